From an optimization exercise on the open Yosys and OpenROAD flow, aimed at small area; shortcuts taken in it are not production practice.
At most, simulation tests tie the RTL to the original design; equivalence was not proved.
The runs stand in the order in which they began. Some may have run side by side, so a run need not build on the results above it, and the first need not be the original design.
The series may have gaps, and a smaller design here may also do less where the tests do not look.
Only the layout flow was run in runs 6, 7 and 9; the RTL was not checked for function there.
Power and IR drop assume default switching activity.

===== design/flow/run.sh =====
#!/bin/bash
# synth_recipe.tcl (not shown) runs the flow's synth.tcl, then flattens the netlist and writes it again
# the make line also repeats each setting of config.mk as NAME=value (left out here)
make -C /OpenROAD-flow-scripts/flow DESIGN_CONFIG=/design/flow/config.mk WORK_HOME=/design/flow/orfs CLKGATE_MAP_FILE= SYNTH_SCRIPT=/design/flow/synth_recipe.tcl finish

===== design/flow/design.v =====
module necir_core #(
    parameter [7:0] DEV_ADDR       = 8'h00,
    parameter [7:0] CMD_POWER_ON   = 8'h08,
    parameter [7:0] CMD_POWER_OFF  = 8'h09,
    parameter [7:0] CMD_MODE_COOL  = 8'h30,
    parameter [7:0] CMD_MODE_HEAT  = 8'h31,
    parameter [7:0] CMD_MODE_FAN   = 8'h32,
    parameter [7:0] CMD_MODE_DRY   = 8'h33,
    parameter [7:0] CMD_MODE_AUTO  = 8'h34,
    parameter [7:0] TEMP_BASE      = 8'h10,
    parameter [7:0] CMD_FAN_LOW    = 8'h40,
    parameter [7:0] CMD_FAN_MEDIUM = 8'h41,
    parameter [7:0] CMD_FAN_HIGH   = 8'h42,
    parameter [7:0] CMD_FAN_AUTO   = 8'h43
) (
    input             clk,
    input             rst_n,        
    input             soft_rst,     
    input             bus_req,
    input             bus_we,
    input      [1:0]  bus_size,     
    input      [11:0] bus_addr,
    input      [31:0] bus_wdata,
    output            bus_ack,
    output            bus_err,
    output reg [31:0] bus_rdata,
    output reg        tx_call,      
    output            tx_send,      
    output     [15:0] tx_freq,
    output     [15:0] tx_duty,
    output            tx_pvalid,    
    output     [15:0] tx_pdata,
    input             tx_pready,
    input             tx_rvalid,
    input             tx_rerr,
    input      [7:0]  tx_rcode
);
    localparam [15:0] T_HDR_MARK   = 16'd9000;
    localparam [15:0] T_HDR_SPACE  = 16'd4500;
    localparam [15:0] T_BIT_MARK   = 16'd560;
    localparam [15:0] T_ONE_SPACE  = 16'd1690;
    localparam [15:0] T_ZERO_SPACE = 16'd560;
    localparam [15:0] T_STOP_MARK  = 16'd560;
    localparam [15:0] CARRIER_HZ   = 16'd38000;
    localparam [15:0] CARRIER_DUTY = 16'd500;
    localparam [2:0] ERR_NONE     = 3'h0;
    localparam [2:0] ERR_RANGE    = 3'h1;
    localparam [2:0] ERR_ENUM     = 3'h2;
    localparam [2:0] ERR_ILLEGAL  = 3'h3;
    localparam [2:0] ERR_NO_FRAME = 3'h4;
    localparam [2:0] ERR_HARDWARE = 3'h5;
    localparam [1:0] TX_IDLE     = 2'd0;
    localparam [1:0] TX_WAIT_ON  = 2'd1;
    localparam [1:0] TX_WAIT_SND = 2'd2;
    localparam [1:0] TX_WAIT_OFF = 2'd3;
    localparam [1:0] PH_IDLE = 2'd0;
    localparam [1:0] PH_P1   = 2'd1;    
    localparam [1:0] PH_P2   = 2'd2;    
    localparam [1:0] PH_BAD  = 2'd3;    
    reg [31:0] cmd_q;
    reg        frame_ready;
    reg        carrier_on;
    reg        drain;
    reg [1:0]  txstate;
    reg [2:0]  err;
    reg [16*67-1:0] ring;         
    reg [6:0]  ptr;
    reg        zflag;             
    reg [7:0]  pair_addr;
    reg [7:0]  pair_cmd;
    reg        pair_valid;
    reg [31:0] rxword;
    reg        rx_fmt, rx_aok, rx_cok;
    reg [7:0]  rx_addr, rx_cmd;
    reg        hw_rec;            
    reg [7:0]  hw_code;
    reg [1:0]  hw_step;
    reg [1:0]  ph;
    reg [6:0]  send_idx;
    wire        busy  = (txstate != TX_IDLE);
    wire [15:0] head  = ring[15:0];
    wire        p_end = (ptr == 7'd66);
    assign tx_send   = (txstate == TX_WAIT_SND);
    assign tx_freq   = (txstate == TX_WAIT_ON) ? CARRIER_HZ   : 16'h0;
    assign tx_duty   = (txstate == TX_WAIT_ON) ? CARRIER_DUTY : 16'h0;
    assign tx_pvalid = tx_send & (ptr == send_idx);
    assign tx_pdata  = head;
    wire        aligned   = (bus_size == 2'd2) && (bus_addr[1:0] == 2'b00);
    wire        is_reg    = (bus_addr < 12'h020);
    wire        is_pulse  = (bus_addr >= 12'h100) && (bus_addr <= 12'h208);
    wire        acc_ok    = aligned & (is_reg | is_pulse);
    wire [6:0]  pulse_k   = {~bus_addr[8], bus_addr[7:2]};    
    wire        k_hit     = (ptr == pulse_k) & ~zflag;
    wire        rd        = bus_req & acc_ok & ~bus_we;
    wire        wr        = bus_req & acc_ok & bus_we & ~busy;
    wire        wr_cmd    = wr & is_reg & (bus_addr[4:2] == 3'd0);
    wire        wr_rxword = wr & is_reg & (bus_addr[4:2] == 3'd4);
    wire        wr_pulse  = wr & is_pulse & k_hit;
    wire [7:0] op  = bus_wdata[31:24];
    wire [7:0] rsv = bus_wdata[23:16];
    wire [7:0] opa = bus_wdata[15:8];
    wire [7:0] opb = bus_wdata[7:0];
    wire illegal = (op == 8'h00) || (op > 8'h08) || (rsv != 8'h00) ||
                   ((op != 8'h05) && (opa != 8'h00)) ||
                   ((op == 8'h01) && (opb[7:1] != 7'h00)) ||
                   ((op >= 8'h06) && (opb != 8'h00));
    reg [7:0] enc_addr;
    reg [7:0] enc_cmd;
    reg [2:0] enc_err;
    always @(*) begin
        enc_addr = DEV_ADDR;
        enc_cmd  = 8'h00;
        enc_err  = ERR_NONE;
        case (op)
            8'h01: enc_cmd = opb[0] ? CMD_POWER_ON : CMD_POWER_OFF;
            8'h02: case (opb)
                       8'd0: enc_cmd = CMD_MODE_COOL;
                       8'd1: enc_cmd = CMD_MODE_HEAT;
                       8'd2: enc_cmd = CMD_MODE_FAN;
                       8'd3: enc_cmd = CMD_MODE_DRY;
                       8'd4: enc_cmd = CMD_MODE_AUTO;
                       default: enc_err = ERR_ENUM;
                   endcase
            8'h03: begin
                       if ($signed(opb) < 16 || $signed(opb) > 30)
                           enc_err = ERR_RANGE;
                       else
                           enc_cmd = TEMP_BASE + (opb - 8'd16);
                   end
            8'h04: case (opb)
                       8'd0: enc_cmd = CMD_FAN_LOW;
                       8'd1: enc_cmd = CMD_FAN_MEDIUM;
                       8'd2: enc_cmd = CMD_FAN_HIGH;
                       8'd3: enc_cmd = CMD_FAN_AUTO;
                       default: enc_err = ERR_ENUM;
                   endcase
            8'h05: begin
                       enc_addr = opa;
                       enc_cmd  = opb;
                   end
            default: ;
        endcase
    end
    wire is_encode = (op >= 8'h01) && (op <= 8'h05);
    wire emit_op   = !illegal && is_encode && (enc_err == ERR_NONE);
    wire vpul_op   = !illegal && (op == 8'h07);
    wire [31:0] emit_word = {~enc_cmd, enc_cmd, ~enc_addr, enc_addr};
    wire [4:0]  emit_n    = ptr[5:1] - 5'd1;               
    reg  [15:0] emit_val;
    always @(*) begin
        if (ptr == 7'd0)
            emit_val = T_HDR_MARK;
        else if (ptr == 7'd1)
            emit_val = T_HDR_SPACE;
        else if (ptr[0] && emit_word[emit_n])
            emit_val = T_ONE_SPACE;
        else
            emit_val = T_BIT_MARK;
    end
    wire head_one = (head == T_ONE_SPACE);
    reg  head_ok;
    always @(*) begin
        if (ptr == 7'd0)
            head_ok = (head == T_HDR_MARK);
        else if (ptr == 7'd1)
            head_ok = (head == T_HDR_SPACE);
        else if (ptr[0])
            head_ok = (head == T_ZERO_SPACE) || head_one;
        else
            head_ok = (head == T_BIT_MARK);
    end
    wire long_op = emit_op | vpul_op;
    wire p1      = wr_cmd & long_op & ~zflag & ((ph == PH_P1) | (ph == PH_BAD) | ((ph == PH_IDLE) & (ptr == 7'd0)));
    wire p2      = wr_cmd & (ph == PH_P2);
    wire p1_bad  = (ph == PH_BAD) | ~head_ok;
    wire cmd_done = ~long_op | (p1 & p_end & (emit_op | p1_bad)) | (p2 & p_end);
    wire rxw_addr_ok = ((rxword[7:0] ^ rxword[15:8]) == 8'hFF);
    wire rxw_cmd_ok  = ((rxword[23:16] ^ rxword[31:24]) == 8'hFF);
    assign bus_err = ~acc_ok;
    assign bus_ack = bus_req & (~acc_ok |
                                (~bus_we & (is_reg | k_hit)) |
                                (wr & (is_pulse ? k_hit : (bus_addr[4:2] != 3'd0) | cmd_done)));
    always @(*) begin
        bus_rdata = 32'h0;
        if (~is_reg) begin
            bus_rdata = {16'h0, head};
        end else begin
            case (bus_addr[4:2])
                3'd0: bus_rdata = cmd_q;
                3'd1: bus_rdata = {20'h0, 1'b0, err, 2'b00, txstate, drain, carrier_on, frame_ready, busy};
                3'd2: bus_rdata = {15'h0, pair_valid, pair_cmd, pair_addr};
                3'd3: bus_rdata = {~pair_cmd, pair_cmd, ~pair_addr, pair_addr} & {32{pair_valid}};
                3'd4: bus_rdata = rxword;
                3'd5: bus_rdata = {12'h0, rx_aok & rx_cok, rx_fmt, rx_cok, rx_aok, rx_cmd, rx_addr};
                3'd6: bus_rdata = {22'h0, hw_step, hw_code} & {32{hw_rec & ~busy}};
                3'd7: bus_rdata = {CARRIER_DUTY, CARRIER_HZ};
            endcase
        end
    end
    reg [15:0] ins;
    always @(*) begin
        if (zflag)
            ins = 16'h0;
        else if (p1 & emit_op)
            ins = emit_val;
        else if (wr_pulse)
            ins = bus_wdata[15:0];
        else
            ins = head;
    end
    always @(posedge clk)
        ring <= {ins, ring[16*67-1:16]};
    wire rec_now = tx_rvalid & tx_rerr & ~drain & ~hw_rec;
    always @(posedge clk) begin
        if (rec_now) begin
            hw_code <= tx_rcode;
            hw_step <= txstate;
        end
        if (tx_pvalid & tx_pready)
            send_idx <= send_idx + 7'd1;
        if (tx_rvalid && txstate == TX_WAIT_ON)
            send_idx <= 7'd0;
    end
    always @(posedge clk) begin
        if (!rst_n) begin
            tx_call     <= 1'b0;
            cmd_q       <= 32'h0;
            frame_ready <= 1'b0;
            carrier_on  <= 1'b0;
            drain       <= 1'b0;
            txstate     <= TX_IDLE;
            err         <= ERR_NONE;
            ptr         <= 7'd0;
            zflag       <= 1'b1;
            pair_addr   <= 8'h0;
            pair_cmd    <= 8'h0;
            pair_valid  <= 1'b0;
            rxword      <= 32'h0;
            rx_fmt      <= 1'b0;
            rx_aok      <= 1'b0;
            rx_cok      <= 1'b0;
            rx_addr     <= 8'h0;
            rx_cmd      <= 8'h0;
            hw_rec      <= 1'b0;
            ph          <= PH_IDLE;
        end else begin
            tx_call <= 1'b0;
            ptr     <= p_end ? 7'd0 : ptr + 7'd1;
            if (p_end)
                zflag <= 1'b0;
            if (bus_ack)
                ph <= PH_IDLE;
            else if (p1)
                ph <= p_end ? PH_P2 : (vpul_op & p1_bad) ? PH_BAD : PH_P1;
            if (p2 && ptr[0] && ptr != 7'd1)
                rxword <= {head_one, rxword[31:1]};
            if (wr_rxword)
                rxword <= bus_wdata;
            if (wr_pulse)
                frame_ready <= 1'b0;
            if (wr_cmd && cmd_done) begin
                cmd_q <= bus_wdata;
                if (illegal) begin
                    err <= ERR_ILLEGAL;
                end else if (is_encode) begin
                    err <= enc_err;
                    if (emit_op) begin
                        pair_addr   <= enc_addr;
                        pair_cmd    <= enc_cmd;
                        pair_valid  <= 1'b1;
                        frame_ready <= 1'b1;
                    end
                end else if (op == 8'h06 || op == 8'h07) begin
                    if (op == 8'h06 || p2) begin
                        rx_fmt  <= 1'b1;
                        rx_aok  <= rxw_addr_ok;
                        rx_cok  <= rxw_cmd_ok;
                        rx_addr <= rxword[7:0];
                        rx_cmd  <= rxword[23:16];
                    end else begin
                        rx_fmt  <= 1'b0;
                        rx_aok  <= 1'b0;
                        rx_cok  <= 1'b0;
                        rx_addr <= 8'h0;
                        rx_cmd  <= 8'h0;
                    end
                    err <= ERR_NONE;
                end else begin
                    if (!frame_ready) begin
                        err <= ERR_NO_FRAME;
                    end else begin
                        err        <= ERR_NONE;
                        hw_rec     <= 1'b0;
                        carrier_on <= 1'b1;
                        txstate    <= TX_WAIT_ON;
                        tx_call    <= 1'b1;
                    end
                end
            end
            if (tx_rvalid && busy) begin
                if (rec_now)
                    hw_rec <= 1'b1;
                case (txstate)
                    TX_WAIT_ON: begin
                        tx_call <= 1'b1;
                        if (!tx_rerr && !drain)
                            txstate <= TX_WAIT_SND;
                        else
                            txstate <= TX_WAIT_OFF;
                    end
                    TX_WAIT_SND: begin
                        txstate <= TX_WAIT_OFF;
                        tx_call <= 1'b1;
                    end
                    default: begin  
                        if (!tx_rerr)
                            carrier_on <= 1'b0;
                        if (!drain)
                            err <= (hw_rec | rec_now) ? ERR_HARDWARE : ERR_NONE;
                        drain   <= 1'b0;
                        txstate <= TX_IDLE;
                    end
                endcase
            end
            if (soft_rst) begin
                cmd_q       <= 32'h0;
                frame_ready <= 1'b0;
                err         <= ERR_NONE;
                ptr         <= 7'd0;
                zflag       <= 1'b1;
                pair_addr   <= 8'h0;
                pair_cmd    <= 8'h0;
                pair_valid  <= 1'b0;
                rxword      <= 32'h0;
                rx_fmt      <= 1'b0;
                rx_aok      <= 1'b0;
                rx_cok      <= 1'b0;
                rx_addr     <= 8'h0;
                rx_cmd      <= 8'h0;
                hw_rec      <= 1'b0;
                if (busy)
                    drain   <= 1'b1;
            end
        end
    end
endmodule

===== design/flow/constraint.sdc =====
create_clock -name core_clock -period 10.0 [get_ports {clk}]
set_input_delay 2.0000 -clock core_clock [delete_from_list [all_inputs] [get_ports {clk}]]
set_output_delay 2.0000 -clock core_clock [all_outputs]
set_load 0.01 [all_outputs]

===== design/flow/config.mk =====
export PLATFORM = sky130hd
export DESIGN_NAME = necir_core
export DESIGN_NICKNAME = necir_core
export VERILOG_FILES = /design/flow/design.v
export SDC_FILE = /design/flow/constraint.sdc
export NUM_CORES = 4
export LEC_CHECK = 0
export CAP_MARGIN = 20
export CORE_MARGIN = 2
export CORE_UTILIZATION = 40
export SLEW_MARGIN = 20

==> run notes, run 1 <==
status=complete, no violations; Synth top area share=0.787; sequential area share after synthesis=0.797; Synth Warn #=1; Final Power=9.22 mW; Initial Util=0.403; Core Box Area=~0.076 mm²; share of cells above drive strength 1=0.0980; Synth Instances=around 2.2k; hold crit path type=flip-flop to flip-flop; hold buffers post-CTS=0; port bufs=126; CP Capture Type=output port; WS Path Type=input port to output port; die height=280 µm; fin cells=about 3.4k; PostCTS Resize Cnt=0; Post-synth ARST share=0; Post-route DRC=0; WHS Path Cells=0; DRT Pass-1 Iters=6; DP Wirelength=between 40000 and 50000 µm; multi-input logic area=0.00551 mm²; worst r2r path cells=8; CP required=8.00 ns; Nets=about 2.5k; synth top area cells=dfxtp_1 (79%), mux2i_1 (2.2%), nand2_1 (2.1%), a21oi_1 (1.5%), o21ai_0 (1.5%); largest area contributor in the netlist=dfxtp_1; routed wire length=67400 µm; power per cell area=between 200 and 300 mW/mm²; post-route clock skew=0.0346 ns; syn avg cell area=13.6 µm²; Max Cap Viol=0; number of synthesized flops with an enable pin=10; Tcrit/Tclk final=0.744; die area=roughly 0.078 mm²; Root Driver=clkbuf_16; final hold vios=0; Seq. cell area=around 0.024 mm²; Hold Path Sink=ring[201]$_DFF_P_; Final GP Congestion=between 0.9 and 1; Achievable Freq=~130 MHz; FF-to-FF setup slack=approximately 6.3 ns; DP Cell Count=between 3k and 4k; setup TNS=0 ns; initial antenna violation count=2; total CTS buffers=between 100 and 150; row count=~100; Util after Layout=0.480; total track usage=0.174; post-synthesis instance area=~0.031 mm²; IO Pins=~150; count of cell types in the netlist=88; Iter 0 DRT Violations=1372; Worst slew margin=0.264; Final Setup Violations=0; reg2reg start=ptr[0]$_SDFF_PP0_; clock latency (worst-skew pair)=between 0.6 and 0.7 ns; largest net degree at the start of global routing=87; clk slew on worst S/H paths=roughly 0.06 ns; max-slew violations=0; Post-synth top flop=dfxtp_1; vias in the first global route=16.1k; postcts setup bufs=0; Synth Register Bits=between 1k and 1.5k; CTS tree=done; CP startpoint kind=input port; RSZ-0062 raised after global routing=no; ANT nets after route=0; CP Max Fanout=15; Vias=between 15k and 20k; P_leak=13.8 nW; vias per cell=4.69; fillers=roughly 6.5k; Routed WL per cell=~20 µm; gr ovfl total=0; Area growth syn-to-layout=19.1%; Longest Clk Path Bufs=3; Worst-Margin Slew=~1.1 ns; critical path arrival=around 5.4 ns; VDD IR-drop max=approximately 140 µV; H-tree lvl count=3; first-pass GRT wire length=about 100000 µm; min Tclk post-route=about 7.4 ns; chip width=280 µm; RR Endpoint=cmd_q[11]$_SDFFE_PP0N_; Worst Hold Launch=ring[217]$_DFF_P_; # clock sinks=1209; crit path launch=bus_wdata[26]
==> critical path: stages <==
cell and delay, ns:
clkdlybuf4s50_1 0.90, nand2b_1 0.37, o21ai_0 0.24, a21oi_1 0.13
o311ai_1 0.44, o2111ai_2 0.21, a2111oi_0 0.48, nor2_1 0.13
clkdlybuf4s50_1 0.52
==> power by group <==
group	switching, mW	internal (mW)
Combinational	0.0889	0.0470
Clock	1.74	2.51
Sequential	0.00606	4.82
Total	1.84	7.38
==> through the flow <==
step | hold slack, ns | setup WS, ns | area [µm²]
final | 0.309 | 2.56 | 36300
after global routing | 0.316 | 2.27 | 36300
after global placement | 0.310 | 2.66 | 32500
after detailed placement | 0.312 | 2.61 | 32500
after CTS | 0.312 | 2.60 | 36300
after floorplan | 0.310 | 4.30 | 30600
==> cell families after synthesis <==
family,synth area share
xor gates and xnor gates,0.0129
DFF,0.797
other,0.000123
muxes,0.0257
and+or+nand+nor,0.0667
AOI/OAI and AO/OA,0.0675
adders and majority gates,0.00410
buffers and inverters,0.0262
==> cell usage after synthesis (all sizes together), types with 3 or more instances <==
cell type and n:
dfxtp 1199, nand2 170, nor2 104, o21ai 100, a21oi 95, buf 75, mux2i 66, clkbuf 54
a211oi 39, xor2 31, nand3 24, inv 21, nor3 20, nor2b 16, nand4 15, nor4 15
xnor2 14, nand2b 12, o211a 11, edfxtp 10, ha 10, a22oi 9, and2 9, o22ai 9
mux2 7, o211ai 7, or3 6, a221oi 5, nor4b 5, or4 5, a221o 4, a31oi 4
and3 4, nand3b 4, o21a 4, a2111oi 3, nor3b 3, o2111ai 3, o311ai 3
==> cell usage in the layout, fill, tap and decap left out, drive strengths merged, types with 20 or more instances in the layout <==
| cell | n |
|---|---|
| nor2 | 104 |
| a21oi | 95 |
| nand2 | 170 |
| nor3 | 20 |
| nand3 | 24 |
| o21ai | 100 |
| clkdlybuf4s50 | 126 |
| clkbuf | 144 |
| mux2i | 66 |
| a211oi | 39 |
| dfxtp | 1199 |
| conb | 20 |
| clkinv | 30 |
| xor2 | 31 |
| inv | 26 |
==> layer usage <==
metal / global-route usage / up-vias / wire length (µm)
li1: - / 7709 / -
met3: 0.0473 / 118 / 4960
met4: 0.0594 / 0 / 2040
met5: 0 / - / 0
met1: 0.247 / 7799 / 32100
met2: 0.254 / 550 / 28200
==> sequential cells by signal (all words and copies together), names as in the netlist, 2 cells and up <==
name and count:
cmd_q 32, err 3, pair_addr 8, rx_addr 8, ring 1072, rx_cmd 8, hw_code 8, pair_cmd 8
ptr 7, hw_step 2, rxword 32, ph 2, txstate 2, send_idx 7
==> area by class of cell <==
type / instances / share of cell area
timing repair buffer: 145 / 0.0387
inverter: 22 / 0.00227
clock buffer: 144 / 0.0856
antenna: 1 / 0.0000689
multi-input combinational: 896 / 0.152
tap: 978 / 0.0337
sequential: 1209 / 0.669
clock inverter: 54 / 0.0190
==> worst max path at each step <==
stage | endpoint | cells past startpoint
finish | bus_ack | 9
global placement | bus_ack | 9
floorplan | bus_ack | 8
global route | bus_ack | 9
CTS | bus_ack | 9
detailed placement | bus_ack | 9
==> run 2: changes to the inputs <==
==> design/flow/flow/run.sh (new file) <==
#!/bin/bash
# Standard ORFS layout, with CTS dummy loads disabled and the smallest buffer on the ports.
set -euo pipefail
export CTS_ARGS="-sink_clustering_enable -repair_clock_nets -dont_use_dummy_load"
export BUFFER_PORTS_ARGS="-buffer_cell sky130_fd_sc_hd__buf_1"
bash standard.sh > standard.log 2>&1
==> design/flow/standard.sh (new file) <==
#!/bin/bash
# synth_recipe.tcl (not shown) runs the flow's synth.tcl, then flattens the netlist and writes it again
# the make line also repeats each setting of config.mk as NAME=value (left out here)
make -C /OpenROAD-flow-scripts/flow DESIGN_CONFIG=/design/flow/config.mk WORK_HOME=/design/flow/orfs CLKGATE_MAP_FILE= SYNTH_SCRIPT=/design/flow/synth_recipe.tcl "${@:-finish}"
--- a/design/flow/config.mk
+++ b/design/flow/config.mk
@@ -5,6 +5,7 @@
 export SDC_FILE = /design/flow/constraint.sdc
 export NUM_CORES = 4
 export LEC_CHECK = 0
+export ABC_AREA = 1
 export CAP_MARGIN = 20
 export CORE_MARGIN = 2
 export CORE_UTILIZATION = 40
removed: design/flow/run.sh
==> run 2 against run 1 <==
  * Setup slack improved by 0.32 ns
  * Cell count grew 4.6%
  * Flip-flop and latch count stayed put
  * Global-route usage fell by 0.66 points
  * Largest power group unchanged
==> run notes, run 2 <==
status=complete, no violations (unchanged); max FFs per register=1072 (unchanged); Place WS=2.93 ns (was 2.61 ns); Internal=6.77 mW (was 7.38 mW); gr ovfl total=0 (unchanged); Compound-Gate Fraction of Synth Area=0.0627 (was 0.0675); routed wire length=65600 µm (was 67400 µm); DP Cell Count=3497 (was 3250); commonest non-fill, non-tap cell in the layout=dfxtp_1 (unchanged); Achievable Freq=140 MHz (was 134 MHz); P_leak=13.4 nW (was 13.8 nW); vias in the first global route=16.7k (was 16.1k); min Tclk post-route=7.12 ns (was 7.44 ns); biggest regs=ring (1072), cmd_q (32), rxword (32) (unchanged); DRT Pass-1 Iters=5 (was 6); Post-route DRC=0 (unchanged); CTS tree=done (unchanged); Core Box Area=0.0758 mm² (was 0.0757 mm²); sequential power share=0.576 (was 0.524); hold crit path type=flip-flop to flip-flop (unchanged); row count=101 (unchanged); Placed Area=0.0318 mm² (was 0.0325 mm²); final hold vios=0 (unchanged); first-pass GRT wire length=98800 µm (was 102000 µm); Max Cap Viol=0 (unchanged); Final Power=8.40 mW (was 9.22 mW); Final Setup Violations=0 (unchanged); ANT nets after route=0 (unchanged); adder and majority gate portion of the synthesized area=0.00409 (was 0.00410); clock latency (worst-skew pair)=0.67 ns (was 0.68 ns); mux cell area share after synthesis=0 (was 0.0257); most frequent cells after synthesis=dfxtp_1 (1199), nand2_1 (328), nor2_1 (160) (was dfxtp_1 (1199), nand2_1 (170), nor2_1 (103)); Root Driver=clkbuf_16 (unchanged); number of synthesized flops with an enable pin=10 (unchanged); vias per cell=4.63 (was 4.69); clk slew on worst S/H paths=0.06 ns (about the same); Longest Clk Path Bufs=3 (unchanged); CP startpoint kind=input port (unchanged); Vias=16.7k (was 16.2k); CP Max Fanout=29 (was 15); die height=280 µm (about the same); Top reg by flops=ring (unchanged); Post-synth ARST share=0 (unchanged); die area=0.0786 mm² (was 0.0785 mm²); share of cells above drive strength 1=0.0639 (was 0.0980); final setup margin=2.88 ns (was 2.56 ns); Synth Register Bits=1209 (unchanged); chip width=280 µm (about the same); largest net degree at the start of global routing=65 (was 87); Synth Instances=2473 (was 2237); Gate power share=0.013 (was 0.015); max-slew violations=0 (unchanged); top-count cell post-synth=dfxtp_1 (unchanged); area share of xor/xnor cells in the synthesized design=0.00745 (was 0.0129); power per cell area=243 mW/mm² (was 254 mW/mm²); Routed WL per cell=18.2 µm (was 19.5 µm); commonest non-fill, non-tap cells in the layout=dfxtp_1 (1199), nand2_1 (328), nor2_1 (158) (was dfxtp_1 (1199), nand2_1 (170), clkdlybuf4s50_1 (126)); PostCTS Resize Cnt=0 (unchanged); Final Instance Area=0.0345 mm² (was 0.0363 mm²); sw power=1.63 mW (was 1.84 mW); IO Pins=147 (unchanged); FF-to-FF setup slack=5.57 ns (was 6.32 ns); Sw Share=0.194 (was 0.199); fin cells=3607 (was 3449); port bufs=126 (unchanged); Area growth syn-to-layout=12.9% (was 19.1%); DP Wirelength=45100 µm (was 45600 µm); total CTS buffers=110 (was 108); post-synthesis instance area=0.0306 mm² (was 0.0305 mm²); VDD IR-drop max=187 µV (was 139 µV); synth top area cells=dfxtp_1 (79%), nand2_1 (4.0%), nor2_1 (2.0%), o21ai_0 (1.9%), inv_1 (1.8%) (was dfxtp_1 (79%), mux2i_1 (2.2%), nand2_1 (2.1%), a21oi_1 (1.5%), o21ai_0 (1.5%)); Synth top area share=0.785 (was 0.787); H-tree lvl count=3 (unchanged); setup TNS=0 ns (unchanged); CP Capture Type=output port (unchanged); Post-synth top flop=dfxtp_1 (unchanged); main combinational cell family by area after synthesis=simple AND/OR/NAND/NOR gates (was compound AO/OA/AOI/OAI gates); Worst-Margin Slew=1.13 ns (was 1.10 ns); CP required=8.00 ns (about the same); Tcrit/Tclk final=0.712 (was 0.744); WS Path Type=input port to output port (unchanged); Final GP Congestion=0.933 (was 0.903); largest area contributor in the netlist=dfxtp_1 (unchanged); postcts setup bufs=0 (unchanged); Iter 0 DRT Violations=1355 (was 1372); post-route clock skew=0.0827 ns (was 0.0346 ns); syn avg cell area=12.4 µm² (was 13.6 µm²); hold buffers post-CTS=0 (unchanged); initial antenna violation count=4 (was 2); Ant. Diodes=0 (was 1); count of cell types in the netlist=50 (was 88); Initial Util=0.403 (about the same); total track usage=0.167 (was 0.174); clock power share=0.411 (was 0.461); Worst slew margin=0.243 (was 0.264); RSZ-0062 raised after global routing=no (unchanged); simple-gate portion of the synthesized area=0.0883 (was 0.0667); sequential area share after synthesis=0.795 (was 0.797); Synth Warn #=1 (unchanged); # clock sinks=1209 (unchanged); critical path arrival=5.12 ns (was 5.44 ns); Nets=2703 (was 2454)
==> run 2: cell types whose count changed after synthesis, sizes merged, moves of 21 or more <==
cell | before | now
nor2 | 104 | 176
a211oi | 39 | 6
mux2i | 66 | 0
xor2 | 31 | 9
o21ai | 100 | 133
a311oi | 1 | 30
nand3 | 24 | 67
nand2 | 170 | 336
clkbuf | 54 | 33
inv | 21 | 160
==> run 2: area by class of cell <==
class | instances | area [µm²]
timing repair buffer | 136 | 548
sequential | 1209 | 24300
fill | 6906 | 41300
clock buffer | 110 | 2750
inverter | 165 | 624
multi-input combinational | 1009 | 5060
tap | 978 | 1220
==> run 2: worst paths after layout <==
kind                     startpoint                       end  cells past startpoint
hold reg to reg    ring[41]$_DFF_P_          ring[25]$_DFF_P_                      0
setup reg to reg  ptr[1]$_SDFF_PP0_  pair_cmd[7]$_SDFFE_PP0P_                     16
hold / removal     ring[41]$_DFF_P_          ring[25]$_DFF_P_                      0
setup / recovery        bus_addr[3]              bus_rdata[5]                     13
==> run 2: power groups by stage <==
stage	Sequential, mW	Clock [mW]	Combinational (mW)
2_1_floorplan	4.94	0	0.0649
3_3_place_gp	4.95	0	0.104
3_5_place_dp	4.95	0	0.105
4_1_cts	4.84	3.56	0.106
5_1_grt	4.84	3.76	0.117
6_report	4.84	3.45	0.107
==> run 2: critical path: stages <==
cell and delay, ns:
buf_1 0.25, nor2_4 0.41, inv_2 0.09, nor2_2 0.37
inv_2 0.37, nand2_1 0.33, inv_1 0.18, o21ai_0 0.11
a221oi_1 0.07, a31oi_1 0.32, o21ai_0 0.14, o21ai_0 0.26
buf_1 0.23
==> run 2: logic make-up (layout without fill, tap and decap cells) <==
group / after synthesis / count (layout)
AO/OA/AOI/OAI: 326 / 326
XOR/XNOR: 26 / 26
adder cells (fa/ha/maj): 10 / 10
buffers and inverters: 274 / 411
flip-flops: 1209 / 1209
other: 1 / 20
AND/OR/NAND/NOR: 627 / 627
==> run 2: routing by layer <==
layer	track usage	wire length (µm)	part of all wire	vias up
met1	0.223	30300	0.46	7930
met4	0.0758	2480	0.038	8
met5	0	46	0.00070	-
met2	0.250	27800	0.42	500
met3	0.0489	4970	0.076	146
li1	-	-	-	8112
==> run 2: stage by stage <==
stage,hold WS [ns],utilization
after floorplan,0.310,-
after global placement,0.310,0.419
after detailed placement,0.312,0.419
after CTS,0.243,0.455
after global routing,0.247,0.455
final,0.255,0.455
==> run 3: changes to the inputs <==
==> design/flow/run.sh (new file) <==
#!/bin/bash
# synth_recipe.tcl (not shown) runs the flow's synth.tcl, then flattens the netlist and writes it again
# the make line also repeats each setting of config.mk as NAME=value (left out here)
make -C /OpenROAD-flow-scripts/flow DESIGN_CONFIG=/design/flow/config.mk WORK_HOME=/design/flow/orfs CLKGATE_MAP_FILE= SYNTH_SCRIPT=/design/flow/synth_recipe.tcl finish
removed: design/flow/flow/run.sh
removed: design/flow/standard.sh
==> run 3 against run 2 <==
  * Hold slack improved by 0.058 ns
  * Sequential power barely moved
  * Wire length rose by 2.8%
  * Largest power group unchanged
  * Clock skew down 0.049 ns
  * Critical path depth unchanged
  * Register-to-register slack worse by 0.09 ns
  * Non-clock buffer count shrank 3
==> run notes, run 3 <==
CP Max Fanout=29 (unchanged); Gate power share=0.014 (was 0.013); commonest non-fill, non-tap cells in the layout=dfxtp_1 (1199), nand2_1 (328), nor2_1 (157) (was dfxtp_1 (1199), nand2_1 (328), nor2_1 (158)); max-slew violations=0 (unchanged); Routed WL per cell=18.3 µm (was 18.2 µm); initial antenna violation count=5 (was 4); Hold Slack=0.313 ns (was 0.255 ns); Tcrit/Tclk final=0.804 (was 0.712); total track usage=0.172 (was 0.167); total CTS buffers=107 (was 110); count of cell types in the netlist=50 (unchanged); clk slew on worst S/H paths=0.06 ns (about the same); FF-to-FF setup slack=5.48 ns (was 5.57 ns); row count=101 (unchanged); commonest non-fill, non-tap cell in the layout=dfxtp_1 (unchanged); most frequent cells after synthesis=dfxtp_1 (1199), nand2_1 (328), nor2_1 (160) (unchanged); Synth Register Bits=1209 (unchanged); WHS Path Cells=0 (unchanged); Root Driver=clkbuf_16 (unchanged); vias in the first global route=16.7k (about the same); Final GP Congestion=0.908 (was 0.933); biggest regs=ring (1072), cmd_q (32), rxword (32) (unchanged); PostCTS Resize Cnt=0 (unchanged); largest net degree at the start of global routing=65 (unchanged); Achievable Freq=124 MHz (was 140 MHz); DRT Pass-1 Iters=6 (was 5); Place WS=1.97 ns (was 2.93 ns); DP Wirelength=45800 µm (was 45100 µm); number of synthesized flops with an enable pin=10 (unchanged); clock power share=0.451 (was 0.411); CP startpoint kind=input port (unchanged); most frequent CP cell=o21ai_0 (unchanged); Worst slew margin=0.363 (was 0.243); # clock sinks=1209 (unchanged); CTS tree=done (unchanged); reg2reg start=ptr[1]$_SDFF_PP0_ (unchanged); final hold vios=0 (unchanged); RSZ-0062 raised after global routing=no (unchanged); syn avg cell area=12.4 µm² (unchanged); WS Path Type=input port to output port (unchanged); Internal=7.20 mW (was 6.77 mW); fillers=6764 (was 6906); P_leak=14.1 nW (was 13.4 nW); Hold Path Sink=ring[361]$_DFF_P_ (was ring[25]$_DFF_P_); largest area contributor in the netlist=dfxtp_1 (unchanged); Iter 0 DRT Violations=1329 (was 1355); IO Pins=147 (unchanged); share of cells above drive strength 1=0.0870 (was 0.0639); status=complete, no violations (unchanged); min Tclk post-route=8.04 ns (was 7.12 ns); CP Capture Type=output port (unchanged); Post-synth ARST share=0 (unchanged); Final Instance Area=0.0362 mm² (was 0.0345 mm²); first-pass GRT wire length=102000 µm (was 98800 µm); worst r2r path cells=16 (unchanged); top-count cell post-synth=dfxtp_1 (unchanged); Post-synth top flop=dfxtp_1 (unchanged); Synth Warn #=1 (unchanged); chip width=280 µm (unchanged); critical path arrival=6.04 ns (was 5.12 ns); postcts setup bufs=0 (unchanged); die area=0.0786 mm² (unchanged); Post-route DRC=0 (unchanged); power per cell area=250 mW/mm² (was 243 mW/mm²); RR Endpoint=pair_cmd[2]$_SDFFE_PP0P_ (was pair_cmd[7]$_SDFFE_PP0P_); sw power=1.84 mW (was 1.63 mW); Worst-Margin Slew=0.947 ns (was 1.13 ns); gr ovfl total=0 (unchanged); Worst Hold Launch=ring[377]$_DFF_P_ (was ring[41]$_DFF_P_); hold crit path type=flip-flop to flip-flop (unchanged); Final Setup Violations=0 (unchanged); Synth Instances=2473 (unchanged); Nets=2697 (was 2703); post-route clock skew=0.0335 ns (was 0.0827 ns); die height=280 µm (unchanged); worst path cell trace=clkdlybuf4s50_1 > nor2_4 > inv_2 > nor2_2 > inv_2 > nand2_1 > inv_1 > o21ai_0 > a221oi_1 > a31oi_1 > o21ai_0 > o21ai_0 > clkdlybuf4s50_1 (was buf_1 > nor2_4 > inv_2 > nor2_2 > inv_2 > nand2_1 > inv_1 > o21ai_0 > a221oi_1 > a31oi_1 > o21ai_0 > o21ai_0 > buf_1); routed wire length=67400 µm (was 65600 µm); Max Cap Viol=0 (unchanged); Vias=17.0k (was 16.7k); synth top area cells=dfxtp_1 (79%), nand2_1 (4.0%), nor2_1 (2.0%), o21ai_0 (1.9%), inv_1 (1.8%) (unchanged); CP required=8.00 ns (about the same); clock latency (worst-skew pair)=0.68 ns (was 0.67 ns); Placed Area=0.0325 mm² (was 0.0318 mm²); vias per cell=4.59 (was 4.63); Util after Layout=0.477 (was 0.455); Core Box Area=0.0758 mm² (unchanged); setup TNS=0 ns (unchanged); slowest CP cell=clkdlybuf4s50_1 (was nor2_4); sequential power share=0.535 (was 0.576); VDD IR-drop max=148 µV (was 187 µV); port bufs=126 (unchanged); Area growth syn-to-layout=18.4% (was 12.9%); Synth top area share=0.785 (unchanged); sequential area share after synthesis=0.795 (unchanged); Initial Util=0.403 (unchanged); slowest stage delay, CP=0.68 ns (was 0.41 ns); Sw Share=0.204 (was 0.194); post-synthesis instance area=0.0306 mm² (unchanged); hold buffers post-CTS=0 (unchanged); H-tree lvl count=3 (unchanged); final setup margin=1.96 ns (was 2.88 ns); ANT nets after route=0 (unchanged); Top reg by flops=ring (unchanged); Longest Clk Path Bufs=3 (unchanged); max FFs per register=1072 (unchanged)
[run 3: cell counts after synthesis]
Identical to the previous run, type by type.
[run 3: layout make-up]
class	count	area [µm²]	area share
Inverter	165	624	0.0173
Timing Repair Buffer	133	1310	0.0363
Multi-Input combinational cell	1009	5070	0.140
Clock buffer	159	3230	0.0892
Clock inverter	39	419	0.0116
Antenna cell	1	2.50	0.0000692
Sequential cell	1209	24300	0.672
Tap cell	978	1220	0.0338
[run 3: cell families after synthesis]
group	share of synthesized area
flip-flops	0.795
AND/OR/NAND/NOR	0.0883
AO/OA/AOI/OAI	0.0627
buffers and inverters	0.0422
XOR/XNOR	0.00745
adder cells (fa/ha/maj)	0.00409
other	0.000123
[run 3: metal layers]
metal  GRT usage  share of wire  wire [µm]
met5           0        0.00068         46
met4      0.0605          0.030       2010
met3      0.0381          0.061       4110
met2       0.261           0.43      29000
met1       0.242           0.48      32200
[run 3: per-stage QoR]
stage                     power [mW]  cells
after floorplan                 5.01   2492
after global placement          5.07   3494
after detailed placement        5.07   3494
after CTS                       9.17   3692
after global routing            9.38   3692
final                           9.04   3693
[run 3: worst max path at each step]
| stage | slack (ns) | end | from | cells past startpoint |
|---|---|---|---|---|
| floorplan | 4.45 | bus_rdata[5] | bus_addr[3] | 13 |
| global placement | 1.99 | bus_ack | bus_addr[6] | 17 |
| detailed placement | 1.97 | bus_ack | bus_addr[6] | 15 |
| CTS | 1.95 | bus_ack | bus_addr[6] | 15 |
| global route | 1.74 | bus_rdata[5] | bus_addr[3] | 13 |
| finish | 1.96 | bus_rdata[5] | bus_addr[3] | 13 |
[run 3: power by group through the flow]
stage	Sequential, mW	Clock [mW]	Combinational [mW]
2_1_floorplan	4.94	0	0.0649
3_3_place_gp	4.95	0	0.124
3_5_place_dp	4.95	0	0.125
4_1_cts	4.84	4.21	0.126
5_1_grt	4.83	4.41	0.136
6_report	4.84	4.08	0.126
[run 3: worst max-delay path, delay by kind of cell]
family / cells / cell delay (ns)
buffers and inverters: 5 / 2.02
and+or+nand+nor: 3 / 1.24
AOI/OAI and AO/OA: 5 / 0.77
==> run 4: changes to the inputs <==
==> design/flow/flow/run.sh (new file) <==
#!/bin/bash
# Standard ORFS layout; CTS with clkbuf_8 leaves and no dummy loads, smallest buffer on the ports.
set -euo pipefail
export CTS_ARGS="-sink_clustering_enable -repair_clock_nets -dont_use_dummy_load -buf_list {sky130_fd_sc_hd__clkbuf_8} -sink_clustering_size 24 -sink_clustering_max_diameter 80"
export BUFFER_PORTS_ARGS="-buffer_cell sky130_fd_sc_hd__buf_1"
bash standard.sh > standard.log 2>&1
==> design/flow/standard.sh (new file) <==
#!/bin/bash
# synth_recipe.tcl (not shown) runs the flow's synth.tcl, then flattens the netlist and writes it again
# the make line also repeats each setting of config.mk as NAME=value (left out here)
make -C /OpenROAD-flow-scripts/flow DESIGN_CONFIG=/design/flow/config.mk WORK_HOME=/design/flow/orfs CLKGATE_MAP_FILE= SYNTH_SCRIPT=/design/flow/synth_recipe.tcl "${@:-finish}"
--- a/design/flow/config.mk
+++ b/design/flow/config.mk
@@ -5,7 +5,6 @@
 export SDC_FILE = /design/flow/constraint.sdc
 export NUM_CORES = 4
 export LEC_CHECK = 0
-export ABC_AREA = 1
 export CAP_MARGIN = 20
 export CORE_MARGIN = 2
 export CORE_UTILIZATION = 40
removed: design/flow/run.sh
==> run 4 against run 3 <==
  * Still clean on timing, DRC and antenna
  * Clock power fell by 53%
  * Critical path depth is 6 lower
  * Synthesized cell count down 9.5%
  * Sequential power about the same
  * Flip-flop and latch count did not move
  * Register-to-register slack better by 0.81 ns
  * Die area fell by 0.20%
  * Total power is 24% lower
  * Hold slack worse by 0.075 ns
  * Critical path type unchanged
  * Critical endpoint is now bus_rdata[1]
==> run notes, run 4 <==
Synth top area share=0.787 (was 0.785); Routed WL per cell=19.5 µm (was 18.3 µm); clock latency (worst-skew pair)=0.69 ns (was 0.68 ns); WS Path Type=input port to output port (unchanged); DP Wirelength=45100 µm (was 45800 µm); post-synthesis instance area=0.0305 mm² (was 0.0306 mm²); count of cell types in the netlist=88 (was 50); routed wire length=65000 µm (was 67400 µm); Placed Area=0.0317 mm² (was 0.0325 mm²); total CTS buffers=67 (was 107); Worst slew margin=0.295 (was 0.363); postcts setup bufs=0 (unchanged); Final GP Congestion=0.927 (was 0.908); Util after Layout=0.432 (was 0.477); CP startpoint kind=input port (unchanged); sequential power share=0.705 (was 0.535); Top reg by flops=ring (unchanged); Core Box Area=0.0757 mm² (was 0.0758 mm²); power per cell area=210 mW/mm² (was 250 mW/mm²); worst path cell trace=buf_1 > buf_4 > clkinv_1 > nand2_1 > o21ai_0 > o21ai_0 > buf_1 (was clkdlybuf4s50_1 > nor2_4 > inv_2 > nor2_2 > inv_2 > nand2_1 > inv_1 > o21ai_0 > a221oi_1 > a31oi_1 > o21ai_0 > o21ai_0 > clkdlybuf4s50_1); final setup margin=3.08 ns (was 1.96 ns); Synth Instances=2237 (was 2473); Sw Share=0.202 (was 0.204); Internal=5.46 mW (was 7.20 mW); Post-synth ARST share=0 (unchanged); Vias=15.8k (was 17.0k); largest area contributor in the netlist=dfxtp_1 (unchanged); gr ovfl total=0 (unchanged); Max Cap Viol=0 (unchanged); top-count cell post-synth=dfxtp_1 (unchanged); Gate power share=0.018 (was 0.014); sw power=1.38 mW (was 1.84 mW); number of synthesized flops with an enable pin=10 (unchanged); IO Pins=147 (unchanged); vias per cell=4.76 (was 4.59); min Tclk post-route=6.92 ns (was 8.04 ns); slowest stage delay, CP=1.02 ns (was 0.68 ns); total track usage=0.165 (was 0.172); max FFs per register=1072 (unchanged); die area=0.0785 mm² (was 0.0786 mm²); WHS Path Cells=0 (unchanged); Nets=2417 (was 2697); PostCTS Resize Cnt=0 (unchanged); first-pass GRT wire length=96900 µm (was 102000 µm); Post-synth top flop=dfxtp_1 (unchanged); die height=280 µm (about the same); CP Max Fanout=32 (was 29); Final Setup Violations=0 (unchanged); synth top area cells=dfxtp_1 (79%), mux2i_1 (2.2%), nand2_1 (2.1%), a21oi_1 (1.5%), o21ai_0 (1.5%) (was dfxtp_1 (79%), nand2_1 (4.0%), nor2_1 (2.0%), o21ai_0 (1.9%), inv_1 (1.8%)); status=complete, no violations (unchanged); sequential area share after synthesis=0.797 (was 0.795); CP Capture Type=output port (unchanged); largest net degree at the start of global routing=87 (was 65); max-slew violations=0 (unchanged); Achievable Freq=145 MHz (was 124 MHz); worst r2r path cells=11 (was 16); ANT nets after route=0 (unchanged); hold buffers post-CTS=0 (unchanged); fillers=6931 (was 6764); initial antenna violation count=9 (was 5); commonest non-fill, non-tap cell in the layout=dfxtp_1 (unchanged); slowest CP cell=nand2_1 (was clkdlybuf4s50_1); Final Instance Area=0.0327 mm² (was 0.0362 mm²); most frequent cells after synthesis=dfxtp_1 (1199), nand2_1 (170), nor2_1 (103) (was dfxtp_1 (1199), nand2_1 (328), nor2_1 (160)); Synth Warn #=1 (unchanged); clock power share=0.277 (was 0.451); post-route clock skew=0.107 ns (was 0.0335 ns); chip width=280 µm (about the same); Root Driver=clkbuf_8 (was clkbuf_16); Longest Clk Path Bufs=3 (unchanged); Area growth syn-to-layout=7.11% (was 18.4%); # clock sinks=1209 (unchanged); Tcrit/Tclk final=0.692 (was 0.804); multi-input logic area=0.00548 mm² (was 0.00507 mm²); H-tree lvl count=3 (unchanged); Worst-Margin Slew=1.06 ns (was 0.947 ns); Final Power=6.85 mW (was 9.04 mW); DRT Pass-1 Iters=7 (was 6); Iter 0 DRT Violations=1126 (was 1329); commonest non-fill, non-tap cells in the layout=dfxtp_1 (1199), nand2_1 (170), buf_1 (125) (was dfxtp_1 (1199), nand2_1 (328), nor2_1 (157)); RSZ-0062 raised after global routing=no (unchanged); P_leak=12.1 nW (was 14.1 nW); Post-route DRC=0 (unchanged); syn avg cell area=13.6 µm² (was 12.4 µm²); Worst path top cell family by delay=buffers and inverters (unchanged); Buf+Inv Stages, Crit Path=4 (was 5); Place WS=3.16 ns (was 1.97 ns); CTS tree=done (unchanged); biggest regs=ring (1072), cmd_q (32), rxword (32) (unchanged); Synth Register Bits=1209 (unchanged); share of cells above drive strength 1=0.0529 (was 0.0870); setup TNS=0 ns (unchanged); Seq. cell area=0.0243 mm² (unchanged); Initial Util=0.403 (about the same); final hold vios=0 (unchanged); port bufs=126 (unchanged); row count=101 (unchanged); vias in the first global route=15.3k (was 16.7k); critical path arrival=4.92 ns (was 6.04 ns); VDD IR-drop max=126 µV (was 148 µV); number of cells on the critical path=7 (was 13); hold crit path type=flip-flop to flip-flop (unchanged); CP required=8.00 ns (about the same); clk slew on worst S/H paths=0.12 ns (was 0.06 ns)
[run 4: layout make-up]
cell class | count | area share
Clock buffer | 67 | 0.0282
Antenna cell | 6 | 0.000460
Timing Repair Buffer | 149 | 0.0197
Inverter | 22 | 0.00253
Multi-Input combinational cell | 896 | 0.168
Tap cell | 978 | 0.0375
Sequential cell | 1209 | 0.744
[run 4: path summary, 6_finish.rpt]
path                          start                 endpoint  slack, ns
setup reg to reg    ring[9]$_DFF_P_  rx_addr[2]$_SDFFE_PP0P_       6.29
setup / recovery        bus_addr[4]             bus_rdata[1]       3.08
hold reg to reg   ring[770]$_DFF_P_        ring[754]$_DFF_P_       0.24
hold / removal    ring[770]$_DFF_P_        ring[754]$_DFF_P_       0.24
[run 4: cell families after synthesis]
logic type	share of synthesized area
DFF	0.797
and+or+nand+nor	0.0667
AOI/OAI and AO/OA	0.0675
buffers and inverters	0.0262
muxes	0.0257
xor gates and xnor gates	0.0129
adders and majority gates	0.00410
other	0.000123
[run 4: metrics by stage]
stage,std cells,hold WS (ns)
floorplan,2256,0.310
global placement,3253,0.310
detailed placement,3254,0.312
CTS,3321,0.235
global route,3327,0.234
finish,3327,0.238
[run 4: power groups by stage]
stage | Clock, mW | Sequential [mW] | Combinational (mW)
2_1_floorplan | 0 | 4.93 | 0.0686
3_3_place_gp | 0 | 4.94 | 0.118
3_5_place_dp | 0 | 4.94 | 0.119
4_1_cts | 2.00 | 4.83 | 0.119
5_1_grt | 2.17 | 4.83 | 0.128
6_report | 1.90 | 4.83 | 0.121
[run 4: per-layer routing]
metal	global-route usage	vias up	routed length, µm
met3	0.0311	124	3820
met5	0	-	22
li1	-	7545	-
met4	0.0607	4	2100
met1	0.238	7679	31300
met2	0.247	468	27700
==> run 5: changes to the inputs <==
==> design/flow/flow/run.sh (replaced) <==
#!/bin/bash
# Standard ORFS layout; CTS with small clock buffers and no dummy loads, smallest buffer on the ports.
set -euo pipefail
export CTS_ARGS="-sink_clustering_enable -repair_clock_nets -dont_use_dummy_load -buf_list {sky130_fd_sc_hd__clkbuf_4 sky130_fd_sc_hd__clkbuf_8} -sink_clustering_size 16 -sink_clustering_max_diameter 60"
export BUFFER_PORTS_ARGS="-buffer_cell sky130_fd_sc_hd__buf_1"
bash standard.sh > standard.log 2>&1
==> run 5 against run 4 <==
  * Total power is 4.1% higher
  * Clock power is 15% higher
  * Synthesized cell count stayed put
  * Clock skew is 0.036 ns lower
  * Wire length is 0.26% higher
  * Critical path type unchanged
  * Largest cell class unchanged
==> run notes, run 5 <==
status=complete, no violations (unchanged); DR top layer=met5 (unchanged); final hold vios=0 (unchanged); number of synthesized flops with an enable pin=10 (unchanged); Routed WL per cell=19.4 µm (was 19.5 µm); hold buffers post-CTS=0 (unchanged); Final Setup Violations=0 (unchanged); critical path arrival=4.96 ns (was 4.92 ns); setup TNS=0 ns (unchanged); routed wire length=65100 µm (was 65000 µm); # clock sinks=1209 (unchanged); Synth Instances=2237 (unchanged); Nets=2445 (was 2417); initial antenna violation count=8 (was 9); simple-gate portion of the synthesized area=0.0667 (unchanged); top-count cell post-synth=dfxtp_1 (unchanged); max FFs per register=1072 (unchanged); Buf+Inv Stages, Crit Path=4 (unchanged); CP startpoint kind=input port (unchanged); Final GP Congestion=0.927 (unchanged); adder and majority gate portion of the synthesized area=0.00410 (unchanged); fillers=6903 (was 6931); slowest stage delay, CP=1.03 ns (was 1.02 ns); Post-route DRC=0 (unchanged); Iter 0 DRT Violations=1166 (was 1126); largest net degree at the start of global routing=87 (unchanged); port bufs=126 (unchanged); max-slew violations=0 (unchanged); slowest CP cell=nand2_1 (unchanged); first-pass GRT wire length=97400 µm (was 96900 µm); Util after Layout=0.437 (was 0.432); vias per cell=4.76 (about the same); main combinational cell family by area after synthesis=compound AO/OA/AOI/OAI gates (unchanged); post-route clock skew=0.0710 ns (was 0.107 ns); Tcrit/Tclk final=0.696 (was 0.692); Post-synth ARST share=0 (unchanged); sequential area share after synthesis=0.797 (unchanged); most frequent cells after synthesis=dfxtp_1 (1199), nand2_1 (170), nor2_1 (103) (unchanged); largest area contributor in the netlist=dfxtp_1 (unchanged); clk slew on worst S/H paths=0.09 ns (was 0.12 ns); VDD IR-drop max=121 µV (was 126 µV); Final Power=7.13 mW (was 6.85 mW); Worst-Margin Slew=1.06 ns (about the same); commonest non-fill, non-tap cell in the layout=dfxtp_1 (unchanged); CP Capture Type=output port (unchanged); CTS tree=done (unchanged); PostCTS Resize Cnt=0 (unchanged); worst path cell trace=buf_1 > buf_4 > clkinv_1 > nand2_1 > o21ai_0 > o21ai_0 > buf_1 (unchanged); DP Wirelength=45100 µm (unchanged); synth top area cells=dfxtp_1 (79%), mux2i_1 (2.2%), nand2_1 (2.1%), a21oi_1 (1.5%), o21ai_0 (1.5%) (unchanged); Initial Util=0.403 (unchanged); Met3 Wirelength=3720 µm (was 3820 µm); die height=280 µm (unchanged); Root Driver=clkbuf_8 (unchanged); CP required=8.00 ns (about the same); gr ovfl total=0 (unchanged); hold crit path type=flip-flop to flip-flop (unchanged); clock latency (worst-skew pair)=0.67 ns (was 0.69 ns); chip width=280 µm (unchanged); post-synthesis instance area=0.0305 mm² (unchanged); Worst slew margin=0.296 (was 0.295); Max Cap Viol=0 (unchanged); postcts setup bufs=0 (unchanged); Synth top area share=0.787 (unchanged); Synth Register Bits=1209 (unchanged); total track usage=0.166 (was 0.165); IO Pins=147 (unchanged); commonest non-fill, non-tap cells in the layout=dfxtp_1 (1199), nand2_1 (170), buf_1 (125) (unchanged); multi-input logic area=0.00548 mm² (unchanged); Core Box Area=0.0757 mm² (unchanged); power per cell area=216 mW/mm² (was 210 mW/mm²); H-tree lvl count=3 (unchanged); Post-synth top flop=dfxtp_1 (unchanged); die area=0.0785 mm² (unchanged); biggest regs=ring (1072), cmd_q (32), rxword (32) (unchanged); Worst path top cell family by delay=buffers and inverters (unchanged); CP Max Fanout=32 (unchanged); ANT nets after route=0 (unchanged); DRT met1 WL=31600 µm (was 31300 µm); Synth Warn #=1 (unchanged); syn avg cell area=13.6 µm² (unchanged); Area growth syn-to-layout=8.36% (was 7.11%); mux cell area share after synthesis=0.0257 (unchanged); Top reg by flops=ring (unchanged); Vias=16.0k (was 15.8k); share of cells above drive strength 1=0.0641 (was 0.0529); row count=101 (unchanged); Longest Clk Path Bufs=3 (unchanged); vias in the first global route=15.6k (was 15.3k); area share of xor/xnor cells in the synthesized design=0.0129 (unchanged); count of cell types in the netlist=88 (unchanged); RSZ-0062 raised after global routing=no (unchanged); Achievable Freq=144 MHz (was 145 MHz); DRT Pass-1 Iters=5 (was 7); Compound-Gate Fraction of Synth Area=0.0675 (unchanged); DR WL met2=27400 µm (was 27700 µm); WS Path Type=input port to output port (unchanged); P_leak=12.3 nW (was 12.1 nW); min Tclk post-route=6.96 ns (was 6.92 ns); Seq. cell area=0.0243 mm² (unchanged); total CTS buffers=95 (was 67)
## run 5: cell count changes in the layout (fill, tap and decap cells not counted), sizes merged
cell    delta
clkbuf    +28
diode      -1
## run 5: layout make-up
type	count	share of cell area
timing repair buffer	149	0.0195
clock buffer	95	0.0396
sequential	1209	0.735
tap	978	0.0370
inverter	22	0.00250
antenna	5	0.000379
multi-input combinational	896	0.166
## run 5: layer usage
| layer | vias up | track usage |
|---|---|---|
| met2 | 477 | 0.245 |
| met3 | 136 | 0.0333 |
| met4 | 4 | 0.0668 |
| met1 | 7735 | 0.238 |
| met5 | - | 0 |
| li1 | 7599 | - |
## run 5: metrics by stage
stage | cells | instance area, µm² | hold WS, ns | setup slack (ns)
after floorplan | 2256 | 30600 | 0.310 | 4.30
after global placement | 3253 | 31700 | 0.310 | 3.29
after detailed placement | 3254 | 31700 | 0.312 | 3.16
after CTS | 3349 | 33000 | 0.263 | 3.17
after global routing | 3354 | 33100 | 0.266 | 2.82
final | 3354 | 33100 | 0.268 | 3.04
## run 5: where the power goes
part	total [mW]	internal [mW]	leakage, nW	switching (mW)
logic	0.121	0.0312	1.91	0.0894
clock network	2.18	0.848	0.683	1.34
registers	4.83	4.82	9.75	0.00652
total	7.13	5.70	12.3	1.43
## run 5: path summary, 6_finish.rpt
check	from	end	slack, ns	cells after the start
worst max-delay path	bus_addr[4]	bus_rdata[1]	3.04	7
worst max register to register	ring[9]$_DFF_P_	rx_addr[4]$_SDFFE_PP0P_	6.31	11
worst min-delay path	ring[770]$_DFF_P_	ring[754]$_DFF_P_	0.27	0
worst min register to register	ring[770]$_DFF_P_	ring[754]$_DFF_P_	0.27	0
## run 5: cells by family after synthesis
logic type	count (synthesis)
AO/OA/AOI/OAI	323
XOR/XNOR	45
adder cells (fa/ha/maj)	10
buffers and inverters	151
flip-flops	1209
multiplexers	75
other	1
AND/OR/NAND/NOR	423
==> run 6: changes to the inputs <==
--- a/design/flow/design.v
+++ b/design/flow/design.v
@@ -57,7 +57,8 @@
     localparam [1:0] PH_P1   = 2'd1;    
     localparam [1:0] PH_P2   = 2'd2;    
     localparam [1:0] PH_BAD  = 2'd3;    
-    reg [31:0] cmd_q;
+    reg [31:0] cmd_q;             
+    reg        cmd_v;
     reg        frame_ready;
     reg        carrier_on;
     reg        drain;
@@ -66,11 +67,11 @@
     reg [16*67-1:0] ring;         
     reg [6:0]  ptr;
     reg        zflag;             
-    reg [7:0]  pair_addr;
+    reg [7:0]  pair_addr;         
     reg [7:0]  pair_cmd;
     reg        pair_valid;
     reg [31:0] rxword;
-    reg        rx_fmt, rx_aok, rx_cok;
+    reg        rx_fmt, rx_aok, rx_cok;    
     reg [7:0]  rx_addr, rx_cmd;
     reg        hw_rec;            
     reg [7:0]  hw_code;
@@ -81,8 +82,14 @@
     wire [15:0] head  = ring[15:0];
     wire        p_end = (ptr == 7'd66);
     assign tx_send   = (txstate == TX_WAIT_SND);
-    assign tx_freq   = (txstate == TX_WAIT_ON) ? CARRIER_HZ   : 16'h0;
-    assign tx_duty   = (txstate == TX_WAIT_ON) ? CARRIER_DUTY : 16'h0;
+    wire st_on = (txstate == TX_WAIT_ON);
+    genvar gi;
+    generate
+        for (gi = 0; gi < 16; gi = gi + 1) begin : g_carrier
+            assign tx_freq[gi] = CARRIER_HZ[gi]   ? st_on : tx_send;
+            assign tx_duty[gi] = CARRIER_DUTY[gi] ? st_on : tx_send;
+        end
+    endgenerate
     assign tx_pvalid = tx_send & (ptr == send_idx);
     assign tx_pdata  = head;
     wire        aligned   = (bus_size == 2'd2) && (bus_addr[1:0] == 2'b00);
@@ -144,7 +151,7 @@
     wire is_encode = (op >= 8'h01) && (op <= 8'h05);
     wire emit_op   = !illegal && is_encode && (enc_err == ERR_NONE);
     wire vpul_op   = !illegal && (op == 8'h07);
-    wire [31:0] emit_word = {~enc_cmd, enc_cmd, ~enc_addr, enc_addr};
+    wire [31:0] emit_word = {~pair_cmd, pair_cmd, ~pair_addr, pair_addr};
     wire [4:0]  emit_n    = ptr[5:1] - 5'd1;               
     reg  [15:0] emit_val;
     always @(*) begin
@@ -186,12 +193,12 @@
             bus_rdata = {16'h0, head};
         end else begin
             case (bus_addr[4:2])
-                3'd0: bus_rdata = cmd_q;
+                3'd0: bus_rdata = cmd_q & {32{cmd_v}};
                 3'd1: bus_rdata = {20'h0, 1'b0, err, 2'b00, txstate, drain, carrier_on, frame_ready, busy};
-                3'd2: bus_rdata = {15'h0, pair_valid, pair_cmd, pair_addr};
-                3'd3: bus_rdata = {~pair_cmd, pair_cmd, ~pair_addr, pair_addr} & {32{pair_valid}};
+                3'd2: bus_rdata = {15'h0, pair_valid, pair_cmd & {8{pair_valid}}, pair_addr & {8{pair_valid}}};
+                3'd3: bus_rdata = emit_word & {32{pair_valid}};
                 3'd4: bus_rdata = rxword;
-                3'd5: bus_rdata = {12'h0, rx_aok & rx_cok, rx_fmt, rx_cok, rx_aok, rx_cmd, rx_addr};
+                3'd5: bus_rdata = {12'h0, rx_aok & rx_cok, 1'b1, rx_cok, rx_aok, rx_cmd, rx_addr} & {32{rx_fmt}};
                 3'd6: bus_rdata = {22'h0, hw_step, hw_code} & {32{hw_rec & ~busy}};
                 3'd7: bus_rdata = {CARRIER_DUTY, CARRIER_HZ};
             endcase
@@ -224,7 +231,7 @@
     always @(posedge clk) begin
         if (!rst_n) begin
             tx_call     <= 1'b0;
-            cmd_q       <= 32'h0;
+            cmd_v       <= 1'b0;
             frame_ready <= 1'b0;
             carrier_on  <= 1'b0;
             drain       <= 1'b0;
@@ -232,15 +239,9 @@
             err         <= ERR_NONE;
             ptr         <= 7'd0;
             zflag       <= 1'b1;
-            pair_addr   <= 8'h0;
-            pair_cmd    <= 8'h0;
             pair_valid  <= 1'b0;
             rxword      <= 32'h0;
             rx_fmt      <= 1'b0;
-            rx_aok      <= 1'b0;
-            rx_cok      <= 1'b0;
-            rx_addr     <= 8'h0;
-            rx_cmd      <= 8'h0;
             hw_rec      <= 1'b0;
             ph          <= PH_IDLE;
         end else begin
@@ -252,6 +253,10 @@
                 ph <= PH_IDLE;
             else if (p1)
                 ph <= p_end ? PH_P2 : (vpul_op & p1_bad) ? PH_BAD : PH_P1;
+            if (p1 && emit_op && ph == PH_IDLE) begin
+                pair_addr <= enc_addr;
+                pair_cmd  <= enc_cmd;
+            end
             if (p2 && ptr[0] && ptr != 7'd1)
                 rxword <= {head_one, rxword[31:1]};
             if (wr_rxword)
@@ -260,13 +265,12 @@
                 frame_ready <= 1'b0;
             if (wr_cmd && cmd_done) begin
                 cmd_q <= bus_wdata;
+                cmd_v <= 1'b1;
                 if (illegal) begin
                     err <= ERR_ILLEGAL;
                 end else if (is_encode) begin
                     err <= enc_err;
                     if (emit_op) begin
-                        pair_addr   <= enc_addr;
-                        pair_cmd    <= enc_cmd;
                         pair_valid  <= 1'b1;
                         frame_ready <= 1'b1;
                     end
@@ -279,10 +283,6 @@
                         rx_cmd  <= rxword[23:16];
                     end else begin
                         rx_fmt  <= 1'b0;
-                        rx_aok  <= 1'b0;
-                        rx_cok  <= 1'b0;
-                        rx_addr <= 8'h0;
-                        rx_cmd  <= 8'h0;
                     end
                     err <= ERR_NONE;
                 end else begin
@@ -323,20 +323,14 @@
                 endcase
             end
             if (soft_rst) begin
-                cmd_q       <= 32'h0;
+                cmd_v       <= 1'b0;
                 frame_ready <= 1'b0;
                 err         <= ERR_NONE;
                 ptr         <= 7'd0;
                 zflag       <= 1'b1;
-                pair_addr   <= 8'h0;
-                pair_cmd    <= 8'h0;
                 pair_valid  <= 1'b0;
                 rxword      <= 32'h0;
                 rx_fmt      <= 1'b0;
-                rx_aok      <= 1'b0;
-                rx_cok      <= 1'b0;
-                rx_addr     <= 8'h0;
-                rx_cmd      <= 8'h0;
                 hw_rec      <= 1'b0;
                 if (busy)
                     drain   <= 1'b1;
==> design/flow/flow/run.sh (replaced) <==
#!/bin/bash
# Standard ORFS layout; CTS with one clock buffer size, larger sink clusters and no dummy
# loads; the smallest buffer on the ports. Output goes to standard.log.
set -euo pipefail
export CTS_ARGS="-sink_clustering_enable -repair_clock_nets -dont_use_dummy_load -buf_list {sky130_fd_sc_hd__clkbuf_8} -sink_clustering_size 20 -sink_clustering_max_diameter 50"
export BUFFER_PORTS_ARGS="-buffer_cell sky130_fd_sc_hd__buf_1"
bash standard.sh > standard.log 2>&1
--- a/design/flow/config.mk
+++ b/design/flow/config.mk
@@ -7,5 +7,5 @@
 export LEC_CHECK = 0
 export CAP_MARGIN = 20
 export CORE_MARGIN = 2
-export CORE_UTILIZATION = 40
+export CORE_UTILIZATION = 60
 export SLEW_MARGIN = 20
==> run 6 against run 5 <==
  * Register-to-register slack got worse by 0.03 ns
  * Highest routed layer is now met4
  * Global-route usage rose by 4.2 points
  * Non-clock buffer count rose by 13
  * Synthesized cell count fell by 11%
  * Still clean
  * Sequential power rose by 0.8%
  * Critical path depth rose by 4
  * Clock power fell by 6%
==> run notes, run 6 <==
Worst-Margin Slew=1.12 ns (was 1.06 ns); Post-synth ARST share=0 (unchanged); Area growth syn-to-layout=6.99% (was 8.36%); PostCTS Resize Cnt=0 (unchanged); gr ovfl total=0 (unchanged); row count=81 (was 101); CP startpoint kind=input port (unchanged); top-count cell post-synth=dfxtp_1 (unchanged); die area=0.0516 mm² (was 0.0785 mm²); VDD IR-drop max=170 µV (was 121 µV); Final Setup Violations=0 (unchanged); vias in the first global route=13.6k (was 15.6k); post-route clock skew=0.0939 ns (was 0.0710 ns); # clock sinks=1210 (was 1209); Synth Instances=1989 (was 2237); reg2reg start=txstate[1]$_SDFFE_PN0P_ (was ring[9]$_DFF_P_); Iter 0 DRT Violations=1246 (was 1166); Vias=14.3k (was 16.0k); Top reg by flops=ring (unchanged); Longest Clk Path Bufs=3 (unchanged); DP Wirelength=35100 µm (was 45100 µm); Worst Hold Launch=ring[64]$_DFF_P_ (was ring[770]$_DFF_P_); setup TNS=0 ns (unchanged); Post-route DRC=0 (unchanged); RSZ-0062 raised after global routing=no (unchanged); max-slew violations=0 (unchanged); hold crit path type=flip-flop to flip-flop (unchanged); CP required=8.00 ns (about the same); critical path arrival=5.19 ns (was 4.96 ns); biggest regs=ring (1072), cmd_q (32), rxword (32) (unchanged); most frequent cells after synthesis=dfxtp_1 (1134), nor2_1 (102), edfxtp_1 (76) (was dfxtp_1 (1199), nand2_1 (170), nor2_1 (103)); max FFs per register=1072 (unchanged); CP Max Fanout=24 (was 32); final hold vios=0 (unchanged); count of cell types in the netlist=67 (was 88); total CTS buffers=82 (was 95); Nets=2207 (was 2445); Worst slew margin=0.255 (was 0.296); Internal=5.62 mW (was 5.70 mW); Tcrit/Tclk final=0.719 (was 0.696); Ant. Diodes=0 (was 5); vias per cell=5.12 (was 4.76); postcts setup bufs=0 (unchanged); die height=227 µm (was 280 µm); largest net degree at the start of global routing=65 (was 87); CP Capture Type=output port (unchanged); ANT nets after route=0 (unchanged); clock latency (worst-skew pair)=0.70 ns (was 0.67 ns); sequential power share=0.697 (was 0.677); Root Driver=clkbuf_8 (unchanged); WS Path Type=input port to output port (unchanged); Core Box Area=0.0491 mm² (was 0.0757 mm²); sequential area share after synthesis=0.836 (was 0.797); chip width=227 µm (was 280 µm); sw power=1.36 mW (was 1.43 mW); initial antenna violation count=1 (was 8); Achievable Freq=139 MHz (was 144 MHz); P_leak=12.1 nW (was 12.3 nW); port bufs=146 (was 126); first-pass GRT wire length=79900 µm (was 97400 µm); Final Power=6.98 mW (was 7.13 mW); Final GP Congestion=0.896 (was 0.927); synth top area cells=dfxtp_1 (76%), edfxtp_1 (7.6%), mux2i_1 (1.8%), nor2_1 (1.3%), a21oi_1 (1.2%) (was dfxtp_1 (79%), mux2i_1 (2.2%), nand2_1 (2.1%), a21oi_1 (1.5%), o21ai_0 (1.5%)); RR Endpoint=cmd_q[25]$_DFFE_PP_ (was rx_addr[4]$_SDFFE_PP0P_); post-synthesis instance area=0.0299 mm² (was 0.0305 mm²); largest area contributor in the netlist=dfxtp_1 (unchanged); Util after Layout=0.651 (was 0.437); Gate power share=0.011 (was 0.017); Synth Register Bits=1210 (was 1209); commonest non-fill, non-tap cells in the layout=dfxtp_1 (1134), buf_1 (146), nor2_1 (102) (was dfxtp_1 (1199), nand2_1 (170), buf_1 (125)); Routed WL per cell=19.0 µm (was 19.4 µm); IO Pins=147 (unchanged); status=complete, no violations (unchanged); Initial Util=0.609 (was 0.403); commonest non-fill, non-tap cell in the layout=dfxtp_1 (unchanged); clock power share=0.292 (was 0.306); min Tclk post-route=7.19 ns (was 6.96 ns); routed wire length=53300 µm (was 65100 µm); number of synthesized flops with an enable pin=76 (was 10); syn avg cell area=15.0 µm² (was 13.6 µm²); Max Cap Viol=0 (unchanged); total track usage=0.208 (was 0.166); DRT Pass-1 Iters=6 (was 5); WHS Path Cells=0 (unchanged); Hold Path Sink=ring[48]$_DFF_P_ (was ring[754]$_DFF_P_); Sw Share=0.195 (was 0.201); H-tree lvl count=3 (unchanged); CTS tree=done (unchanged); Post-synth top flop=dfxtp_1 (unchanged); clk slew on worst S/H paths=0.11 ns (was 0.09 ns); Synth top area share=0.760 (was 0.787); hold buffers post-CTS=0 (unchanged); worst r2r path cells=11 (unchanged); fillers=3534 (was 6903); FF-to-FF setup slack=6.28 ns (was 6.31 ns); Synth Warn #=1 (unchanged); power per cell area=219 mW/mm² (was 216 mW/mm²); share of cells above drive strength 1=0.0567 (was 0.0641)
## run 6: how the worst max path moves through the flow
stage	from	to	slack, ns	cells after the start
after global routing	bus_addr[2]	bus_ack	2.59	11
after CTS	bus_addr[2]	bus_ack	2.85	11
after global placement	bus_wdata[31]	bus_ack	2.95	9
after detailed placement	bus_addr[2]	bus_ack	2.87	11
final	bus_addr[2]	bus_ack	2.81	11
after floorplan	bus_wdata[31]	bus_ack	3.60	7
## run 6: metal layers
| metal | vias to the layer above | track usage | part of all wire |
|---|---|---|---|
| li1 | 6858 | - | - |
| met1 | 6817 | 0.303 | 0.47 |
| met2 | 531 | 0.299 | 0.42 |
| met3 | 118 | 0.0599 | 0.087 |
| met4 | 0 | 0.0719 | 0.031 |
| met5 | - | 0 | 0 |
## run 6: power by group through the flow
stage / clock [mW] / sequential [mW] / combinational [mW]
after floorplan: 0 / 4.98 / 0.0372
after global placement: 0 / 4.98 / 0.0745
after detailed placement: 0 / 4.98 / 0.0757
after CTS: 2.11 / 4.87 / 0.0761
after global routing: 2.27 / 4.87 / 0.0828
final: 2.04 / 4.87 / 0.0779
## run 6: cells by family after synthesis
group	count (synthesis)	share of synthesized area
flops	1210	0.836
fa+ha+maj	10	0.00419
buf+inv	119	0.0212
simple gates	317	0.0524
mux	60	0.0219
compound gates	228	0.0508
xor+xnor	45	0.0132
## run 6: layout make-up
| class | instances | area, µm² | area share |
|---|---|---|---|
| multi-input cells | 660 | 4270 | 0.134 |
| repair buffers | 162 | 668 | 0.0209 |
| flip-flops and latches | 1210 | 25000 | 0.782 |
| well taps | 664 | 831 | 0.0260 |
| inverters | 19 | 71.3 | 0.00223 |
| clock buffers | 82 | 1130 | 0.0353 |
## run 6: metrics by stage
| stage | hold slack [ns] | cell area (µm²) | cells | setup WS [ns] |
|---|---|---|---|---|
| 2_1_floorplan | 0.310 | 29900 | 1989 | 3.60 |
| 3_3_place_gp | 0.310 | 30800 | 2715 | 2.95 |
| 3_5_place_dp | 0.312 | 30800 | 2715 | 2.87 |
| 4_1_cts | 0.261 | 32000 | 2797 | 2.85 |
| 5_1_grt | 0.270 | 32000 | 2797 | 2.59 |
| 6_report | 0.271 | 32000 | 2797 | 2.81 |
## run 6: critical path, stage by stage
cell and delay [ns]:
buf_1 0.07, buf_4 0.23, nor2_1 0.60, nand2_1 0.11, buf_4 0.26, or4_1 0.71
nor2_1 0.28, inv_1 0.11, a211o_1 0.29, a31oi_1 0.28, buf_1 0.22
==> run 7: changes to the inputs <==
--- a/design/flow/design.v
+++ b/design/flow/design.v
@@ -53,34 +53,36 @@
     localparam [1:0] TX_WAIT_ON  = 2'd1;
     localparam [1:0] TX_WAIT_SND = 2'd2;
     localparam [1:0] TX_WAIT_OFF = 2'd3;
+    localparam        NENT     = 71;
+    localparam [6:0]  E_PAIR   = 7'd67;
+    localparam [6:0]  E_RXR    = 7'd68;
+    localparam [6:0]  E_CMD_LO = 7'd69;
+    localparam [6:0]  E_CMD_HI = 7'd70;
     localparam [1:0] PH_IDLE = 2'd0;
-    localparam [1:0] PH_P1   = 2'd1;    
-    localparam [1:0] PH_P2   = 2'd2;    
-    localparam [1:0] PH_BAD  = 2'd3;    
-    reg [31:0] cmd_q;             
-    reg        cmd_v;
+    localparam [1:0] PH_P1OK = 2'd1;
+    localparam [1:0] PH_FIN  = 2'd2;
+    localparam [1:0] PH_BAD  = 2'd3;
     reg        frame_ready;
     reg        carrier_on;
     reg        drain;
     reg [1:0]  txstate;
     reg [2:0]  err;
-    reg [16*67-1:0] ring;         
+    reg [16*NENT-1:0] ring;       
     reg [6:0]  ptr;
     reg        zflag;             
-    reg [7:0]  pair_addr;         
-    reg [7:0]  pair_cmd;
     reg        pair_valid;
     reg [31:0] rxword;
-    reg        rx_fmt, rx_aok, rx_cok;    
-    reg [7:0]  rx_addr, rx_cmd;
+    reg        rx_fmt, rx_aok, rx_cok;
     reg        hw_rec;            
     reg [7:0]  hw_code;
     reg [1:0]  hw_step;
     reg [1:0]  ph;
     reg [6:0]  send_idx;
-    wire        busy  = (txstate != TX_IDLE);
-    wire [15:0] head  = ring[15:0];
-    wire        p_end = (ptr == 7'd66);
+    wire        busy   = (txstate != TX_IDLE);
+    wire [15:0] head   = ring[15:0];
+    wire [15:0] head1  = ring[31:16];
+    wire        p_end  = (ptr == E_CMD_HI);
+    wire        in_pul = (ptr < 7'd67);
     assign tx_send   = (txstate == TX_WAIT_SND);
     wire st_on = (txstate == TX_WAIT_ON);
     genvar gi;
@@ -90,19 +92,33 @@
             assign tx_duty[gi] = CARRIER_DUTY[gi] ? st_on : tx_send;
         end
     endgenerate
-    assign tx_pvalid = tx_send & (ptr == send_idx);
+    assign tx_pvalid = tx_send & in_pul & (ptr == send_idx);
     assign tx_pdata  = head;
     wire        aligned   = (bus_size == 2'd2) && (bus_addr[1:0] == 2'b00);
     wire        is_reg    = (bus_addr < 12'h020);
     wire        is_pulse  = (bus_addr >= 12'h100) && (bus_addr <= 12'h208);
     wire        acc_ok    = aligned & (is_reg | is_pulse);
-    wire [6:0]  pulse_k   = {~bus_addr[8], bus_addr[7:2]};    
-    wire        k_hit     = (ptr == pulse_k) & ~zflag;
+    wire [2:0]  ra        = bus_addr[4:2];
+    reg  [6:0]  tgt;
+    reg         in_ring;
+    always @(*) begin
+        tgt     = {~bus_addr[8], bus_addr[7:2]};               
+        in_ring = 1'b1;
+        if (is_reg) begin
+            case (ra)
+                3'd0:       tgt = E_CMD_LO;
+                3'd2, 3'd3: tgt = E_PAIR;
+                3'd5:       tgt = E_RXR;
+                default:    in_ring = 1'b0;
+            endcase
+        end
+    end
+    wire        hit       = (ptr == tgt) & ~zflag;
     wire        rd        = bus_req & acc_ok & ~bus_we;
     wire        wr        = bus_req & acc_ok & bus_we & ~busy;
-    wire        wr_cmd    = wr & is_reg & (bus_addr[4:2] == 3'd0);
-    wire        wr_rxword = wr & is_reg & (bus_addr[4:2] == 3'd4);
-    wire        wr_pulse  = wr & is_pulse & k_hit;
+    wire        wr_cmd    = wr & is_reg & (ra == 3'd0);
+    wire        wr_rxword = wr & is_reg & (ra == 3'd4);
+    wire        wr_pulse  = wr & is_pulse & hit;
     wire [7:0] op  = bus_wdata[31:24];
     wire [7:0] rsv = bus_wdata[23:16];
     wire [7:0] opa = bus_wdata[15:8];
@@ -150,16 +166,17 @@
     end
     wire is_encode = (op >= 8'h01) && (op <= 8'h05);
     wire emit_op   = !illegal && is_encode && (enc_err == ERR_NONE);
+    wire vwrd_op   = !illegal && (op == 8'h06);
     wire vpul_op   = !illegal && (op == 8'h07);
-    wire [31:0] emit_word = {~pair_cmd, pair_cmd, ~pair_addr, pair_addr};
-    wire [4:0]  emit_n    = ptr[5:1] - 5'd1;               
+    wire [4:0]  emit_n    = ptr[5:1] - 5'd1;
+    wire        emit_bit  = (emit_n[4] ? enc_cmd[emit_n[2:0]] : enc_addr[emit_n[2:0]]) ^ emit_n[3];
     reg  [15:0] emit_val;
     always @(*) begin
         if (ptr == 7'd0)
             emit_val = T_HDR_MARK;
         else if (ptr == 7'd1)
             emit_val = T_HDR_SPACE;
-        else if (ptr[0] && emit_word[emit_n])
+        else if (ptr[0] && emit_bit)
             emit_val = T_ONE_SPACE;
         else
             emit_val = T_BIT_MARK;
@@ -177,46 +194,65 @@
             head_ok = (head == T_BIT_MARK);
     end
     wire long_op = emit_op | vpul_op;
-    wire p1      = wr_cmd & long_op & ~zflag & ((ph == PH_P1) | (ph == PH_BAD) | ((ph == PH_IDLE) & (ptr == 7'd0)));
-    wire p2      = wr_cmd & (ph == PH_P2);
-    wire p1_bad  = (ph == PH_BAD) | ~head_ok;
-    wire cmd_done = ~long_op | (p1 & p_end & (emit_op | p1_bad)) | (p2 & p_end);
+    wire start   = (ph == PH_IDLE) & ~zflag & (long_op ? (ptr == 7'd0) : (ptr == E_PAIR));
+    reg  [1:0] eph;                         
+    always @(*) begin
+        eph = ph;
+        if (ph == PH_IDLE)
+            eph = start ? (vpul_op ? PH_P1OK : PH_FIN) : PH_IDLE;
+        if (!wr_cmd)
+            eph = PH_IDLE;
+    end
+    wire fin      = (eph == PH_FIN);
+    wire tail     = fin | (eph == PH_BAD);   
+    wire cmd_done = tail & p_end;
     wire rxw_addr_ok = ((rxword[7:0] ^ rxword[15:8]) == 8'hFF);
     wire rxw_cmd_ok  = ((rxword[23:16] ^ rxword[31:24]) == 8'hFF);
+    wire rx_good     = vwrd_op | fin;       
     assign bus_err = ~acc_ok;
     assign bus_ack = bus_req & (~acc_ok |
-                                (~bus_we & (is_reg | k_hit)) |
-                                (wr & (is_pulse ? k_hit : (bus_addr[4:2] != 3'd0) | cmd_done)));
+                                (~bus_we & (~in_ring | hit)) |
+                                (wr & (is_pulse ? hit : (ra != 3'd0) | cmd_done)));
     always @(*) begin
         bus_rdata = 32'h0;
         if (~is_reg) begin
             bus_rdata = {16'h0, head};
         end else begin
-            case (bus_addr[4:2])
-                3'd0: bus_rdata = cmd_q & {32{cmd_v}};
+            case (ra)
+                3'd0: bus_rdata = {head1, head};
                 3'd1: bus_rdata = {20'h0, 1'b0, err, 2'b00, txstate, drain, carrier_on, frame_ready, busy};
-                3'd2: bus_rdata = {15'h0, pair_valid, pair_cmd & {8{pair_valid}}, pair_addr & {8{pair_valid}}};
-                3'd3: bus_rdata = emit_word & {32{pair_valid}};
+                3'd2: bus_rdata = {15'h0, pair_valid, head};
+                3'd3: bus_rdata = {~head[15:8], head[15:8], ~head[7:0], head[7:0]} & {32{pair_valid}};
                 3'd4: bus_rdata = rxword;
-                3'd5: bus_rdata = {12'h0, rx_aok & rx_cok, 1'b1, rx_cok, rx_aok, rx_cmd, rx_addr} & {32{rx_fmt}};
+                3'd5: bus_rdata = {12'h0, rx_aok & rx_cok, rx_fmt, rx_cok, rx_aok, head};
                 3'd6: bus_rdata = {22'h0, hw_step, hw_code} & {32{hw_rec & ~busy}};
                 3'd7: bus_rdata = {CARRIER_DUTY, CARRIER_HZ};
             endcase
         end
     end
-    reg [15:0] ins;
-    always @(*) begin
-        if (zflag)
-            ins = 16'h0;
-        else if (p1 & emit_op)
-            ins = emit_val;
-        else if (wr_pulse)
-            ins = bus_wdata[15:0];
-        else
-            ins = head;
-    end
+    wire s_wlo  = ~zflag & (wr_pulse | (tail & (ptr == E_CMD_LO)));
+    wire s_whi  = ~zflag & cmd_done;
+    wire s_emit = ~zflag & fin & emit_op & in_pul;
+    wire s_pair = ~zflag & fin & emit_op & (ptr == E_PAIR);
+    wire s_rx   = ~zflag & tail & (vwrd_op | vpul_op) & (ptr == E_RXR);
+    wire s_head = ~zflag & ~(s_wlo | s_whi | s_emit | s_pair | s_rx);
+    wire [15:0] ins = ({16{s_head}} & head) |
+                      ({16{s_wlo}}  & bus_wdata[15:0]) |
+                      ({16{s_whi}}  & bus_wdata[31:16]) |
+                      ({16{s_emit}} & emit_val) |
+                      ({16{s_pair}} & {enc_cmd, enc_addr}) |
+                      ({16{s_rx & rx_good}} & {rxword[23:16], rxword[7:0]});
+    always @(posedge clk)
+        ring <= {ins, ring[16*NENT-1:16]};
+    wire rxw_clr  = ~rst_n | soft_rst;
+    wire rxw_shift = fin & vpul_op & ptr[0] & (ptr != 7'd1) & in_pul;
+    wire rxw_load = ~rxw_clr & wr_rxword;
+    wire rxw_sh   = ~rxw_clr & rxw_shift;
+    wire rxw_keep = ~rxw_clr & ~wr_rxword & ~rxw_shift;
     always @(posedge clk)
-        ring <= {ins, ring[16*67-1:16]};
+        rxword <= ({32{rxw_load}} & bus_wdata) |
+                  ({32{rxw_sh}}   & {head_one, rxword[31:1]}) |
+                  ({32{rxw_keep}} & rxword);
     wire rec_now = tx_rvalid & tx_rerr & ~drain & ~hw_rec;
     always @(posedge clk) begin
         if (rec_now) begin
@@ -231,7 +267,6 @@
     always @(posedge clk) begin
         if (!rst_n) begin
             tx_call     <= 1'b0;
-            cmd_v       <= 1'b0;
             frame_ready <= 1'b0;
             carrier_on  <= 1'b0;
             drain       <= 1'b0;
@@ -240,8 +275,9 @@
             ptr         <= 7'd0;
             zflag       <= 1'b1;
             pair_valid  <= 1'b0;
-            rxword      <= 32'h0;
             rx_fmt      <= 1'b0;
+            rx_aok      <= 1'b0;
+            rx_cok      <= 1'b0;
             hw_rec      <= 1'b0;
             ph          <= PH_IDLE;
         end else begin
@@ -251,21 +287,13 @@
                 zflag <= 1'b0;
             if (bus_ack)
                 ph <= PH_IDLE;
-            else if (p1)
-                ph <= p_end ? PH_P2 : (vpul_op & p1_bad) ? PH_BAD : PH_P1;
-            if (p1 && emit_op && ph == PH_IDLE) begin
-                pair_addr <= enc_addr;
-                pair_cmd  <= enc_cmd;
-            end
-            if (p2 && ptr[0] && ptr != 7'd1)
-                rxword <= {head_one, rxword[31:1]};
-            if (wr_rxword)
-                rxword <= bus_wdata;
+            else if (eph == PH_P1OK)
+                ph <= (in_pul & ~head_ok) ? PH_BAD : p_end ? PH_FIN : PH_P1OK;
+            else
+                ph <= eph;
             if (wr_pulse)
                 frame_ready <= 1'b0;
             if (wr_cmd && cmd_done) begin
-                cmd_q <= bus_wdata;
-                cmd_v <= 1'b1;
                 if (illegal) begin
                     err <= ERR_ILLEGAL;
                 end else if (is_encode) begin
@@ -274,17 +302,11 @@
                         pair_valid  <= 1'b1;
                         frame_ready <= 1'b1;
                     end
-                end else if (op == 8'h06 || op == 8'h07) begin
-                    if (op == 8'h06 || p2) begin
-                        rx_fmt  <= 1'b1;
-                        rx_aok  <= rxw_addr_ok;
-                        rx_cok  <= rxw_cmd_ok;
-                        rx_addr <= rxword[7:0];
-                        rx_cmd  <= rxword[23:16];
-                    end else begin
-                        rx_fmt  <= 1'b0;
-                    end
-                    err <= ERR_NONE;
+                end else if (vwrd_op || vpul_op) begin
+                    rx_fmt <= rx_good;
+                    rx_aok <= rx_good & rxw_addr_ok;
+                    rx_cok <= rx_good & rxw_cmd_ok;
+                    err    <= ERR_NONE;
                 end else begin
                     if (!frame_ready) begin
                         err <= ERR_NO_FRAME;
@@ -323,14 +345,14 @@
                 endcase
             end
             if (soft_rst) begin
-                cmd_v       <= 1'b0;
                 frame_ready <= 1'b0;
                 err         <= ERR_NONE;
                 ptr         <= 7'd0;
                 zflag       <= 1'b1;
                 pair_valid  <= 1'b0;
-                rxword      <= 32'h0;
                 rx_fmt      <= 1'b0;
+                rx_aok      <= 1'b0;
+                rx_cok      <= 1'b0;
                 hw_rec      <= 1'b0;
                 if (busy)
                     drain   <= 1'b1;
==> run 7 against run 6 <==
  * Combinational power up 18%
  * Largest cell class unchanged
  * Cell count down 0.32%
  * Flip-flop and latch count down 1
  * Fmax down 3.2%
  * Still clean
  * Critical path type unchanged
  * Synthesized cell count up 2.2%
  * Setup slack worse by 0.24 ns
  * Wire length up 11%
  * First-iteration DRC count up 2.0%
  * Count of clock-buffer cells in the layout down 4
  * Clock skew up 0.019 ns
  * Highest routed layer is now met5
==> run notes, run 7 <==
status=complete, no violations (unchanged); top-count cell post-synth=dfxtp_1 (unchanged); Hold Slack=0.238 ns (was 0.271 ns); count of cell types in the netlist=81 (was 67); Worst slew margin=0.263 (was 0.255); min Tclk post-route=7.42 ns (was 7.19 ns); commonest non-fill, non-tap cell in the layout=dfxtp_1 (unchanged); Synth Instances=2032 (was 1989); postcts setup bufs=0 (unchanged); synth top area cells=dfxtp_1 (82%), nand2_1 (1.5%), buf_4 (1.3%), a21oi_1 (1.2%), a22oi_1 (1.1%) (was dfxtp_1 (76%), edfxtp_1 (7.6%), mux2i_1 (1.8%), nor2_1 (1.3%), a21oi_1 (1.2%)); number of cells on the critical path=10 (was 11); gr ovfl total=0 (unchanged); ANT nets after route=0 (unchanged); Worst path top cell family by delay=compound AO/OA/AOI/OAI gates (was simple AND/OR/NAND/NOR gates); CP Capture Type=output port (unchanged); hold crit path type=flip-flop to flip-flop (unchanged); Buf+Inv Stages, Crit Path=2 (was 5); # clock sinks=1209 (was 1210); Post-synth ARST share=0 (unchanged); WS Path Type=input port to output port (unchanged); Post-synth top flop=dfxtp_1 (unchanged); Top reg by flops=ring (unchanged); crit path launch=bus_wdata[25] (was bus_addr[2]); FF-to-FF setup slack=5.62 ns (was 6.28 ns); critical path arrival=5.42 ns (was 5.19 ns); Longest Clk Path Bufs=3 (unchanged); Post-route DRC=0 (unchanged); CP startpoint kind=input port (unchanged); slowest CP cell=a2111oi_0 (was or4_1); sequential area share after synthesis=0.828 (was 0.836); initial antenna violation count=1 (unchanged); vias per cell=5.33 (was 5.12); first-pass GRT wire length=86700 µm (was 79900 µm); port bufs=146 (unchanged); RR Endpoint=ring[1130]$_DFF_P_ (was cmd_q[25]$_DFFE_PP_); setup TNS=0 ns (unchanged); row count=81 (unchanged); vias in the first global route=14.4k (was 13.6k); die area=0.0507 mm² (was 0.0516 mm²); syn avg cell area=14.5 µm² (was 15.0 µm²); VDD IR-drop max=150 µV (was 170 µV); chip width=225 µm (was 227 µm); Nets=2241 (was 2207); Worst Hold Launch=ring[306]$_DFF_P_ (was ring[64]$_DFF_P_); slowest stage delay, CP=0.57 ns (was 0.71 ns); CP required=8.00 ns (about the same); routed wire length=59100 µm (was 53300 µm); Final GP Congestion=0.894 (was 0.896); power per cell area=221 mW/mm² (was 219 mW/mm²); Max Cap Viol=0 (unchanged); Ant. Diodes=0 (unchanged); Core Box Area=0.0486 mm² (was 0.0491 mm²); total track usage=0.233 (was 0.208); RSZ-0062 raised after global routing=no (unchanged); share of cells above drive strength 1=0.0545 (was 0.0567); max FFs per register=1136 (was 1072); Synth Register Bits=1209 (was 1210); DP Cell Count=2710 (was 2715); DRT Pass-1 Iters=6 (unchanged); IO Pins=147 (unchanged); reg2reg start=ptr[3]$_SDFF_PP0_ (was txstate[1]$_SDFFE_PN0P_); Final Setup Violations=0 (unchanged); most frequent CP cell=buf_1; clock latency (worst-skew pair)=0.68 ns (was 0.70 ns); clk slew on worst S/H paths=0.10 ns (was 0.11 ns); CP Capture Point=bus_ack (unchanged); Tcrit/Tclk final=0.742 (was 0.719); Iter 0 DRT Violations=1271 (was 1246); H-tree lvl count=3 (unchanged); fin cells=2788 (was 2797); total CTS buffers=78 (was 82); worst path cell trace=buf_1 > or3b_1 > a2111oi_0 > o211a_2 > o2111a_1 > o22ai_2 > nor3_2 > o211ai_1 > a21boi_0 > buf_1 (was buf_1 > buf_4 > nor2_1 > nand2_1 > buf_4 > or4_1 > nor2_1 > inv_1 > a211o_1 > a31oi_1 > buf_1); commonest non-fill, non-tap cells in the layout=dfxtp_1 (1199), buf_1 (146), nand2_1 (115) (was dfxtp_1 (1134), buf_1 (146), nor2_1 (102)); Synth top area share=0.817 (was 0.760); Vias=14.9k (was 14.3k); Root Driver=clkbuf_8 (unchanged); P_leak=11.8 nW (was 12.1 nW); Area growth syn-to-layout=6.63% (was 6.99%); Routed WL per cell=21.2 µm (was 19.0 µm); biggest regs=ring (1136), rxword (32), hw_code (8) (was ring (1072), cmd_q (32), rxword (32)); Synth Warn #=1 (unchanged); worst r2r path cells=9 (was 11); CP Max Fanout=14 (was 24); largest area contributor in the netlist=dfxtp_1 (unchanged); most frequent cells after synthesis=dfxtp_1 (1199), nand2_1 (115), a21oi_1 (69) (was dfxtp_1 (1134), nor2_1 (102), edfxtp_1 (76)); die height=225 µm (was 227 µm); Achievable Freq=135 MHz (was 139 MHz); Initial Util=0.604 (was 0.609); Worst-Margin Slew=1.10 ns (was 1.12 ns); largest net degree at the start of global routing=38 (was 65); number of synthesized flops with an enable pin=10 (was 76); post-synthesis instance area=0.0294 mm² (was 0.0299 mm²); CTS tree=done (unchanged); DP Wirelength=40500 µm (was 35100 µm); post-route clock skew=0.113 ns (was 0.0939 ns); final hold vios=0 (unchanged); hold buffers post-CTS=0 (unchanged); PostCTS Resize Cnt=0 (unchanged); max-slew violations=0 (unchanged)
## run 7: changes by cell type after synthesis, moves of 10 or more
cell / previous run / this run
o21ai_0: 32 / 57
nor2_1: 102 / 66
nand2_1: 71 / 115
dfxtp_1: 1134 / 1199
nand3_1: 20 / 30
edfxtp_1: 76 / 10
mux2i_1: 54 / 11
a21o_1: 14 / 4
o211a_1: 0 / 12
a22oi_1: 7 / 42
xor2_1: 29 / 10
xnor2_1: 16 / 34
a211oi_1: 39 / 3
## run 7: how the worst min path moves through the flow
stage | to | slack [ns] | depth (start not counted)
2_1_floorplan | ring[1000]$_DFF_P_ | 0.31 | 0
3_3_place_gp | ring[585]$_DFF_P_ | 0.31 | 0
3_5_place_dp | ring[1069]$_DFF_P_ | 0.31 | 0
4_1_cts | ring[290]$_DFF_P_ | 0.21 | 0
5_1_grt | ring[290]$_DFF_P_ | 0.21 | 0
6_report | ring[290]$_DFF_P_ | 0.24 | 0
## run 7: area by class of cell
type	count	area, µm²
Clock buffer	78	1070
Tap cell	622	778
Multi-Input combinational cell	703	4440
Inverter	15	56.3
Fill cell	3424	17300
Timing Repair Buffer	161	661
Sequential cell	1209	24300
## run 7: per-stage QoR
| stage | cell area (µm²) | worst slack [ns] | total power, mW | util |
|---|---|---|---|---|
| global placement | 30200 | 2.71 | 5.03 | 0.621 |
| CTS | 31300 | 2.57 | 6.98 | 0.643 |
| detailed placement | 30200 | 2.59 | 5.03 | 0.621 |
| global route | 31300 | 2.29 | 7.14 | 0.644 |
| finish | 31300 | 2.58 | 6.91 | 0.644 |
| floorplan | 29400 | 3.57 | 4.98 | - |
## run 7: cell families after synthesis
logic type / share of synthesized area
mux: 0.00464
flops: 0.828
compound gates: 0.0669
simple gates: 0.0607
fa+ha+maj: 0.00469
buf+inv: 0.0224
xor+xnor: 0.0131
## run 7: routing by layer
metal  global-route usage  vias to the layer above  routed length (µm)
met4               0.0848                        4                1780
met2                0.334                      640               24700
met1                0.322                     7120               26300
met5               0.0108                        -                  85
met3               0.0889                      127                6230
li1                     -                     6978                   -
## run 7: report_power, final
part | internal, mW | switching, mW | leakage [nW]
clock | 0.703 | 1.29 | 0.561
sequential | 4.82 | 0.00439 | 9.75
combinational | 0.0251 | 0.0672 | 1.51
## run 7: worst register-to-register path: stages (launching register included)
cell      delay (ns)
dfxtp_1         0.53
nor4_1          0.83
and3b_1         0.64
and4_1          0.32
nand3_1         0.14
nand3_1         0.34
o21ai_1         0.29
and2_1          0.45
a221oi_1        0.50
nand3_1         0.15
==> run 8: changes to the inputs <==
--- a/design/flow/design.v
+++ b/design/flow/design.v
@@ -213,22 +213,28 @@
     assign bus_ack = bus_req & (~acc_ok |
                                 (~bus_we & (~in_ring | hit)) |
                                 (wr & (is_pulse ? hit : (ra != 3'd0) | cmd_done)));
+    wire r_head  = ~is_reg | (ra == 3'd0) | (ra == 3'd2) | (ra == 3'd5);    
+    wire r_fw    = is_reg & (ra == 3'd3);
+    wire r_cmd   = is_reg & (ra == 3'd0);
+    wire r_stat  = is_reg & (ra == 3'd1);
+    wire r_pair  = is_reg & (ra == 3'd2);
+    wire r_rxw   = is_reg & (ra == 3'd4);
+    wire r_rxr   = is_reg & (ra == 3'd5);
+    wire r_hw    = is_reg & (ra == 3'd6) & hw_rec & ~busy;
+    wire r_car   = is_reg & (ra == 3'd7);
+    wire r_fwinv = r_fw & pair_valid;
+    wire [31:0] status = {20'h0, 1'b0, err, 2'b00, txstate, drain, carrier_on, frame_ready, busy};
     always @(*) begin
-        bus_rdata = 32'h0;
-        if (~is_reg) begin
-            bus_rdata = {16'h0, head};
-        end else begin
-            case (ra)
-                3'd0: bus_rdata = {head1, head};
-                3'd1: bus_rdata = {20'h0, 1'b0, err, 2'b00, txstate, drain, carrier_on, frame_ready, busy};
-                3'd2: bus_rdata = {15'h0, pair_valid, head};
-                3'd3: bus_rdata = {~head[15:8], head[15:8], ~head[7:0], head[7:0]} & {32{pair_valid}};
-                3'd4: bus_rdata = rxword;
-                3'd5: bus_rdata = {12'h0, rx_aok & rx_cok, rx_fmt, rx_cok, rx_aok, head};
-                3'd6: bus_rdata = {22'h0, hw_step, hw_code} & {32{hw_rec & ~busy}};
-                3'd7: bus_rdata = {CARRIER_DUTY, CARRIER_HZ};
-            endcase
-        end
+        bus_rdata = ({32{r_rxw}}  & rxword) |
+                    ({32{r_stat}} & status) |
+                    ({32{r_hw}}   & {22'h0, hw_step, hw_code}) |
+                    ({32{r_car}}  & {CARRIER_DUTY, CARRIER_HZ}) |
+                    ({32{r_cmd}}  & {head1, 16'h0}) |
+                    ({32{r_pair}} & {15'h0, pair_valid, 16'h0}) |
+                    ({32{r_rxr}}  & {12'h0, rx_aok & rx_cok, rx_fmt, rx_cok, rx_aok, 16'h0}) |
+                    ({32{r_head}} & {16'h0, head}) |
+                    ({32{r_fw}}   & {8'h0, head[15:8], 8'h0, head[7:0]}) |
+                    ({32{r_fwinv}} & {~head[15:8], 8'h0, ~head[7:0], 8'h0});
     end
     wire s_wlo  = ~zflag & (wr_pulse | (tail & (ptr == E_CMD_LO)));
     wire s_whi  = ~zflag & cmd_done;
==> run 8 against run 7 <==
  * Largest cell class unchanged
  * Critical endpoint unchanged
  * Sequential power about the same
  * Total power fell by 0.24%
  * Still clean
  * Wire length decreased by 9.2%
  * Clock skew down 0.031 ns
  * Cell count is 1.9% lower
  * Global-route usage is 1.7 points lower
==> run notes, run 8 <==
status=complete, no violations (unchanged); Internal=5.55 mW (about the same); Final Instance Area=0.0311 mm² (was 0.0313 mm²); clock latency (worst-skew pair)=0.66 ns (was 0.68 ns); Final Power=6.90 mW (was 6.91 mW); sw power=1.35 mW (was 1.36 mW); Vias=14.3k (was 14.9k); main combinational cell family by area after synthesis=simple AND/OR/NAND/NOR gates (was compound AO/OA/AOI/OAI gates); setup TNS=0 ns (unchanged); Worst slew margin=0.242 (was 0.263); CP Capture Type=output port (unchanged); WS Path Type=input port to output port (unchanged); Tcrit/Tclk final=0.707 (was 0.742); slowest stage delay, CP=0.56 ns (was 0.57 ns); Worst-Margin Slew=1.13 ns (was 1.10 ns); Gate power share=0.010 (was 0.013); Root Driver=clkbuf_8 (unchanged); clock power share=0.290 (was 0.288); gr ovfl total=0 (unchanged); CP startpoint kind=input port (unchanged); biggest regs=ring (1136), rxword (32), hw_code (8) (unchanged); initial antenna violation count=5 (was 1); Synth Warn #=1 (unchanged); Max Cap Viol=0 (unchanged); post-synthesis instance area=0.0291 mm² (was 0.0294 mm²); critical path arrival=5.07 ns (was 5.42 ns); H-tree lvl count=3 (unchanged); largest net degree at the start of global routing=33 (was 38); power per cell area=222 mW/mm² (was 221 mW/mm²); clk slew on worst S/H paths=0.11 ns (was 0.10 ns); max FFs per register=1136 (unchanged); first-pass GRT wire length=81700 µm (was 86700 µm); worst path cell trace=buf_1 > nor3_1 > xor2_1 > a211oi_2 > a31oi_1 > nand3b_4 > or3_1 > a211oi_2 > o41a_4 > buf_1 (was buf_1 > or3b_1 > a2111oi_0 > o211a_2 > o2111a_1 > o22ai_2 > nor3_2 > o211ai_1 > a21boi_0 > buf_1); total CTS buffers=78 (unchanged); # clock sinks=1209 (unchanged); area share of xor/xnor cells in the synthesized design=0.0138 (was 0.0131); count of cell types in the netlist=80 (was 81); CP required=8.00 ns (about the same); row count=80 (was 81); Synth Instances=1980 (was 2032); slowest CP cell=nor3_1 (was a2111oi_0); postcts setup bufs=0 (unchanged); Top reg by flops=ring (unchanged); sequential area share after synthesis=0.834 (was 0.828); CP Max Fanout=12 (was 14); vias per cell=5.21 (was 5.33); Iter 0 DRT Violations=1127 (was 1271); Sw Share=0.196 (was 0.197); Synth top area share=0.823 (was 0.817); synth top area cells=dfxtp_1 (82%), nand2_1 (2.0%), a22oi_1 (1.4%), buf_4 (1.3%), xnor2_1 (1.1%) (was dfxtp_1 (82%), nand2_1 (1.5%), buf_4 (1.3%), a21oi_1 (1.2%), a22oi_1 (1.1%)); sequential power share=0.700 (was 0.698); ANT nets after route=0 (unchanged); DP Wirelength=36900 µm (was 40500 µm); max-slew violations=0 (unchanged); PostCTS Resize Cnt=0 (unchanged); Routed WL per cell=19.6 µm (was 21.2 µm); P_leak=12.0 nW (was 11.8 nW); port bufs=146 (unchanged); adder and majority gate portion of the synthesized area=0.00472 (was 0.00469); DRT Pass-1 Iters=8 (was 6); Compound-Gate Fraction of Synth Area=0.0540 (was 0.0669); Seq. cell area=0.0243 mm² (unchanged); Core Box Area=0.0478 mm² (was 0.0486 mm²); Achievable Freq=141 MHz (was 135 MHz); Final GP Congestion=0.880 (was 0.894); Placed Area=0.0300 mm² (was 0.0302 mm²); mux cell area share after synthesis=0.00528 (was 0.00464); crit path launch=bus_wdata[24] (was bus_wdata[25]); CTS tree=done (unchanged); RSZ-0062 raised after global routing=no (unchanged); hold crit path type=flip-flop to flip-flop (unchanged); multi-input logic area=0.00426 mm² (was 0.00444 mm²); Longest Clk Path Bufs=3 (unchanged); Synth Register Bits=1209 (unchanged); Initial Util=0.609 (was 0.604); Final Setup Violations=0 (unchanged); syn avg cell area=14.7 µm² (was 14.5 µm²); final hold vios=0 (unchanged); die height=224 µm (was 225 µm); commonest non-fill, non-tap cell in the layout=dfxtp_1 (unchanged); die area=0.0504 mm² (was 0.0507 mm²); most frequent cells after synthesis=dfxtp_1 (1199), nand2_1 (158), a22oi_1 (56), nor2_1 (56), buf_4 (49) (was dfxtp_1 (1199), nand2_1 (115), a21oi_1 (69)); post-route clock skew=0.0815 ns (was 0.113 ns); Post-synth top flop=dfxtp_1 (unchanged); hold buffers post-CTS=0 (unchanged); simple-gate portion of the synthesized area=0.0678 (was 0.0607); VDD IR-drop max=168 µV (was 150 µV); total track usage=0.216 (was 0.233); Nets=2192 (was 2241); min Tclk post-route=7.07 ns (was 7.42 ns); fillers=3456 (was 3424); largest area contributor in the netlist=dfxtp_1 (unchanged); share of cells above drive strength 1=0.0553 (was 0.0545); top-count cell post-synth=dfxtp_1 (unchanged); Area growth syn-to-layout=6.62% (was 6.63%); Post-synth ARST share=0 (unchanged); Post-route DRC=0 (unchanged); number of synthesized flops with an enable pin=10 (unchanged); commonest non-fill, non-tap cells in the layout=dfxtp_1 (1199), nand2_1 (158), buf_1 (147) (was dfxtp_1 (1199), buf_1 (146), nand2_1 (115)); Worst Hold Launch=ring[584]$_DFF_P_ (was ring[306]$_DFF_P_); routed wire length=53700 µm (was 59100 µm); vias in the first global route=13.7k (was 14.4k); IO Pins=147 (unchanged); reg2reg start=ptr[1]$_SDFF_PP0_ (was ptr[3]$_SDFF_PP0_); chip width=224 µm (was 225 µm)
-- run 8: kinds of logic after synthesis --
logic type,Yosys count
AO/OA/AOI/OAI,205
buffers and inverters,107
AND/OR/NAND/NOR,387
adder cells (fa/ha/maj),11
multiplexers,15
XOR/XNOR,46
flip-flops,1209
-- run 8: layout make-up --
| class | count | area share |
|---|---|---|
| Sequential cell | 1209 | 0.782 |
| Multi-Input combinational cell | 664 | 0.137 |
| Clock buffer | 78 | 0.0345 |
| Tap cell | 615 | 0.0248 |
| Timing Repair Buffer | 157 | 0.0202 |
| Inverter | 9 | 0.00109 |
| Antenna cell | 2 | 0.000161 |
-- run 8: path summary, 6_finish.rpt --
kind	slack [ns]	end	depth (start not counted)
worst max-delay path	2.93	bus_ack	10
worst max register to register	5.78	ring[1127]$_DFF_P_	11
worst min-delay path	0.27	ring[568]$_DFF_P_	0
worst min register to register	0.27	ring[568]$_DFF_P_	0
-- run 8: power groups by stage --
stage / sequential (mW) / combinational [mW] / clock (mW)
floorplan: 4.93 / 0.0368 / 0
global placement: 4.94 / 0.0698 / 0
detailed placement: 4.94 / 0.0710 / 0
CTS: 4.83 / 0.0714 / 2.07
global route: 4.83 / 0.0778 / 2.23
finish: 4.83 / 0.0723 / 2.00
-- run 8: metal layers --
metal  track usage  part of all wire  wire length [µm]
met1         0.339              0.50             26800
met2         0.289              0.39             20800
met3        0.0567             0.091              4870
met4        0.0656             0.023              1240
met5        0.0117           0.00045                24
-- run 8: critical path, delay by kind of cell --
family,cells,cell delay [ns]
buffers and inverters,2,0.51
xor gates and xnor gates,1,0.23
AOI/OAI and AO/OA,4,1.01
and+or+nand+nor,3,1.30
-- run 8: metrics by stage --
step | cells | setup slack [ns] | util | hold WS, ns
finish | 2734 | 2.93 | 0.650 | 0.273
global route | 2733 | 2.66 | 0.649 | 0.270
CTS | 2732 | 2.92 | 0.649 | 0.272
detailed placement | 2654 | 2.91 | 0.627 | 0.312
global placement | 2653 | 3.04 | 0.627 | 0.310
floorplan | 1980 | 3.81 | - | 0.310
==> run 9: changes to the inputs <==
--- a/design/flow/design.v
+++ b/design/flow/design.v
@@ -158,18 +158,19 @@
                        default: enc_err = ERR_ENUM;
                    endcase
             8'h05: begin
-                       enc_addr = opa;
+                       enc_addr = 8'h00;       
                        enc_cmd  = opb;
                    end
             default: ;
         endcase
     end
+    wire [7:0] pair_a = enc_addr | opa;
     wire is_encode = (op >= 8'h01) && (op <= 8'h05);
     wire emit_op   = !illegal && is_encode && (enc_err == ERR_NONE);
     wire vwrd_op   = !illegal && (op == 8'h06);
     wire vpul_op   = !illegal && (op == 8'h07);
     wire [4:0]  emit_n    = ptr[5:1] - 5'd1;
-    wire        emit_bit  = (emit_n[4] ? enc_cmd[emit_n[2:0]] : enc_addr[emit_n[2:0]]) ^ emit_n[3];
+    wire        emit_bit  = (emit_n[4] ? enc_cmd[emit_n[2:0]] : pair_a[emit_n[2:0]]) ^ emit_n[3];
     reg  [15:0] emit_val;
     always @(*) begin
         if (ptr == 7'd0)
@@ -246,7 +247,7 @@
                       ({16{s_wlo}}  & bus_wdata[15:0]) |
                       ({16{s_whi}}  & bus_wdata[31:16]) |
                       ({16{s_emit}} & emit_val) |
-                      ({16{s_pair}} & {enc_cmd, enc_addr}) |
+                      ({16{s_pair}} & {enc_cmd, pair_a}) |
                       ({16{s_rx & rx_good}} & {rxword[23:16], rxword[7:0]});
     always @(posedge clk)
         ring <= {ins, ring[16*NENT-1:16]};
==> run 9 against run 8 <==
  * Still clean on timing, DRC and antenna
  * Via count rose by 4.2%
  * Cell count rose by 2.7%
  * First-iteration DRC count rose by 35%
  * Critical path type unchanged
  * Largest power group unchanged
==> run notes, run 9 <==
CP required=8.00 ns (about the same); clock power share=0.290 (about the same); commonest non-fill, non-tap cell in the layout=dfxtp_1 (unchanged); Worst slew margin=0.303 (was 0.242); Gate power share=0.011 (was 0.010); synth top area cells=dfxtp_1 (82%), nand2_1 (1.7%), buf_4 (1.3%), a21oi_1 (1.1%), a22oi_1 (1.1%) (was dfxtp_1 (82%), nand2_1 (2.0%), a22oi_1 (1.4%), buf_4 (1.3%), xnor2_1 (1.1%)); critical path arrival=5.35 ns (was 5.07 ns); Seq. cell area=0.0243 mm² (unchanged); Synth Instances=2051 (was 1980); ANT nets after route=0 (unchanged); initial antenna violation count=9 (was 5); min Tclk post-route=7.35 ns (was 7.07 ns); slowest CP cell=buf_1 (was nor3_1); Internal=5.56 mW (was 5.55 mW); max-slew violations=0 (unchanged); Longest Clk Path Bufs=3 (unchanged); Synth Register Bits=1209 (unchanged); Worst-Margin Slew=1.05 ns (was 1.13 ns); VDD IR-drop max=188 µV (was 168 µV); Post-synth top flop=dfxtp_1 (unchanged); Vias=14.9k (was 14.3k); reg2reg start=ptr[0]$_SDFF_PP0_ (was ptr[1]$_SDFF_PP0_); H-tree lvl count=3 (unchanged); largest area contributor in the netlist=dfxtp_1 (unchanged); vias in the first global route=14.3k (was 13.7k); clock latency (worst-skew pair)=0.67 ns (was 0.66 ns); P_leak=12.0 nW (about the same); Max Cap Viol=0 (unchanged); CP Capture Type=output port (unchanged); number of synthesized flops with an enable pin=10 (unchanged); die height=225 µm (was 224 µm); power per cell area=220 mW/mm² (was 222 mW/mm²); max FFs per register=1136 (unchanged); Synth top area share=0.816 (was 0.823); post-synthesis instance area=0.0294 mm² (was 0.0291 mm²); total track usage=0.225 (was 0.216); post-route clock skew=0.0833 ns (was 0.0815 ns); WS Path Type=input port to output port (unchanged); Top reg by flops=ring (unchanged); largest net degree at the start of global routing=38 (was 33); commonest non-fill, non-tap cells in the layout=dfxtp_1 (1199), buf_1 (146), nand2_1 (137) (was dfxtp_1 (1199), nand2_1 (158), buf_1 (147)); Area growth syn-to-layout=6.57% (was 6.62%); Achievable Freq=136 MHz (was 141 MHz); first-pass GRT wire length=85000 µm (was 81700 µm); IO Pins=147 (unchanged); final hold vios=0 (unchanged); routed wire length=56800 µm (was 53700 µm); hold buffers post-CTS=0 (unchanged); worst path cell trace=buf_1 > nor2b_1 > nand3_1 > a32oi_2 > and3_4 > nand3_1 > a311o_1 > a2111o_1 > a21boi_1 > buf_1 (was buf_1 > nor3_1 > xor2_1 > a211oi_2 > a31oi_1 > nand3b_4 > or3_1 > a211oi_2 > o41a_4 > buf_1); Routed WL per cell=20.2 µm (was 19.6 µm); port bufs=146 (unchanged); Initial Util=0.605 (was 0.609); # clock sinks=1209 (unchanged); Util after Layout=0.644 (was 0.650); Nets=2258 (was 2192); Worst Hold Launch=ring[656]$_DFF_P_ (was ring[584]$_DFF_P_); status=complete, no violations (unchanged); chip width=225 µm (was 224 µm); biggest regs=ring (1136), rxword (32), hw_code (8) (unchanged); DP Wirelength=38500 µm (was 36900 µm); postcts setup bufs=0 (unchanged); CP Max Fanout=15 (was 12); DRT Pass-1 Iters=9 (was 8); sw power=1.35 mW (about the same); die area=0.0508 mm² (was 0.0504 mm²); most frequent cells after synthesis=dfxtp_1 (1199), nand2_1 (137), a21oi_1 (67), nor2_1 (67), buf_4 (49) (was dfxtp_1 (1199), nand2_1 (158), a22oi_1 (56), nor2_1 (56), buf_4 (49)); Root Driver=clkbuf_8 (unchanged); hold crit path type=flip-flop to flip-flop (unchanged); Buf+Inv Stages, Crit Path=2 (unchanged); share of cells above drive strength 1=0.0527 (was 0.0553); multi-input logic area=0.00443 mm² (was 0.00426 mm²); gr ovfl total=0 (unchanged); Final GP Congestion=0.950 (was 0.880); Sw Share=0.195 (was 0.196); total CTS buffers=79 (was 78); vias per cell=5.29 (was 5.21); count of cell types in the netlist=79 (was 80); Final Setup Violations=0 (unchanged); CTS tree=done (unchanged); top-count cell post-synth=dfxtp_1 (unchanged); Core Box Area=0.0486 mm² (was 0.0478 mm²); PostCTS Resize Cnt=0 (unchanged); RSZ-0062 raised after global routing=no (unchanged); Worst path top cell family by delay=compound AO/OA/AOI/OAI gates (was simple AND/OR/NAND/NOR gates); clk slew on worst S/H paths=0.10 ns (was 0.11 ns); Tcrit/Tclk final=0.735 (was 0.707); row count=81 (was 80); syn avg cell area=14.3 µm² (was 14.7 µm²); crit path launch=bus_wdata[26] (was bus_wdata[24]); Post-synth ARST share=0 (unchanged); CP startpoint kind=input port (unchanged); Iter 0 DRT Violations=1517 (was 1127); Post-route DRC=0 (unchanged); slowest stage delay, CP=0.52 ns (was 0.56 ns); sequential area share after synthesis=0.826 (was 0.834); fillers=3431 (was 3456); Synth Warn #=1 (unchanged); sequential power share=0.699 (was 0.700); setup TNS=0 ns (unchanged)
## run 9: changes by cell type in the layout (fill, tap and decap cells not counted), sizes merged, moves of 10 or more
cell | before | now
nand2 | 158 | 137
nor2 | 57 | 67
inv | 9 | 26
a22oi | 56 | 43
a21oi | 17 | 69
nand3 | 25 | 39
xnor2 | 35 | 16
xor2 | 11 | 26
## run 9: power by group through the flow
stage / combinational, mW / sequential (mW) / clock [mW]
after detailed placement: 0.0766 / 4.93 / 0
after floorplan: 0.0406 / 4.93 / 0
after CTS: 0.0769 / 4.82 / 2.07
final: 0.0790 / 4.82 / 2.00
after global placement: 0.0757 / 4.93 / 0
after global routing: 0.0846 / 4.83 / 2.23
## run 9: cell type report
class                           count  area share
Clock buffer                       79      0.0347
Sequential cell                  1209       0.776
Inverter                           26     0.00311
Multi-Input combinational cell    711       0.141
Timing Repair Buffer              158      0.0204
Antenna cell                        3    0.000240
Tap cell                          622      0.0248
## run 9: metal layers
layer	vias to the layer above	routed length (µm)	share of wire	GRT usage
met2	626	22800	0.40	0.311
met3	127	5670	0.10	0.0755
met5	-	75	0.0013	0
met4	10	1620	0.029	0.0754
li1	7043	-	-	-
met1	7045	26600	0.47	0.331
## run 9: final timing paths
check	endpoint	slack, ns	cells past startpoint
max	bus_ack	2.65	10
min	ring[640]$_DFF_P_	0.25	0
max reg2reg	ring[1130]$_DFF_P_	5.37	11
min reg2reg	ring[640]$_DFF_P_	0.25	0
## run 9: cells by family (layout without fill, tap and decap cells)
kind of cell             after synthesis  after routing  synth area share
AO/OA/AOI/OAI                        266            266            0.0640
XOR/XNOR                              42             42            0.0125
adder cells (fa/ha/maj)               11             11           0.00468
buffers and inverters                131            263            0.0235
flip-flops                          1209           1209             0.826
multiplexers                          13             13           0.00494
other                                  0              3                 0
AND/OR/NAND/NOR                      379            379            0.0639
## run 9: worst register-to-register path, stage by stage, from the launching register on
cell and delay, ns:
dfxtp_1 0.52, inv_1 0.34, ha_1 0.28, nor4b_2 0.79, nand4_1 0.33, a21oi_1 0.67
nor2b_1 0.11, nand4_1 0.19, a21oi_2 0.17, a222oi_1 0.55, a21boi_0 0.25, nand3_1 0.26
## run 9: stage by stage
step                area (µm²)  power [mW]  std cells  worst slack, ns  hold WS (ns)
finish                   31300        6.90       2808             2.65         0.251
global route             31300        7.14       2807             2.44         0.242
CTS                      31300        6.97       2805             2.70         0.249
detailed placement       30200        5.01       2726             2.74         0.312
global placement         30200        5.01       2726             2.69         0.310
floorplan                29400        4.97       2051             3.66         0.310
==> run 10: changes to the inputs <==
--- a/design/flow/design.v
+++ b/design/flow/design.v
@@ -158,19 +158,18 @@
                        default: enc_err = ERR_ENUM;
                    endcase
             8'h05: begin
-                       enc_addr = 8'h00;       
+                       enc_addr = opa;
                        enc_cmd  = opb;
                    end
             default: ;
         endcase
     end
-    wire [7:0] pair_a = enc_addr | opa;
     wire is_encode = (op >= 8'h01) && (op <= 8'h05);
     wire emit_op   = !illegal && is_encode && (enc_err == ERR_NONE);
     wire vwrd_op   = !illegal && (op == 8'h06);
     wire vpul_op   = !illegal && (op == 8'h07);
     wire [4:0]  emit_n    = ptr[5:1] - 5'd1;
-    wire        emit_bit  = (emit_n[4] ? enc_cmd[emit_n[2:0]] : pair_a[emit_n[2:0]]) ^ emit_n[3];
+    wire        emit_bit  = (emit_n[4] ? enc_cmd[emit_n[2:0]] : enc_addr[emit_n[2:0]]) ^ emit_n[3];
     reg  [15:0] emit_val;
     always @(*) begin
         if (ptr == 7'd0)
@@ -247,7 +246,7 @@
                       ({16{s_wlo}}  & bus_wdata[15:0]) |
                       ({16{s_whi}}  & bus_wdata[31:16]) |
                       ({16{s_emit}} & emit_val) |
-                      ({16{s_pair}} & {enc_cmd, pair_a}) |
+                      ({16{s_pair}} & {enc_cmd, enc_addr}) |
                       ({16{s_rx & rx_good}} & {rxword[23:16], rxword[7:0]});
     always @(posedge clk)
         ring <= {ins, ring[16*NENT-1:16]};
==> design/flow/flow/run.sh (replaced) <==
#!/bin/bash
# Standard ORFS layout; CTS with one clock buffer size, larger sink clusters and no dummy
# loads; the smallest buffer on the ports. Output goes to standard.log.
set -euo pipefail
export CTS_ARGS="-sink_clustering_enable -repair_clock_nets -dont_use_dummy_load -buf_list {sky130_fd_sc_hd__clkbuf_16} -sink_clustering_size 36 -sink_clustering_max_diameter 55"
export BUFFER_PORTS_ARGS="-buffer_cell sky130_fd_sc_hd__buf_1"
bash standard.sh > standard.log 2>&1
==> run 10 against run 9 <==
  * Fmax up 4.0%
  * Cell count down 3.7%
  * Hold slack better by 0.0021 ns
==> run notes, run 10 <==
status=complete, no violations (unchanged); global route hottest layer=met1 (unchanged); FF-to-FF setup slack=5.77 ns (was 5.37 ns); top-count cell post-synth=dfxtp_1 (unchanged); total CTS buffers=50 (was 79); gr ovfl total=0 (unchanged); most frequent cells after synthesis=dfxtp_1 (1199), nand2_1 (158), a22oi_1 (56), nor2_1 (56), buf_4 (49) (was dfxtp_1 (1199), nand2_1 (137), a21oi_1 (67), nor2_1 (67), buf_4 (49)); fillers=3449 (was 3431); max FFs per register=1136 (unchanged); Worst-Margin Slew=1.12 ns (was 1.05 ns); P_leak=12.0 nW (about the same); Max Cap Viol=0 (unchanged); power per cell area=227 mW/mm² (was 220 mW/mm²); largest area contributor in the netlist=dfxtp_1 (unchanged); vias per cell=5.22 (was 5.29); RSZ-0062 raised after global routing=no (unchanged); commonest non-fill, non-tap cells in the layout=dfxtp_1 (1199), nand2_1 (158), buf_1 (147) (was dfxtp_1 (1199), buf_1 (146), nand2_1 (137)); post-route clock skew=0.0908 ns (was 0.0833 ns); met1 Resource Use GR=0.339 (was 0.331); Post-route DRC=0 (unchanged); Post-synth top flop=dfxtp_1 (unchanged); commonest non-fill, non-tap cell in the layout=dfxtp_1 (unchanged); Synth top area share=0.823 (was 0.816); critical path arrival=5.07 ns (was 5.35 ns); CTS tree=done (unchanged); Synth Register Bits=1209 (unchanged); Routed WL per cell=20.0 µm (was 20.2 µm); Final Power=7.10 mW (was 6.90 mW); chip width=224 µm (was 225 µm); CP startpoint kind=input port (unchanged); Area growth syn-to-layout=7.22% (was 6.57%); Vias=14.1k (was 14.9k); IO Pins=147 (unchanged); die area=0.0504 mm² (was 0.0508 mm²); GRT met3 Usage=0.0533 (was 0.0755); Nets=2164 (was 2258); ANT nets after route=0 (unchanged); WS Path Type=input port to output port (unchanged); share of cells above drive strength 1=0.0426 (was 0.0527); Top reg by flops=ring (unchanged); CP Max Fanout=12 (was 15); Final GP Congestion=0.880 (was 0.950); Longest Clk Path Bufs=3 (unchanged); setup TNS=0 ns (unchanged); synth top area cells=dfxtp_1 (82%), nand2_1 (2.0%), a22oi_1 (1.4%), buf_4 (1.3%), xnor2_1 (1.1%) (was dfxtp_1 (82%), nand2_1 (1.7%), buf_4 (1.3%), a21oi_1 (1.1%), a22oi_1 (1.1%)); first-pass GRT wire length=82000 µm (was 85000 µm); # clock sinks=1209 (unchanged); Core Box Area=0.0478 mm² (was 0.0486 mm²); post-synthesis instance area=0.0291 mm² (was 0.0294 mm²); H-tree lvl count=2 (was 3); max-slew violations=0 (unchanged); Tcrit/Tclk final=0.707 (was 0.735); DRT Pass-1 Iters=7 (was 9); routed wire length=54200 µm (was 56800 µm); Synth Instances=1980 (was 2051); total track usage=0.216 (was 0.225); sequential area share after synthesis=0.834 (was 0.826); met2 Use GR=0.298 (was 0.311); syn avg cell area=14.7 µm² (was 14.3 µm²); VDD IR-drop max=191 µV (was 188 µV); Worst slew margin=0.250 (was 0.303); hold crit path type=flip-flop to flip-flop (unchanged); Root Driver=clkbuf_16 (was clkbuf_8); row count=80 (was 81); clock latency (worst-skew pair)=0.63 ns (was 0.67 ns); min Tclk post-route=7.07 ns (was 7.35 ns); Post-synth ARST share=0 (unchanged); CP Capture Type=output port (unchanged); largest net degree at the start of global routing=37 (was 38); count of cell types in the netlist=80 (was 79); clk slew on worst S/H paths=0.11 ns (was 0.10 ns); PostCTS Resize Cnt=0 (unchanged); Achievable Freq=141 MHz (was 136 MHz); die height=224 µm (was 225 µm); DP Wirelength=36900 µm (was 38500 µm); Synth Warn #=1 (unchanged); final hold vios=0 (unchanged); biggest regs=ring (1136), rxword (32), hw_code (8) (unchanged); Final Setup Violations=0 (unchanged); vias in the first global route=13.6k (was 14.3k); port bufs=146 (unchanged); postcts setup bufs=0 (unchanged); initial antenna violation count=5 (was 9); number of synthesized flops with an enable pin=10 (unchanged); Initial Util=0.609 (was 0.605); hold buffers post-CTS=0 (unchanged); Iter 0 DRT Violations=1248 (was 1517); CP required=8.00 ns (about the same)
run 10: cell count changes in the layout (fill, tap and decap cells not counted), moves of 16 or more:
cell / before / now
inv_1: 25 / 9
nand2_1: 137 / 158
clkbuf_16: 0 / 50
xnor2_1: 16 / 35
a21oi_1: 66 / 16
clkbuf_8: 79 / 0
run 10: kinds of logic after synthesis:
group	Yosys count	share of synthesized area
compound gates	205	0.0540
simple gates	387	0.0678
flops	1209	0.834
buf+inv	107	0.0205
fa+ha+maj	11	0.00472
mux	15	0.00528
xor+xnor	46	0.0138
run 10: routing by layer:
metal / wire length (µm) / part of all wire
met1: 27200 / 0.50
met2: 21200 / 0.39
met3: 4790 / 0.089
met4: 972 / 0.018
met5: 26 / 0.00048
run 10: path summary, 6_finish.rpt:
path	start	endpoint	depth (start not counted)
setup / recovery	bus_wdata[24]	bus_ack	10
hold / removal	ring[402]$_DFF_P_	ring[386]$_DFF_P_	0
setup reg to reg	ptr[1]$_SDFF_PP0_	ring[1127]$_DFF_P_	11
hold reg to reg	ring[402]$_DFF_P_	ring[386]$_DFF_P_	0
run 10: final cells by class:
class                      count  area (µm²)  area share
sequential                  1209       24300       0.778
multi-input combinational    664        4260       0.136
clock buffer                  50        1250      0.0400
tap                          615         769      0.0246
timing repair buffer         157         627      0.0201
inverter                       9        33.8     0.00108
antenna                        1        2.50   0.0000801
run 10: power by group:
| part | internal, mW | switching [mW] | leakage [nW] |
|---|---|---|---|
| clock network | 0.897 | 1.30 | 0.616 |
| logic | 0.0219 | 0.0506 | 1.66 |
| registers | 4.82 | 0.00457 | 9.75 |
run 10: through the flow:
stage	hold slack [ns]	instance area [µm²]	util	setup WS, ns	instances
after floorplan	0.310	29100	-	3.81	1980
after global placement	0.310	30000	0.627	3.04	2653
after detailed placement	0.312	30000	0.627	2.91	2654
after CTS	0.238	31200	0.653	2.92	2704
after global routing	0.249	31200	0.653	2.66	2704
final	0.253	31300	0.653	2.93	2705
run 10: critical path, stage by stage:
cell	delay [ns]
buf_1	0.32
nor3_1	0.56
xor2_1	0.23
a211oi_2	0.38
a31oi_1	0.16
nand3b_4	0.19
or3_1	0.56
a211oi_2	0.29
o41a_4	0.18
buf_1	0.19
==> run 11: changes to the inputs <==
==> design/flow/flow/run.sh (replaced) <==
#!/bin/bash
# Standard ORFS layout; CTS with one clock buffer size, larger sink clusters and no dummy
# loads; the smallest buffer on the ports. Output goes to standard.log.
set -euo pipefail
export CTS_ARGS="-sink_clustering_enable -repair_clock_nets -dont_use_dummy_load -buf_list {sky130_fd_sc_hd__clkbuf_16} -sink_clustering_size 32 -sink_clustering_max_diameter 45"
export BUFFER_PORTS_ARGS="-buffer_cell sky130_fd_sc_hd__buf_1"
bash standard.sh > standard.log 2>&1
==> run 11 against run 10 <==
  * Hold slack better by 0.023 ns
  * Count of clock-buffer cells in the layout grew 34
  * Global-route usage increased by 1.2 points
  * Critical endpoint unchanged
  * Highest routed layer unchanged
  * Sequential share of layout area is 2.1 points lower
  * Cell count increased by 1.3%
  * Via count increased by 2.4%
  * Combinational power hardly changed
==> run notes, run 11 <==
status=complete, no violations (unchanged); Initial Util=0.609 (unchanged); synth top area cells=dfxtp_1 (82%), nand2_1 (2.0%), a22oi_1 (1.4%), buf_4 (1.3%), xnor2_1 (1.1%) (unchanged); CP startpoint kind=input port (unchanged); sequential area share after synthesis=0.834 (unchanged); Seq. cell area=0.0243 mm² (unchanged); ANT nets after route=0 (unchanged); Post-route DRC=0 (unchanged); postcts setup bufs=0 (unchanged); multi-input logic area=0.00426 mm² (unchanged); gr ovfl total=0 (unchanged); Synth Instances=1980 (unchanged); port bufs=146 (unchanged); CP required=8.00 ns (about the same); Worst-Margin Slew=1.17 ns (was 1.12 ns); most frequent cells after synthesis=dfxtp_1 (1199), nand2_1 (158), a22oi_1 (56), nor2_1 (56), buf_4 (49) (unchanged); Post-synth ARST share=0 (unchanged); # clock sinks=1209 (unchanged); max-slew violations=0 (unchanged); VDD IR-drop max=199 µV (was 191 µV); Routed WL per cell=20.6 µm (was 20.0 µm); slowest stage delay, CP=0.57 ns (was 0.56 ns); Gate power share=0.009 (was 0.010); number of synthesized flops with an enable pin=10 (unchanged); RSZ-0062 raised after global routing=no (unchanged); fillers=3297 (was 3449); clock latency (worst-skew pair)=0.64 ns (was 0.63 ns); largest area contributor in the netlist=dfxtp_1 (unchanged); Post-synth top flop=dfxtp_1 (unchanged); P_leak=12.4 nW (was 12.0 nW); Synth Register Bits=1209 (unchanged); routed wire length=56500 µm (was 54200 µm); Buf+Inv Stages, Crit Path=2 (unchanged); Area growth syn-to-layout=10.1% (was 7.22%); Synth top area share=0.823 (unchanged); Sw Share=0.191 (about the same); vias per cell=5.27 (was 5.22); H-tree lvl count=3 (was 2); row count=80 (unchanged); die height=224 µm (unchanged); Tcrit/Tclk final=0.709 (was 0.707); clock power share=0.373 (was 0.310); max FFs per register=1136 (unchanged); DRT Pass-1 Iters=8 (was 7); hold buffers post-CTS=0 (unchanged); chip width=224 µm (unchanged); Place WS=2.91 ns (unchanged); first-pass GRT wire length=86000 µm (was 82000 µm); final hold vios=0 (unchanged); CP Max Fanout=12 (unchanged); post-route clock skew=0.0801 ns (was 0.0908 ns); worst path cell trace=buf_1 > nor3_1 > xor2_1 > a211oi_2 > a31oi_1 > nand3b_4 > or3_1 > a211oi_2 > o41a_4 > buf_1 (unchanged); slowest CP cell=nor3_1 (unchanged); vias in the first global route=14.4k (was 13.6k); initial antenna violation count=4 (was 5); WS Path Type=input port to output port (unchanged); Nets=2198 (was 2164); Root Driver=clkbuf_16 (unchanged); min Tclk post-route=7.09 ns (was 7.07 ns); Synth Warn #=1 (unchanged); setup TNS=0 ns (unchanged); Core Box Area=0.0478 mm² (unchanged); largest net degree at the start of global routing=33 (was 37); syn avg cell area=14.7 µm² (unchanged); Vias=14.4k (was 14.1k); commonest non-fill, non-tap cell in the layout=dfxtp_1 (unchanged); total track usage=0.228 (was 0.216); Top reg by flops=ring (unchanged); die area=0.0504 mm² (unchanged); Internal=6.33 mW (was 5.74 mW); biggest regs=ring (1136), rxword (32), hw_code (8) (unchanged); share of cells above drive strength 1=0.0579 (was 0.0426); critical path arrival=5.09 ns (was 5.07 ns); sequential power share=0.618 (was 0.680); commonest non-fill, non-tap cells in the layout=dfxtp_1 (1199), nand2_1 (158), buf_1 (147) (unchanged); Worst path top cell family by delay=simple AND/OR/NAND/NOR gates (unchanged); CTS tree=done (unchanged); sw power=1.49 mW (was 1.36 mW); Iter 0 DRT Violations=1187 (was 1248); Max Cap Viol=0 (unchanged); clk slew on worst S/H paths=0.08 ns (was 0.11 ns); IO Pins=147 (unchanged); Longest Clk Path Bufs=3 (unchanged); top-count cell post-synth=dfxtp_1 (unchanged); final setup margin=2.91 ns (was 2.93 ns); Worst slew margin=0.220 (was 0.250); power per cell area=243 mW/mm² (was 227 mW/mm²); Final Setup Violations=0 (unchanged); hold crit path type=flip-flop to flip-flop (unchanged); total CTS buffers=84 (was 50); Achievable Freq=141 MHz (about the same); PostCTS Resize Cnt=0 (unchanged); CP Capture Type=output port (unchanged); Final GP Congestion=0.880 (unchanged); post-synthesis instance area=0.0291 mm² (unchanged); DP Wirelength=36900 µm (unchanged); count of cell types in the netlist=80 (unchanged)
## run 11: final timing paths
path	start	endpoint	slack, ns	cells past startpoint
worst max-delay path	bus_wdata[24]	bus_ack	2.91	10
worst min-delay path	ring[449]$_DFF_P_	ring[433]$_DFF_P_	0.28	0
worst max register to register	ptr[1]$_SDFF_PP0_	ring[1127]$_DFF_P_	5.73	11
worst min register to register	ring[449]$_DFF_P_	ring[433]$_DFF_P_	0.28	0
## run 11: cell families after synthesis
kind of cell,after synthesis,synth area share
DFF,1209,0.834
and+or+nand+nor,387,0.0678
AOI/OAI and AO/OA,205,0.0540
buffers and inverters,107,0.0205
xor gates and xnor gates,46,0.0138
muxes,15,0.00528
adders and majority gates,11,0.00472
## run 11: layout make-up
type	count	share of cell area
well taps	615	0.0240
diodes	1	0.0000780
clock buffers	84	0.0655
multi-input cells	664	0.133
inverters	9	0.00105
flip-flops and latches	1209	0.757
repair buffers	157	0.0195
## run 11: power by group through the flow
stage          Combinational [mW]  Sequential [mW]  Clock (mW)
2_1_floorplan              0.0368             4.93           0
3_3_place_gp               0.0698             4.94           0
3_5_place_dp               0.0710             4.94           0
4_1_cts                    0.0713             4.83        2.99
5_1_grt                    0.0779             4.83        3.15
6_report                   0.0723             4.83        2.91
## run 11: routing by layer
layer  part of all wire  vias to the layer above  global-route usage
li1                   -                     6835                   -
met1               0.48                     6993               0.342
met2               0.41                      516               0.325
met3              0.087                       97              0.0636
met4              0.020                        4              0.0654
met5            0.00046                        -                   0
## run 11: through the flow
step	util	power, mW	hold slack [ns]	area [µm²]	cells
detailed placement	0.627	5.01	0.312	30000	2654
global route	0.671	8.05	0.277	32100	2738
finish	0.671	7.81	0.276	32100	2739
CTS	0.671	7.89	0.260	32100	2738
global placement	0.627	5.01	0.310	30000	2653
floorplan	-	4.97	0.310	29100	1980
==> run 12: changes to the inputs <==
==> design/flow/flow/run.sh (replaced) <==
#!/bin/bash
# Standard ORFS layout; CTS with one clock buffer size, larger sink clusters and no dummy
# loads; the smallest buffer on the ports. Output goes to standard.log.
set -euo pipefail
export CTS_ARGS="-sink_clustering_enable -repair_clock_nets -dont_use_dummy_load -buf_list {sky130_fd_sc_hd__clkbuf_8} -sink_clustering_size 24 -sink_clustering_max_diameter 35"
export BUFFER_PORTS_ARGS="-buffer_cell sky130_fd_sc_hd__buf_1"
bash standard.sh > standard.log 2>&1
==> run 12 against run 11 <==
  * Still clean on timing, DRC and antenna
  * Fmax hardly changed
  * Flip-flop and latch count stayed put
  * Sequential power hardly changed
  * Setup slack better by 0.0055 ns
  * Via count rose by 0.54%
  * Utilization is 1.1 points lower
  * Area after synthesis unchanged
  * Critical path depth did not move
  * Clock skew grew 0.034 ns
  * Total power fell by 6.8%
  * Critical endpoint unchanged
  * Largest cell class unchanged
  * Highest routed layer unchanged
==> run notes, run 12 <==
status=complete, no violations (unchanged); share of cells above drive strength 1=0.0719 (was 0.0579); most frequent cells after synthesis=dfxtp_1 (1199), nand2_1 (158), a22oi_1 (56), nor2_1 (56), buf_4 (49) (unchanged); hold crit path type=flip-flop to flip-flop (unchanged); chip width=224 µm (unchanged); syn avg cell area=14.7 µm² (unchanged); Vias=14.5k (was 14.4k); Nets=2230 (was 2198); Seq. cell area=0.0243 mm² (unchanged); CP startpoint kind=input port (unchanged); post-synthesis instance area=0.0291 mm² (unchanged); vias per cell=5.24 (was 5.27); largest net degree at the start of global routing=33 (unchanged); DRT Pass-1 Iters=7 (was 8); Iter 0 DRT Violations=1135 (was 1187); routed wire length=53800 µm (was 56500 µm); Final Instance Area=0.0316 mm² (was 0.0321 mm²); Top reg by flops=ring (unchanged); VDD IR-drop max=166 µV (was 199 µV); # clock sinks=1209 (unchanged); reg2reg start=ptr[1]$_SDFF_PP0_ (unchanged); fillers=3421 (was 3297); Core Box Area=0.0478 mm² (unchanged); worst r2r path cells=11 (unchanged); Hold Slack=0.224 ns (was 0.276 ns); min Tclk post-route=7.09 ns (about the same); Tcrit/Tclk final=0.709 (about the same); WHS Path Cells=0 (unchanged); CP required=8.00 ns (about the same); DP Wirelength=36900 µm (unchanged); commonest non-fill, non-tap cells in the layout=dfxtp_1 (1199), nand2_1 (158), buf_1 (147) (unchanged); P_leak=12.2 nW (was 12.4 nW); ANT nets after route=0 (unchanged); WS Path Type=input port to output port (unchanged); Post-route DRC=0 (unchanged); Final Power=7.29 mW (was 7.81 mW); Achievable Freq=141 MHz (about the same); Hold Path Sink=ring[224]$_DFF_P_ (was ring[433]$_DFF_P_); Synth Register Bits=1209 (unchanged); setup TNS=0 ns (unchanged); top-count cell post-synth=dfxtp_1 (unchanged); Routed WL per cell=19.4 µm (was 20.6 µm); final setup margin=2.91 ns (about the same); postcts setup bufs=0 (unchanged); power per cell area=231 mW/mm² (was 243 mW/mm²); worst path cell trace=buf_1 > nor3_1 > xor2_1 > a211oi_2 > a31oi_1 > nand3b_4 > or3_1 > a211oi_2 > o41a_4 > buf_1 (unchanged); Longest Clk Path Bufs=3 (unchanged); sequential area share after synthesis=0.834 (unchanged); IO Pins=147 (unchanged); critical path arrival=5.09 ns (about the same); synth top area cells=dfxtp_1 (82%), nand2_1 (2.0%), a22oi_1 (1.4%), buf_4 (1.3%), xnor2_1 (1.1%) (unchanged); H-tree lvl count=3 (unchanged); Area growth syn-to-layout=8.40% (was 10.1%); Place WS=2.91 ns (unchanged); port bufs=146 (unchanged); CP Max Fanout=12 (unchanged); die area=0.0504 mm² (unchanged); vias in the first global route=14.2k (was 14.4k); Synth Instances=1980 (unchanged); post-route clock skew=0.114 ns (was 0.0801 ns); Util after Layout=0.660 (was 0.671); Worst-Margin Slew=1.16 ns (was 1.17 ns); first-pass GRT wire length=82400 µm (was 86000 µm); Max Cap Viol=0 (unchanged); max FFs per register=1136 (unchanged); Root Driver=clkbuf_8 (was clkbuf_16); clock latency (worst-skew pair)=0.73 ns (was 0.64 ns); total track usage=0.217 (was 0.228); number of synthesized flops with an enable pin=10 (unchanged); clk slew on worst S/H paths=0.09 ns (was 0.08 ns); fin cells=2771 (was 2739); RR Endpoint=ring[1127]$_DFF_P_ (unchanged); PostCTS Resize Cnt=0 (unchanged); Final Setup Violations=0 (unchanged); commonest non-fill, non-tap cell in the layout=dfxtp_1 (unchanged); biggest regs=ring (1136), rxword (32), hw_code (8) (unchanged); Worst slew margin=0.227 (was 0.220); Post-synth top flop=dfxtp_1 (unchanged); RSZ-0062 raised after global routing=no (unchanged); count of cell types in the netlist=80 (unchanged); max-slew violations=0 (unchanged); final hold vios=0 (unchanged); slowest stage delay, CP=0.57 ns (about the same); largest area contributor in the netlist=dfxtp_1 (unchanged); Post-synth ARST share=0 (unchanged); CTS tree=done (unchanged); CP Capture Type=output port (unchanged); initial antenna violation count=5 (was 4); multi-input logic area=0.00426 mm² (unchanged); FF-to-FF setup slack=5.68 ns (was 5.73 ns); gr ovfl total=0 (unchanged); slowest CP cell=nor3_1 (unchanged); Synth Warn #=1 (unchanged); total CTS buffers=116 (was 84); Final GP Congestion=0.880 (unchanged); hold buffers post-CTS=0 (unchanged); row count=80 (unchanged); Synth top area share=0.823 (unchanged); Initial Util=0.609 (unchanged); DP Cell Count=2654 (unchanged); Placed Area=0.0300 mm² (unchanged); die height=224 µm (unchanged); Worst Hold Launch=ring[240]$_DFF_P_ (was ring[449]$_DFF_P_)
-- run 12: cell types whose count changed in the layout (fill, tap and decap cells not counted) --
cell,delta
clkbuf_16,-84
clkbuf_8,+116
-- run 12: cell type report --
| class | count | share of cell area |
|---|---|---|
| antenna | 1 | 0.0000792 |
| clock buffer | 116 | 0.0505 |
| inverter | 9 | 0.00107 |
| multi-input combinational | 664 | 0.135 |
| sequential | 1209 | 0.769 |
| tap | 615 | 0.0244 |
| timing repair buffer | 157 | 0.0198 |
-- run 12: worst max-delay path by stage --
stage,start,end,slack (ns)
global placement,bus_wdata[24],bus_ack,3.04
global route,bus_wdata[24],bus_ack,2.66
CTS,bus_wdata[24],bus_ack,2.92
finish,bus_wdata[24],bus_ack,2.91
floorplan,bus_wdata[29],bus_ack,3.81
detailed placement,bus_wdata[24],bus_ack,2.91
-- run 12: layer usage --
layer | vias up | share of wire | GRT usage
li1 | 6890 | - | -
met1 | 6997 | 0.50 | 0.334
met2 | 533 | 0.39 | 0.291
met3 | 99 | 0.094 | 0.0686
met4 | 4 | 0.023 | 0.0667
met5 | - | 0.00045 | 0
-- run 12: report_power, final --
part           internal (mW)  switching (mW)  total (mW)  leakage [nW]
Clock                   1.02            1.36        2.39         0.834
Combinational         0.0219          0.0504      0.0722          1.66
Sequential              4.82         0.00460        4.83          9.75
-- run 12: logic make-up (layout without fill, tap and decap cells) --
logic type / Yosys count / after routing / share of synthesized area
other: 0 / 1 / 0
and+or+nand+nor: 387 / 387 / 0.0678
xor gates and xnor gates: 46 / 46 / 0.0138
DFF: 1209 / 1209 / 0.834
adders and majority gates: 11 / 11 / 0.00472
muxes: 15 / 15 / 0.00528
buffers and inverters: 107 / 282 / 0.0205
AOI/OAI and AO/OA: 205 / 205 / 0.0540
-- run 12: worst max-delay path, delay by kind of cell --
family / cells / cell delay (ns)
compound gates: 4 / 1.01
xor+xnor: 1 / 0.23
buf+inv: 2 / 0.52
simple gates: 3 / 1.31
==> run 13: changes to the inputs <==
==> design/flow/flow/run.sh (replaced) <==
#!/bin/bash
# The standard ORFS layout (standard.sh) with three changes:
#  - synthesis maps the combinational logic with an area-oriented ABC script
#    (flow/my_synth.tcl, flow/area.abc); registers are mapped as in the standard synthesis;
#  - CTS uses clkbuf_8 with larger sink clusters and no dummy loads;
#  - the ports are buffered with the smallest buffer (buf_1).
# All tool output goes to standard.log; ORFS keeps its per-step logs under orfs/logs.
set -euo pipefail
here=$(pwd)
sed "s#SYNTH_SCRIPT=[^ ]*#SYNTH_SCRIPT=$here/flow/my_synth.tcl#" standard.sh > my_standard.sh
grep -q "SYNTH_SCRIPT=$here/flow/my_synth.tcl" my_standard.sh
export CTS_ARGS="-sink_clustering_enable -repair_clock_nets -dont_use_dummy_load -buf_list {sky130_fd_sc_hd__clkbuf_8} -sink_clustering_size 20 -sink_clustering_max_diameter 50"
export BUFFER_PORTS_ARGS="-buffer_cell sky130_fd_sc_hd__buf_1"
bash my_standard.sh > standard.log 2>&1
==> design/flow/flow/area.abc (new file) <==
strash
dc2
dch -f
map -a
mfs2
strash
dc2
dch -f
map -a
topo
==> design/flow/flow/my_synth.tcl (new file) <==
# The standard synthesis (synth_recipe.tcl, unchanged), except that Yosys's abc pass
# maps the combinational logic with an area-oriented ABC script (area.abc). Flip-flops are
# mapped before abc, so the registers, their names and cell types are the standard ones.
set ::my_abc_script [file join [file dirname [file normalize [info script]]] area.abc]
proc abc {args} {
  set i [lsearch -exact $args -script]
  if { $i >= 0 } { lset args [expr {$i + 1}] $::my_abc_script }
  yosys abc {*}$args
}
source [file join [file dirname [file dirname [file normalize [info script]]]] synth_recipe.tcl]
==> run 13 against run 12 <==
  * Hold slack better by 0.023 ns
  * Design area down 3.1%
  * First-iteration DRC count down 1.9%
  * Sequential power about the same
  * Total power down 5.7%
  * Sequential share of layout area up 2.4 points
  * Flip-flop and latch count unchanged
  * Wire length down 0.26%
==> run notes, run 13 <==
status=complete, no violations (unchanged); first-pass GRT wire length=81700 µm (was 82400 µm); chip width=222 µm (was 224 µm); routed wire length=53700 µm (was 53800 µm); top-count cell post-synth=dfxtp_1 (unchanged); H-tree lvl count=3 (unchanged); power per cell area=224 mW/mm² (was 231 mW/mm²); Synth top area share=0.842 (was 0.823); commonest non-fill, non-tap cell in the layout=dfxtp_1 (unchanged); # clock sinks=1209 (unchanged); slowest stage delay, CP=0.55 ns (was 0.57 ns); fin cells=2789 (was 2771); final hold vios=0 (unchanged); total CTS buffers=77 (was 116); fillers=3391 (was 3421); die height=222 µm (was 224 µm); synth top area cells=dfxtp_1 (84%), clkinv_1 (1.9%), nand2_1 (1.7%), o221ai_1 (1.4%), nor2_1 (1.3%) (was dfxtp_1 (82%), nand2_1 (2.0%), a22oi_1 (1.4%), buf_4 (1.3%), xnor2_1 (1.1%)); initial antenna violation count=6 (was 5); share of cells above drive strength 1=0.0413 (was 0.0719); most frequent cells after synthesis=dfxtp_1 (1199), clkinv_1 (144), nand2_1 (126) (was dfxtp_1 (1199), nand2_1 (158), a22oi_1 (56), nor2_1 (56), buf_4 (49)); Synth Register Bits=1209 (unchanged); Top reg by flops=ring (unchanged); FF-to-FF setup slack=5.49 ns (was 5.68 ns); Iter 0 DRT Violations=1113 (was 1135); sequential area share after synthesis=0.852 (was 0.834); VDD IR-drop max=232 µV (was 166 µV); Final GP Congestion=0.912 (was 0.880); RSZ-0062 raised after global routing=no (unchanged); vias per cell=5.06 (was 5.24); Root Driver=clkbuf_8 (unchanged); Longest Clk Path Bufs=3 (unchanged); largest area contributor in the netlist=dfxtp_1 (unchanged); Synth Instances=1994 (was 1980); Final Instance Area=0.0306 mm² (was 0.0316 mm²); P_leak=11.6 nW (was 12.2 nW); max-slew violations=0 (unchanged); CP Max Fanout=9 (was 12); critical path arrival=6.22 ns (was 5.09 ns); Achievable Freq=122 MHz (was 141 MHz); clk slew on worst S/H paths=0.10 ns (was 0.09 ns); Worst path top cell family by delay=simple AND/OR/NAND/NOR gates (unchanged); max FFs per register=1136 (unchanged); PostCTS Resize Cnt=0 (unchanged); WS Path Type=input port to output port (unchanged); Hold Slack=0.247 ns (was 0.224 ns); final setup margin=1.78 ns (was 2.91 ns); biggest regs=ring (1136), rxword (32), hw_code (8) (unchanged); Core Box Area=0.0468 mm² (was 0.0478 mm²); CTS tree=done (unchanged); CP Capture Type=output port (unchanged); post-route clock skew=0.0917 ns (was 0.114 ns); Tcrit/Tclk final=0.822 (was 0.709); worst path cell trace=buf_1 > nor4_1 > clkinv_1 > nor2_1 > nand2_1 > nor2_1 > nand2_1 > o41ai_1 > nand3_1 > nor2_1 > clkinv_1 > nor2_1 > nor2_1 > a2111oi_0 > or2_2 > nand2_1 > nor2_1 > o211ai_1 > a21oi_1 > buf_1 (was buf_1 > nor3_1 > xor2_1 > a211oi_2 > a31oi_1 > nand3b_4 > or3_1 > a211oi_2 > o41a_4 > buf_1); IO Pins=147 (unchanged); reg2reg start=ptr[1]$_SDFF_PP0_ (unchanged); Area growth syn-to-layout=7.38% (was 8.40%); clock latency (worst-skew pair)=0.68 ns (was 0.73 ns); Max Cap Viol=0 (unchanged); multi-input logic area=0.00334 mm² (was 0.00426 mm²); Routed WL per cell=19.2 µm (was 19.4 µm); count of cell types in the netlist=33 (was 80); total track usage=0.221 (was 0.217); vias in the first global route=13.9k (was 14.2k); die area=0.0493 mm² (was 0.0504 mm²); min Tclk post-route=8.22 ns (was 7.09 ns); CP required=8.00 ns (about the same); syn avg cell area=14.3 µm² (was 14.7 µm²); Final Setup Violations=0 (unchanged); CP startpoint kind=input port (unchanged); postcts setup bufs=0 (unchanged); Buf+Inv Stages, Crit Path=4 (was 2); RR Endpoint=ring[1131]$_DFF_P_ (was ring[1127]$_DFF_P_); post-synthesis instance area=0.0285 mm² (was 0.0291 mm²); most frequent CP cell=nor2_1; Vias=14.1k (was 14.5k); Post-synth ARST share=0 (unchanged); Initial Util=0.610 (was 0.609); largest net degree at the start of global routing=31 (was 33); Synth Warn #=1 (unchanged); slowest CP cell=nor4_1 (was nor3_1); Worst-Margin Slew=1.10 ns (was 1.16 ns); DP Cell Count=2708 (was 2654); setup TNS=0 ns (unchanged); WHS Path Cells=0 (unchanged); Placed Area=0.0296 mm² (was 0.0300 mm²); DP Wirelength=37600 µm (was 36900 µm); row count=79 (was 80); Post-synth top flop=dfxtp_1 (unchanged); hold buffers post-CTS=0 (unchanged); Post-route DRC=0 (unchanged); Place WS=1.81 ns (was 2.91 ns); port bufs=146 (unchanged); Seq. cell area=0.0243 mm² (unchanged); number of synthesized flops with an enable pin=10 (unchanged); DRT Pass-1 Iters=7 (unchanged); worst r2r path cells=16 (was 11); ANT nets after route=0 (unchanged); hold crit path type=flip-flop to flip-flop (unchanged); commonest non-fill, non-tap cells in the layout=dfxtp_1 (1199), buf_1 (146), clkinv_1 (144) (was dfxtp_1 (1199), nand2_1 (158), buf_1 (147)); Worst Hold Launch=ring[865]$_DFF_P_ (was ring[240]$_DFF_P_); gr ovfl total=0 (unchanged); Hold Path Sink=ring[849]$_DFF_P_ (was ring[224]$_DFF_P_); Nets=2253 (was 2230); Worst slew margin=0.263 (was 0.227)
run 13: changes by cell type in the layout (fill, tap and decap cells not counted), sizes merged, moves of 15 or more:
cell    delta
a21oi     +35
clkinv   +144
nor2      +43
a22oi     -22
o221ai    +46
a222oi    -20
clkbuf    -39
xnor2     -27
o211ai    +15
nand2     -32
run 13: cell families (layout without fill, tap and decap cells):
family / after synthesis / in the layout / share of synthesized area
DFF: 1209 / 1209 / 0.852
AOI/OAI and AO/OA: 235 / 235 / 0.0567
adders and majority gates: 11 / 11 / 0.00483
buffers and inverters: 192 / 376 / 0.0316
xor gates and xnor gates: 17 / 17 / 0.00522
other: 0 / 4 / 0
and+or+nand+nor: 330 / 330 / 0.0496
run 13: final cells by class:
| type | count | share of cell area |
|---|---|---|
| Multi-Input combinational cell | 593 | 0.109 |
| Inverter | 144 | 0.0176 |
| Timing Repair Buffer | 155 | 0.0201 |
| Tap cell | 607 | 0.0248 |
| Clock buffer | 77 | 0.0346 |
| Sequential cell | 1209 | 0.794 |
| Antenna cell | 4 | 0.000327 |
run 13: worst max path at each step:
stage / startpoint / end / depth (start not counted)
6_report: bus_wdata[28] / bus_ack / 20
5_1_grt: bus_wdata[28] / bus_ack / 20
4_1_cts: bus_wdata[28] / bus_ack / 20
3_5_place_dp: bus_wdata[28] / bus_ack / 20
3_3_place_gp: bus_wdata[29] / bus_ack / 20
2_1_floorplan: bus_wdata[29] / bus_ack / 18
run 13: per-layer routing:
metal	track usage	vias to the layer above	part of all wire
met2	0.306	469	0.40
met3	0.0633	111	0.085
li1	-	6836	-
met1	0.331	6701	0.49
met5	0	-	0.00039
met4	0.0761	4	0.024
run 13: where the power goes:
part / switching, mW / total (mW) / internal (mW)
clock network: 1.29 / 1.98 / 0.695
logic: 0.0475 / 0.0633 / 0.0158
registers: 0.00386 / 4.83 / 4.82
run 13: worst register-to-register path: cells and delay by family (launching register included):
kind | cells | cell delay [ns]
and+or+nand+nor | 5 | 1.25
AOI/OAI and AO/OA | 5 | 1.16
adders and majority gates | 1 | 0.25
DFF | 1 | 0.55
buffers and inverters | 5 | 1.21
run 13: through the flow:
stage                     power, mW  utilization
after floorplan                4.96            -
after global placement         5.00        0.632
after detailed placement       5.00        0.632
after CTS                      6.95        0.655
after global routing           7.12        0.655
final                          6.87        0.655
==> run 14: changes to the inputs <==
==> design/flow/flow/area.abc (replaced) <==
strash
&get -n
&deepsyn -T 30
&put
dch -f
map -a
mfs2 -W 6 -F 4
strash
dc2
dch -f
map -a
topo
==> run 14 against run 13 <==
  * Non-clock buffer count is 1 lower
  * Critical path depth shrank 7
  * Count of clock-buffer cells in the layout fell by 2
  * Critical endpoint is now bus_rdata[12]
  * Die area decreased by 0.94%
  * Clock power decreased by 2%
  * Via count down 2.5%
  * Total power is 0.67% lower
==> run notes, run 14 <==
status=complete, no violations (unchanged); Top reg by flops=ring (unchanged); RSZ-0062 raised after global routing=no (unchanged); max FFs per register=1136 (unchanged); met2 Use GR=0.293 (was 0.306); most frequent cells after synthesis=dfxtp_1 (1199), clkinv_1 (142), nor2_1 (87) (was dfxtp_1 (1199), clkinv_1 (144), nand2_1 (126)); Iter 0 DRT Violations=1078 (was 1113); Initial Util=0.607 (was 0.610); critical path arrival=6.14 ns (was 6.22 ns); Achievable Freq=123 MHz (was 122 MHz); total track usage=0.211 (was 0.221); initial antenna violation count=1 (was 6); clk slew on worst S/H paths=0.10 ns (about the same); routed wire length=51000 µm (was 53700 µm); post-synthesis instance area=0.0282 mm² (was 0.0285 mm²); WS Path Type=input port to output port (unchanged); GRT met3 Usage=0.0499 (was 0.0633); die area=0.0488 mm² (was 0.0493 mm²); postcts setup bufs=0 (unchanged); Core Box Area=0.0466 mm² (was 0.0468 mm²); Root Driver=clkbuf_8 (unchanged); Max Cap Viol=0 (unchanged); IO Pins=147 (unchanged); H-tree lvl count=3 (unchanged); Synth Instances=1920 (was 1994); Post-synth top flop=dfxtp_1 (unchanged); min Tclk post-route=8.14 ns (was 8.22 ns); CP Capture Type=output port (unchanged); Post-route DRC=0 (unchanged); Synth Warn #=1 (unchanged); port bufs=146 (unchanged); Gate power share=0.009 (about the same); Synth Register Bits=1209 (unchanged); Tcrit/Tclk final=0.814 (was 0.822); final hold vios=0 (unchanged); PostCTS Resize Cnt=0 (unchanged); gr ovfl total=0 (unchanged); commonest non-fill, non-tap cells in the layout=dfxtp_1 (1199), buf_1 (146), clkinv_1 (142) (was dfxtp_1 (1199), buf_1 (146), clkinv_1 (144)); power per cell area=225 mW/mm² (was 224 mW/mm²); setup TNS=0 ns (unchanged); first-pass GRT wire length=78700 µm (was 81700 µm); Final Power=6.83 mW (was 6.87 mW); Vias=13.8k (was 14.1k); Sw Share=0.192 (was 0.195); CTS tree=done (unchanged); total CTS buffers=75 (was 77); Post-synth ARST share=0 (unchanged); row count=79 (unchanged); Placed Area=0.0293 mm² (was 0.0296 mm²); P_leak=11.4 nW (was 11.6 nW); number of synthesized flops with an enable pin=10 (unchanged); Synth top area share=0.850 (was 0.842); vias in the first global route=13.2k (was 13.9k); ANT nets after route=0 (unchanged); count of cell types in the netlist=31 (was 33); clock power share=0.284 (was 0.289); DRT Pass-1 Iters=5 (was 7); DP Wirelength=35600 µm (was 37600 µm); Final Instance Area=0.0303 mm² (was 0.0306 mm²); Worst-Margin Slew=0.935 ns (was 1.10 ns); Final Setup Violations=0 (unchanged); Routed WL per cell=18.8 µm (was 19.2 µm); top-count cell post-synth=dfxtp_1 (unchanged); largest net degree at the start of global routing=30 (was 31); # clock sinks=1209 (unchanged); CP startpoint kind=input port (unchanged); biggest regs=ring (1136), rxword (32), hw_code (8) (unchanged); clock latency (worst-skew pair)=0.66 ns (was 0.68 ns); global route hottest layer=met1 (unchanged); synth top area cells=dfxtp_1 (85%), clkinv_1 (1.9%), o221ai_1 (1.4%), a22oi_1 (1.4%), buf_4 (1.3%) (was dfxtp_1 (84%), clkinv_1 (1.9%), nand2_1 (1.7%), o221ai_1 (1.4%), nor2_1 (1.3%)); VDD IR-drop max=233 µV (was 232 µV); hold buffers post-CTS=0 (unchanged); chip width=221 µm (was 222 µm); hold crit path type=flip-flop to flip-flop (unchanged); Area growth syn-to-layout=7.28% (was 7.38%); Internal=5.52 mW (was 5.53 mW); largest area contributor in the netlist=dfxtp_1 (unchanged); fillers=3342 (was 3391); commonest non-fill, non-tap cell in the layout=dfxtp_1 (unchanged); CP required=8.00 ns (about the same); sw power=1.31 mW (was 1.34 mW); post-route clock skew=0.0686 ns (was 0.0917 ns); Nets=2176 (was 2253); max-slew violations=0 (unchanged); Final GP Congestion=0.938 (was 0.912); Worst slew margin=0.361 (was 0.263); Longest Clk Path Bufs=3 (unchanged); sequential power share=0.707 (was 0.702); vias per cell=5.08 (was 5.06); sequential area share after synthesis=0.860 (was 0.852); met1 Resource Use GR=0.325 (was 0.331); share of cells above drive strength 1=0.0405 (was 0.0413); CP Max Fanout=10 (was 9); syn avg cell area=14.7 µm² (was 14.3 µm²); die height=221 µm (was 222 µm)
run 14: final timing paths:
check | cells after the start | from | slack (ns) | end
min reg2reg | 0 | ring[1007]$_DFF_P_ | 0.29 | ring[991]$_DFF_P_
max | 13 | bus_addr[8] | 1.86 | bus_rdata[12]
max reg2reg | 13 | ptr[1]$_SDFF_PP0_ | 5.26 | rx_aok$_SDFFE_PP0P_
min | 0 | ring[1007]$_DFF_P_ | 0.29 | ring[991]$_DFF_P_
run 14: cell families after synthesis:
family          count (synthesis)  synth area share
xor+xnor                       15           0.00465
flops                        1209             0.860
simple gates                  251            0.0384
buf+inv                       190            0.0316
compound gates                244            0.0601
fa+ha+maj                      11           0.00487
run 14: layer usage:
metal / wire length (µm) / up-vias
met5: 0 / -
met4: 1540 / 0
met3: 3900 / 100
met2: 20500 / 488
met1: 25000 / 6597
li1: - / 6587
run 14: critical path, cell delays in order:
cell and delay [ns]:
buf_1 0.11, nor4_1 0.59, nand2_1 0.10, nor2_1 0.26, clkinv_1 0.16, nor2_1 0.17, clkinv_1 0.08, nor2_1 0.44
clkinv_1 0.39, nor2_1 0.80, clkinv_1 0.51, o221ai_1 0.34, buf_1 0.18
run 14: cell type report:
class	count	area, µm²	share of cell area
inverters	142	533	0.0176
well taps	607	759	0.0251
clock buffers	75	1030	0.0341
flip-flops and latches	1209	24300	0.802
diodes	1	2.50	0.0000826
repair buffers	154	608	0.0201
multi-input cells	521	3070	0.101
run 14: power by group through the flow:
stage	Clock, mW	Combinational (mW)	Sequential (mW)
2_1_floorplan	0	0.0259	4.93
3_3_place_gp	0	0.0600	4.94
3_5_place_dp	0	0.0609	4.94
4_1_cts	2.02	0.0612	4.82
5_1_grt	2.19	0.0664	4.83
6_report	1.94	0.0619	4.82
run 14: through the flow:
| step | utilization | worst slack, ns | hold slack (ns) | cells |
|---|---|---|---|---|
| 2_1_floorplan | - | 3.29 | 0.310 | 1920 |
| 3_3_place_gp | 0.629 | 2.38 | 0.310 | 2633 |
| 3_5_place_dp | 0.629 | 2.21 | 0.312 | 2633 |
| 4_1_cts | 0.651 | 2.20 | 0.288 | 2708 |
| 5_1_grt | 0.651 | 1.74 | 0.293 | 2709 |
| 6_report | 0.651 | 1.86 | 0.289 | 2709 |
==> run 15: changes to the inputs <==
--- a/design/flow/design.v
+++ b/design/flow/design.v
@@ -158,18 +158,20 @@
                        default: enc_err = ERR_ENUM;
                    endcase
             8'h05: begin
-                       enc_addr = opa;
+                       enc_addr = 8'h00;       
                        enc_cmd  = opb;
                    end
             default: ;
         endcase
     end
+    wire [7:0] pair_a = enc_addr | opa;
     wire is_encode = (op >= 8'h01) && (op <= 8'h05);
     wire emit_op   = !illegal && is_encode && (enc_err == ERR_NONE);
     wire vwrd_op   = !illegal && (op == 8'h06);
     wire vpul_op   = !illegal && (op == 8'h07);
-    wire [4:0]  emit_n    = ptr[5:1] - 5'd1;
-    wire        emit_bit  = (emit_n[4] ? enc_cmd[emit_n[2:0]] : enc_addr[emit_n[2:0]]) ^ emit_n[3];
+    wire [31:0] emit_word = {~enc_cmd, enc_cmd, ~pair_a, pair_a};
+    wire [31:0] emit_rot  = {emit_word[30:0], emit_word[31]};
+    wire        emit_bit  = emit_rot[ptr[5:1]];
     reg  [15:0] emit_val;
     always @(*) begin
         if (ptr == 7'd0)
@@ -193,8 +195,7 @@
         else
             head_ok = (head == T_BIT_MARK);
     end
-    wire long_op = emit_op | vpul_op;
-    wire start   = (ph == PH_IDLE) & ~zflag & (long_op ? (ptr == 7'd0) : (ptr == E_PAIR));
+    wire start   = (ph == PH_IDLE) & ~zflag & (ptr == 7'd0);
     reg  [1:0] eph;                         
     always @(*) begin
         eph = ph;
@@ -246,7 +247,7 @@
                       ({16{s_wlo}}  & bus_wdata[15:0]) |
                       ({16{s_whi}}  & bus_wdata[31:16]) |
                       ({16{s_emit}} & emit_val) |
-                      ({16{s_pair}} & {enc_cmd, enc_addr}) |
+                      ({16{s_pair}} & {enc_cmd, pair_a}) |
                       ({16{s_rx & rx_good}} & {rxword[23:16], rxword[7:0]});
     always @(posedge clk)
         ring <= {ins, ring[16*NENT-1:16]};
==> run 15 against run 14 <==
  * Global-route usage up 0.46 points
  * Still clean
  * Via count down 0.12%
  * Critical path type unchanged
  * Wire length up 1.6%
  * Critical endpoint is now bus_rdata[10]
  * First-iteration DRC count up 8.0%
==> run notes, run 15 <==
status=complete, no violations (unchanged); commonest non-fill, non-tap cell in the layout=dfxtp_1 (unchanged); Nets=2174 (was 2176); die height=221 µm (about the same); min Tclk post-route=7.10 ns (was 8.14 ns); Worst slew margin=0.364 (was 0.361); CP Max Fanout=9 (was 10); vias per cell=5.06 (was 5.08); CTS tree=done (unchanged); Iter 0 DRT Violations=1164 (was 1078); syn avg cell area=14.7 µm² (about the same); share of cells above drive strength 1=0.0433 (was 0.0405); CP startpoint kind=input port (unchanged); final hold vios=0 (unchanged); multi-input logic area=0.00302 mm² (was 0.00307 mm²); post-route clock skew=0.0884 ns (was 0.0686 ns); Post-synth top flop=dfxtp_1 (unchanged); mux cell area share after synthesis=0 (unchanged); die area=0.0487 mm² (was 0.0488 mm²); worst r2r path cells=19 (was 13); largest net degree at the start of global routing=34 (was 30); routed wire length=51800 µm (was 51000 µm); WHS Path Cells=0 (unchanged); top-count cell post-synth=dfxtp_1 (unchanged); Synth Warn #=1 (unchanged); CP required=8.00 ns (about the same); hold buffers post-CTS=0 (unchanged); Tcrit/Tclk final=0.710 (was 0.814); first-pass GRT wire length=77700 µm (was 78700 µm); max-slew violations=0 (unchanged); vias in the first global route=13.1k (was 13.2k); Achievable Freq=141 MHz (was 123 MHz); Vias=13.8k (about the same); fillers=3266 (was 3342); Root Driver=clkbuf_8 (unchanged); H-tree lvl count=3 (unchanged); clk slew on worst S/H paths=0.10 ns (about the same); total CTS buffers=77 (was 75); row count=79 (unchanged); global route hottest layer=met1 (unchanged); postcts setup bufs=0 (unchanged); Util after Layout=0.651 (about the same); IO Pins=147 (unchanged); WS Path Type=input port to output port (unchanged); gr ovfl total=0 (unchanged); FF-to-FF setup slack=5.02 ns (was 5.26 ns); GRT met3 Usage=0.0624 (was 0.0499); RSZ-0062 raised after global routing=no (unchanged); count of cell types in the netlist=39 (was 31); Synth Register Bits=1209 (unchanged); simple-gate portion of the synthesized area=0.0449 (was 0.0384); Worst Hold Launch=ring[1121]$_DFF_P_ (was ring[1007]$_DFF_P_); port bufs=146 (unchanged); Worst-Margin Slew=0.930 ns (was 0.935 ns); DP Wirelength=35700 µm (was 35600 µm); reg2reg start=ptr[3]$_SDFF_PP0_ (was ptr[1]$_SDFF_PP0_); largest area contributor in the netlist=dfxtp_1 (unchanged); Hold Path Sink=ring[1105]$_DFF_P_ (was ring[991]$_DFF_P_); Compound-Gate Fraction of Synth Area=0.0569 (was 0.0601); power per cell area=227 mW/mm² (was 225 mW/mm²); biggest regs=ring (1136), rxword (32), hw_code (8) (unchanged); Core Box Area=0.0465 mm² (was 0.0466 mm²); Final Setup Violations=0 (unchanged); Synth Instances=1921 (was 1920); total track usage=0.216 (was 0.211); adder and majority gate portion of the synthesized area=0.00355 (was 0.00487); DRT Pass-1 Iters=5 (unchanged); RR Endpoint=ring[1127]$_DFF_P_ (was rx_aok$_SDFFE_PP0P_); setup TNS=0 ns (unchanged); initial antenna violation count=8 (was 1); commonest non-fill, non-tap cells in the layout=dfxtp_1 (1199), buf_1 (146), clkinv_1 (131) (was dfxtp_1 (1199), buf_1 (146), clkinv_1 (142)); Seq. cell area=0.0243 mm² (unchanged); Max Cap Viol=0 (unchanged); Initial Util=0.606 (was 0.607); CP Capture Type=output port (unchanged); area share of xor/xnor cells in the synthesized design=0.00155 (was 0.00465); Area growth syn-to-layout=7.40% (was 7.28%); post-synthesis instance area=0.0282 mm² (about the same); Longest Clk Path Bufs=3 (unchanged); hold crit path type=flip-flop to flip-flop (unchanged); PostCTS Resize Cnt=0 (unchanged); synth top area cells=dfxtp_1 (85%), clkinv_1 (1.7%), nand2_1 (1.5%), o221ai_1 (1.4%), buf_4 (1.3%) (was dfxtp_1 (85%), clkinv_1 (1.9%), o221ai_1 (1.4%), a22oi_1 (1.4%), buf_4 (1.3%)); most frequent cells after synthesis=dfxtp_1 (1199), clkinv_1 (131), nand2_1 (116) (was dfxtp_1 (1199), clkinv_1 (142), nor2_1 (87)); main combinational cell family by area after synthesis=compound AO/OA/AOI/OAI gates (unchanged); Post-route DRC=0 (unchanged); Post-synth ARST share=0 (unchanged); Top reg by flops=ring (unchanged); max FFs per register=1136 (unchanged); P_leak=11.4 nW (about the same); # clock sinks=1209 (unchanged); critical path arrival=5.10 ns (was 6.14 ns); ANT nets after route=0 (unchanged); Synth top area share=0.852 (was 0.850); number of synthesized flops with an enable pin=10 (unchanged); met2 Use GR=0.294 (was 0.293); clock latency (worst-skew pair)=0.66 ns (about the same); chip width=221 µm (about the same); met1 Resource Use GR=0.328 (was 0.325); Final GP Congestion=0.934 (was 0.938); VDD IR-drop max=182 µV (was 233 µV); sequential area share after synthesis=0.863 (was 0.860); Routed WL per cell=19.0 µm (was 18.8 µm)
[run 15: cell count changes after synthesis, sizes merged, moves of 6 or more]
cell / delta
xnor2: -6
clkinv: -11
o21ai: -12
o22ai: +13
nand2: +37
nor3: -7
a22oi: -13
[run 15: cell type report]
type / instances / area share
Antenna cell: 8 / 0.000662
Clock buffer: 77 / 0.0350
Inverter: 131 / 0.0163
Multi-Input combinational cell: 533 / 0.0999
Sequential cell: 1209 / 0.803
Tap cell: 607 / 0.0251
Timing Repair Buffer: 152 / 0.0196
[run 15: critical path, cell delays in order]
cell	delay, ns
buf_1	0.40
nor2_1	0.21
clkinv_1	0.10
nor2_1	0.15
a21oi_1	0.40
clkinv_1	0.44
nor2_1	0.58
clkinv_1	0.28
o221ai_1	0.30
buf_1	0.22
[run 15: logic make-up (layout without fill, tap and decap cells)]
| family | Yosys count | count (layout) |
|---|---|---|
| buffers and inverters | 179 | 360 |
| AND/OR/NAND/NOR | 291 | 291 |
| other | 0 | 8 |
| XOR/XNOR | 5 | 5 |
| adder cells (fa/ha/maj) | 8 | 8 |
| flip-flops | 1209 | 1209 |
| AO/OA/AOI/OAI | 229 | 229 |
[run 15: layer usage]
metal / vias to the layer above / routed length [µm]
li1: 6613 / -
met1: 6553 / 25400
met2: 462 / 20500
met3: 121 / 4190
met4: 6 / 1660
met5: - / 40
[run 15: worst max path at each step]
stage / start / to / slack [ns] / depth (start not counted)
6_report: bus_addr[3] / bus_rdata[10] / 2.90 / 10
5_1_grt: bus_addr[8] / bus_ack / 2.56 / 13
3_5_place_dp: bus_addr[8] / bus_ack / 3.01 / 13
2_1_floorplan: bus_addr[8] / bus_rdata[7] / 3.48 / 7
4_1_cts: bus_addr[8] / bus_ack / 3.01 / 13
3_3_place_gp: bus_addr[8] / bus_ack / 3.11 / 13
[run 15: where the power goes]
part	internal, mW	total (mW)	switching (mW)
logic	0.0140	0.0599	0.0459
registers	4.82	4.82	0.00191
clock network	0.695	1.97	1.28
[run 15: per-stage QoR]
| step | worst slack (ns) | cells | area [µm²] | power (mW) | hold WS [ns] |
|---|---|---|---|---|---|
| after floorplan | 3.48 | 1921 | 28200 | 4.96 | 0.310 |
| after global placement | 3.11 | 2632 | 29200 | 4.99 | 0.310 |
| after detailed placement | 3.01 | 2632 | 29200 | 4.99 | 0.312 |
| after CTS | 3.01 | 2709 | 30200 | 6.93 | 0.280 |
| after global routing | 2.56 | 2710 | 30200 | 7.09 | 0.258 |
| final | 2.90 | 2717 | 30300 | 6.86 | 0.279 |
==> run 16: changes to the inputs <==
==> design/flow/flow/area.abc (replaced) <==
strash
&get -n
&deepsyn -T 30
&dch -f
&nf -a
&put
mfs2 -W 6 -F 4
strash
&get -n
&dch -f
&nf -a
&put
==> run 16 against run 15 <==
  * Total power up 0.48%
  * Hold slack got worse by 0.0029 ns
  * Design area rose by 0.23%
  * Highest routed layer is now met4
==> run notes, run 16 <==
max FFs per register=1136 (unchanged); Hold Path Sink=ring[232]$_DFF_P_ (was ring[1105]$_DFF_P_); IO Pins=147 (unchanged); post-route clock skew=0.113 ns (was 0.0884 ns); Area growth syn-to-layout=7.76% (was 7.40%); total CTS buffers=79 (was 77); RSZ-0062 raised after global routing=no (unchanged); min Tclk post-route=6.86 ns (was 7.10 ns); power per cell area=227 mW/mm² (about the same); CP required=8.00 ns (about the same); Routed WL per cell=19.6 µm (was 19.0 µm); WS Path Type=input port to output port (unchanged); CP Capture Type=output port (unchanged); number of synthesized flops with an enable pin=10 (unchanged); share of cells above drive strength 1=0.0497 (was 0.0433); Iter 0 DRT Violations=1414 (was 1164); clock latency (worst-skew pair)=0.69 ns (was 0.66 ns); Synth Register Bits=1209 (unchanged); Final GP Congestion=0.933 (was 0.934); max-slew violations=0 (unchanged); Tcrit/Tclk final=0.686 (was 0.710); P_leak=11.8 nW (was 11.4 nW); sequential area share after synthesis=0.864 (was 0.863); CP Max Fanout=11 (was 9); ANT nets after route=0 (unchanged); final setup margin=3.14 ns (was 2.90 ns); hold buffers post-CTS=0 (unchanged); VDD IR-drop max=228 µV (was 182 µV); mux cell area share after synthesis=0.00151 (was 0); worst r2r path cells=9 (was 19); Worst Hold Launch=ring[248]$_DFF_P_ (was ring[1121]$_DFF_P_); die height=221 µm (about the same); routed wire length=51700 µm (was 51800 µm); critical path arrival=4.86 ns (was 5.10 ns); biggest regs=ring (1136), rxword (32), hw_code (8) (unchanged); PostCTS Resize Cnt=0 (unchanged); Top reg by flops=ring (unchanged); setup TNS=0 ns (unchanged); simple-gate portion of the synthesized area=0.0566 (was 0.0449); Place WS=3.24 ns (was 3.01 ns); DP Wirelength=33200 µm (was 35700 µm); vias in the first global route=13.0k (was 13.1k); initial antenna violation count=3 (was 8); Worst-Margin Slew=0.927 ns (was 0.930 ns); largest net degree at the start of global routing=34 (unchanged); multi-input logic area=0.00344 mm² (was 0.00302 mm²); Worst slew margin=0.382 (was 0.364); Root Driver=clkbuf_8 (unchanged); chip width=221 µm (about the same); largest area contributor in the netlist=dfxtp_1 (unchanged); RR Endpoint=ring[1122]$_DFF_P_ (was ring[1127]$_DFF_P_); commonest non-fill, non-tap cell in the layout=dfxtp_1 (unchanged); most frequent cells after synthesis=dfxtp_1 (1199), nand2_1 (138), a22oi_1 (55) (was dfxtp_1 (1199), clkinv_1 (131), nand2_1 (116)); postcts setup bufs=0 (unchanged); Achievable Freq=146 MHz (was 141 MHz); Compound-Gate Fraction of Synth Area=0.0547 (was 0.0569); Synth Instances=1842 (was 1921); WHS Path Cells=0 (unchanged); port bufs=146 (unchanged); gr ovfl total=0 (unchanged); fillers=3321 (was 3266); top-count cell post-synth=dfxtp_1 (unchanged); CTS tree=done (unchanged); # clock sinks=1209 (unchanged); total track usage=0.217 (was 0.216); row count=79 (unchanged); crit path launch=bus_addr[8] (was bus_addr[3]); Max Cap Viol=0 (unchanged); synth top area cells=dfxtp_1 (85%), nand2_1 (1.8%), a22oi_1 (1.5%), buf_4 (1.3%), edfxtp_1 (1.1%) (was dfxtp_1 (85%), clkinv_1 (1.7%), nand2_1 (1.5%), o221ai_1 (1.4%), buf_4 (1.3%)); CP startpoint kind=input port (unchanged); FF-to-FF setup slack=5.60 ns (was 5.02 ns); final hold vios=0 (unchanged); Initial Util=0.606 (about the same); H-tree lvl count=3 (unchanged); Post-synth top flop=dfxtp_1 (unchanged); post-synthesis instance area=0.0281 mm² (was 0.0282 mm²); DRT Pass-1 Iters=8 (was 5); syn avg cell area=15.3 µm² (was 14.7 µm²); main combinational cell family by area after synthesis=simple AND/OR/NAND/NOR gates (was compound AO/OA/AOI/OAI gates); Post-route DRC=0 (unchanged); Synth Warn #=1 (unchanged); status=complete, no violations (unchanged); count of cell types in the netlist=60 (was 39); Nets=2105 (was 2174); first-pass GRT wire length=77800 µm (was 77700 µm); clk slew on worst S/H paths=0.11 ns (was 0.10 ns); vias per cell=5.13 (was 5.06); Post-synth ARST share=0 (unchanged); Final Setup Violations=0 (unchanged); Seq. cell area=0.0243 mm² (unchanged); adder and majority gate portion of the synthesized area=0.00356 (was 0.00355); Synth top area share=0.853 (was 0.852); reg2reg start=ptr[2]$_SDFF_PP0_ (was ptr[3]$_SDFF_PP0_); Hold Slack=0.276 ns (was 0.279 ns); Longest Clk Path Bufs=3 (unchanged); Core Box Area=0.0465 mm² (unchanged); hold crit path type=flip-flop to flip-flop (unchanged); commonest non-fill, non-tap cells in the layout=dfxtp_1 (1199), buf_1 (146), nand2_1 (138) (was dfxtp_1 (1199), buf_1 (146), clkinv_1 (131)); die area=0.0486 mm² (was 0.0487 mm²); area share of xor/xnor cells in the synthesized design=0.00467 (was 0.00155); Vias=13.6k (was 13.8k)
-- run 16: changes by cell type after synthesis, moves of 18 or more --
cell and delta:
clkinv_1 -113, o221ai_1 -43, nor2_1 -40, a222oi_1 +23, nand2_1 +22, o22ai_1 -21, a21oi_1 -18
-- run 16: worst max-delay path, cell delays in order --
cell	delay (ns)
buf_1	0.12
nor4_1	0.75
nand2_1	0.24
nor3_2	0.68
nor2_1	0.35
a222oi_1	0.38
o21ai_0	0.17
buf_1	0.16
-- run 16: final cells by class --
class,count,share of cell area
diodes,2,0.000165
clock buffers,79,0.0359
inverters,18,0.00223
multi-input cells,567,0.114
flip-flops and latches,1209,0.802
well taps,607,0.0250
repair buffers,160,0.0215
-- run 16: how the worst max path moves through the flow --
stage / to / cells after the start
global placement: bus_rdata[0] / 8
finish: bus_rdata[0] / 8
global route: bus_rdata[0] / 8
CTS: bus_rdata[0] / 8
floorplan: rxword[0]$_DFF_P_ / 8
detailed placement: bus_rdata[0] / 8
-- run 16: kinds of logic (layout without fill, tap and decap cells) --
| logic type | count (synthesis) | after routing |
|---|---|---|
| adder cells (fa/ha/maj) | 8 | 8 |
| multiplexers | 3 | 3 |
| buffers and inverters | 66 | 257 |
| AND/OR/NAND/NOR | 332 | 332 |
| AO/OA/AOI/OAI | 209 | 209 |
| XOR/XNOR | 15 | 15 |
| flip-flops | 1209 | 1209 |
| other | 0 | 2 |
-- run 16: per-layer routing --
layer | vias up | global-route usage | wire, µm
li1 | 6486 | - | -
met2 | 514 | 0.307 | 21300
met5 | - | 0.00606 | 0
met3 | 113 | 0.0645 | 4290
met4 | 0 | 0.0829 | 1740
met1 | 6440 | 0.314 | 24400
-- run 16: power breakdown --
group	switching [mW]	internal (mW)
registers	0.00286	4.82
clock network	1.29	0.712
logic	0.0456	0.0158
-- run 16: per-stage QoR --
stage          std cells  instance area, µm²  power, mW   util
2_1_floorplan       1842               28100       4.95      -
3_3_place_gp        2561               29200       4.99  0.629
6_report            2642               30300       6.89  0.653
5_1_grt             2642               30300       7.13  0.653
3_5_place_dp        2561               29200       4.99  0.629
4_1_cts             2640               30300       6.96  0.652
==> run 17: changes to the inputs <==
==> design/flow/flow/area.abc (replaced) <==
strash
&get -n
&deepsyn -T 30
&put
dch -f
map -a
mfs2 -W 6 -F 4
strash
dc2
dch -f
map -a
topo
--- a/design/flow/config.mk
+++ b/design/flow/config.mk
@@ -8,4 +8,5 @@
 export CAP_MARGIN = 20
 export CORE_MARGIN = 2
 export CORE_UTILIZATION = 60
+export PLACE_DENSITY = 0.72
 export SLEW_MARGIN = 20
==> run 17 against run 16 <==
  * Critical path depth grew 8
  * Register-to-register slack lost 0.44 ns
  * Clock power is essentially flat
  * Area after synthesis grew 0.11%
  * Design area shrank 0.35%
==> run notes, run 17 <==
post-synthesis instance area=0.0282 mm² (was 0.0281 mm²); Final GP Congestion=0.938 (was 0.933); Achievable Freq=138 MHz (was 146 MHz); H-tree lvl count=3 (unchanged); Synth Register Bits=1209 (unchanged); PostCTS Resize Cnt=0 (unchanged); Nets=2172 (was 2105); Synth Warn #=1 (unchanged); CP Max Fanout=9 (was 11); Longest Clk Path Bufs=3 (unchanged); commonest non-fill, non-tap cell in the layout=dfxtp_1 (unchanged); GRT met3 Usage=0.0443 (was 0.0645); Routed WL per cell=19.5 µm (was 19.6 µm); row count=79 (unchanged); chip width=221 µm (about the same); WS Path Type=input port to output port (unchanged); Top reg by flops=ring (unchanged); max-slew violations=0 (unchanged); WHS Path Cells=0 (unchanged); max FFs per register=1136 (unchanged); Final Setup Violations=0 (unchanged); Max Cap Viol=0 (unchanged); Post-synth ARST share=0 (unchanged); FF-to-FF setup slack=5.16 ns (was 5.60 ns); Synth Instances=1921 (was 1842); # clock sinks=1209 (unchanged); first-pass GRT wire length=79000 µm (was 77800 µm); worst path cell trace=buf_1 > clkinv_1 > nor2_1 > o32ai_1 > nand2_1 > clkinv_1 > nand4_1 > nand2_1 > clkinv_1 > a21oi_1 > or2_2 > nor2_1 > nor3_1 > o221ai_1 > and2_2 > buf_1 (was buf_1 > nor4_1 > nand2_1 > nor3_2 > nor2_1 > a222oi_1 > o21ai_0 > buf_1); CP required=8.00 ns (about the same); vias per cell=5.08 (was 5.13); Buf+Inv Stages, Crit Path=5 (was 2); Worst Hold Launch=ring[1088]$_DFF_P_ (was ring[248]$_DFF_P_); sequential area share after synthesis=0.863 (was 0.864); share of cells above drive strength 1=0.0424 (was 0.0497); syn avg cell area=14.7 µm² (was 15.3 µm²); RR Endpoint=ring[1120]$_DFF_P_ (was ring[1122]$_DFF_P_); global route hottest layer=met1 (unchanged); CTS tree=done (unchanged); most frequent cells after synthesis=dfxtp_1 (1199), clkinv_1 (131), nand2_1 (116) (was dfxtp_1 (1199), nand2_1 (138), a22oi_1 (55)); RSZ-0062 raised after global routing=no (unchanged); critical path arrival=5.24 ns (was 4.86 ns); Worst path top cell family by delay=simple AND/OR/NAND/NOR gates (unchanged); final hold vios=0 (unchanged); DRT Pass-1 Iters=5 (was 8); top-count cell post-synth=dfxtp_1 (unchanged); VDD IR-drop max=226 µV (was 228 µV); Root Driver=clkbuf_8 (unchanged); largest net degree at the start of global routing=34 (unchanged); crit path launch=bus_wdata[26] (was bus_addr[8]); met2 Use GR=0.309 (was 0.307); hold buffers post-CTS=0 (unchanged); Util after Layout=0.650 (was 0.653); ANT nets after route=0 (unchanged); initial antenna violation count=2 (was 3); Post-route DRC=0 (unchanged); Vias=13.8k (was 13.6k); CP startpoint kind=input port (unchanged); routed wire length=53000 µm (was 51700 µm); Worst slew margin=0.446 (was 0.382); DP Wirelength=36300 µm (was 33200 µm); synth top area cells=dfxtp_1 (85%), clkinv_1 (1.7%), nand2_1 (1.5%), o221ai_1 (1.4%), buf_4 (1.3%) (was dfxtp_1 (85%), nand2_1 (1.8%), a22oi_1 (1.5%), buf_4 (1.3%), edfxtp_1 (1.1%)); Area growth syn-to-layout=7.27% (was 7.76%); Synth top area share=0.852 (was 0.853); vias in the first global route=13.1k (was 13.0k); postcts setup bufs=0 (unchanged); IO Pins=147 (unchanged); Worst-Margin Slew=0.828 ns (was 0.927 ns); Initial Util=0.606 (about the same); status=complete, no violations (unchanged); number of synthesized flops with an enable pin=10 (unchanged); Tcrit/Tclk final=0.724 (was 0.686); met1 Resource Use GR=0.343 (was 0.314); min Tclk post-route=7.24 ns (was 6.86 ns); Iter 0 DRT Violations=1097 (was 1414); die area=0.0487 mm² (was 0.0486 mm²); gr ovfl total=0 (unchanged); commonest non-fill, non-tap cells in the layout=dfxtp_1 (1199), buf_1 (146), clkinv_1 (131) (was dfxtp_1 (1199), buf_1 (146), nand2_1 (138)); biggest regs=ring (1136), rxword (32), hw_code (8) (unchanged); Core Box Area=0.0465 mm² (unchanged); CP Capture Type=output port (unchanged); reg2reg start=ptr[3]$_SDFF_PP0_ (was ptr[2]$_SDFF_PP0_); largest area contributor in the netlist=dfxtp_1 (unchanged); total CTS buffers=76 (was 79); slowest CP cell=buf_1 (was nor4_1); most frequent CP cell=clkinv_1 (was buf_1); clock latency (worst-skew pair)=0.69 ns (about the same); clk slew on worst S/H paths=0.10 ns (was 0.11 ns); worst r2r path cells=20 (was 9); die height=221 µm (about the same); P_leak=11.4 nW (was 11.8 nW); slowest stage delay, CP=0.57 ns (was 0.75 ns); Hold Path Sink=ring[1072]$_DFF_P_ (was ring[232]$_DFF_P_); hold crit path type=flip-flop to flip-flop (unchanged); fillers=3320 (was 3321); port bufs=146 (unchanged); Post-synth top flop=dfxtp_1 (unchanged); count of cell types in the netlist=39 (was 60); setup TNS=0 ns (unchanged); post-route clock skew=0.0721 ns (was 0.113 ns); total track usage=0.220 (was 0.217); power per cell area=227 mW/mm² (about the same)
-- run 17: power breakdown --
part	total [mW]	leakage (nW)	internal, mW	switching [mW]
Combinational	0.0562	1.07	0.0138	0.0424
Clock	1.97	0.546	0.687	1.28
Sequential	4.82	9.75	4.82	0.00208
-- run 17: area by class of cell --
type / instances / area (µm²) / area share
Antenna cell: 2 / 5.00 / 0.000166
Clock buffer: 76 / 1050 / 0.0346
Inverter: 131 / 492 / 0.0163
Multi-Input combinational cell: 533 / 3020 / 0.100
Sequential cell: 1209 / 24300 / 0.804
Tap cell: 607 / 759 / 0.0251
Timing Repair Buffer: 151 / 586 / 0.0194
-- run 17: kinds of logic after synthesis --
kind of cell	share of synthesized area
XOR/XNOR	0.00156
AND/OR/NAND/NOR	0.0449
AO/OA/AOI/OAI	0.0569
buffers and inverters	0.0303
flip-flops	0.863
adder cells (fa/ha/maj)	0.00355
-- run 17: worst max-delay path by stage --
| stage | endpoint | slack, ns | depth (start not counted) |
|---|---|---|---|
| 2_1_floorplan | bus_rdata[7] | 3.48 | 7 |
| 3_3_place_gp | bus_ack | 2.97 | 16 |
| 3_5_place_dp | bus_ack | 2.85 | 16 |
| 4_1_cts | bus_ack | 2.84 | 16 |
| 5_1_grt | bus_ack | 2.51 | 16 |
| 6_report | bus_ack | 2.76 | 16 |
-- run 17: per-layer routing --
layer / part of all wire / routed length (µm)
met4: 0.024 / 1260
met1: 0.50 / 26400
met2: 0.41 / 21600
met3: 0.070 / 3690
met5: 0 / 0
-- run 17: stage by stage --
step | power (mW) | instances | setup slack [ns] | hold WS [ns] | area [µm²]
after floorplan | 4.96 | 1921 | 3.48 | 0.310 | 28200
after global placement | 4.99 | 2631 | 2.97 | 0.310 | 29200
after detailed placement | 4.99 | 2631 | 2.85 | 0.312 | 29200
after CTS | 6.91 | 2707 | 2.84 | 0.267 | 30200
after global routing | 7.08 | 2709 | 2.51 | 0.257 | 30200
final | 6.85 | 2709 | 2.76 | 0.265 | 30200
==> run 18: changes to the inputs <==
--- a/design/flow/config.mk
+++ b/design/flow/config.mk
@@ -7,6 +7,6 @@
 export LEC_CHECK = 0
 export CAP_MARGIN = 20
 export CORE_MARGIN = 2
-export CORE_UTILIZATION = 60
-export PLACE_DENSITY = 0.72
+export CORE_UTILIZATION = 50
+export PLACE_DENSITY = 0.75
 export SLEW_MARGIN = 20
==> run 18 against run 17 <==
  * Synthesized cell count unchanged
  * Area after synthesis unchanged
  * Sequential power hardly changed
  * Highest routed layer is now met5
==> run notes, run 18 <==
Post-synth ARST share=0 (unchanged); H-tree lvl count=3 (unchanged); RSZ-0062 raised after global routing=no (unchanged); die height=241 µm (was 221 µm); synth top area cells=dfxtp_1 (85%), clkinv_1 (1.7%), nand2_1 (1.5%), o221ai_1 (1.4%), buf_4 (1.3%) (unchanged); number of synthesized flops with an enable pin=10 (unchanged); Post-route DRC=0 (unchanged); # clock sinks=1209 (unchanged); CP required=8.00 ns (about the same); reg2reg start=ptr[3]$_SDFF_PP0_ (unchanged); clk slew on worst S/H paths=0.11 ns (was 0.10 ns); share of cells above drive strength 1=0.0428 (was 0.0424); CP Max Fanout=9 (unchanged); worst path cell trace=buf_1 > clkinv_1 > nor2_1 > o32ai_1 > nand2_1 > clkinv_1 > nand4_1 > nand2_1 > clkinv_1 > a21oi_1 > or2_2 > nor2_1 > nor3_1 > o221ai_1 > and2_2 > buf_1 (unchanged); count of cell types in the netlist=39 (unchanged); vias per cell=4.86 (was 5.08); Iter 0 DRT Violations=952 (was 1097); Max Cap Viol=0 (unchanged); hold buffers post-CTS=0 (unchanged); Synth Instances=1921 (unchanged); chip width=241 µm (was 221 µm); first-pass GRT wire length=80300 µm (was 79000 µm); biggest regs=ring (1136), rxword (32), hw_code (8) (unchanged); Vias=13.9k (was 13.8k); Routed WL per cell=18.6 µm (was 19.5 µm); Core Box Area=0.0554 mm² (was 0.0465 mm²); power per cell area=225 mW/mm² (was 227 mW/mm²); slowest CP cell=buf_1 (unchanged); setup TNS=0 ns (unchanged); fillers=4440 (was 3320); final hold vios=0 (unchanged); Root Driver=clkbuf_8 (unchanged); Tcrit/Tclk final=0.729 (was 0.724); DP Wirelength=37500 µm (was 36300 µm); IO Pins=147 (unchanged); Synth Warn #=1 (unchanged); most frequent CP cell=clkinv_1 (unchanged); critical path arrival=5.29 ns (was 5.24 ns); postcts setup bufs=0 (unchanged); clock latency (worst-skew pair)=0.67 ns (was 0.69 ns); post-synthesis instance area=0.0282 mm² (unchanged); P_leak=11.4 nW (about the same); Initial Util=0.508 (was 0.606); Buf+Inv Stages, Crit Path=5 (unchanged); Worst slew margin=0.439 (was 0.446); Achievable Freq=137 MHz (was 138 MHz); Top reg by flops=ring (unchanged); VDD IR-drop max=183 µV (was 226 µV); top-count cell post-synth=dfxtp_1 (unchanged); Ant. Diodes=0 (was 2); vias in the first global route=13.6k (was 13.1k); CP Capture Type=output port (unchanged); sequential area share after synthesis=0.863 (unchanged); status=complete, no violations (unchanged); Hold Path Sink=ring[499]$_DFF_P_ (was ring[1072]$_DFF_P_); commonest non-fill, non-tap cells in the layout=dfxtp_1 (1199), buf_1 (146), clkinv_1 (131) (unchanged); port bufs=146 (unchanged); syn avg cell area=14.7 µm² (unchanged); FF-to-FF setup slack=5.17 ns (was 5.16 ns); largest net degree at the start of global routing=34 (unchanged); most frequent cells after synthesis=dfxtp_1 (1199), clkinv_1 (131), nand2_1 (116) (unchanged); CTS tree=done (unchanged); post-route clock skew=0.0643 ns (was 0.0721 ns); WHS Path Cells=0 (unchanged); max-slew violations=0 (unchanged); met2 Use GR=0.252 (was 0.309); global route hottest layer=met1 (unchanged); Worst Hold Launch=ring[515]$_DFF_P_ (was ring[1088]$_DFF_P_); total track usage=0.186 (was 0.220); Worst path top cell family by delay=simple AND/OR/NAND/NOR gates (unchanged); hold crit path type=flip-flop to flip-flop (unchanged); routed wire length=53000 µm (about the same); PostCTS Resize Cnt=0 (unchanged); Post-synth top flop=dfxtp_1 (unchanged); slowest stage delay, CP=0.52 ns (was 0.57 ns); Longest Clk Path Bufs=3 (unchanged); largest area contributor in the netlist=dfxtp_1 (unchanged); Final Setup Violations=0 (unchanged); total CTS buffers=77 (was 76); met1 Resource Use GR=0.274 (was 0.343); CP startpoint kind=input port (unchanged); max FFs per register=1136 (unchanged); ANT nets after route=0 (unchanged); row count=86 (was 79); RR Endpoint=ring[1120]$_DFF_P_ (unchanged); initial antenna violation count=2 (unchanged); Nets=2174 (was 2172); DRT Pass-1 Iters=6 (was 5); Synth top area share=0.852 (unchanged); worst r2r path cells=20 (unchanged); Area growth syn-to-layout=7.94% (was 7.27%); Final GP Congestion=0.891 (was 0.938); Synth Register Bits=1209 (unchanged); GRT met3 Usage=0.0683 (was 0.0443); min Tclk post-route=7.29 ns (was 7.24 ns); die area=0.0582 mm² (was 0.0487 mm²); commonest non-fill, non-tap cell in the layout=dfxtp_1 (unchanged); gr ovfl total=0 (unchanged); Worst-Margin Slew=0.820 ns (was 0.828 ns); WS Path Type=input port to output port (unchanged); Hold Slack=0.267 ns (was 0.265 ns)
==> run 18: cell counts after synthesis <==
Identical to the previous run, type by type.
==> run 18: cell families after synthesis <==
kind of cell | count (synthesis) | share of synthesized area
flops | 1209 | 0.863
simple gates | 291 | 0.0449
compound gates | 229 | 0.0569
buf+inv | 179 | 0.0303
fa+ha+maj | 8 | 0.00355
xor+xnor | 5 | 0.00156
==> run 18: layer usage <==
layer	up-vias	wire (µm)
li1	6608	-
met4	4	1420
met1	6606	25800
met3	107	5020
met2	530	20700
met5	-	26
==> run 18: power by group <==
| part | total (mW) | leakage [nW] | switching, mW | internal (mW) |
|---|---|---|---|---|
| combinational | 0.0550 | 1.08 | 0.0413 | 0.0137 |
| sequential | 4.82 | 9.75 | 0.00216 | 4.82 |
| clock | 1.97 | 0.554 | 1.28 | 0.696 |
| total | 6.85 | 11.4 | 1.32 | 5.53 |
==> run 18: layout make-up <==
class	instances	area, µm²	area share
Clock buffer	77	1060	0.0349
Inverter	131	492	0.0162
Multi-Input combinational cell	533	3020	0.0993
Sequential cell	1209	24300	0.799
Tap cell	748	936	0.0308
Timing Repair Buffer	152	593	0.0195
==> run 18: worst max-delay path by stage <==
stage	to	slack, ns	cells past startpoint	start
floorplan	bus_rdata[7]	3.48	7	bus_addr[8]
global placement	bus_ack	2.93	16	bus_wdata[26]
global route	bus_ack	2.53	16	bus_wdata[26]
CTS	bus_ack	2.83	16	bus_wdata[26]
finish	bus_ack	2.71	16	bus_wdata[26]
detailed placement	bus_ack	2.84	16	bus_wdata[26]
==> run 18: per-stage QoR <==
step | power [mW] | instances | instance area, µm² | utilization | worst slack (ns)
3_3_place_gp | 4.99 | 2773 | 29300 | 0.529 | 2.93
2_1_floorplan | 4.96 | 1921 | 28200 | - | 3.48
6_report | 6.85 | 2850 | 30400 | 0.549 | 2.71
3_5_place_dp | 4.99 | 2773 | 29300 | 0.529 | 2.84
5_1_grt | 7.11 | 2850 | 30400 | 0.549 | 2.53
4_1_cts | 6.94 | 2850 | 30400 | 0.549 | 2.83

## re-timing with driven ports
The flow's constraints put no driver on any port. The routed layouts listed below were extracted and timed again, unchanged, in two steps. Step 1 assumes that a clkbuf_16 drives the clock port and a buf_2 every other input. Step 2 adds t to the input delays and takes it off the output delays; t is the mean of the earliest and latest rising clock arrival at the registers after step 1. Input paths then give back, and output paths get back, about the clock's delay inside the block. Three values: ideal, step 1, step 2; two values: the first two.
run	t (ns)	slack for setup (ns)	worst data-port slew with drivers (ns)
run 1	0.718	2.556 / 2.512 / 2.512	0.12
run 2	0.697	2.878 / 2.852 / 2.852	0.11
run 3	0.720	1.959 / 1.916 / 1.916	0.07
run 4	0.697	3.082 / 3.052 / 3.052	0.11
run 5	0.697	3.040 / 3.011 / 3.011	0.11
run 6	0.691	2.813 / 2.792 / 2.792	0.09
run 7	0.682	2.575 / 2.550 / 2.550	0.06
run 8	0.683	2.929 / 2.910 / 2.910	0.09
run 9	0.673	2.648 / 2.618 / 2.618	0.09
run 10	0.648	2.928 / 2.909 / 2.909	0.08
run 11	0.654	2.907 / 2.888 / 2.888	0.09
run 12	0.726	2.913 / 2.894 / 2.894	0.09
run 13	0.692	1.778 / 1.727 / 1.727	0.09
run 14	0.688	1.861 / 1.841 / 1.841	0.08
run 15	0.675	2.898 / 2.872 / 2.872	0.11
run 16	0.696	3.143 / 3.113 / 3.113	0.10
run 17	0.697	2.758 / 2.704 / 2.704	0.10
run 18	0.690	2.714 / 2.641 / 2.641	0.07
After both steps setup and hold are still met in every run listed. The setup slack of run 18, which loses most, moves by -0.073 ns with the drivers and by -0.073 ns with both steps.
